What follows belongs to an exercise in optimizing a design on an open flow for small area, a short achievable clock period and few clock cycles per item; a production flow would make more cautious choices.
In this exercise RTL edits were held to simulation tests only and were not proved equivalent to the original.
Runs are listed by start time; runs that overlapped did not see each other's results, and the first one shown may already differ from the original design.
Some runs may be left out. An edit can pass the tests and still lose a function that they never use.

--- design/flow/design.v ---
module htv_fmul (
    input  wire [31:0] a,
    input  wire [31:0] b,
    output reg  [31:0] z
);
    wire        sa = a[31];
    wire        sb = b[31];
    wire [7:0]  ea = a[30:23];
    wire [7:0]  eb = b[30:23];
    wire [22:0] fa = a[22:0];
    wire [22:0] fb = b[22:0];
    wire        sz = sa ^ sb;
    wire a_nan  = (ea == 8'hFF) && (fa != 0);
    wire b_nan  = (eb == 8'hFF) && (fb != 0);
    wire a_inf  = (ea == 8'hFF) && (fa == 0);
    wire b_inf  = (eb == 8'hFF) && (fb == 0);
    wire a_zero = (ea == 8'h00) && (fa == 0);
    wire b_zero = (eb == 8'h00) && (fb == 0);
    wire [23:0] ma = {ea != 0, fa};
    wire [23:0] mb = {eb != 0, fb};
    wire [9:0]  xa = (ea == 0) ? 10'd1 : {2'b00, ea};
    wire [9:0]  xb = (eb == 0) ? 10'd1 : {2'b00, eb};
    wire [47:0] p = ma * mb;
    reg  [5:0]  lead;
    integer     i;
    always @* begin
        lead = 6'd0;
        for (i = 0; i < 48; i = i + 1)
            if (p[i]) lead = i[5:0];
    end
    reg signed [10:0] e;        
    reg [47:0]        pn;       
    reg [47:0]        ps;       
    reg               sticky;
    reg [10:0]        rsh;
    reg [23:0]        mant;
    reg               g, st, rup;
    reg [31:0]        pk;
    integer           k;
    always @* begin
        pn = p << (6'd47 - lead);
        e  = $signed({1'b0, xa}) + $signed({1'b0, xb}) + $signed({5'b0, lead}) - 11'sd173;
        if (e < 11'sd1) begin
            rsh = 11'd1 - e;
            e   = 11'sd1;
        end else begin
            rsh = 11'd0;
        end
        if (rsh > 11'd48) rsh = 11'd48;
        ps     = pn >> rsh;
        sticky = 1'b0;
        for (k = 0; k < 48; k = k + 1)
            if (k < rsh && pn[k]) sticky = 1'b1;
        mant = ps[47:24];
        g    = ps[23];
        st   = (ps[22:0] != 0) || sticky;
        rup  = g && (st || mant[0]);
        pk = {1'b0, e[7:0] - 8'd1, 23'd0} + {8'd0, mant} + {31'd0, rup};
        if (a_nan || b_nan || (a_inf && b_zero) || (a_zero && b_inf))
            z = 32'h7FC00000;
        else if (a_inf || b_inf)
            z = {sz, 8'hFF, 23'd0};
        else if (a_zero || b_zero)
            z = {sz, 31'd0};
        else if (e > 11'sd254)
            z = {sz, 8'hFF, 23'd0};
        else
            z = {sz, pk[30:0]};
    end
endmodule
module htv_fadd (
    input  wire [31:0] a,
    input  wire [31:0] b,
    output reg  [31:0] z
);
    wire a_nan = (a[30:23] == 8'hFF) && (a[22:0] != 0);
    wire b_nan = (b[30:23] == 8'hFF) && (b[22:0] != 0);
    wire a_inf = (a[30:23] == 8'hFF) && (a[22:0] == 0);
    wire b_inf = (b[30:23] == 8'hFF) && (b[22:0] == 0);
    wire        swap = (b[30:0] > a[30:0]);
    wire [31:0] x = swap ? b : a;
    wire [31:0] y = swap ? a : b;
    wire [7:0]  ex = (x[30:23] == 0) ? 8'd1 : x[30:23];
    wire [7:0]  ey = (y[30:23] == 0) ? 8'd1 : y[30:23];
    wire [26:0] mx = {x[30:23] != 0, x[22:0], 3'b000};    
    wire [26:0] my = {y[30:23] != 0, y[22:0], 3'b000};
    wire [7:0]  d  = ex - ey;
    wire        sub = x[31] ^ y[31];
    reg [26:0] mys;
    reg        sh_st;
    reg [27:0] s;
    reg [9:0]  e;
    reg [4:0]  lz;
    reg [4:0]  sh;
    reg [23:0] mant;
    reg        g, st, rup;
    reg [31:0] pk;
    reg        zero_sign;
    integer    k;
    always @* begin
        if (d > 8'd26) begin
            mys   = 27'd0;
            sh_st = (my != 0);
        end else begin
            mys   = my >> d;
            sh_st = 1'b0;
            for (k = 0; k < 27; k = k + 1)
                if (k < d && my[k]) sh_st = 1'b1;
        end
        mys[0] = mys[0] | sh_st;
        s = sub ? ({1'b0, mx} - {1'b0, mys}) : ({1'b0, mx} + {1'b0, mys});
        e = {2'b00, ex};
        if (s[27]) begin
            s = {1'b0, s[27:2], s[1] | s[0]};
            e = e + 10'd1;
        end else begin
            lz = 5'd27;
            for (k = 0; k < 27; k = k + 1)
                if (s[k]) lz = 5'd26 - k[4:0];
            sh = (lz < e[4:0] || e > 10'd27) ? lz : (e[4:0] - 5'd1);
            if (lz == 5'd27) sh = 5'd0;
            s = s << sh;
            e = e - {5'd0, sh};
        end
        mant = s[26:3];
        g    = s[2];
        st   = s[1] | s[0];
        rup  = g && (st || mant[0]);
        pk = {1'b0, e[7:0] - 8'd1, 23'd0} + {8'd0, mant} + {31'd0, rup};
        zero_sign = x[31] & y[31];
        if (a_nan || b_nan || (a_inf && b_inf && (a[31] != b[31])))
            z = 32'h7FC00000;
        else if (a_inf)
            z = a;
        else if (b_inf)
            z = b;
        else if (s == 0)
            z = {zero_sign, 31'd0};
        else if (e > 10'd254)
            z = {x[31], 8'hFF, 23'd0};
        else
            z = {x[31], pk[30:0]};
    end
endmodule
module htv_amdem (
    input  wire        clk,
    input  wire        rst,
    input  wire        in_valid,
    output wire        in_ready,
    input  wire [31:0] in_i,
    input  wire [31:0] in_q,
    output wire        out_valid,
    input  wire        out_ready,
    output reg  [31:0] out_mag
);
    localparam [2:0] S_IDLE = 3'd0,
                     S_SQI  = 3'd1,
                     S_SQQ  = 3'd2,
                     S_SUM  = 3'd3,
                     S_ROOT = 3'd4,
                     S_PACK = 3'd5,
                     S_DONE = 3'd6;
    reg [2:0]  state;
    reg [31:0] xi, xq;        
    reg [31:0] pi;            
    reg [31:0] pq;            
    wire [31:0] mul_a = (state == S_SQI) ? xi : xq;
    wire [31:0] mul_z, add_z;
    htv_fmul u_mul (.a(mul_a), .b(mul_a), .z(mul_z));
    htv_fadd u_add (.a(pi), .b(pq), .z(add_z));
    reg         special;      
    reg [31:0]  special_z;
    reg [7:0]   rexp;         
    reg [49:0]  rad;          
    reg [26:0]  rem;          
    reg [24:0]  root;         
    reg [4:0]   step;
    reg  [4:0]  lz;
    reg  [23:0] m;
    reg  signed [9:0] e;      
    reg  [24:0] m2;
    reg  signed [9:0] e2;
    integer     k;
    always @* begin
        lz = 5'd0;
        for (k = 0; k < 23; k = k + 1)
            if (add_z[k]) lz = 5'd22 - k[4:0];
        if (add_z[30:23] == 8'd0) begin
            m = {1'b0, add_z[22:0]} << (lz + 5'd1);
            e = -10'sd126 - $signed({5'd0, lz}) - 10'sd1;
        end else begin
            m = {1'b1, add_z[22:0]};
            e = $signed({2'b00, add_z[30:23]}) - 10'sd127;
        end
        if (e[0]) begin
            m2 = {m, 1'b0};
            e2 = e - 10'sd1;
        end else begin
            m2 = {1'b0, m};
            e2 = e;
        end
    end
    wire [28:0] trial = {rem, rad[49:48]};
    wire [28:0] sub   = {2'b00, root, 2'b01};
    wire        fits  = (trial >= sub);
    assign in_ready  = (state == S_IDLE);
    assign out_valid = (state == S_DONE);
    always @(posedge clk) begin
        if (rst) begin
            state <= S_IDLE;
        end else begin
            case (state)
                S_IDLE: if (in_valid) begin
                    xi <= in_i;
                    xq <= in_q;
                    state <= S_SQI;
                end
                S_SQI: begin pi <= mul_z; state <= S_SQQ; end
                S_SQQ: begin pq <= mul_z; state <= S_SUM; end
                S_SUM: begin
                    rem  <= 27'd0;
                    root <= 25'd0;
                    step <= 5'd0;
                    rad  <= {m2, 25'd0};
                    rexp <= e2[8:1] + 8'd127;
                    special <= 1'b1;
                    if (add_z[30:23] == 8'hFF && add_z[22:0] != 0)
                        special_z <= 32'h7FC00000;           
                    else if (add_z[30:0] == 0)
                        special_z <= add_z;                  
                    else if (add_z[31])
                        special_z <= 32'h7FC00000;           
                    else if (add_z[30:23] == 8'hFF)
                        special_z <= 32'h7F800000;           
                    else
                        special <= 1'b0;
                    state <= S_ROOT;
                end
                S_ROOT: begin
                    if (fits) begin
                        rem  <= trial[26:0] - sub[26:0];
                        root <= {root[23:0], 1'b1};
                    end else begin
                        rem  <= trial[26:0];
                        root <= {root[23:0], 1'b0};
                    end
                    rad  <= {rad[47:0], 2'b00};
                    step <= step + 5'd1;
                    if (step == 5'd24) state <= S_PACK;
                end
                S_PACK: begin
                    if (special)
                        out_mag <= special_z;
                    else
                        out_mag <= {1'b0, rexp - 8'd1, 23'd0} + {8'd0, root[24:1]} + {31'd0, root[0]};
                    state <= S_DONE;
                end
                S_DONE: if (out_ready) state <= S_IDLE;
                default: state <= S_IDLE;
            endcase
        end
    end
endmodule
--- design/flow/run.sh ---
#!/bin/bash
# synth_recipe.tcl (not shown) runs the flow's synth.tcl, then flattens the netlist and writes it again
# the make line also repeats each setting of config.mk as NAME=value (left out here)
make -C /OpenROAD-flow-scripts/flow DESIGN_CONFIG=/design/flow/config.mk WORK_HOME=/design/flow/orfs CLKGATE_MAP_FILE= SYNTH_SCRIPT=/design/flow/synth_recipe.tcl finish
--- design/flow/config.mk ---
export PLATFORM = sky130hd
export DESIGN_NAME = htv_amdem
export DESIGN_NICKNAME = htv_amdem
export VERILOG_FILES = /design/flow/design.v
export SDC_FILE = /design/flow/constraint.sdc
export NUM_CORES = 4
export LEC_CHECK = 0
export CAP_MARGIN = 20
export CORE_MARGIN = 2
export CORE_UTILIZATION = 40
export SLEW_MARGIN = 20
--- design/flow/constraint.sdc ---
create_clock -name core_clock -period 20.0 [get_ports {clk}]
set_input_delay 4.0000 -clock core_clock [delete_from_list [all_inputs] [get_ports {clk}]]
set_output_delay 4.0000 -clock core_clock [all_outputs]
set_load 0.01 [all_outputs]
==> results of run 1 <==
state kept, by name, indices dropped and copies added, names as in the netlist:
register	flops
step	5
state	3
pq	31
pi	31
special	1
xi	31
rem	27
rad	25
root	25
special_z	31
out_mag	32
xq	31
rexp	8
kinds of logic after synthesis:
group	Yosys count	synth area share
and+or+nand+nor	2211	0.200
muxes	308	0.0694
adders and majority gates	731	0.236
AOI/OAI and AO/OA	1672	0.220
other	1	0.0000717
buffers and inverters	1025	0.0766
DFF	281	0.161
xor gates and xnor gates	215	0.0365
cell usage after synthesis, drive strengths merged (20+ instances only):
library cell    n  area [µm²]
and2           62         388
fa            427        8550
mux4           36         811
nand2b         49         307
nor4           65         428
xor2           76         673
nand4          66         419
o211a          20         200
edfxtp        278        8350
inv           679        2550
xnor2         139        1230
nor2          687        2580
a22oi          33         248
nand2         591        2220
nor3b          22         185
a211o          21         184
o31ai          38         304
or2            38         238
o221ai         25         231
o211ai         89         668
a21oi         317        1620
a2111oi        28         279
mux2i         207        2080
or3            42         263
nor2b          28         175
clkbuf        226         850
nor3          197        1010
o21a           43         323
nand3         218        1100
o22ai          69         438
buf           113         579
o21ai         373        1880
a221oi         44         398
a32oi          28         245
a22o           26         228
ha            302        3780
a31oi          91         576
a21boi         44         330
a211oi         85         673
a21o           74         556
and3           59         369
mux2           65         739
worst max-delay path by stage:
stage	startpoint	endpoint	slack, ns	cells after the start
6_report	pi[12]	rad[46]	0.97	76
3_5_place_dp	state[0]	pi[22]	0.46	65
5_1_grt	pi[13]	rad[46]	0.05	80
3_3_place_gp	state[0]	pi[22]	0.58	64
4_1_cts	state[0]	pi[22]	0.35	68
2_1_floorplan	state[2]	pi[22]	1.73	76
worst max-delay path, delay by kind of cell (launching register included):
family	cells	cell delay [ns]
xor+xnor	1	0.07
buf+inv	7	1.29
compound gates	35	8.47
simple gates	23	5.01
fa+ha+maj	7	2.52
mux	3	0.81
flops	1	0.60
cell usage in the layout, fill, tap and decap left out, types with 37 or more instances in the layout:
master           Yosys  final
fa_1               427    427
a21o_1              74     74
or3_1               42     42
o22ai_1             68     68
nand2_1            590    587
nor3_1             193    186
buf_4                8    225
a21oi_1            309    305
o21ai_0            343    342
and2_1              62     62
a211oi_1            81     79
ha_1               302    301
mux2i_1            205    197
nand3_1            216    216
and3_1              59     59
xnor2_1            137    135
nand2b_1            49     49
nor2_1             685    678
mux2_2              60     60
a221oi_1            42     40
a21boi_0            37     37
o211ai_1            89     89
edfxtp_1           278    278
inv_1              674    673
clkdlybuf4s50_1      0     99
o21a_1              43     43
nor4_1              63     62
xor2_1              75     74
nand4_1             65     65
a31oi_1             90     90
through the flow:
step,instance area (µm²),worst slack [ns]
finish,57300,0.972
global route,57300,0.0456
CTS,57200,0.352
detailed placement,56000,0.464
global placement,56000,0.575
floorplan,52300,1.73
repair_timing:
item	CTS	global route
hold buffers	0	0
resized for setup	0	16
setup buffers	0	2
endpoints found under the hold margin	0	0
endpoints found under the setup margin	0	65
layer usage:
metal  GRT usage  up-vias  share of wire
met1       0.397    25172           0.41
met5           0        -       0.000063
met2       0.500     2453           0.46
met4       0.129        2          0.048
li1            -    23307              -
met3      0.0502      511          0.083
final cells by class:
type                       count  area, µm²
tap                         1742       2180
clock buffer                  40        916
multi-input combinational   5159      40200
inverter                     686       2570
fill                       13077      72400
timing repair buffer         327       2740
antenna                        1       2.50
sequential                   281       8410
clock inverter                25        269
==> results list, run 1 <==
- Required @ worst endpoint: 20.38 ns
- Vias in the first global route: 50424
- Counting I/O delays and the setup requirement, the final critical path takes 19.03 ns.
* Overflow left after global routing: 0
- The net count of the finished layout is 7288.
* Crit start category: register
- For this run, the total global-route usage over all layers was measured as 0.305.
* Worst-skew pair later-pin latency: 0.62 ns
* Average cell area after synthesis: 8.11 µm²
* GPL Wtd Cong: 0.988
- The number of antenna violations at the first check in global routing came to 4.
- Crit path kind: reg2reg
- In the finished design, the share of the clock period the worst path needs comes to 0.951.
* Seq cells post-synth: 281
* Via count: 51445
* Worst min-delay path class: reg2reg
* Internal reg-to-reg setup slack: 0.97 ns
- Clock skew: 0.0487 ns
* Async set-or-reset flop fraction in the synthesized netlist: 0
- Boundary pin count: 102
- TritonCTS created 36 clock buffers.
- Count of flip-flops with a built-in enable after synthesis: 278
- The tool flagged a number of max-cap violations equal to 0.
- The tree is rooted in a clkbuf_16.
- The finished layout holds 8261 standard cells, fillers aside.
- Share of post-route cells with drive strength above 1: 0.0830
* RR Startpoint: pi[12]
- For this configuration, the core starts out at a cell density of 0.403.
* Number of DRC violations after detailed-routing iteration 0: 5461
- Row generation in the floorplan step produced 132 rows.
- Chip width: 365 µm
* Most used DFF post-synth: edfxtp_1
* Global-route wire length before repair: 313000 µm
- Along the worst hold path, the cell count comes to 2.
- Wires add up to 206000 µm.
* DRC viols: 0
- CORE AREA: 0.130 mm²
- The cell that appears most often on the critical path is nor2_1.
* Via density per instance: 6.23
- Post-Route Utilization: 0.442
* Buffer levels on the longest clock path: 3
- End of the worst register-to-register path: rad[46]
* Outcome: no timing/DRC/antenna violations
* Hold Path Sink: out_mag[15]
- For the pin with the worst max-slew slack, the measured transition is 1.07 ns.
- Slowest cell on the critical path: a311oi_1
* Port Buffers: 99
- Of all nets on the critical path, the largest fanout is 36.
* Detailed placer's ending HPWL: 163000 µm
- Number of detailed-routing iterations run before antenna repair: 9
* TritonCTS clock tree: built
* Die height: 365 µm
* Worst endpoint data arrival time: 19.41 ns
- Count of final max-slew check failures: 0
* Floorplan die area: 0.134 mm²
- Smallest hold slack: 0.526 ns
- Post-route setup TNS: 0 ns
* Count of mapped cells out of synthesis: 6444
* Maximum clock frequency: 0.0526 GHz
- The clock tree synthesis step divided the H-tree into 2 levels.
- Sort of element at the end of the critical path: register
- Number of cells traversed by the worst register-to-register path: 76
- For this run, the register share of the synthesized area comes to 0.161.
- Routed wire per std cell: 24.9 µm
* Worst-path clk slew: 0.06 ns
- Number of distinct library cell variants in the gate-level netlist after synthesis: 133
* Synthesized area: 0.0523 mm²
- Entering global routing, the biggest net connects 81 pins.
* Placed Instances: 8193
* Growth of design area from synthesis to finish: 9.63%
- RSZ-0062 raised after global routing: no
- Setup violations remaining at the end of the flow were counted as 0.
- Delay of the slowest cell on the worst path: 0.61 ns
* Max-slew headroom at the worst pin: 0.282
* Final Hold Violating Endpoints: 0
- The worst hold path begins at special_z[15].
* Number of synthesis warnings: 3
* Remaining antenna violation count: 0
- Clock sink count: 281
Testbench counts, summed over its fixed seeds: cycles 99,200, samples 3,200.
Power of run 1 is left out: the tool's default activity adds up to more than one toggle a clock period on the data nets, which glitch-free logic cannot reach.
==> run 2, diff against run 1 <==
==> design/flow/design.v (replaced) <==
module htv_sq (
    input  wire [22:0] f,
    output wire [47:0] x,
    output wire [47:0] y
);
    wire s1;
    wire c2;
    wire s3;
    wire c4;
    wire s5;
    wire c6;
    wire s7;
    wire c8;
    wire s9;
    wire c10;
    wire s11;
    wire c12;
    wire s13;
    wire c14;
    wire s15;
    wire c16;
    wire s17;
    wire c18;
    wire s19;
    wire c20;
    wire s21;
    wire c22;
    wire s23;
    wire c24;
    wire s25;
    wire c26;
    wire s27;
    wire c28;
    wire s29;
    wire c30;
    wire s31;
    wire c32;
    wire s33;
    wire c34;
    wire s35;
    wire c36;
    wire s37;
    wire c38;
    wire s39;
    wire c40;
    wire s41;
    wire c42;
    wire s43;
    wire c44;
    wire s45;
    wire c46;
    wire s47;
    wire c48;
    wire s49;
    wire c50;
    wire s51;
    wire c52;
    wire s53;
    wire c54;
    wire s55;
    wire c56;
    wire s57;
    wire c58;
    wire s59;
    wire c60;
    wire s61;
    wire c62;
    wire s63;
    wire c64;
    wire s65;
    wire c66;
    wire s67;
    wire c68;
    wire s69;
    wire c70;
    wire s71;
    wire c72;
    wire s73;
    wire c74;
    wire s75;
    wire c76;
    wire s77;
    wire c78;
    wire s79;
    wire c80;
    wire s81;
    wire c82;
    wire s83;
    wire c84;
    wire s85;
    wire c86;
    wire s87;
    wire c88;
    wire s89;
    wire c90;
    wire s91;
    wire c92;
    wire s93;
    wire c94;
    wire s95;
    wire c96;
    wire s97;
    wire c98;
    wire s99;
    wire c100;
    wire s101;
    wire c102;
    wire s103;
    wire c104;
    wire s105;
    wire c106;
    wire s107;
    wire c108;
    wire s109;
    wire c110;
    wire s111;
    wire c112;
    wire s113;
    wire c114;
    wire s115;
    wire c116;
    wire s117;
    wire c118;
    wire s119;
    wire c120;
    wire s121;
    wire c122;
    wire s123;
    wire c124;
    wire s125;
    wire c126;
    wire s127;
    wire c128;
    wire s129;
    wire c130;
    wire s131;
    wire c132;
    wire s133;
    wire c134;
    wire s135;
    wire c136;
    wire s137;
    wire c138;
    wire s139;
    wire c140;
    wire s141;
    wire c142;
    wire s143;
    wire c144;
    wire s145;
    wire c146;
    wire s147;
    wire c148;
    wire s149;
    wire c150;
    wire s151;
    wire c152;
    wire s153;
    wire c154;
    wire s155;
    wire c156;
    wire s157;
    wire c158;
    wire s159;
    wire c160;
    wire s161;
    wire c162;
    wire s163;
    wire c164;
    wire s165;
    wire c166;
    wire s167;
    wire c168;
    wire s169;
    wire c170;
    wire s171;
    wire c172;
    wire s173;
    wire c174;
    wire s175;
    wire c176;
    wire s177;
    wire c178;
    wire s179;
    wire c180;
    wire s181;
    wire c182;
    wire s183;
    wire c184;
    wire s185;
    wire c186;
    wire s187;
    wire c188;
    wire s189;
    wire c190;
    wire s191;
    wire c192;
    wire s193;
    wire c194;
    wire s195;
    wire c196;
    wire s197;
    wire c198;
    wire s199;
    wire c200;
    wire s201;
    wire c202;
    wire s203;
    wire c204;
    wire s205;
    wire c206;
    wire s207;
    wire c208;
    wire s209;
    wire c210;
    wire s211;
    wire c212;
    wire s213;
    wire c214;
    wire s215;
    wire c216;
    wire s217;
    wire c218;
    wire s219;
    wire c220;
    wire s221;
    wire c222;
    wire s223;
    wire c224;
    wire s225;
    wire c226;
    wire s227;
    wire c228;
    wire s229;
    wire c230;
    wire s231;
    wire c232;
    wire s233;
    wire c234;
    wire s235;
    wire c236;
    wire s237;
    wire c238;
    wire s239;
    wire c240;
    wire s241;
    wire c242;
    wire s243;
    wire c244;
    wire s245;
    wire c246;
    wire s247;
    wire c248;
    wire s249;
    wire c250;
    wire s251;
    wire c252;
    wire s253;
    wire c254;
    wire s255;
    wire c256;
    wire s257;
    wire c258;
    wire s259;
    wire c260;
    wire s261;
    wire c262;
    wire s263;
    wire c264;
    wire s265;
    wire c266;
    wire s267;
    wire c268;
    wire s269;
    wire c270;
    wire s271;
    wire c272;
    wire s273;
    wire c274;
    wire s275;
    wire c276;
    wire s277;
    wire c278;
    wire s279;
    wire c280;
    wire s281;
    wire c282;
    wire s283;
    wire c284;
    wire s285;
    wire c286;
    wire s287;
    wire c288;
    wire s289;
    wire c290;
    wire s291;
    wire c292;
    wire s293;
    wire c294;
    wire s295;
    wire c296;
    wire s297;
    wire c298;
    wire s299;
    wire c300;
    wire s301;
    wire c302;
    wire s303;
    wire c304;
    wire s305;
    wire c306;
    wire s307;
    wire c308;
    wire s309;
    wire c310;
    wire s311;
    wire c312;
    wire s313;
    wire c314;
    wire s315;
    wire c316;
    wire s317;
    wire c318;
    wire s319;
    wire c320;
    wire s321;
    wire c322;
    wire s323;
    wire c324;
    wire s325;
    wire c326;
    wire s327;
    wire c328;
    wire s329;
    wire c330;
    wire s331;
    wire c332;
    wire s333;
    wire c334;
    wire s335;
    wire c336;
    wire s337;
    wire c338;
    wire s339;
    wire c340;
    wire s341;
    wire c342;
    wire s343;
    wire c344;
    wire s345;
    wire c346;
    wire s347;
    wire c348;
    wire s349;
    wire c350;
    wire s351;
    wire c352;
    wire s353;
    wire c354;
    wire s355;
    wire c356;
    wire s357;
    wire c358;
    wire s359;
    wire c360;
    wire s361;
    wire c362;
    wire s363;
    wire c364;
    wire s365;
    wire c366;
    wire s367;
    wire c368;
    wire s369;
    wire c370;
    wire s371;
    wire c372;
    wire s373;
    wire c374;
    wire s375;
    wire c376;
    wire s377;
    wire c378;
    wire s379;
    wire c380;
    wire s381;
    wire c382;
    wire s383;
    wire c384;
    wire s385;
    wire c386;
    wire s387;
    wire c388;
    wire s389;
    wire c390;
    wire s391;
    wire c392;
    wire s393;
    wire c394;
    wire s395;
    wire c396;
    wire s397;
    wire c398;
    wire s399;
    wire c400;
    wire s401;
    wire c402;
    wire s403;
    wire c404;
    wire s405;
    wire c406;
    wire s407;
    wire c408;
    wire s409;
    wire c410;
    wire s411;
    wire c412;
    wire s413;
    wire c414;
    wire s415;
    wire c416;
    wire s417;
    wire c418;
    wire s419;
    wire c420;
    wire s421;
    wire c422;
    wire s423;
    wire c424;
    wire s425;
    wire c426;
    wire s427;
    wire c428;
    wire s429;
    wire c430;
    wire s431;
    wire c432;
    wire s433;
    wire c434;
    wire s435;
    wire c436;
    wire s437;
    wire c438;
    wire s439;
    wire c440;
    wire s441;
    wire c442;
    wire s443;
    wire c444;
    wire s445;
    wire c446;
    wire s447;
    wire c448;
    wire s449;
    wire c450;
    wire s451;
    wire c452;
    wire s453;
    wire c454;
    wire s455;
    wire c456;
    wire s457;
    wire c458;
    wire s459;
    wire c460;
    assign s1 = (f[8] & f[9]) ^ (f[0] & f[18]);
    assign c2 = (f[8] & f[9]) & (f[0] & f[18]);
    assign s3 = (f[10] & ~f[9]) ^ (f[0] & f[19]) ^ (f[1] & f[18]);
    assign c4 = ((f[10] & ~f[9]) & (f[0] & f[19])) | ((f[1] & f[18]) & ((f[10] & ~f[9]) ^ (f[0] & f[19])));
    assign s5 = (f[9] & f[10]) ^ (f[0] & f[20]) ^ (f[1] & f[19]);
    assign c6 = ((f[9] & f[10]) & (f[0] & f[20])) | ((f[1] & f[19]) & ((f[9] & f[10]) ^ (f[0] & f[20])));
    assign s7 = (f[2] & f[18]) ^ (f[3] & f[17]);
    assign c8 = (f[2] & f[18]) & (f[3] & f[17]);
    assign s9 = (f[11] & ~f[10]) ^ (f[0] & f[21]) ^ (f[1] & f[20]);
    assign c10 = ((f[11] & ~f[10]) & (f[0] & f[21])) | ((f[1] & f[20]) & ((f[11] & ~f[10]) ^ (f[0] & f[21])));
    assign s11 = (f[2] & f[19]) ^ (f[3] & f[18]) ^ (f[4] & f[17]);
    assign c12 = ((f[2] & f[19]) & (f[3] & f[18])) | ((f[4] & f[17]) & ((f[2] & f[19]) ^ (f[3] & f[18])));
    assign s13 = (f[10] & f[11]) ^ (f[0] & f[22]) ^ (f[1] & f[21]);
    assign c14 = ((f[10] & f[11]) & (f[0] & f[22])) | ((f[1] & f[21]) & ((f[10] & f[11]) ^ (f[0] & f[22])));
    assign s15 = (f[2] & f[20]) ^ (f[3] & f[19]) ^ (f[4] & f[18]);
    assign c16 = ((f[2] & f[20]) & (f[3] & f[19])) | ((f[4] & f[18]) & ((f[2] & f[20]) ^ (f[3] & f[19])));
    assign s17 = (f[5] & f[17]) ^ (f[6] & f[16]);
    assign c18 = (f[5] & f[17]) & (f[6] & f[16]);
    assign s19 = (f[12] & ~f[11]) ^ f[0] ^ (f[1] & f[22]);
    assign c20 = ((f[12] & ~f[11]) & f[0]) | ((f[1] & f[22]) & ((f[12] & ~f[11]) ^ f[0]));
    assign s21 = (f[2] & f[21]) ^ (f[3] & f[20]) ^ (f[4] & f[19]);
    assign c22 = ((f[2] & f[21]) & (f[3] & f[20])) | ((f[4] & f[19]) & ((f[2] & f[21]) ^ (f[3] & f[20])));
    assign s23 = (f[5] & f[18]) ^ (f[6] & f[17]) ^ (f[7] & f[16]);
    assign c24 = ((f[5] & f[18]) & (f[6] & f[17])) | ((f[7] & f[16]) & ((f[5] & f[18]) ^ (f[6] & f[17])));
    assign s25 = (f[11] & f[12]) ^ f[1] ^ (f[2] & f[22]);
    assign c26 = ((f[11] & f[12]) & f[1]) | ((f[2] & f[22]) & ((f[11] & f[12]) ^ f[1]));
    assign s27 = (f[3] & f[21]) ^ (f[4] & f[20]) ^ (f[5] & f[19]);
    assign c28 = ((f[3] & f[21]) & (f[4] & f[20])) | ((f[5] & f[19]) & ((f[3] & f[21]) ^ (f[4] & f[20])));
    assign s29 = (f[6] & f[18]) ^ (f[7] & f[17]) ^ (f[8] & f[16]);
    assign c30 = ((f[6] & f[18]) & (f[7] & f[17])) | ((f[8] & f[16]) & ((f[6] & f[18]) ^ (f[7] & f[17])));
    assign s31 = (f[13] & ~f[12]) ^ f[2] ^ (f[3] & f[22]);
    assign c32 = ((f[13] & ~f[12]) & f[2]) | ((f[3] & f[22]) & ((f[13] & ~f[12]) ^ f[2]));
    assign s33 = (f[4] & f[21]) ^ (f[5] & f[20]) ^ (f[6] & f[19]);
    assign c34 = ((f[4] & f[21]) & (f[5] & f[20])) | ((f[6] & f[19]) & ((f[4] & f[21]) ^ (f[5] & f[20])));
    assign s35 = (f[7] & f[18]) ^ (f[8] & f[17]);
    assign c36 = (f[7] & f[18]) & (f[8] & f[17]);
    assign s37 = (f[12] & f[13]) ^ f[3] ^ (f[4] & f[22]);
    assign c38 = ((f[12] & f[13]) & f[3]) | ((f[4] & f[22]) & ((f[12] & f[13]) ^ f[3]));
    assign s39 = (f[5] & f[21]) ^ (f[6] & f[20]) ^ (f[7] & f[19]);
    assign c40 = ((f[5] & f[21]) & (f[6] & f[20])) | ((f[7] & f[19]) & ((f[5] & f[21]) ^ (f[6] & f[20])));
    assign s41 = (f[8] & f[18]) ^ (f[9] & f[17]);
    assign c42 = (f[8] & f[18]) & (f[9] & f[17]);
    assign s43 = (f[14] & ~f[13]) ^ f[4] ^ (f[5] & f[22]);
    assign c44 = ((f[14] & ~f[13]) & f[4]) | ((f[5] & f[22]) & ((f[14] & ~f[13]) ^ f[4]));
    assign s45 = (f[6] & f[21]) ^ (f[7] & f[20]) ^ (f[8] & f[19]);
    assign c46 = ((f[6] & f[21]) & (f[7] & f[20])) | ((f[8] & f[19]) & ((f[6] & f[21]) ^ (f[7] & f[20])));
    assign s47 = (f[13] & f[14]) ^ f[5] ^ (f[6] & f[22]);
    assign c48 = ((f[13] & f[14]) & f[5]) | ((f[6] & f[22]) & ((f[13] & f[14]) ^ f[5]));
    assign s49 = (f[7] & f[21]) ^ (f[8] & f[20]);
    assign c50 = (f[7] & f[21]) & (f[8] & f[20]);
    assign s51 = (f[15] & ~f[14]) ^ f[6] ^ (f[7] & f[22]);
    assign c52 = ((f[15] & ~f[14]) & f[6]) | ((f[7] & f[22]) & ((f[15] & ~f[14]) ^ f[6]));
    assign s53 = (f[14] & f[15]) ^ f[7];
    assign c54 = (f[14] & f[15]) & f[7];
    assign s55 = (f[5] & f[6]) ^ (f[0] & f[12]);
    assign c56 = (f[5] & f[6]) & (f[0] & f[12]);
    assign s57 = (f[7] & ~f[6]) ^ (f[0] & f[13]) ^ (f[1] & f[12]);
    assign c58 = ((f[7] & ~f[6]) & (f[0] & f[13])) | ((f[1] & f[12]) & ((f[7] & ~f[6]) ^ (f[0] & f[13])));
    assign s59 = (f[6] & f[7]) ^ (f[0] & f[14]) ^ (f[1] & f[13]);
    assign c60 = ((f[6] & f[7]) & (f[0] & f[14])) | ((f[1] & f[13]) & ((f[6] & f[7]) ^ (f[0] & f[14])));
    assign s61 = (f[2] & f[12]) ^ (f[3] & f[11]);
    assign c62 = (f[2] & f[12]) & (f[3] & f[11]);
    assign s63 = (f[8] & ~f[7]) ^ (f[0] & f[15]) ^ (f[1] & f[14]);
    assign c64 = ((f[8] & ~f[7]) & (f[0] & f[15])) | ((f[1] & f[14]) & ((f[8] & ~f[7]) ^ (f[0] & f[15])));
    assign s65 = (f[2] & f[13]) ^ (f[3] & f[12]) ^ (f[4] & f[11]);
    assign c66 = ((f[2] & f[13]) & (f[3] & f[12])) | ((f[4] & f[11]) & ((f[2] & f[13]) ^ (f[3] & f[12])));
    assign s67 = (f[7] & f[8]) ^ (f[0] & f[16]) ^ (f[1] & f[15]);
    assign c68 = ((f[7] & f[8]) & (f[0] & f[16])) | ((f[1] & f[15]) & ((f[7] & f[8]) ^ (f[0] & f[16])));
    assign s69 = (f[2] & f[14]) ^ (f[3] & f[13]) ^ (f[4] & f[12]);
    assign c70 = ((f[2] & f[14]) & (f[3] & f[13])) | ((f[4] & f[12]) & ((f[2] & f[14]) ^ (f[3] & f[13])));
    assign s71 = (f[5] & f[11]) ^ (f[6] & f[10]);
    assign c72 = (f[5] & f[11]) & (f[6] & f[10]);
    assign s73 = (f[9] & ~f[8]) ^ (f[0] & f[17]) ^ (f[1] & f[16]);
    assign c74 = ((f[9] & ~f[8]) & (f[0] & f[17])) | ((f[1] & f[16]) & ((f[9] & ~f[8]) ^ (f[0] & f[17])));
    assign s75 = (f[2] & f[15]) ^ (f[3] & f[14]) ^ (f[4] & f[13]);
    assign c76 = ((f[2] & f[15]) & (f[3] & f[14])) | ((f[4] & f[13]) & ((f[2] & f[15]) ^ (f[3] & f[14])));
    assign s77 = (f[5] & f[12]) ^ (f[6] & f[11]) ^ (f[7] & f[10]);
    assign c78 = ((f[5] & f[12]) & (f[6] & f[11])) | ((f[7] & f[10]) & ((f[5] & f[12]) ^ (f[6] & f[11])));
    assign s79 = (f[1] & f[17]) ^ (f[2] & f[16]) ^ (f[3] & f[15]);
    assign c80 = ((f[1] & f[17]) & (f[2] & f[16])) | ((f[3] & f[15]) & ((f[1] & f[17]) ^ (f[2] & f[16])));
    assign s81 = (f[4] & f[14]) ^ (f[5] & f[13]) ^ (f[6] & f[12]);
    assign c82 = ((f[4] & f[14]) & (f[5] & f[13])) | ((f[6] & f[12]) & ((f[4] & f[14]) ^ (f[5] & f[13])));
    assign s83 = (f[7] & f[11]) ^ (f[8] & f[10]) ^ s1;
    assign c84 = ((f[7] & f[11]) & (f[8] & f[10])) | (s1 & ((f[7] & f[11]) ^ (f[8] & f[10])));
    assign s85 = (f[2] & f[17]) ^ (f[3] & f[16]) ^ (f[4] & f[15]);
    assign c86 = ((f[2] & f[17]) & (f[3] & f[16])) | ((f[4] & f[15]) & ((f[2] & f[17]) ^ (f[3] & f[16])));
    assign s87 = (f[5] & f[14]) ^ (f[6] & f[13]) ^ (f[7] & f[12]);
    assign c88 = ((f[5] & f[14]) & (f[6] & f[13])) | ((f[7] & f[12]) & ((f[5] & f[14]) ^ (f[6] & f[13])));
    assign s89 = (f[8] & f[11]) ^ c2 ^ s3;
    assign c90 = ((f[8] & f[11]) & c2) | (s3 & ((f[8] & f[11]) ^ c2));
    assign s91 = (f[4] & f[16]) ^ (f[5] & f[15]) ^ (f[6] & f[14]);
    assign c92 = ((f[4] & f[16]) & (f[5] & f[15])) | ((f[6] & f[14]) & ((f[4] & f[16]) ^ (f[5] & f[15])));
    assign s93 = (f[7] & f[13]) ^ (f[8] & f[12]) ^ (f[9] & f[11]);
    assign c94 = ((f[7] & f[13]) & (f[8] & f[12])) | ((f[9] & f[11]) & ((f[7] & f[13]) ^ (f[8] & f[12])));
    assign s95 = c4 ^ s5 ^ s7;
    assign c96 = (c4 & s5) | (s7 & (c4 ^ s5));
    assign s97 = (f[5] & f[16]) ^ (f[6] & f[15]) ^ (f[7] & f[14]);
    assign c98 = ((f[5] & f[16]) & (f[6] & f[15])) | ((f[7] & f[14]) & ((f[5] & f[16]) ^ (f[6] & f[15])));
    assign s99 = (f[8] & f[13]) ^ (f[9] & f[12]) ^ c6;
    assign c100 = ((f[8] & f[13]) & (f[9] & f[12])) | (c6 & ((f[8] & f[13]) ^ (f[9] & f[12])));
    assign s101 = c8 ^ s9 ^ s11;
    assign c102 = (c8 & s9) | (s11 & (c8 ^ s9));
    assign s103 = (f[7] & f[15]) ^ (f[8] & f[14]) ^ (f[9] & f[13]);
    assign c104 = ((f[7] & f[15]) & (f[8] & f[14])) | ((f[9] & f[13]) & ((f[7] & f[15]) ^ (f[8] & f[14])));
    assign s105 = (f[10] & f[12]) ^ c10 ^ c12;
    assign c106 = ((f[10] & f[12]) & c10) | (c12 & ((f[10] & f[12]) ^ c10));
    assign s107 = s13 ^ s15 ^ s17;
    assign c108 = (s13 & s15) | (s17 & (s13 ^ s15));
    assign s109 = (f[8] & f[15]) ^ (f[9] & f[14]) ^ (f[10] & f[13]);
    assign c110 = ((f[8] & f[15]) & (f[9] & f[14])) | ((f[10] & f[13]) & ((f[8] & f[15]) ^ (f[9] & f[14])));
    assign s111 = c14 ^ c16 ^ c18;
    assign c112 = (c14 & c16) | (c18 & (c14 ^ c16));
    assign s113 = s19 ^ s21 ^ s23;
    assign c114 = (s19 & s21) | (s23 & (s19 ^ s21));
    assign s115 = (f[9] & f[15]) ^ (f[10] & f[14]) ^ (f[11] & f[13]);
    assign c116 = ((f[9] & f[15]) & (f[10] & f[14])) | ((f[11] & f[13]) & ((f[9] & f[15]) ^ (f[10] & f[14])));
    assign s117 = c20 ^ c22 ^ c24;
    assign c118 = (c20 & c22) | (c24 & (c20 ^ c22));
    assign s119 = s25 ^ s27 ^ s29;
    assign c120 = (s25 & s27) | (s29 & (s25 ^ s27));
    assign s121 = (f[9] & f[16]) ^ (f[10] & f[15]) ^ (f[11] & f[14]);
    assign c122 = ((f[9] & f[16]) & (f[10] & f[15])) | ((f[11] & f[14]) & ((f[9] & f[16]) ^ (f[10] & f[15])));
    assign s123 = c26 ^ c28 ^ c30;
    assign c124 = (c26 & c28) | (c30 & (c26 ^ c28));
    assign s125 = s31 ^ s33 ^ s35;
    assign c126 = (s31 & s33) | (s35 & (s31 ^ s33));
    assign s127 = (f[10] & f[16]) ^ (f[11] & f[15]) ^ (f[12] & f[14]);
    assign c128 = ((f[10] & f[16]) & (f[11] & f[15])) | ((f[12] & f[14]) & ((f[10] & f[16]) ^ (f[11] & f[15])));
    assign s129 = c32 ^ c34 ^ c36;
    assign c130 = (c32 & c34) | (c36 & (c32 ^ c34));
    assign s131 = s37 ^ s39 ^ s41;
    assign c132 = (s37 & s39) | (s41 & (s37 ^ s39));
    assign s133 = (f[9] & f[18]) ^ (f[10] & f[17]) ^ (f[11] & f[16]);
    assign c134 = ((f[9] & f[18]) & (f[10] & f[17])) | ((f[11] & f[16]) & ((f[9] & f[18]) ^ (f[10] & f[17])));
    assign s135 = (f[12] & f[15]) ^ c38 ^ c40;
    assign c136 = ((f[12] & f[15]) & c38) | (c40 & ((f[12] & f[15]) ^ c38));
    assign s137 = c42 ^ s43 ^ s45;
    assign c138 = (c42 & s43) | (s45 & (c42 ^ s43));
    assign s139 = (f[9] & f[19]) ^ (f[10] & f[18]) ^ (f[11] & f[17]);
    assign c140 = ((f[9] & f[19]) & (f[10] & f[18])) | ((f[11] & f[17]) & ((f[9] & f[19]) ^ (f[10] & f[18])));
    assign s141 = (f[12] & f[16]) ^ (f[13] & f[15]) ^ c44;
    assign c142 = ((f[12] & f[16]) & (f[13] & f[15])) | (c44 & ((f[12] & f[16]) ^ (f[13] & f[15])));
    assign s143 = c46 ^ s47 ^ s49;
    assign c144 = (c46 & s47) | (s49 & (c46 ^ s47));
    assign s145 = (f[8] & f[21]) ^ (f[9] & f[20]) ^ (f[10] & f[19]);
    assign c146 = ((f[8] & f[21]) & (f[9] & f[20])) | ((f[10] & f[19]) & ((f[8] & f[21]) ^ (f[9] & f[20])));
    assign s147 = (f[11] & f[18]) ^ (f[12] & f[17]) ^ (f[13] & f[16]);
    assign c148 = ((f[11] & f[18]) & (f[12] & f[17])) | ((f[13] & f[16]) & ((f[11] & f[18]) ^ (f[12] & f[17])));
    assign s149 = c48 ^ c50 ^ s51;
    assign c150 = (c48 & c50) | (s51 & (c48 ^ c50));
    assign s151 = (f[8] & f[22]) ^ (f[9] & f[21]) ^ (f[10] & f[20]);
    assign c152 = ((f[8] & f[22]) & (f[9] & f[21])) | ((f[10] & f[20]) & ((f[8] & f[22]) ^ (f[9] & f[21])));
    assign s153 = (f[11] & f[19]) ^ (f[12] & f[18]) ^ (f[13] & f[17]);
    assign c154 = ((f[11] & f[19]) & (f[12] & f[18])) | ((f[13] & f[17]) & ((f[11] & f[19]) ^ (f[12] & f[18])));
    assign s155 = (f[14] & f[16]) ^ c52 ^ s53;
    assign c156 = ((f[14] & f[16]) & c52) | (s53 & ((f[14] & f[16]) ^ c52));
    assign s157 = (f[16] & ~f[15]) ^ f[8] ^ (f[9] & f[22]);
    assign c158 = ((f[16] & ~f[15]) & f[8]) | ((f[9] & f[22]) & ((f[16] & ~f[15]) ^ f[8]));
    assign s159 = (f[10] & f[21]) ^ (f[11] & f[20]) ^ (f[12] & f[19]);
    assign c160 = ((f[10] & f[21]) & (f[11] & f[20])) | ((f[12] & f[19]) & ((f[10] & f[21]) ^ (f[11] & f[20])));
    assign s161 = (f[13] & f[18]) ^ (f[14] & f[17]) ^ c54;
    assign c162 = ((f[13] & f[18]) & (f[14] & f[17])) | (c54 & ((f[13] & f[18]) ^ (f[14] & f[17])));
    assign s163 = (f[15] & f[16]) ^ f[9] ^ (f[10] & f[22]);
    assign c164 = ((f[15] & f[16]) & f[9]) | ((f[10] & f[22]) & ((f[15] & f[16]) ^ f[9]));
    assign s165 = (f[11] & f[21]) ^ (f[12] & f[20]) ^ (f[13] & f[19]);
    assign c166 = ((f[11] & f[21]) & (f[12] & f[20])) | ((f[13] & f[19]) & ((f[11] & f[21]) ^ (f[12] & f[20])));
    assign s167 = (f[14] & f[18]) ^ (f[15] & f[17]);
    assign c168 = (f[14] & f[18]) & (f[15] & f[17]);
    assign s169 = (f[17] & ~f[16]) ^ f[10] ^ (f[11] & f[22]);
    assign c170 = ((f[17] & ~f[16]) & f[10]) | ((f[11] & f[22]) & ((f[17] & ~f[16]) ^ f[10]));
    assign s171 = (f[12] & f[21]) ^ (f[13] & f[20]) ^ (f[14] & f[19]);
    assign c172 = ((f[12] & f[21]) & (f[13] & f[20])) | ((f[14] & f[19]) & ((f[12] & f[21]) ^ (f[13] & f[20])));
    assign s173 = (f[16] & f[17]) ^ f[11] ^ (f[12] & f[22]);
    assign c174 = ((f[16] & f[17]) & f[11]) | ((f[12] & f[22]) & ((f[16] & f[17]) ^ f[11]));
    assign s175 = (f[13] & f[21]) ^ (f[14] & f[20]);
    assign c176 = (f[13] & f[21]) & (f[14] & f[20]);
    assign s177 = (f[18] & ~f[17]) ^ f[12] ^ (f[13] & f[22]);
    assign c178 = ((f[18] & ~f[17]) & f[12]) | ((f[13] & f[22]) & ((f[18] & ~f[17]) ^ f[12]));
    assign s179 = (f[17] & f[18]) ^ f[13];
    assign c180 = (f[17] & f[18]) & f[13];
    assign s181 = (f[3] & f[4]) ^ (f[0] & f[8]);
    assign c182 = (f[3] & f[4]) & (f[0] & f[8]);
    assign s183 = (f[5] & ~f[4]) ^ (f[0] & f[9]) ^ (f[1] & f[8]);
    assign c184 = ((f[5] & ~f[4]) & (f[0] & f[9])) | ((f[1] & f[8]) & ((f[5] & ~f[4]) ^ (f[0] & f[9])));
    assign s185 = (f[4] & f[5]) ^ (f[0] & f[10]) ^ (f[1] & f[9]);
    assign c186 = ((f[4] & f[5]) & (f[0] & f[10])) | ((f[1] & f[9]) & ((f[4] & f[5]) ^ (f[0] & f[10])));
    assign s187 = (f[2] & f[8]) ^ (f[3] & f[7]);
    assign c188 = (f[2] & f[8]) & (f[3] & f[7]);
    assign s189 = (f[6] & ~f[5]) ^ (f[0] & f[11]) ^ (f[1] & f[10]);
    assign c190 = ((f[6] & ~f[5]) & (f[0] & f[11])) | ((f[1] & f[10]) & ((f[6] & ~f[5]) ^ (f[0] & f[11])));
    assign s191 = (f[2] & f[9]) ^ (f[3] & f[8]) ^ (f[4] & f[7]);
    assign c192 = ((f[2] & f[9]) & (f[3] & f[8])) | ((f[4] & f[7]) & ((f[2] & f[9]) ^ (f[3] & f[8])));
    assign s193 = (f[1] & f[11]) ^ (f[2] & f[10]) ^ (f[3] & f[9]);
    assign c194 = ((f[1] & f[11]) & (f[2] & f[10])) | ((f[3] & f[9]) & ((f[1] & f[11]) ^ (f[2] & f[10])));
    assign s195 = (f[4] & f[8]) ^ (f[5] & f[7]) ^ s55;
    assign c196 = ((f[4] & f[8]) & (f[5] & f[7])) | (s55 & ((f[4] & f[8]) ^ (f[5] & f[7])));
    assign s197 = (f[2] & f[11]) ^ (f[3] & f[10]) ^ (f[4] & f[9]);
    assign c198 = ((f[2] & f[11]) & (f[3] & f[10])) | ((f[4] & f[9]) & ((f[2] & f[11]) ^ (f[3] & f[10])));
    assign s199 = (f[5] & f[8]) ^ c56 ^ s57;
    assign c200 = ((f[5] & f[8]) & c56) | (s57 & ((f[5] & f[8]) ^ c56));
    assign s201 = (f[4] & f[10]) ^ (f[5] & f[9]) ^ (f[6] & f[8]);
    assign c202 = ((f[4] & f[10]) & (f[5] & f[9])) | ((f[6] & f[8]) & ((f[4] & f[10]) ^ (f[5] & f[9])));
    assign s203 = c58 ^ s59 ^ s61;
    assign c204 = (c58 & s59) | (s61 & (c58 ^ s59));
    assign s205 = (f[5] & f[10]) ^ (f[6] & f[9]) ^ c60;
    assign c206 = ((f[5] & f[10]) & (f[6] & f[9])) | (c60 & ((f[5] & f[10]) ^ (f[6] & f[9])));
    assign s207 = c62 ^ s63 ^ s65;
    assign c208 = (c62 & s63) | (s65 & (c62 ^ s63));
    assign s209 = (f[7] & f[9]) ^ c64 ^ c66;
    assign c210 = ((f[7] & f[9]) & c64) | (c66 & ((f[7] & f[9]) ^ c64));
    assign s211 = s67 ^ s69 ^ s71;
    assign c212 = (s67 & s69) | (s71 & (s67 ^ s69));
    assign s213 = c68 ^ c70 ^ c72;
    assign c214 = (c68 & c70) | (c72 & (c68 ^ c70));
    assign s215 = s73 ^ s75 ^ s77;
    assign c216 = (s73 & s75) | (s77 & (s73 ^ s75));
    assign s217 = c74 ^ c76 ^ c78;
    assign c218 = (c74 & c76) | (c78 & (c74 ^ c76));
    assign s219 = s79 ^ s81 ^ s83;
    assign c220 = (s79 & s81) | (s83 & (s79 ^ s81));
    assign s221 = c80 ^ c82 ^ c84;
    assign c222 = (c80 & c82) | (c84 & (c80 ^ c82));
    assign s223 = s85 ^ s87 ^ s89;
    assign c224 = (s85 & s87) | (s89 & (s85 ^ s87));
    assign s225 = c86 ^ c88 ^ c90;
    assign c226 = (c86 & c88) | (c90 & (c86 ^ c88));
    assign s227 = s91 ^ s93 ^ s95;
    assign c228 = (s91 & s93) | (s95 & (s91 ^ s93));
    assign s229 = c92 ^ c94 ^ c96;
    assign c230 = (c92 & c94) | (c96 & (c92 ^ c94));
    assign s231 = s97 ^ s99 ^ s101;
    assign c232 = (s97 & s99) | (s101 & (s97 ^ s99));
    assign s233 = c98 ^ c100 ^ c102;
    assign c234 = (c98 & c100) | (c102 & (c98 ^ c100));
    assign s235 = s103 ^ s105 ^ s107;
    assign c236 = (s103 & s105) | (s107 & (s103 ^ s105));
    assign s237 = c104 ^ c106 ^ c108;
    assign c238 = (c104 & c106) | (c108 & (c104 ^ c106));
    assign s239 = s109 ^ s111 ^ s113;
    assign c240 = (s109 & s111) | (s113 & (s109 ^ s111));
    assign s241 = c110 ^ c112 ^ c114;
    assign c242 = (c110 & c112) | (c114 & (c110 ^ c112));
    assign s243 = s115 ^ s117 ^ s119;
    assign c244 = (s115 & s117) | (s119 & (s115 ^ s117));
    assign s245 = c116 ^ c118 ^ c120;
    assign c246 = (c116 & c118) | (c120 & (c116 ^ c118));
    assign s247 = s121 ^ s123 ^ s125;
    assign c248 = (s121 & s123) | (s125 & (s121 ^ s123));
    assign s249 = c122 ^ c124 ^ c126;
    assign c250 = (c122 & c124) | (c126 & (c122 ^ c124));
    assign s251 = s127 ^ s129 ^ s131;
    assign c252 = (s127 & s129) | (s131 & (s127 ^ s129));
    assign s253 = c128 ^ c130 ^ c132;
    assign c254 = (c128 & c130) | (c132 & (c128 ^ c130));
    assign s255 = s133 ^ s135 ^ s137;
    assign c256 = (s133 & s135) | (s137 & (s133 ^ s135));
    assign s257 = c134 ^ c136 ^ c138;
    assign c258 = (c134 & c136) | (c138 & (c134 ^ c136));
    assign s259 = s139 ^ s141 ^ s143;
    assign c260 = (s139 & s141) | (s143 & (s139 ^ s141));
    assign s261 = c140 ^ c142 ^ c144;
    assign c262 = (c140 & c142) | (c144 & (c140 ^ c142));
    assign s263 = s145 ^ s147 ^ s149;
    assign c264 = (s145 & s147) | (s149 & (s145 ^ s147));
    assign s265 = c146 ^ c148 ^ c150;
    assign c266 = (c146 & c148) | (c150 & (c146 ^ c148));
    assign s267 = s151 ^ s153 ^ s155;
    assign c268 = (s151 & s153) | (s155 & (s151 ^ s153));
    assign s269 = c152 ^ c154 ^ c156;
    assign c270 = (c152 & c154) | (c156 & (c152 ^ c154));
    assign s271 = s157 ^ s159 ^ s161;
    assign c272 = (s157 & s159) | (s161 & (s157 ^ s159));
    assign s273 = c158 ^ c160 ^ c162;
    assign c274 = (c158 & c160) | (c162 & (c158 ^ c160));
    assign s275 = s163 ^ s165 ^ s167;
    assign c276 = (s163 & s165) | (s167 & (s163 ^ s165));
    assign s277 = (f[15] & f[18]) ^ c164 ^ c166;
    assign c278 = ((f[15] & f[18]) & c164) | (c166 & ((f[15] & f[18]) ^ c164));
    assign s279 = c168 ^ s169 ^ s171;
    assign c280 = (c168 & s169) | (s171 & (c168 ^ s169));
    assign s281 = (f[15] & f[19]) ^ (f[16] & f[18]) ^ c170;
    assign c282 = ((f[15] & f[19]) & (f[16] & f[18])) | (c170 & ((f[15] & f[19]) ^ (f[16] & f[18])));
    assign s283 = c172 ^ s173 ^ s175;
    assign c284 = (c172 & s173) | (s175 & (c172 ^ s173));
    assign s285 = (f[14] & f[21]) ^ (f[15] & f[20]) ^ (f[16] & f[19]);
    assign c286 = ((f[14] & f[21]) & (f[15] & f[20])) | ((f[16] & f[19]) & ((f[14] & f[21]) ^ (f[15] & f[20])));
    assign s287 = c174 ^ c176 ^ s177;
    assign c288 = (c174 & c176) | (s177 & (c174 ^ c176));
    assign s289 = (f[14] & f[22]) ^ (f[15] & f[21]) ^ (f[16] & f[20]);
    assign c290 = ((f[14] & f[22]) & (f[15] & f[21])) | ((f[16] & f[20]) & ((f[14] & f[22]) ^ (f[15] & f[21])));
    assign s291 = (f[17] & f[19]) ^ c178 ^ s179;
    assign c292 = ((f[17] & f[19]) & c178) | (s179 & ((f[17] & f[19]) ^ c178));
    assign s293 = (f[19] & ~f[18]) ^ f[14] ^ (f[15] & f[22]);
    assign c294 = ((f[19] & ~f[18]) & f[14]) | ((f[15] & f[22]) & ((f[19] & ~f[18]) ^ f[14]));
    assign s295 = (f[16] & f[21]) ^ (f[17] & f[20]) ^ c180;
    assign c296 = ((f[16] & f[21]) & (f[17] & f[20])) | (c180 & ((f[16] & f[21]) ^ (f[17] & f[20])));
    assign s297 = (f[18] & f[19]) ^ f[15] ^ (f[16] & f[22]);
    assign c298 = ((f[18] & f[19]) & f[15]) | ((f[16] & f[22]) & ((f[18] & f[19]) ^ f[15]));
    assign s299 = (f[17] & f[21]) ^ (f[18] & f[20]);
    assign c300 = (f[17] & f[21]) & (f[18] & f[20]);
    assign s301 = (f[20] & ~f[19]) ^ f[16] ^ (f[17] & f[22]);
    assign c302 = ((f[20] & ~f[19]) & f[16]) | ((f[17] & f[22]) & ((f[20] & ~f[19]) ^ f[16]));
    assign s303 = (f[19] & f[20]) ^ f[17];
    assign c304 = (f[19] & f[20]) & f[17];
    assign s305 = (f[2] & f[3]) ^ (f[0] & f[6]);
    assign c306 = (f[2] & f[3]) & (f[0] & f[6]);
    assign s307 = (f[4] & ~f[3]) ^ (f[0] & f[7]) ^ (f[1] & f[6]);
    assign c308 = ((f[4] & ~f[3]) & (f[0] & f[7])) | ((f[1] & f[6]) & ((f[4] & ~f[3]) ^ (f[0] & f[7])));
    assign s309 = (f[1] & f[7]) ^ (f[2] & f[6]) ^ (f[3] & f[5]);
    assign c310 = ((f[1] & f[7]) & (f[2] & f[6])) | ((f[3] & f[5]) & ((f[1] & f[7]) ^ (f[2] & f[6])));
    assign s311 = (f[2] & f[7]) ^ (f[3] & f[6]) ^ c182;
    assign c312 = ((f[2] & f[7]) & (f[3] & f[6])) | (c182 & ((f[2] & f[7]) ^ (f[3] & f[6])));
    assign s313 = (f[4] & f[6]) ^ c184 ^ s185;
    assign c314 = ((f[4] & f[6]) & c184) | (s185 & ((f[4] & f[6]) ^ c184));
    assign s315 = c186 ^ c188 ^ s189;
    assign c316 = (c186 & c188) | (s189 & (c186 ^ c188));
    assign s317 = c190 ^ c192 ^ s193;
    assign c318 = (c190 & c192) | (s193 & (c190 ^ c192));
    assign s319 = c194 ^ c196 ^ s197;
    assign c320 = (c194 & c196) | (s197 & (c194 ^ c196));
    assign s321 = c198 ^ c200 ^ s201;
    assign c322 = (c198 & c200) | (s201 & (c198 ^ c200));
    assign s323 = c202 ^ c204 ^ s205;
    assign c324 = (c202 & c204) | (s205 & (c202 ^ c204));
    assign s325 = c206 ^ c208 ^ s209;
    assign c326 = (c206 & c208) | (s209 & (c206 ^ c208));
    assign s327 = c210 ^ c212 ^ s213;
    assign c328 = (c210 & c212) | (s213 & (c210 ^ c212));
    assign s329 = c214 ^ c216 ^ s217;
    assign c330 = (c214 & c216) | (s217 & (c214 ^ c216));
    assign s331 = c218 ^ c220 ^ s221;
    assign c332 = (c218 & c220) | (s221 & (c218 ^ c220));
    assign s333 = c222 ^ c224 ^ s225;
    assign c334 = (c222 & c224) | (s225 & (c222 ^ c224));
    assign s335 = c226 ^ c228 ^ s229;
    assign c336 = (c226 & c228) | (s229 & (c226 ^ c228));
    assign s337 = c230 ^ c232 ^ s233;
    assign c338 = (c230 & c232) | (s233 & (c230 ^ c232));
    assign s339 = c234 ^ c236 ^ s237;
    assign c340 = (c234 & c236) | (s237 & (c234 ^ c236));
    assign s341 = c238 ^ c240 ^ s241;
    assign c342 = (c238 & c240) | (s241 & (c238 ^ c240));
    assign s343 = c242 ^ c244 ^ s245;
    assign c344 = (c242 & c244) | (s245 & (c242 ^ c244));
    assign s345 = c246 ^ c248 ^ s249;
    assign c346 = (c246 & c248) | (s249 & (c246 ^ c248));
    assign s347 = c250 ^ c252 ^ s253;
    assign c348 = (c250 & c252) | (s253 & (c250 ^ c252));
    assign s349 = c254 ^ c256 ^ s257;
    assign c350 = (c254 & c256) | (s257 & (c254 ^ c256));
    assign s351 = c258 ^ c260 ^ s261;
    assign c352 = (c258 & c260) | (s261 & (c258 ^ c260));
    assign s353 = c262 ^ c264 ^ s265;
    assign c354 = (c262 & c264) | (s265 & (c262 ^ c264));
    assign s355 = c266 ^ c268 ^ s269;
    assign c356 = (c266 & c268) | (s269 & (c266 ^ c268));
    assign s357 = c270 ^ c272 ^ s273;
    assign c358 = (c270 & c272) | (s273 & (c270 ^ c272));
    assign s359 = c274 ^ c276 ^ s277;
    assign c360 = (c274 & c276) | (s277 & (c274 ^ c276));
    assign s361 = c278 ^ c280 ^ s281;
    assign c362 = (c278 & c280) | (s281 & (c278 ^ c280));
    assign s363 = c282 ^ c284 ^ s285;
    assign c364 = (c282 & c284) | (s285 & (c282 ^ c284));
    assign s365 = c286 ^ c288 ^ s289;
    assign c366 = (c286 & c288) | (s289 & (c286 ^ c288));
    assign s367 = c290 ^ c292 ^ s293;
    assign c368 = (c290 & c292) | (s293 & (c290 ^ c292));
    assign s369 = c294 ^ c296 ^ s297;
    assign c370 = (c294 & c296) | (s297 & (c294 ^ c296));
    assign s371 = (f[18] & f[21]) ^ c298 ^ c300;
    assign c372 = ((f[18] & f[21]) & c298) | (c300 & ((f[18] & f[21]) ^ c298));
    assign s373 = (f[18] & f[22]) ^ (f[19] & f[21]) ^ c302;
    assign c374 = ((f[18] & f[22]) & (f[19] & f[21])) | (c302 & ((f[18] & f[22]) ^ (f[19] & f[21])));
    assign s375 = (f[21] & ~f[20]) ^ f[18] ^ (f[19] & f[22]);
    assign c376 = ((f[21] & ~f[20]) & f[18]) | ((f[19] & f[22]) & ((f[21] & ~f[20]) ^ f[18]));
    assign s377 = (f[20] & f[21]) ^ f[19];
    assign c378 = (f[20] & f[21]) & f[19];
    assign s379 = (f[1] & f[2]) ^ (f[0] & f[4]);
    assign c380 = (f[1] & f[2]) & (f[0] & f[4]);
    assign s381 = (f[3] & ~f[2]) ^ (f[0] & f[5]) ^ (f[1] & f[4]);
    assign c382 = ((f[3] & ~f[2]) & (f[0] & f[5])) | ((f[1] & f[4]) & ((f[3] & ~f[2]) ^ (f[0] & f[5])));
    assign s383 = (f[1] & f[5]) ^ (f[2] & f[4]) ^ s305;
    assign c384 = ((f[1] & f[5]) & (f[2] & f[4])) | (s305 & ((f[1] & f[5]) ^ (f[2] & f[4])));
    assign s385 = (f[2] & f[5]) ^ c306 ^ s307;
    assign c386 = ((f[2] & f[5]) & c306) | (s307 & ((f[2] & f[5]) ^ c306));
    assign s387 = s181 ^ c308 ^ s309;
    assign c388 = (s181 & c308) | (s309 & (s181 ^ c308));
    assign s389 = s183 ^ c310 ^ s311;
    assign c390 = (s183 & c310) | (s311 & (s183 ^ c310));
    assign s391 = s187 ^ c312 ^ s313;
    assign c392 = (s187 & c312) | (s313 & (s187 ^ c312));
    assign s393 = s191 ^ c314 ^ s315;
    assign c394 = (s191 & c314) | (s315 & (s191 ^ c314));
    assign s395 = s195 ^ c316 ^ s317;
    assign c396 = (s195 & c316) | (s317 & (s195 ^ c316));
    assign s397 = s199 ^ c318 ^ s319;
    assign c398 = (s199 & c318) | (s319 & (s199 ^ c318));
    assign s399 = s203 ^ c320 ^ s321;
    assign c400 = (s203 & c320) | (s321 & (s203 ^ c320));
    assign s401 = s207 ^ c322 ^ s323;
    assign c402 = (s207 & c322) | (s323 & (s207 ^ c322));
    assign s403 = s211 ^ c324 ^ s325;
    assign c404 = (s211 & c324) | (s325 & (s211 ^ c324));
    assign s405 = s215 ^ c326 ^ s327;
    assign c406 = (s215 & c326) | (s327 & (s215 ^ c326));
    assign s407 = s219 ^ c328 ^ s329;
    assign c408 = (s219 & c328) | (s329 & (s219 ^ c328));
    assign s409 = s223 ^ c330 ^ s331;
    assign c410 = (s223 & c330) | (s331 & (s223 ^ c330));
    assign s411 = s227 ^ c332 ^ s333;
    assign c412 = (s227 & c332) | (s333 & (s227 ^ c332));
    assign s413 = s231 ^ c334 ^ s335;
    assign c414 = (s231 & c334) | (s335 & (s231 ^ c334));
    assign s415 = s235 ^ c336 ^ s337;
    assign c416 = (s235 & c336) | (s337 & (s235 ^ c336));
    assign s417 = s239 ^ c338 ^ s339;
    assign c418 = (s239 & c338) | (s339 & (s239 ^ c338));
    assign s419 = s243 ^ c340 ^ s341;
    assign c420 = (s243 & c340) | (s341 & (s243 ^ c340));
    assign s421 = s247 ^ c342 ^ s343;
    assign c422 = (s247 & c342) | (s343 & (s247 ^ c342));
    assign s423 = s251 ^ c344 ^ s345;
    assign c424 = (s251 & c344) | (s345 & (s251 ^ c344));
    assign s425 = s255 ^ c346 ^ s347;
    assign c426 = (s255 & c346) | (s347 & (s255 ^ c346));
    assign s427 = s259 ^ c348 ^ s349;
    assign c428 = (s259 & c348) | (s349 & (s259 ^ c348));
    assign s429 = s263 ^ c350 ^ s351;
    assign c430 = (s263 & c350) | (s351 & (s263 ^ c350));
    assign s431 = s267 ^ c352 ^ s353;
    assign c432 = (s267 & c352) | (s353 & (s267 ^ c352));
    assign s433 = s271 ^ c354 ^ s355;
    assign c434 = (s271 & c354) | (s355 & (s271 ^ c354));
    assign s435 = s275 ^ c356 ^ s357;
    assign c436 = (s275 & c356) | (s357 & (s275 ^ c356));
    assign s437 = s279 ^ c358 ^ s359;
    assign c438 = (s279 & c358) | (s359 & (s279 ^ c358));
    assign s439 = s283 ^ c360 ^ s361;
    assign c440 = (s283 & c360) | (s361 & (s283 ^ c360));
    assign s441 = s287 ^ c362 ^ s363;
    assign c442 = (s287 & c362) | (s363 & (s287 ^ c362));
    assign s443 = s291 ^ c364 ^ s365;
    assign c444 = (s291 & c364) | (s365 & (s291 ^ c364));
    assign s445 = s295 ^ c366 ^ s367;
    assign c446 = (s295 & c366) | (s367 & (s295 ^ c366));
    assign s447 = s299 ^ c368 ^ s369;
    assign c448 = (s299 & c368) | (s369 & (s299 ^ c368));
    assign s449 = s301 ^ c370 ^ s371;
    assign c450 = (s301 & c370) | (s371 & (s301 ^ c370));
    assign s451 = s303 ^ c372 ^ s373;
    assign c452 = (s303 & c372) | (s373 & (s303 ^ c372));
    assign s453 = c304 ^ c374 ^ s375;
    assign c454 = (c304 & c374) | (s375 & (c304 ^ c374));
    assign s455 = (f[20] & f[22]) ^ c376 ^ s377;
    assign c456 = ((f[20] & f[22]) & c376) | (s377 & ((f[20] & f[22]) ^ c376));
    assign s457 = (f[22] & ~f[21]) ^ f[20] ^ c378;
    assign c458 = ((f[22] & ~f[21]) & f[20]) | (c378 & ((f[22] & ~f[21]) ^ f[20]));
    assign s459 = (f[21] & f[22]) ^ f[21];
    assign c460 = (f[21] & f[22]) & f[21];
    assign x[0] = f[0];
    assign y[0] = 1'b0;
    assign x[1] = 1'b0;
    assign y[1] = 1'b0;
    assign x[2] = (f[1] & ~f[0]);
    assign y[2] = 1'b0;
    assign x[3] = (f[0] & f[1]);
    assign y[3] = (f[0] & f[2]);
    assign x[4] = (f[2] & ~f[1]);
    assign y[4] = (f[0] & f[3]);
    assign x[5] = (f[1] & f[3]);
    assign y[5] = s379;
    assign x[6] = c380;
    assign y[6] = s381;
    assign x[7] = c382;
    assign y[7] = s383;
    assign x[8] = c384;
    assign y[8] = s385;
    assign x[9] = c386;
    assign y[9] = s387;
    assign x[10] = c388;
    assign y[10] = s389;
    assign x[11] = c390;
    assign y[11] = s391;
    assign x[12] = c392;
    assign y[12] = s393;
    assign x[13] = c394;
    assign y[13] = s395;
    assign x[14] = c396;
    assign y[14] = s397;
    assign x[15] = c398;
    assign y[15] = s399;
    assign x[16] = c400;
    assign y[16] = s401;
    assign x[17] = c402;
    assign y[17] = s403;
    assign x[18] = c404;
    assign y[18] = s405;
    assign x[19] = c406;
    assign y[19] = s407;
    assign x[20] = c408;
    assign y[20] = s409;
    assign x[21] = c410;
    assign y[21] = s411;
    assign x[22] = c412;
    assign y[22] = s413;
    assign x[23] = c414;
    assign y[23] = s415;
    assign x[24] = c416;
    assign y[24] = s417;
    assign x[25] = c418;
    assign y[25] = s419;
    assign x[26] = c420;
    assign y[26] = s421;
    assign x[27] = c422;
    assign y[27] = s423;
    assign x[28] = c424;
    assign y[28] = s425;
    assign x[29] = c426;
    assign y[29] = s427;
    assign x[30] = c428;
    assign y[30] = s429;
    assign x[31] = c430;
    assign y[31] = s431;
    assign x[32] = c432;
    assign y[32] = s433;
    assign x[33] = c434;
    assign y[33] = s435;
    assign x[34] = c436;
    assign y[34] = s437;
    assign x[35] = c438;
    assign y[35] = s439;
    assign x[36] = c440;
    assign y[36] = s441;
    assign x[37] = c442;
    assign y[37] = s443;
    assign x[38] = c444;
    assign y[38] = s445;
    assign x[39] = c446;
    assign y[39] = s447;
    assign x[40] = c448;
    assign y[40] = s449;
    assign x[41] = c450;
    assign y[41] = s451;
    assign x[42] = c452;
    assign y[42] = s453;
    assign x[43] = c454;
    assign y[43] = s455;
    assign x[44] = c456;
    assign y[44] = s457;
    assign x[45] = c458;
    assign y[45] = s459;
    assign x[46] = ~f[22];
    assign y[46] = c460;
    assign x[47] = f[22];
    assign y[47] = 1'b0;
endmodule
module htv_sqrnd (
    input  wire [7:0]  ex,       
    input  wire        xnan,     
    input  wire [25:0] p,
    input  wire        st21,
    output wire        nan,
    output wire        inf,
    output wire        zero,
    output wire [8:0]  eb,       
    output wire [22:0] fr        
);
    wire        sub = (ex < 8'd64);
    wire [4:0]  j   = sub ? {ex[3:0] ^ 4'hF, 1'b0} + 5'd2 : {4'd0, p[25]};
    wire [24:0] hi  = p[25:1];                 
    wire [24:0] msk = ~(25'h1FFFFFF << j);    
    wire        lsb = hi[j];
    wire        g   = p[j];                    
    wire        st  = st21 | ((p[24:0] & msk) != 25'd0);   
    wire        rup = g & (st | lsb);
    wire [25:0] r   = rup ? ({1'b0, hi} | {1'b0, msk}) + 26'd1 : {1'b0, hi & ~msk};
    wire [1:0]  adj = r[25] ? 2'd2 : (r[24] ? 2'd1 : 2'd0);
    wire [9:0]  e   = {1'b0, ex, 1'b0} - 10'd104 + {8'd0, adj};
    assign fr   = r[24] ? r[23:1] : r[22:0];
    assign nan  = xnan;
    assign inf  = !xnan && ((ex == 8'hFF) || (ex > 8'd190) || (ex == 8'd190 && r[25]));
    assign zero = (ex < 8'd52) || (r[25:23] == 3'd0);
    assign eb   = zero ? 9'd0 : e[8:0];
endmodule
module htv_fadd (
    input  wire        a_nan, a_inf, a_zero,
    input  wire [8:0]  a_e,
    input  wire [22:0] a_f,
    input  wire        b_nan, b_inf, b_zero,
    input  wire [8:0]  b_e,
    input  wire [22:0] b_f,
    output wire        z_nan, z_inf, z_zero,
    output wire [8:0]  z_e,
    output wire [22:0] z_f
);
    wire [9:0]  dab  = {1'b0, a_e} - {1'b0, b_e};
    wire [9:0]  dba  = {1'b0, b_e} - {1'b0, a_e};
    wire        swap = dab[9];
    wire [8:0]  ex   = swap ? b_e : a_e;
    wire [8:0]  d    = swap ? dba[8:0] : dab[8:0];
    wire [26:0] mx   = swap ? {!b_zero, b_f, 3'b000} : {!a_zero, a_f, 3'b000};
    wire [26:0] my   = swap ? {!a_zero, a_f, 3'b000} : {!b_zero, b_f, 3'b000};
    wire        yz   = swap ? a_zero : b_zero;    
    wire        far  = (d > 9'd26) | yz;
    wire [26:0] mys  = far ? 27'd0 : (my >> d[4:0]);
    wire        sst  = far ? !yz : ((my & ~(27'h7FFFFFF << d[4:0])) != 27'd0);
    wire [27:0] s    = {1'b0, mx} + {1'b0, mys[26:1], mys[0] | sst};
    wire [26:0] sn   = s[27] ? {s[27:2], s[1] | s[0]} : s[26:0];
    wire [9:0]  en   = {1'b0, ex} + {9'd0, s[27]};
    wire        rup  = sn[2] & (sn[1] | sn[0] | sn[3]);
    wire [24:0] mr   = {1'b0, sn[26:3]} + {24'd0, rup};
    wire [9:0]  er   = en + {9'd0, mr[24]};
    assign z_nan  = a_nan | b_nan;
    assign z_inf  = !z_nan && (a_inf || b_inf || er >= 10'd278);
    assign z_zero = a_zero & b_zero;
    assign z_e    = er[8:0];
    assign z_f    = mr[24] ? 23'd0 : mr[22:0];
endmodule
module htv_amdem (
    input  wire        clk,
    input  wire        rst,
    input  wire        in_valid,
    output wire        in_ready,
    input  wire [31:0] in_i,
    input  wire [31:0] in_q,
    output wire        out_valid,
    input  wire        out_ready,
    output reg  [31:0] out_mag
);
    localparam [25:0] CUT = 26'b01_0010_0100_1001_0010_0100_1000;
    reg  [1:0]  cnt;             
    reg  [31:0] skid;
    wire        adv = !cnt[1];   
    assign in_ready  = adv;
    assign out_valid = (cnt != 2'd0);
    reg         v0;
    reg  [30:0] xi, xq;
    always @(posedge clk) begin
        if (rst) v0 <= 1'b0;
        else if (adv) v0 <= in_valid;
        if (adv) begin
            xi <= in_i[30:0];
            xq <= in_q[30:0];
        end
    end
    wire [47:0] sxi, syi, sxq, syq;
    htv_sq u_sqi (.f(xi[22:0]), .x(sxi), .y(syi));
    htv_sq u_sqq (.f(xq[22:0]), .x(sxq), .y(syq));
    wire [47:0] pi_w = sxi + syi;
    wire [47:0] pq_w = sxq + syq;
    reg         v1;
    reg  [7:0]  ei1, eq1;
    reg         ni1, nq1, si1, sq1;
    reg  [25:0] pi1, pq1;
    always @(posedge clk) begin
        if (rst) v1 <= 1'b0;
        else if (adv) v1 <= v0;
        if (adv) begin
            ei1 <= xi[30:23];
            eq1 <= xq[30:23];
            ni1 <= (xi[30:23] == 8'hFF) && (xi[22:0] != 23'd0);
            nq1 <= (xq[30:23] == 8'hFF) && (xq[22:0] != 23'd0);
            si1 <= (xi[10:0] != 11'd0);      
            sq1 <= (xq[10:0] != 11'd0);
            pi1 <= pi_w[47:22];
            pq1 <= pq_w[47:22];
        end
    end
    wire        ri_nan, ri_inf, ri_zero, rq_nan, rq_inf, rq_zero;
    wire [8:0]  ri_e, rq_e;
    wire [22:0] ri_f, rq_f;
    htv_sqrnd u_ri (.ex(ei1), .xnan(ni1), .p(pi1), .st21(si1),
                    .nan(ri_nan), .inf(ri_inf), .zero(ri_zero), .eb(ri_e), .fr(ri_f));
    htv_sqrnd u_rq (.ex(eq1), .xnan(nq1), .p(pq1), .st21(sq1),
                    .nan(rq_nan), .inf(rq_inf), .zero(rq_zero), .eb(rq_e), .fr(rq_f));
    reg         v15;
    reg         ai_n, ai_i, ai_z, aq_n, aq_i, aq_z;
    reg  [8:0]  ai_e, aq_e;
    reg  [22:0] ai_f, aq_f;
    always @(posedge clk) begin
        if (rst) v15 <= 1'b0;
        else if (adv) v15 <= v1;
        if (adv) begin
            ai_n <= ri_nan; ai_i <= ri_inf; ai_z <= ri_zero; ai_e <= ri_e; ai_f <= ri_f;
            aq_n <= rq_nan; aq_i <= rq_inf; aq_z <= rq_zero; aq_e <= rq_e; aq_f <= rq_f;
        end
    end
    wire        s_nan, s_inf, s_zero;
    wire [8:0]  s_e;
    wire [22:0] s_f;
    htv_fadd u_add (.a_nan(ai_n), .a_inf(ai_i), .a_zero(ai_z), .a_e(ai_e), .a_f(ai_f),
                    .b_nan(aq_n), .b_inf(aq_i), .b_zero(aq_z), .b_e(aq_e), .b_f(aq_f),
                    .z_nan(s_nan), .z_inf(s_inf), .z_zero(s_zero), .z_e(s_e), .z_f(s_f));
    reg         v2;
    reg         n2, i2, z2;
    reg  [8:0]  e2;
    reg  [22:0] f2;
    always @(posedge clk) begin
        if (rst) v2 <= 1'b0;
        else if (adv) v2 <= v15;
        if (adv) begin
            n2 <= s_nan; i2 <= s_inf; z2 <= s_zero;
            e2 <= s_e; f2 <= s_f;
        end
    end
    wire [7:0]  x0 = (n2 | i2) ? 8'hFF : (z2 ? 8'h00 : e2[8:1] + 8'd52);
    wire [24:0] m0 = e2[0] ? {1'b1, f2, 1'b0} : {2'b01, f2};
    wire [24:0] q  [0:25];    
    wire [26:0] r  [0:25];    
    wire [24:0] m  [0:25];    
    wire [7:0]  xe [0:25];
    wire        xn [0:25];
    wire        vv [0:25];
    assign q[0] = 25'd0; assign r[0] = 27'd0; assign m[0] = m0;
    assign xe[0] = x0; assign xn[0] = n2; assign vv[0] = v2;
    genvar j;
    generate
        for (j = 1; j <= 25; j = j + 1) begin : g_step
            wire [j+1:0] t = {r[j-1][j-1:0], m[j-1][24:23]};
            wire [j:0]   s;
            if (j == 1) begin : g_s1
                assign s = 2'b01;
            end else begin : g_sn
                assign s = {q[j-1][j-2:0], 2'b01};
            end
            wire [j+2:0] d = {1'b0, t} - {2'b00, s};
            wire         fit = !d[j+2];
            wire [j:0]   rn = fit ? d[j:0] : t[j:0];
            wire [24:0]  qn;
            if (j == 1) begin : g_q1
                assign qn = {24'd0, fit};
            end else begin : g_qn
                assign qn = {{(25-j){1'b0}}, q[j-1][j-2:0], fit};
            end
            wire [26:0]  rw = {{(26-j){1'b0}}, rn};
            wire [24:0]  mw = {m[j-1][22:0], 2'b00};
            if (CUT[j]) begin : g_reg
                reg [24:0] qr; reg [26:0] rr; reg [24:0] mr; reg [7:0] xr; reg nr; reg vr;
                always @(posedge clk) begin
                    if (rst) vr <= 1'b0;
                    else if (adv) vr <= vv[j-1];
                    if (adv) begin
                        qr <= qn; rr <= rw; mr <= mw; xr <= xe[j-1]; nr <= xn[j-1];
                    end
                end
                assign q[j] = qr; assign r[j] = rr; assign m[j] = mr;
                assign xe[j] = xr; assign xn[j] = nr; assign vv[j] = vr;
            end else begin : g_wire
                assign q[j] = qn; assign r[j] = rw; assign m[j] = mw;
                assign xe[j] = xe[j-1]; assign xn[j] = xn[j-1]; assign vv[j] = vv[j-1];
            end
        end
    endgenerate
    wire [7:0]  xf = xe[25];
    wire [30:0] pk = {xf - 8'd1, 23'd0} + {7'd0, q[25][24:1]} + {30'd0, q[25][0]};
    wire [31:0] res = (xf == 8'hFF) ? (xn[25] ? 32'h7FC00000 : 32'h7F800000) :
                      (xf == 8'h00) ? 32'h00000000 : {1'b0, pk};
    wire        push = adv & vv[25];
    wire        take = out_ready & out_valid;
    always @(posedge clk) begin
        if (rst) cnt <= 2'd0;
        else cnt <= cnt + {1'b0, push} - {1'b0, take};
        if (cnt == 2'd1) skid <= res;
        if (cnt == 2'd0 || out_ready) out_mag <= cnt[1] ? skid : res;
    end
endmodule
--- a/design/flow/config.mk
+++ b/design/flow/config.mk
@@ -5,7 +5,8 @@
 export SDC_FILE = /design/flow/constraint.sdc
 export NUM_CORES = 4
 export LEC_CHECK = 0
+export ABC_CLOCK_PERIOD_IN_PS = 5000
 export CAP_MARGIN = 20
 export CORE_MARGIN = 2
-export CORE_UTILIZATION = 40
+export CORE_UTILIZATION = 55
 export SLEW_MARGIN = 20
==> run 2 against run 1 <==
Against the previous run:
- clock skew fell by 0.015 ns
- flip-flop and latch count increased by 366
- critical path depth fell by 34
- critical endpoint is now i2
- largest cell class unchanged
==> results list, run 2 <==
- Dividing the detail-routed via count by the number of cells gives 5.76.
* Simple-gate share of the synthesized area: 0.159
- Across the run, the number of max-cap violations was 0.
- Commonest cells in the netlist: nand2_1, inv_1, edfxtp_1
- Number of detailed-routing iterations run before antenna repair: 7
* Worst min-delay path class: reg2reg
- # Post-CTS Setup Buffers: 0
* Post-route setup TNS: 0 ns
- By area, the combinational part of the netlist is dominated by adder cells.
- During I/O placement, the number of pins put on the boundary was 102.
- Buffering stage count on the worst path with inverters included: 5
- After the last flow step, the layout net total stands at 7654.
- For this block, the routed nets add up to 150000 µm of wire.
- Required @ worst endpoint: 20.38 ns
* Setup-failing EPs final: 0
- Number of H-tree levels: 3
* Vias in the first global route: 47341
- A synthesized cell averages 9.46 µm².
- Of the cells placed in the final design, the portion with a size suffix greater than 1 is 0.0663.
* Mux cell area share after synthesis: 0.0503
- By area the synthesized netlist is led by edfxtp_1, fa_1, ha_1, nand2_1, inv_1.
- Via count: 47470
- At the pin with the least slew margin, the transition time is 1.21 ns.
* Synthesized area: 0.0629 mm²
- Die height: 342 µm
* Reg with most FFs: g_step.g_reg.rr
- Share of the synthesized area in compound gates (AO/OA/AOI/OAI): 0.139
- The final count of pins violating max slew came to 0.
* Detailed placer's ending HPWL: 113000 µm
* Largest registers: g_step.g_reg.rr (112), g_step.g_reg.qr (108), g_step.g_reg.xr (64)
* Max FFs per register: 112
* Initial antenna violation count: 0
* Number of synthesis warnings: 1
* Maximum clock frequency: 0.0841 GHz
- Sequential cell area fraction in the yosys report: 0.307
- Of the post-synthesis cell area, the dominant cell type holds 0.302.
- Site row count: 124
- The detail route stage leaves a number of antenna-violating nets equal to 0.
* Global-route total usage across every layer: 0.260
- The tree built by TritonCTS fans out to 647 sinks.
* Slowest cell on the critical path: a211oi_4
- Count of flip-flops with a built-in enable after synthesis: 633
- Counting every instance in the synthesized netlist gives 6650.
- The count of buffers added on input and output ports is 98.
* Seq cells post-synth: 647
- Of the total synthesized cell area, the portion taken by full adders, half adders and majority gates is 0.234.
- The congestion estimate from routability-driven global placement came to 0.920.
- Grouping stages by cell kind, the critical path spends the most delay in compound AO/OA/AOI/OAI gates.
- Sort of element at the end of the critical path: register
* Worst-path clk slew: 0.06 ns
- TritonCTS clock tree: built
* Growth of design area from synthesis to finish: 8.04%
- Post-route cell area: 0.0680 mm²
- The clock reaches the later pin of the worst-skew pair after 0.68 ns.
* Final Hold Violating Endpoints: 0
- The number of hold buffers added after CTS was 0.
* RSZ-0062 raised after global routing: no
- The worst setup path is of the reg2reg kind.
* Resized Gates After CTS: 0
- The die covers 0.117 mm².
- Number of antenna repair diodes: 0
- Entering global routing, the biggest net connects 150 pins.
- Fraction of synthesized cell area in xor and xnor cells: 0.0547
* Leading cell type in the layout, fill and taps excluded: nand2_1
- Dividing the detail-routed wire length by the instance count gives 18.2 µm.
- Most instantiated library cell after synthesis: nand2_1
- Number of DRC violations after detailed-routing iteration 0: 3016
* Effective utilization at floorplan: 0.552
* Internal reg-to-reg setup slack: 8.12 ns
- Clock Root Buffer: clkbuf_16
- Chip width: 342 µm
- Dpl cell area: 0.0654 mm²
- The clock period could shrink to 11.88 ns.
* Buffer levels on the longest clock path: 3
* DRC viols: 0
- Part of the cycle the worst path needs: 0.594
- The worst pin sits at a relative slew slack of 0.195.
- Overflow left after global routing: 0
- The biggest area contributor in the post-synthesis netlist is edfxtp_1.
- Clock skew: 0.0335 ns
- CORE AREA: 0.114 mm²
- Of all flip-flops after synthesis, the portion carrying an async set or reset was 0.
- Most used DFF post-synth: edfxtp_1
- Data on the critical path arrives at its endpoint at 12.27 ns.
* Crit start category: register
- TritonCTS created 78 clock buffers.
* Outcome: no timing/DRC/antenna violations
- Delay of the slowest cell on the worst path: 0.86 ns
- Crit-path most repeated cell: a21oi_1
* Global-route wire length before repair: 247000 µm
* Number of distinct library cell variants in the gate-level netlist after synthesis: 118
* Critical path peak fanout: 76
* Most frequent cells in the layout: nand2_1, inv_1, edfxtp_1, nor2_1, ha_1
==> run 2: final cells by class <==
cell class | instances | area, µm²
Tap cell | 1512 | 1890
Timing Repair Buffer | 183 | 1640
Sequential cell | 647 | 19300
Fill cell | 9961 | 45900
Clock buffer | 95 | 2100
Clock inverter | 42 | 439
Inverter | 674 | 2540
Multi-Input combinational cell | 5083 | 40100
==> run 2: final timing paths <==
check / to / startpoint / cells past startpoint
worst min register to register: g_step[15].g_reg.xr[5] / g_step[12].g_reg.xr[5] / 0
worst max register to register: i2 / aq_e[2] / 42
worst max-delay path: i2 / aq_e[2] / 42
worst min-delay path: g_step[15].g_reg.xr[5] / g_step[12].g_reg.xr[5] / 0
==> run 2: per-stage QoR <==
| step | utilization | hold slack (ns) | setup slack (ns) | instances |
|---|---|---|---|---|
| floorplan | - | 0.400 | 8.24 | 6651 |
| global placement | 0.574 | 0.402 | 8.43 | 8098 |
| detailed placement | 0.574 | 0.405 | 8.34 | 8098 |
| CTS | 0.596 | 0.390 | 8.24 | 8235 |
| global route | 0.597 | 0.405 | 7.22 | 8236 |
| finish | 0.597 | 0.397 | 8.12 | 8236 |
==> run 2: metal layers <==
| layer | up-vias | routed length [µm] | global-route usage |
|---|---|---|---|
| li1 | 23192 | - | - |
| met1 | 22959 | 69800 | 0.369 |
| met2 | 1102 | 69500 | 0.420 |
| met3 | 217 | 7260 | 0.0348 |
| met4 | 0 | 3300 | 0.0669 |
| met5 | - | 0 | 0 |
==> run 2: cell families after synthesis <==
logic type | count (synthesis)
and+or+nand+nor | 2144
adders and majority gates | 919
muxes | 289
buffers and inverters | 921
other | 2
DFF | 647
AOI/OAI and AO/OA | 1336
xor gates and xnor gates | 392
==> run 2: worst register-to-register path: cells and delay by family, from the launching register on <==
| kind | cells | cell delay, ns |
|---|---|---|
| buffers and inverters | 5 | 1.62 |
| XOR/XNOR | 1 | 0.19 |
| AO/OA/AOI/OAI | 16 | 3.59 |
| multiplexers | 4 | 1.46 |
| adder cells (fa/ha/maj) | 5 | 1.63 |
| AND/OR/NAND/NOR | 11 | 2.64 |
| flip-flops | 1 | 0.45 |
Testbench counts for the RTL of run 2, summed over its fixed seeds: cycles 3,304, samples 3,200.
Power of run 2 is left out for the same reason.
==> run 3, diff against run 2 <==
--- a/design/flow/design.v
+++ b/design/flow/design.v
@@ -1021,66 +1021,65 @@
     assign y[47] = 1'b0;
 endmodule
 module htv_sqrnd (
-    input  wire [7:0]  ex,       
-    input  wire        xnan,     
+    input  wire [7:0]  ex,
     input  wire [25:0] p,
     input  wire        st21,
-    output wire        nan,
-    output wire        inf,
-    output wire        zero,
-    output wire [8:0]  eb,       
-    output wire [22:0] fr        
+    output wire [24:0] hi,
+    output wire [24:0] msk,
+    output wire        rup
 );
-    wire        sub = (ex < 8'd64);
-    wire [4:0]  j   = sub ? {ex[3:0] ^ 4'hF, 1'b0} + 5'd2 : {4'd0, p[25]};
-    wire [24:0] hi  = p[25:1];                 
-    wire [24:0] msk = ~(25'h1FFFFFF << j);    
-    wire        lsb = hi[j];
-    wire        g   = p[j];                    
-    wire        st  = st21 | ((p[24:0] & msk) != 25'd0);   
-    wire        rup = g & (st | lsb);
-    wire [25:0] r   = rup ? ({1'b0, hi} | {1'b0, msk}) + 26'd1 : {1'b0, hi & ~msk};
-    wire [1:0]  adj = r[25] ? 2'd2 : (r[24] ? 2'd1 : 2'd0);
-    wire [9:0]  e   = {1'b0, ex, 1'b0} - 10'd104 + {8'd0, adj};
-    assign fr   = r[24] ? r[23:1] : r[22:0];
-    assign nan  = xnan;
-    assign inf  = !xnan && ((ex == 8'hFF) || (ex > 8'd190) || (ex == 8'd190 && r[25]));
-    assign zero = (ex < 8'd52) || (r[25:23] == 3'd0);
-    assign eb   = zero ? 9'd0 : e[8:0];
+    wire        zero = (ex < 8'd52);
+    wire        sub  = (ex < 8'd64);
+    wire [4:0]  j    = sub ? {ex[3:0] ^ 4'hF, 1'b0} + 5'd2 : {4'd0, p[25]};
+    assign hi  = zero ? 25'd0 : p[25:1];
+    assign msk = ~(25'h1FFFFFF << j);
+    wire        lsb = p[j + 5'd1];
+    wire        g   = p[j];
+    wire        st  = st21 | ((p[24:0] & msk) != 25'd0);
+    assign rup = !zero & g & (st | lsb);
 endmodule
 module htv_fadd (
-    input  wire        a_nan, a_inf, a_zero,
-    input  wire [8:0]  a_e,
-    input  wire [22:0] a_f,
-    input  wire        b_nan, b_inf, b_zero,
-    input  wire [8:0]  b_e,
-    input  wire [22:0] b_f,
-    output wire        z_nan, z_inf, z_zero,
-    output wire [8:0]  z_e,
-    output wire [22:0] z_f
+    input  wire [24:0] ahi,
+    input  wire [24:0] amsk,
+    input  wire        arup,
+    input  wire [24:0] bhi,
+    input  wire [24:0] bmsk,
+    input  wire        brup,
+    input  wire [3:0]  dh,       
+    input  wire        far,      
+    output wire [28:0] s         
 );
-    wire [9:0]  dab  = {1'b0, a_e} - {1'b0, b_e};
-    wire [9:0]  dba  = {1'b0, b_e} - {1'b0, a_e};
-    wire        swap = dab[9];
-    wire [8:0]  ex   = swap ? b_e : a_e;
-    wire [8:0]  d    = swap ? dba[8:0] : dab[8:0];
-    wire [26:0] mx   = swap ? {!b_zero, b_f, 3'b000} : {!a_zero, a_f, 3'b000};
-    wire [26:0] my   = swap ? {!a_zero, a_f, 3'b000} : {!b_zero, b_f, 3'b000};
-    wire        yz   = swap ? a_zero : b_zero;    
-    wire        far  = (d > 9'd26) | yz;
-    wire [26:0] mys  = far ? 27'd0 : (my >> d[4:0]);
-    wire        sst  = far ? !yz : ((my & ~(27'h7FFFFFF << d[4:0])) != 27'd0);
-    wire [27:0] s    = {1'b0, mx} + {1'b0, mys[26:1], mys[0] | sst};
-    wire [26:0] sn   = s[27] ? {s[27:2], s[1] | s[0]} : s[26:0];
-    wire [9:0]  en   = {1'b0, ex} + {9'd0, s[27]};
-    wire        rup  = sn[2] & (sn[1] | sn[0] | sn[3]);
-    wire [24:0] mr   = {1'b0, sn[26:3]} + {24'd0, rup};
-    wire [9:0]  er   = en + {9'd0, mr[24]};
-    assign z_nan  = a_nan | b_nan;
-    assign z_inf  = !z_nan && (a_inf || b_inf || er >= 10'd278);
-    assign z_zero = a_zero & b_zero;
-    assign z_e    = er[8:0];
-    assign z_f    = mr[24] ? 23'd0 : mr[22:0];
+    wire [25:0] rb   = brup ? ({1'b0, bhi | bmsk} + 26'd1) : {1'b0, bhi & ~bmsk};
+    wire [27:0] bx   = {rb, 2'b00};
+    wire [4:0]  d    = {dh, 1'b0};
+    wire [27:0] bs   = far ? 28'd0 : (bx >> d);
+    wire        bst  = far ? (rb != 26'd0) : ((bx & ~(28'hFFFFFFF << d)) != 28'd0);
+    wire [27:0] ax   = {1'b0, arup ? (ahi | amsk) : (ahi & ~amsk), arup, arup};
+    assign s = {1'b0, ax} + {1'b0, bs[27:1], bs[0] | bst} + {28'd0, arup};
+endmodule
+module htv_fnorm (
+    input  wire [28:0] s,
+    output wire [24:0] m2,
+    output wire        up,       
+    output wire        zero
+);
+    wire [26:0] sh = s[28:2];
+    wire [1:0]  u  = s[28] ? 2'd3 : s[27] ? 2'd2 : s[26] ? 2'd1 : 2'd0;
+    reg         l, g, st;
+    always @* begin
+        case (u)
+            2'd0: begin l = s[2]; g = s[1]; st = s[0]; end
+            2'd1: begin l = s[3]; g = s[2]; st = |s[1:0]; end
+            2'd2: begin l = s[4]; g = s[3]; st = |s[2:0]; end
+            default: begin l = s[5]; g = s[4]; st = |s[3:0]; end
+        endcase
+    end
+    wire        rup = g & (st | l);
+    wire [26:0] msk = ~(27'h7FFFFFF << u);
+    wire [26:0] rs  = rup ? ((sh | msk) + 27'd1) : (sh & ~msk);
+    assign up   = rs[26] | rs[25];
+    assign m2   = up ? rs[26:2] : rs[24:0];
+    assign zero = (s[28:25] == 4'd0);
 endmodule
 module htv_amdem (
     input  wire        clk,
@@ -1093,7 +1092,8 @@
     input  wire        out_ready,
     output reg  [31:0] out_mag
 );
-    localparam [25:0] CUT = 26'b01_0010_0100_1001_0010_0100_1000;
+    localparam [25:0] CUT  = 26'b01_0010_0100_1001_0010_0100_1001;
+    localparam        CUTS = 1'b1;
     reg  [1:0]  cnt;             
     reg  [31:0] skid;
     wire        adv = !cnt[1];   
@@ -1109,96 +1109,112 @@
             xq <= in_q[30:0];
         end
     end
-    wire [47:0] sxi, syi, sxq, syq;
-    htv_sq u_sqi (.f(xi[22:0]), .x(sxi), .y(syi));
-    htv_sq u_sqq (.f(xq[22:0]), .x(sxq), .y(syq));
-    wire [47:0] pi_w = sxi + syi;
-    wire [47:0] pq_w = sxq + syq;
+    wire        sw = (xq[30:23] > xi[30:23]);
+    wire [30:0] xa = sw ? xq : xi;      
+    wire [30:0] xb = sw ? xi : xq;
+    wire [7:0]  dx = xa[30:23] - xb[30:23];
+    wire [47:0] sxa, sya, sxb, syb;
+    htv_sq u_sqa (.f(xa[22:0]), .x(sxa), .y(sya));
+    htv_sq u_sqb (.f(xb[22:0]), .x(sxb), .y(syb));
+    wire [47:0] pa_w = sxa + sya;
+    wire [47:0] pb_w = sxb + syb;
+    wire        a_nan = (xa[30:23] == 8'hFF) && (xa[22:0] != 23'd0);
+    wire        b_nan = (xb[30:23] == 8'hFF) && (xb[22:0] != 23'd0);
     reg         v1;
-    reg  [7:0]  ei1, eq1;
-    reg         ni1, nq1, si1, sq1;
-    reg  [25:0] pi1, pq1;
+    reg  [7:0]  ea1, eb1;
+    reg  [3:0]  dh1;
+    reg         far1, nan1, inf1, sa1, sb1;
+    reg  [25:0] pa1, pb1;
     always @(posedge clk) begin
         if (rst) v1 <= 1'b0;
         else if (adv) v1 <= v0;
         if (adv) begin
-            ei1 <= xi[30:23];
-            eq1 <= xq[30:23];
-            ni1 <= (xi[30:23] == 8'hFF) && (xi[22:0] != 23'd0);
-            nq1 <= (xq[30:23] == 8'hFF) && (xq[22:0] != 23'd0);
-            si1 <= (xi[10:0] != 11'd0);      
-            sq1 <= (xq[10:0] != 11'd0);
-            pi1 <= pi_w[47:22];
-            pq1 <= pq_w[47:22];
-        end
-    end
-    wire        ri_nan, ri_inf, ri_zero, rq_nan, rq_inf, rq_zero;
-    wire [8:0]  ri_e, rq_e;
-    wire [22:0] ri_f, rq_f;
-    htv_sqrnd u_ri (.ex(ei1), .xnan(ni1), .p(pi1), .st21(si1),
-                    .nan(ri_nan), .inf(ri_inf), .zero(ri_zero), .eb(ri_e), .fr(ri_f));
-    htv_sqrnd u_rq (.ex(eq1), .xnan(nq1), .p(pq1), .st21(sq1),
-                    .nan(rq_nan), .inf(rq_inf), .zero(rq_zero), .eb(rq_e), .fr(rq_f));
-    reg         v15;
-    reg         ai_n, ai_i, ai_z, aq_n, aq_i, aq_z;
-    reg  [8:0]  ai_e, aq_e;
-    reg  [22:0] ai_f, aq_f;
-    always @(posedge clk) begin
-        if (rst) v15 <= 1'b0;
-        else if (adv) v15 <= v1;
-        if (adv) begin
-            ai_n <= ri_nan; ai_i <= ri_inf; ai_z <= ri_zero; ai_e <= ri_e; ai_f <= ri_f;
-            aq_n <= rq_nan; aq_i <= rq_inf; aq_z <= rq_zero; aq_e <= rq_e; aq_f <= rq_f;
+            ea1  <= xa[30:23];
+            eb1  <= xb[30:23];
+            dh1  <= dx[3:0];
+            far1 <= (dx > 8'd13);
+            nan1 <= a_nan | b_nan;
+            inf1 <= (xa[30:23] == 8'hFF);    
+            sa1  <= (xa[10:0] != 11'd0);     
+            sb1  <= (xb[10:0] != 11'd0);
+            pa1  <= pa_w[47:22];
+            pb1  <= pb_w[47:22];
         end
     end
-    wire        s_nan, s_inf, s_zero;
-    wire [8:0]  s_e;
-    wire [22:0] s_f;
-    htv_fadd u_add (.a_nan(ai_n), .a_inf(ai_i), .a_zero(ai_z), .a_e(ai_e), .a_f(ai_f),
-                    .b_nan(aq_n), .b_inf(aq_i), .b_zero(aq_z), .b_e(aq_e), .b_f(aq_f),
-                    .z_nan(s_nan), .z_inf(s_inf), .z_zero(s_zero), .z_e(s_e), .z_f(s_f));
-    reg         v2;
-    reg         n2, i2, z2;
-    reg  [8:0]  e2;
-    reg  [22:0] f2;
-    always @(posedge clk) begin
-        if (rst) v2 <= 1'b0;
-        else if (adv) v2 <= v15;
-        if (adv) begin
-            n2 <= s_nan; i2 <= s_inf; z2 <= s_zero;
-            e2 <= s_e; f2 <= s_f;
+    wire [24:0] ahi, amsk, bhi, bmsk;
+    wire        arup, brup;
+    htv_sqrnd u_ra (.ex(ea1), .p(pa1), .st21(sa1), .hi(ahi), .msk(amsk), .rup(arup));
+    htv_sqrnd u_rb (.ex(eb1), .p(pb1), .st21(sb1), .hi(bhi), .msk(bmsk), .rup(brup));
+    wire [28:0] s_w;
+    htv_fadd u_add (.ahi(ahi), .amsk(amsk), .arup(arup), .bhi(bhi), .bmsk(bmsk), .brup(brup),
+                    .dh(dh1), .far(far1), .s(s_w));
+    wire        inf2_w = inf1 | (ea1 > 8'd190);
+    wire        v2;
+    wire [28:0] s2;
+    wire [7:0]  ea2;
+    wire        nan2, inf2;
+    generate
+        if (CUTS) begin : g_cs
+            reg vr; reg [28:0] sr; reg [7:0] er; reg nr, ir;
+            always @(posedge clk) begin
+                if (rst) vr <= 1'b0;
+                else if (adv) vr <= v1;
+                if (adv) begin
+                    sr <= s_w; er <= ea1; nr <= nan1; ir <= inf2_w;
+                end
+            end
+            assign v2 = vr; assign s2 = sr; assign ea2 = er; assign nan2 = nr; assign inf2 = ir;
+        end else begin : g_ns
+            assign v2 = v1; assign s2 = s_w; assign ea2 = ea1; assign nan2 = nan1; assign inf2 = inf2_w;
         end
-    end
-    wire [7:0]  x0 = (n2 | i2) ? 8'hFF : (z2 ? 8'h00 : e2[8:1] + 8'd52);
-    wire [24:0] m0 = e2[0] ? {1'b1, f2, 1'b0} : {2'b01, f2};
+    endgenerate
+    wire [24:0] m0;
+    wire        up0, zero0;
+    htv_fnorm u_nrm (.s(s2), .m2(m0), .up(up0), .zero(zero0));
+    wire        big0 = inf2 | (ea2 == 8'd190 && up0);
+    wire [7:0]  x0 = (nan2 | big0) ? 8'hFF : (zero0 ? 8'h00 : ea2 + {7'd0, up0});
     wire [24:0] q  [0:25];    
     wire [26:0] r  [0:25];    
     wire [24:0] m  [0:25];    
     wire [7:0]  xe [0:25];
     wire        xn [0:25];
     wire        vv [0:25];
-    assign q[0] = 25'd0; assign r[0] = 27'd0; assign m[0] = m0;
-    assign xe[0] = x0; assign xn[0] = n2; assign vv[0] = v2;
     genvar j;
     generate
+        if (CUT[0]) begin : g_c0
+            reg [24:0] mr; reg [7:0] xr; reg nr; reg vr;
+            always @(posedge clk) begin
+                if (rst) vr <= 1'b0;
+                else if (adv) vr <= v2;
+                if (adv) begin
+                    mr <= m0; xr <= x0; nr <= nan2;
+                end
+            end
+            assign m[0] = mr; assign xe[0] = xr; assign xn[0] = nr; assign vv[0] = vr;
+        end else begin : g_n0
+            assign m[0] = m0; assign xe[0] = x0; assign xn[0] = nan2; assign vv[0] = v2;
+        end
+        assign q[0] = 25'd0; assign r[0] = 27'd0;
         for (j = 1; j <= 25; j = j + 1) begin : g_step
             wire [j+1:0] t = {r[j-1][j-1:0], m[j-1][24:23]};
-            wire [j:0]   s;
+            wire         fit;
+            wire [j:0]   rn;
             if (j == 1) begin : g_s1
-                assign s = 2'b01;
+                assign fit = 1'b1;
+                assign rn  = t[1:0] - 2'd1;
             end else begin : g_sn
-                assign s = {q[j-1][j-2:0], 2'b01};
+                wire [j:0]   s = {q[j-1][j-2:0], 2'b01};
+                wire [j+2:0] d = {1'b0, t} - {2'b00, s};
+                assign fit = !d[j+2];
+                assign rn  = fit ? d[j:0] : t[j:0];
             end
-            wire [j+2:0] d = {1'b0, t} - {2'b00, s};
-            wire         fit = !d[j+2];
-            wire [j:0]   rn = fit ? d[j:0] : t[j:0];
             wire [24:0]  qn;
             if (j == 1) begin : g_q1
-                assign qn = {24'd0, fit};
+                assign qn = 25'd1;
             end else begin : g_qn
                 assign qn = {{(25-j){1'b0}}, q[j-1][j-2:0], fit};
             end
-            wire [26:0]  rw = {{(26-j){1'b0}}, rn};
+            wire [26:0]  rw = (j == 25) ? 27'd0 : {{(26-j){1'b0}}, rn};
             wire [24:0]  mw = {m[j-1][22:0], 2'b00};
             if (CUT[j]) begin : g_reg
                 reg [24:0] qr; reg [26:0] rr; reg [24:0] mr; reg [7:0] xr; reg nr; reg vr;
--- a/design/flow/config.mk
+++ b/design/flow/config.mk
@@ -5,7 +5,7 @@
 export SDC_FILE = /design/flow/constraint.sdc
 export NUM_CORES = 4
 export LEC_CHECK = 0
-export ABC_CLOCK_PERIOD_IN_PS = 5000
+export ABC_CLOCK_PERIOD_IN_PS = 4500
 export CAP_MARGIN = 20
 export CORE_MARGIN = 2
 export CORE_UTILIZATION = 55
==> run 3 against run 2 <==
Against the previous run:
- still clean on timing, DRC and antenna
- die area down 4.4%
- non-clock buffer count down 1
- first-iteration DRC count up 13%
- cell area down 4.3%
- clock skew up 0.0011 ns
- critical endpoint is now g_step[24].g_reg.rr[7]
- highest routed layer is now met5
==> results list, run 3 <==
- Worst endpoint data arrival time: 11.31 ns
* Number of DRC violations after detailed-routing iteration 0: 3402
- Static timing analysis puts the maximum clock frequency at 0.0917 GHz.
- Met1 usage: 0.373
- A synthesized cell averages 9.35 µm².
- Site row count: 121
- No sink is reached through more buffers than the 3 on the longest clock path.
* Slowest cell on the critical path: a211o_1
- Total of max-cap violations: 0
- The register with the most flip-flops in the final layout is g_step.g_reg.rr.
- Destination of the critical timing path: g_step[24].g_reg.rr[7]
- Once placement finished, the instance area stood at 0.0627 mm².
- Post-route cell area: 0.0650 mm²
- Counting the fill cells in the layout gives 9431.
- End of the worst register-to-register path: g_step[24].g_reg.rr[7]
* Largest net degree at the start of global routing: 169
- Number of synthesis warnings: 2
* Remaining antenna violation count: 0
- Global-route wire length before repair: 249000 µm
* Overflow left after global routing: 0
- From bottom edge to top edge, the die measures 335 µm.
- The worst register-to-register path has a setup slack of 9.10 ns.
- Via density per instance: 5.90
* Resized Gates After CTS: 0
- Number of distinct library cell variants in the gate-level netlist after synthesis: 108
* Sort of element at the end of the critical path: register
- Setup repair after global routing left no endpoint under its margin.
* Max FFs per register: 112
- The library cell used most frequently in the layout, excluding fill and tap cells, is nand2_1.
- Worst-path clk slew: 0.06 ns
- Dividing the final minimum period by the clock period gives 0.545.
- The die covers 0.112 mm².
- In the global route stage, met3 resource usage came out at 0.0364.
- Max-slew headroom at the worst pin: 0.201
* TritonCTS buffer count: 73
* Count of non-filler cells in the finished layout: 7940
- Data on the critical path is required at its endpoint by 20.41 ns.
* Largest area contributor in the synthesized netlist: edfxtp_1
* Crit start category: register
- Clock skew: 0.0346 ns
* Crit path kind: reg2reg
- Delay of the slowest cell on the worst path: 0.67 ns
- Final Routed Wirelength: 157000 µm
* CORE AREA: 0.109 mm²
* Effective utilization at floorplan: 0.554
* Hold buffer count at cts: 0
- After detailed routing, the number of remaining DRC violations is 0.
* # Post-CTS Setup Buffers: 0
- The number of failing hold endpoints at the final stage was 0.
- For this run, the leading register cell type out of synthesis is edfxtp_1.
* Portion of synthesized cell area occupied by the leading cell type: 0.299
* Setup-failing EPs final: 0
- Number of cells traversed by the worst register-to-register path: 38
- Along the worst path, the maximum fanout reaches 31.
- The cell sitting at the root of the clock tree is a clkbuf_16.
- Placed Instances: 7805
- RR Startpoint: g_step[21].g_reg.qr[0]
- The number of global-route vias before repair is 45485.
- For the final routed database, the setup TNS stands at 0 ns.
- The final route contains 46830 vias.
* Port Buffers: 98
- Largest registers: g_step.g_reg.rr (112), g_step.g_reg.qr (100), g_step.g_reg.xr (64)
- Commonest cells in the netlist: nand2_1, inv_1, edfxtp_1, nor2_1, ha_1
- Counting flops with a built-in enable in the synthesized netlist gives 598.
- By instance count, the leading cell after synthesis is nand2_1.
- The number of antenna violations at the first check in global routing came to 6.
- Sequential cell area fraction in the yosys report: 0.303
* Detailed placer's ending HPWL: 119000 µm
- Count of mapped cells out of synthesis: 6425
* Worst min-delay path class: reg2reg
* Number of H-tree levels: 3
- The most critical setup path has its startpoint at g_step[21].g_reg.qr[0].
- Boundary pin count: 102
- Share of post-route cells with drive strength above 1: 0.0676
- Count of final max-slew check failures: 0
* Routed wire per std cell: 19.8 µm
- Global-route track usage on met2: 0.470
* Async set-or-reset flop fraction in the synthesized netlist: 0
- After synthesis, the cell types taking the most area are edfxtp_1, fa_1, ha_1, nand2_1, inv_1.
- The synthesized netlist occupies a cell area of 0.0601 mm².
* Clock sink count: 612
- Chip width: 335 µm
* Number of nets in the layout: 7420
- TritonCTS built the clock tree.
* Fin crit period: 10.90 ns
- Seq cells post-synth: 612
- Global-route total usage across every layer: 0.279
* Most frequent cells in the layout: nand2_1, inv_1, edfxtp_1, nor2_1, ha_1
* Smallest hold slack: 0.390 ns
* Growth of design area from synthesis to finish: 8.23%
- GPL Wtd Cong: 0.923
* Worst-skew pair later-pin latency: 0.66 ns
- The run finished with no timing, DRC or antenna violations.
- For the pin with the worst max-slew slack, the measured transition is 1.18 ns.
- The layer flagged by global routing as most heavily used is met2.
* Number of detailed-routing iterations run before antenna repair: 7
-- run 3: kinds of logic after synthesis --
| logic type | Yosys count | share of synthesized area |
|---|---|---|
| and+or+nand+nor | 1996 | 0.150 |
| AOI/OAI and AO/OA | 1351 | 0.147 |
| buffers and inverters | 961 | 0.0610 |
| adders and majority gates | 887 | 0.238 |
| DFF | 612 | 0.303 |
| xor gates and xnor gates | 348 | 0.0508 |
| muxes | 268 | 0.0503 |
| other | 2 | 0.000125 |
-- run 3: how the worst min path moves through the flow --
stage                                         to  slack [ns]              startpoint  depth (start not counted)
final                     g_step[24].g_reg.xr[1]        0.39  g_step[21].g_reg.xr[1]                          0
after global routing      g_step[18].g_reg.xr[1]        0.39  g_step[15].g_reg.xr[1]                          0
after CTS                 g_step[15].g_reg.xr[6]        0.39  g_step[12].g_reg.xr[6]                          0
after detailed placement  g_step[12].g_reg.xr[2]        0.40   g_step[9].g_reg.xr[2]                          0
after global placement    g_step[24].g_reg.xr[3]        0.40  g_step[21].g_reg.xr[3]                          0
after floorplan                          g_cs.nr        0.40                    nan1                          0
-- run 3: critical path: cells and delay by family (launching register included) --
kind / cells / cell delay, ns
flip-flops: 1 / 0.46
buffers and inverters: 4 / 0.97
adder cells (fa/ha/maj): 5 / 1.68
AO/OA/AOI/OAI: 22 / 5.64
AND/OR/NAND/NOR: 5 / 1.01
multiplexers: 2 / 0.84
-- run 3: per-stage QoR --
| step | utilization | worst slack [ns] |
|---|---|---|
| after global placement | 0.577 | 9.22 |
| after detailed placement | 0.577 | 9.19 |
| after CTS | 0.599 | 9.12 |
| after floorplan | - | 0.726 |
| final | 0.599 | 9.10 |
| after global routing | 0.599 | 8.40 |
-- run 3: per-layer routing --
metal / up-vias / share of wire
met5: - / 0.00050
met4: 12 / 0.030
met3: 324 / 0.056
met2: 1369 / 0.48
met1: 22619 / 0.44
li1: 22506 / -
-- run 3: layout make-up --
type / count / area (µm²) / area share
inverters: 742 / 2790 / 0.0429
clock inverters: 44 / 485 / 0.00746
clock buffers: 89 / 1890 / 0.0290
repair buffers: 182 / 1640 / 0.0252
diodes: 2 / 5.00 / 0.0000769
well taps: 1414 / 1770 / 0.0272
flip-flops and latches: 612 / 18200 / 0.280
multi-input cells: 4855 / 38200 / 0.588
Testbench counts for the RTL of run 3, summed over its fixed seeds: cycles 3,304, samples 3,200.
Power of run 3 is left out for the same reason.
==> run 4, diff against run 3 <==
==> design/flow/flow/run.sh (new file) <==
#!/bin/bash
# Standard layout (standard.sh: standard synthesis and ORFS flow),
# with the timing repair asked to leave a setup margin, so that it works on
# paths well inside the 20 ns clock period.  The SDC is the standard flow's, unchanged.
set -euo pipefail
bash standard.sh SETUP_SLACK_MARGIN=12.5 finish > standard_flow.log 2>&1
==> design/flow/standard.sh (new file) <==
#!/bin/bash
# synth_recipe.tcl (not shown) runs the flow's synth.tcl, then flattens the netlist and writes it again
# the make line also repeats each setting of config.mk as NAME=value (left out here)
make -C /OpenROAD-flow-scripts/flow DESIGN_CONFIG=/design/flow/config.mk WORK_HOME=/design/flow/orfs CLKGATE_MAP_FILE= SYNTH_SCRIPT=/design/flow/synth_recipe.tcl "${@:-finish}"
removed: design/flow/run.sh
==> run 4 against run 3 <==
Against the previous run:
- utilization increased by 5.4 points
- count of clock-buffer cells in the layout increased by 5
- synthesized cell count unchanged
- area after synthesis unchanged
- sequential share of layout area decreased by 2.3 points
- global-route usage increased by 1.7 points
- via count increased by 5.1%
- die area unchanged
- routed wire length increased by 8.1%
- highest routed layer unchanged
==> results list, run 4 <==
* Outcome: no timing/DRC/antenna violations
* Fin crit period: 8.61 ns
- Yosys instantiated no cell more often than nand2_1.
* Seq cells post-synth: 612
- Leading cell type in the layout, fill and taps excluded: nand2_1
- Max-slew headroom at the worst pin: 0.267
- GPL Wtd Cong: 0.913
* Crit path kind: reg2reg
- Number of cells traversed by the worst register-to-register path: 37
- Of the cells placed in the final design, the portion with a size suffix greater than 1 is 0.172.
- Internal reg-to-reg setup slack: 11.39 ns
* Worst endpoint data arrival time: 9.01 ns
* Post-route setup TNS: 0 ns
* Async set-or-reset flop fraction in the synthesized netlist: 0
- Slew at the pin with the worst max-slew slack: 1.09 ns
- Slowest cell on the critical path: edfxtp_1
- Initial antenna violation count: 5
- Setup repair after global routing could not meet its margin everywhere.
* Clock Root Buffer: clkbuf_16
- In the synthesized netlist, the cells that appear most often are nand2_1, inv_1, edfxtp_1, nor2_1, ha_1.
* Synthesized area: 0.0601 mm²
- Sequential cell area fraction in the yosys report: 0.303
- Delay of the slowest cell on the worst path: 0.48 ns
- The sequential cells in the finished layout cover a total of 0.0182 mm².
- The most numerous cell type found on the critical path is a21o_1.
- STA classifies the critical path endpoint as a register.
- The number of failing hold endpoints at the final stage was 0.
- TritonCTS built the clock tree.
* Total of max-cap violations: 0
- Maximum clock frequency: 0.116 GHz
- The die covers 0.112 mm².
- Critical path launch point: g_step[21].g_reg.rr[0]
- Number of detailed-routing iterations run before antenna repair: 6
- STA classifies the critical path startpoint as a register.
- The synthesized design spends more area on one cell type than any other, namely edfxtp_1.
- Site row count: 121
- Among all flip-flop cells after synthesis, the most frequent one is edfxtp_1.
* Reg with most FFs: g_step.g_reg.rr
- The number of global-route vias before repair came to 47887.
* Via count: 49230
* Worst-path clk slew: 0.06 ns
- In the routed layout, each cell is associated on average with a via count of 5.92.
* Remaining antenna violation count: 0
* Worst hold stages: 0
- Number of DRC violations after detailed-routing iteration 0: 3919
* Setup-failing EPs final: 0
- Count of flip-flops with a built-in enable after synthesis: 598
- Dividing the final minimum period by the clock period gives 0.430.
* Top cells by area in the synthesized netlist: edfxtp_1, fa_1, ha_1, nand2_1, inv_1
- RR Startpoint: g_step[21].g_reg.rr[0]
- For this run, the number of Yosys warnings is 2.
* Buffer levels on the longest clock path: 3
- Area of the multi-input gates: 0.0405 mm²
* Most frequent cells in the layout: nand2_1, inv_1, edfxtp_1, nor2_1, ha_1
- At the end of the flow, the number of nets in the layout was 7802.
* Final Routed Wirelength: 170000 µm
* Die height: 335 µm
- Routed wire per std cell: 20.4 µm
- After detailed routing, the number of remaining DRC violations is 0.
* CORE AREA: 0.109 mm²
- Synthesis produced a netlist whose cell count is 6425.
* Final-layout fill cell count: 8928
* Portion of synthesized cell area occupied by the leading cell type: 0.299
- For the worst setup path, the data required time is 20.40 ns.
- Destination of the critical timing path: g_step[24].g_reg.rr[11]
* Clock sink count: 612
- The final count of pins violating max slew came to 0.
* End of the worst register-to-register path: g_step[24].g_reg.rr[11]
* Growth of design area from synthesis to finish: 18.0%
- Clock skew: 0.0377 ns
- The largest registers in the layout are g_step.g_reg.rr (112), g_step.g_reg.qr (100), g_step.g_reg.xr (64).
- Measured along the x axis, the die boundary spans 335 µm.
- Average cell area after synthesis: 9.35 µm²
- Detailed placer's ending HPWL: 120000 µm
- Largest net degree at the start of global routing: 183
- TritonCTS buffer count: 73
- Port buffering added 98 buffers.
- Max FFs per register: 112
* Global-route total usage across every layer: 0.296
- The tightest min-delay check is of the reg2reg type.
- Overflow left after global routing: 0
- Global-route wire length before repair: 262000 µm
* Critical path peak fanout: 12
* Worst-skew pair later-pin latency: 0.66 ns
- Synthesis instantiated 108 different standard cells from the library.
- The clock tree synthesis step divided the H-tree into 3 levels.
* Boundary pin count: 102
- The initial utilization of the core area, before any placement, comes to 0.554.
-- run 4: cell count changes in the layout (fill, tap and decap cells not counted), sizes merged, moves of 2 or more --
cell	change
buf	+363
clkinvlp	+29
inv	-29
clkbuf	+11
clkinv	-4
a211o	+3
and2	+2
bufinv	-2
-- run 4: logic make-up after synthesis --
logic type,after synthesis,synth area share
other,2,0.000125
AND/OR/NAND/NOR,1996,0.150
multiplexers,268,0.0503
adder cells (fa/ha/maj),887,0.238
XOR/XNOR,348,0.0508
flip-flops,612,0.303
AO/OA/AOI/OAI,1351,0.147
buffers and inverters,961,0.0610
-- run 4: area by class of cell --
| cell class | count | share of cell area |
|---|---|---|
| diodes | 1 | 0.0000353 |
| clock buffers | 94 | 0.0275 |
| clock inverters | 35 | 0.00543 |
| inverters | 742 | 0.0431 |
| multi-input cells | 4864 | 0.571 |
| flip-flops and latches | 612 | 0.257 |
| well taps | 1414 | 0.0250 |
| repair buffers | 552 | 0.0701 |
| repair inverters | 3 | 0.000265 |
-- run 4: how the worst min path moves through the flow --
stage	start	endpoint	slack, ns
4_1_cts	g_step[6].g_reg.xr[1]	g_step[9].g_reg.xr[1]	0.41
3_5_place_dp	g_c0.xr[1]	g_step[3].g_reg.xr[1]	0.40
5_1_grt	g_step[21].g_reg.xr[4]	g_step[24].g_reg.xr[4]	0.41
3_3_place_gp	g_step[6].g_reg.mr[18]	g_step[9].g_reg.mr[24]	0.40
2_1_floorplan	nan1	g_cs.nr	0.40
6_report	g_step[6].g_reg.xr[1]	g_step[9].g_reg.xr[1]	0.41
-- run 4: per-layer routing --
metal / track usage / wire length [µm] / vias up
li1: - / - / 23345
met1: 0.385 / 71100 / 23754
met2: 0.491 / 80000 / 1659
met3: 0.0401 / 9650 / 462
met4: 0.136 / 8880 / 10
met5: 0 / 77 / -
-- run 4: critical path: cells and delay by family, from the launching register on --
| family | cells | cell delay [ns] |
|---|---|---|
| AO/OA/AOI/OAI | 21 | 4.55 |
| adder cells (fa/ha/maj) | 4 | 1.07 |
| AND/OR/NAND/NOR | 5 | 0.96 |
| multiplexers | 2 | 0.65 |
| buffers and inverters | 5 | 0.60 |
| flip-flops | 1 | 0.48 |
-- run 4: through the flow --
stage / cells / instance area, µm² / utilization / worst slack [ns] / hold WS (ns)
global placement: 7780 / 62800 / 0.578 / 10.05 / 0.403
detailed placement: 7780 / 62800 / 0.578 / 10.02 / 0.405
finish: 8317 / 70900 / 0.653 / 11.39 / 0.409
global route: 8316 / 70900 / 0.653 / 11.14 / 0.413
floorplan: 6428 / 60600 / - / 11.87 / 0.400
CTS: 8160 / 68600 / 0.632 / 11.35 / 0.411
-- run 4: timing repair --
action / CTS / global route
setup buffers: 238 / 144
hold buffers: 0 / 0
pin swaps: 99 / 141
resized for setup: 338 / 258
gates cloned: 13 / 12
setup endpoints to repair: 167 / 144
Power of run 4 is left out for the same reason.
==> run 5, diff against run 4 <==
==> design/flow/run.sh (new file) <==
#!/bin/bash
# synth_recipe.tcl (not shown) runs the flow's synth.tcl, then flattens the netlist and writes it again
# the make line also repeats each setting of config.mk as NAME=value (left out here)
make -C /OpenROAD-flow-scripts/flow DESIGN_CONFIG=/design/flow/config.mk WORK_HOME=/design/flow/orfs CLKGATE_MAP_FILE= SYNTH_SCRIPT=/design/flow/synth_recipe.tcl finish
--- a/design/flow/config.mk
+++ b/design/flow/config.mk
@@ -5,7 +5,7 @@
 export SDC_FILE = /design/flow/constraint.sdc
 export NUM_CORES = 4
 export LEC_CHECK = 0
-export ABC_CLOCK_PERIOD_IN_PS = 4500
+export ABC_AREA = 1
 export CAP_MARGIN = 20
 export CORE_MARGIN = 2
 export CORE_UTILIZATION = 55
removed: design/flow/flow/run.sh
removed: design/flow/standard.sh
==> run 5 against run 4 <==
Against the previous run:
- setup slack worse by 0.38 ns
- first-iteration DRC count is 4.9% higher
- sequential share of layout area grew 1.3 points
- register-to-register slack lost 0.38 ns
- critical path depth is 3 higher
- count of clock-buffer cells in the layout is 13 lower
- die area increased by 4.2%
==> results list, run 5 <==
- The flow ran to the end and the layout has no timing, DRC or antenna violations.
* Worst min-delay path class: reg2reg
* Max FFs per register: 112
* Remaining antenna violation count: 0
- Leading cell type in the layout, fill and taps excluded: nand2_1
- Number of H-tree levels: 3
- Most used DFF post-synth: edfxtp_1
* Largest area contributor in the synthesized netlist: edfxtp_1
- Part of the cycle the worst path needs: 0.449
- Crit path max-delay family: simple AND/OR/NAND/NOR gates
* Setup-failing EPs final: 0
* Async set-or-reset flop fraction in the synthesized netlist: 0
* Worst endpoint data arrival time: 9.31 ns
* Count of final max-slew check failures: 0
- RSZ-0062 raised after global routing: no
- Using the TritonRoute via totals, the vias-per-cell ratio works out to 5.59.
- The largest registers in the layout are g_step.g_reg.rr (112), g_step.g_reg.qr (100), g_step.g_reg.xr (64).
* Final Routed Wirelength: 177000 µm
* Global-route total usage across every layer: 0.304
- The worst setup path is launched from a register.
* Total of max-cap violations: 0
- Overflow left after global routing: 0
* Port Buffers: 98
- Clock skew: 0.0311 ns
* Top Metal Used: met5
- For this run, design rule violations remaining after detail routing come to 0.
* Sequential cell area fraction in the yosys report: 0.291
* Delay of the slowest cell on the worst path: 0.61 ns
- Among the stages of the critical path, the cell type that occurs most often is nand2_1.
- Met1 layer wirelength in the final routing: 74700 µm
- More flip-flops sit in one register than any other, and that register is g_step.g_reg.rr.
- The number of failing hold endpoints at the final stage is 0.
* End of the worst register-to-register path: g_step[24].g_reg.rr[12]
- Slew at the pin with the worst max-slew slack: 1.13 ns
- Effective utilization at floorplan: 0.556
- Chip width: 342 µm
* Number of DRC violations after detailed-routing iteration 0: 4111
- Required @ worst endpoint: 20.32 ns
- Share of post-route cells with drive strength above 1: 0.0338
- TritonCTS clock tree: built
- The synthesized netlist occupies a cell area of 0.0627 mm².
- Hold Path Sink: g_step[12].g_reg.xr[4]
- Boundary pin count: 102
- Number of cells traversed by the worst register-to-register path: 40
- The worst path in the final design needs a cycle of 8.99 ns, including I/O delays and setup.
- Buffer levels on the longest clock path: 3
- Dividing the synthesized area by the synthesized cell count gives 7.71 µm².
- The total area inside the core boundary comes to 0.113 mm².
* Met3 wire length: 11100 µm
* TritonCTS buffer count: 69
- Synthesis produced a netlist whose cell count is 8127.
- The worst hold path begins at g_step[9].g_reg.xr[4].
- Crit path kind: reg2reg
- Clock Root Buffer: clkbuf_16
* Number of synthesis warnings: 2
* Maximum clock frequency: 0.111 GHz
* Amount of wire on met2 after detailed routing: 85900 µm
- Internal reg-to-reg setup slack: 11.01 ns
* GPL Wtd Cong: 0.934
* RR Startpoint: g_step[21].g_reg.qr[0]
- Sort of element at the end of the critical path: register
- For this run, the detailed router's first-pass iteration total came to 5.
- Entering global routing, the biggest net connects 175 pins.
- Number of nets in the layout: 9117
- Sorting the synthesized cells by how often they occur yields nand2_1, inv_1, nor2_1.
- Top cells by area in the synthesized netlist: edfxtp_1, fa_1, nand2_1, ha_1, inv_1
- Hold buffer count at cts: 0
- In this run the tightest slew margin relative to its limit is 0.244.
- Count of flip-flops with a built-in enable after synthesis: 598
- The clock reaches the later pin of the worst-skew pair after 0.64 ns.
* Clock sink count: 612
- Slowest cell on the critical path: inv_1
- Once layout is complete, the utilization of the core stands at 0.598.
- Critical path peak fanout: 36
- The number of antenna violations at the first check in global routing was 12.
* Worst-path clk slew: 0.07 ns
- Via count: 54340
- Number of distinct library cell variants in the gate-level netlist after synthesis: 69
* Growth of design area from synthesis to finish: 7.64%
* Buffering stage count on the worst path with inverters included: 8
- Setup total negative slack on the finished layout was measured at 0 ns.
* Most instantiated library cell after synthesis: nand2_1
* Most frequent cells in the layout: nand2_1, inv_1, nor2_1, edfxtp_1, a21oi_1
- Site row count: 123
- Vias in the first global route: 53350
- Counting instances, the worst hold path has a depth of 0.
- The wire-length estimate of the detail-placed layout is 139000 µm.
- The die is 342 µm tall.
- Seq cells post-synth: 612
- Post-CTS repair changed the size of 0 cells.
- Routed wire per std cell: 18.2 µm
- Global-route wire length before repair: 282000 µm
* Floorplan die area: 0.117 mm²
- Portion of synthesized cell area occupied by the leading cell type: 0.287
- # Post-CTS Setup Buffers: 0
[run 5: cell count changes after synthesis, moves of 134 or more]
cell,delta
inv_1,+457
nand2_1,+1386
mux2_2,-134
nand3_1,+292
nor2_1,+178
o21ai_0,+226
[run 5: cells by family after synthesis]
logic type      after synthesis  share of synthesized area
buf+inv                    1402                     0.0869
compound gates             1285                      0.113
flops                       612                      0.291
mux                           2                   0.000319
fa+ha+maj                   886                      0.228
xor+xnor                    308                     0.0430
simple gates               3630                      0.238
other cells                   2                   0.000120
[run 5: worst max path at each step]
stage	start	to	slack, ns	depth (start not counted)
CTS	g_step[21].g_reg.qr[0]	g_step[24].g_reg.rr[9]	11.18	40
finish	g_step[21].g_reg.qr[0]	g_step[24].g_reg.rr[12]	11.01	40
floorplan	cnt[1]	in_ready	9.23	3
global placement	g_step[21].g_reg.qr[0]	g_step[24].g_reg.rr[9]	11.35	40
detailed placement	g_step[21].g_reg.qr[0]	g_step[24].g_reg.rr[12]	11.20	40
global route	g_step[21].g_reg.qr[0]	g_step[24].g_reg.rr[9]	10.0	40
[run 5: final cells by class]
class / instances / area, µm²
fill: 10471 / 45300
multi-input combinational: 6116 / 39000
sequential: 612 / 18200
inverter: 1205 / 4530
tap: 1500 / 1880
clock buffer: 81 / 1800
timing repair buffer: 159 / 1450
clock inverter: 44 / 537
antenna: 2 / 5.00
[run 5: per-layer routing]
metal,track usage,up-vias
met5,0,-
met4,0.0948,22
met3,0.0456,360
met2,0.526,1723
met1,0.391,25659
li1,-,26576
[run 5: through the flow]
| stage | std cells | area, µm² | setup slack (ns) | hold slack (ns) |
|---|---|---|---|---|
| final | 9719 | 67500 | 11.01 | 0.411 |
| after global routing | 9717 | 67500 | 10.0 | 0.411 |
| after CTS | 9717 | 67500 | 11.18 | 0.409 |
| after detailed placement | 9592 | 65100 | 11.20 | 0.405 |
| after global placement | 9592 | 65100 | 11.35 | 0.401 |
| after floorplan | 8130 | 62700 | 9.23 | 0.400 |
Power of run 5 is left out for the same reason.
==> run 6, diff against run 5 <==
--- a/design/flow/design.v
+++ b/design/flow/design.v
@@ -1092,13 +1092,14 @@
     input  wire        out_ready,
     output reg  [31:0] out_mag
 );
-    localparam [25:0] CUT  = 26'b01_0010_0100_1001_0010_0100_1001;
+    localparam [25:0] CUT  = 26'h1AAAA90;
     localparam        CUTS = 1'b1;
-    reg  [1:0]  cnt;             
+    localparam        SQSPLIT = 1'b0;
+    reg         ne, full;        
     reg  [31:0] skid;
-    wire        adv = !cnt[1];   
+    wire        adv = !full;     
     assign in_ready  = adv;
-    assign out_valid = (cnt != 2'd0);
+    assign out_valid = ne;
     reg         v0;
     reg  [30:0] xi, xq;
     always @(posedge clk) begin
@@ -1109,38 +1110,64 @@
             xq <= in_q[30:0];
         end
     end
-    wire        sw = (xq[30:23] > xi[30:23]);
-    wire [30:0] xa = sw ? xq : xi;      
-    wire [30:0] xb = sw ? xi : xq;
-    wire [7:0]  dx = xa[30:23] - xb[30:23];
-    wire [47:0] sxa, sya, sxb, syb;
-    htv_sq u_sqa (.f(xa[22:0]), .x(sxa), .y(sya));
-    htv_sq u_sqb (.f(xb[22:0]), .x(sxb), .y(syb));
-    wire [47:0] pa_w = sxa + sya;
-    wire [47:0] pb_w = sxb + syb;
-    wire        a_nan = (xa[30:23] == 8'hFF) && (xa[22:0] != 23'd0);
-    wire        b_nan = (xb[30:23] == 8'hFF) && (xb[22:0] != 23'd0);
+    wire [7:0]  ei = xi[30:23], eq = xq[30:23];
+    wire        sw = (eq > ei);             
+    wire [7:0]  dx = sw ? eq - ei : ei - eq;
+    wire [47:0] sxi, syi, sxq, syq;
+    htv_sq u_sqi (.f(xi[22:0]), .x(sxi), .y(syi));
+    htv_sq u_sqq (.f(xq[22:0]), .x(sxq), .y(syq));
+    wire        i_nan = (ei == 8'hFF) && (xi[22:0] != 23'd0);
+    wire        q_nan = (eq == 8'hFF) && (xq[22:0] != 23'd0);
     reg         v1;
-    reg  [7:0]  ea1, eb1;
+    reg  [7:0]  ei1, eq1;
     reg  [3:0]  dh1;
-    reg         far1, nan1, inf1, sa1, sb1;
-    reg  [25:0] pa1, pb1;
+    reg         sw1, far1, nan1, inf1, si1, sq1;
+    wire [25:0] pi1, pq1;
     always @(posedge clk) begin
         if (rst) v1 <= 1'b0;
         else if (adv) v1 <= v0;
         if (adv) begin
-            ea1  <= xa[30:23];
-            eb1  <= xb[30:23];
+            ei1  <= ei;
+            eq1  <= eq;
+            sw1  <= sw;
             dh1  <= dx[3:0];
             far1 <= (dx > 8'd13);
-            nan1 <= a_nan | b_nan;
-            inf1 <= (xa[30:23] == 8'hFF);    
-            sa1  <= (xa[10:0] != 11'd0);     
-            sb1  <= (xb[10:0] != 11'd0);
-            pa1  <= pa_w[47:22];
-            pb1  <= pb_w[47:22];
+            nan1 <= i_nan | q_nan;
+            inf1 <= (ei == 8'hFF) | (eq == 8'hFF);   
+            si1  <= (xi[10:0] != 11'd0);     
+            sq1  <= (xq[10:0] != 11'd0);
         end
     end
+    generate
+        if (SQSPLIT) begin : g_sqs
+            wire [22:0] li = {1'b0, sxi[21:0]} + {1'b0, syi[21:0]};
+            wire [22:0] lq = {1'b0, sxq[21:0]} + {1'b0, syq[21:0]};
+            reg  [25:0] xir, yir, xqr, yqr;
+            reg         cir, cqr;
+            always @(posedge clk) if (adv) begin
+                xir <= sxi[47:22]; yir <= syi[47:22]; cir <= li[22];
+                xqr <= sxq[47:22]; yqr <= syq[47:22]; cqr <= lq[22];
+            end
+            assign pi1 = xir + yir + {25'd0, cir};
+            assign pq1 = xqr + yqr + {25'd0, cqr};
+        end else begin : g_sqn
+            wire [47:0] pi_w = sxi + syi;
+            wire [47:0] pq_w = sxq + syq;
+            reg  [25:0] pir, pqr;
+            always @(posedge clk) if (adv) begin
+                pir <= pi_w[47:22];
+                pqr <= pq_w[47:22];
+            end
+            assign pi1 = pir;
+            assign pq1 = pqr;
+        end
+    endgenerate
+    wire [7:0]  ea1 = sw1 ? eq1 : ei1;
+    wire [7:0]  eb1 = sw1 ? ei1 : eq1;
+    wire [25:0] pa1 = sw1 ? pq1 : pi1;
+    wire [25:0] pb1 = sw1 ? pi1 : pq1;
+    wire        sa1 = sw1 ? sq1 : si1;
+    wire        sb1 = sw1 ? si1 : sq1;
     wire [24:0] ahi, amsk, bhi, bmsk;
     wire        arup, brup;
     htv_sqrnd u_ra (.ex(ea1), .p(pa1), .st21(sa1), .hi(ahi), .msk(amsk), .rup(arup));
@@ -1238,11 +1265,15 @@
     wire [31:0] res = (xf == 8'hFF) ? (xn[25] ? 32'h7FC00000 : 32'h7F800000) :
                       (xf == 8'h00) ? 32'h00000000 : {1'b0, pk};
     wire        push = adv & vv[25];
-    wire        take = out_ready & out_valid;
     always @(posedge clk) begin
-        if (rst) cnt <= 2'd0;
-        else cnt <= cnt + {1'b0, push} - {1'b0, take};
-        if (cnt == 2'd1) skid <= res;
-        if (cnt == 2'd0 || out_ready) out_mag <= cnt[1] ? skid : res;
+        if (rst) begin
+            ne   <= 1'b0;
+            full <= 1'b0;
+        end else begin
+            ne   <= push | full | (ne & !out_ready);
+            full <= !out_ready & (full | (ne & push));
+        end
+        if (ne & !full) skid <= res;
+        if (!ne || out_ready) out_mag <= full ? skid : res;
     end
 endmodule
==> design/flow/flow/run.sh (new file) <==
#!/bin/bash
# Standard layout (standard.sh: standard synthesis and ORFS flow),
# with the timing repair asked to leave a setup margin, so that it works on
# paths well inside the 20 ns clock period.  The SDC is the standard flow's, unchanged.
set -euo pipefail
bash standard.sh SETUP_SLACK_MARGIN=14 finish > standard_flow.log 2>&1
==> design/flow/standard.sh (new file) <==
#!/bin/bash
# synth_recipe.tcl (not shown) runs the flow's synth.tcl, then flattens the netlist and writes it again
# the make line also repeats each setting of config.mk as NAME=value (left out here)
make -C /OpenROAD-flow-scripts/flow DESIGN_CONFIG=/design/flow/config.mk WORK_HOME=/design/flow/orfs CLKGATE_MAP_FILE= SYNTH_SCRIPT=/design/flow/synth_recipe.tcl "${@:-finish}"
removed: design/flow/run.sh
==> run 6 against run 5 <==
Against the previous run:
- still clean
- cell count is 1.2% lower
- count of clock-buffer cells in the layout is 16 higher
- worst hold slack worse by 0.0092 ns
- register-to-register slack better by 3.1 ns
- critical path depth is 15 lower
- global-route usage is 3.3 points lower
- first-iteration DRC count is 1.7% lower
- die area is 3.0% higher
- flip-flop and latch count is 102 higher
- utilization is 1.4 points higher
- critical path type unchanged
- highest routed layer unchanged
==> results list, run 6 <==
* Outcome: no timing/DRC/antenna violations
- Global-route wire length before repair: 262000 µm
- Post-route setup TNS: 0 ns
- Max FFs per register: 168
- Async set-or-reset flop fraction in the synthesized netlist: 0
* Boundary pin count: 102
* Worst-path clk slew: 0.06 ns
- Number of antenna repair diodes: 0
* Count of flip-flops with a built-in enable after synthesis: 698
* Clock sink count: 714
- Growth of design area from synthesis to finish: 10.2%
- Of the cells placed in the final design, the portion with a size suffix greater than 1 is 0.0578.
* TritonCTS clock tree: built
- Worst-skew pair later-pin latency: 0.72 ns
- Clock skew on the completed layout was measured at 0.0551 ns.
- The core region is 0.116 mm².
- The floorplan step set the die width to 347 µm.
* Global-route total usage across every layer: 0.270
- Largest net degree at the start of global routing: 115
- Fin crit period: 5.85 ns
- Buffer levels on the longest clock path: 3
- Met3 wire length: 8850 µm
* Most frequent cells in the layout: nand2_1, inv_1, edfxtp_1, a21oi_1, o21ai_0
- Detailed placer's ending HPWL: 123000 µm
- Vias in the first global route: 50586
* Max-slew headroom at the worst pin: 0.185
- Setup-failing EPs final: 0
* Delay of the slowest cell on the worst path: 0.91 ns
* Number of DRC violations after detailed-routing iteration 0: 4043
- The routed layout has 52219 vias.
- Clock Root Buffer: clkbuf_16
* Site row count: 125
- Synthesized area: 0.0646 mm²
- Using the TritonRoute via totals, the vias-per-cell ratio works out to 5.44.
* Most used DFF post-synth: edfxtp_1
- Number of distinct library cell variants in the gate-level netlist after synthesis: 71
- In this run the number of H-tree levels came out at 3.
- Top cells by area in the synthesized netlist: edfxtp_1, fa_1, nand2_1, ha_1, inv_1
- STA classifies the critical path startpoint as a register.
- Reg with most FFs: g_step.g_reg.rr
* Floorplan die area: 0.120 mm²
- Maximum clock frequency: 0.171 GHz
* Met1 layer wirelength in the final routing: 72300 µm
- Worst endpoint data arrival time: 6.32 ns
* Critical path peak fanout: 14
- Overflow left after global routing: 0
* Seq cells post-synth: 714
* Die height: 347 µm
- Top Metal Used: met5
- Count of final max-slew check failures: 0
* TritonCTS buffer count: 86
- The number of hold buffers added after CTS was 0.
* Worst min-delay path class: reg2reg
* Part of the cycle the worst path needs: 0.293
* Routed wire per std cell: 17.1 µm
* Slew at the pin with the worst max-slew slack: 1.21 ns
* Average cell area after synthesis: 8.16 µm²
- Number of detailed-routing iterations run before antenna repair: 7
- Number of nets in the layout: 8962
- Largest registers: g_step.g_reg.rr (168), g_step.g_reg.qr (152), g_step.g_reg.xr (88)
* GPL Wtd Cong: 0.943
- Amount of wire on met2 after detailed routing: 76400 µm
- At the worst endpoint, the required time is 20.47 ns.
* Leading cell type in the layout, fill and taps excluded: nand2_1
- Synthesis produced a netlist whose cell count is 7913.
- Setup repair after global routing could not meet its margin everywhere.
- Buffering stage count on the worst path with inverters included: 5
- Number of synthesis warnings: 2
- Crit path kind: reg2reg
* Sequential cell area fraction in the yosys report: 0.329
- The share of synthesized area in the top cell type comes to 0.324.
* Final Routed Wirelength: 164000 µm
* Port Buffers: 98
- DRC viols: 0
- Effective utilization at floorplan: 0.555
- nand2_1 is the most common cell in the netlist.
- Sort of element at the end of the critical path: register
- Total of max-cap violations: 0
- Final-layout fill cell count: 10396
- Broken down by cell family, the worst path's largest delay share belongs to compound AO/OA/AOI/OAI gates.
- Commonest cells in the netlist: nand2_1, inv_1, edfxtp_1
- Final Hold Violating Endpoints: 0
* Remaining antenna violation count: 0
- Slowest cell on the critical path: o21ai_0
- Summed over all instances, the cell type with the most area after synthesis is edfxtp_1.
- The number of antenna violations at the first check in global routing was 1.
-- run 6: cell types whose count changed after synthesis, sizes merged, moves of 16 or more --
cell    before   now
nor2       790   433
clkbuf     115   175
buf         82    57
nand2     2167  2149
a31oi       67    51
edfxtp     598   698
nand3      426   348
xnor2      108   132
a21oi      475   492
inv       1191  1300
-- run 6: path summary, 6_finish.rpt --
| check | slack (ns) | cells after the start | startpoint | endpoint |
|---|---|---|---|---|
| max reg2reg | 14.15 | 25 | sw1 | g_cs.sr[18] |
| max | 14.15 | 25 | sw1 | g_cs.sr[18] |
| min reg2reg | 0.40 | 0 | g_step[9].g_reg.mr[19] | g_step[11].g_reg.mr[23] |
| min | 0.40 | 0 | g_step[9].g_reg.mr[19] | g_step[11].g_reg.mr[23] |
-- run 6: kinds of logic (layout without fill, tap and decap cells) --
| logic type | count (synthesis) | in the layout | synth area share |
|---|---|---|---|
| AO/OA/AOI/OAI | 1279 | 1279 | 0.109 |
| flip-flops | 714 | 714 | 0.329 |
| AND/OR/NAND/NOR | 3149 | 3152 | 0.201 |
| multiplexers | 6 | 6 | 0.000930 |
| adder cells (fa/ha/maj) | 887 | 887 | 0.222 |
| other | 2 | 3 | 0.000116 |
| buffers and inverters | 1540 | 1702 | 0.0923 |
| XOR/XNOR | 336 | 336 | 0.0457 |
-- run 6: timing repair --
item | in CTS | in global routing
pin swaps | 1 | 28
setup buffers | 15 | 40
cloned | 6 | 4
setup endpoints to repair | 123 | 142
resized for setup | 48 | 107
-- run 6: area by class of cell --
cell class	instances	area [µm²]	area share
Clock inverter	63	788	0.0111
Tap cell	1524	1910	0.0268
Inverter	1308	5010	0.0705
Timing Repair inverter	5	35.0	0.000492
Timing Repair Buffer	229	2110	0.0297
Clock buffer	97	2210	0.0311
Sequential cell	714	21300	0.299
Multi-Input combinational cell	5663	37800	0.531
-- run 6: worst register-to-register path, cell delays in order (launching register included) --
cell,delay [ns]
edfxtp_1,0.47
buf_12,0.20
buf_4,0.19
o21ai_0,0.92
inv_1,0.18
o21ai_1,0.18
a21oi_1,0.05
o21ai_1,0.12
nand2_1,0.08
nand2_1,0.09
inv_1,0.07
nor2_4,0.29
nand2_4,0.22
o21ai_1,0.20
nand2_2,0.17
o211ai_2,0.18
nand4_1,0.13
a21oi_1,0.26
ha_1,0.34
a21oi_1,0.24
inv_1,0.09
a31oi_1,0.26
a21boi_0,0.26
o21ai_2,0.14
a21o_1,0.19
xor2_1,0.14
-- run 6: per-stage QoR --
stage | util | instances | setup slack [ns] | hold slack [ns] | cell area [µm²]
global placement | 0.576 | 9378 | 12.69 | 0.401 | 67100
CTS | 0.605 | 9559 | 14.01 | 0.404 | 70400
global route | 0.612 | 9603 | 13.93 | 0.419 | 71200
finish | 0.612 | 9603 | 14.15 | 0.401 | 71200
detailed placement | 0.576 | 9378 | 12.44 | 0.405 | 67100
floorplan | - | 7914 | 13.92 | 0.400 | 64700
-- run 6: layer usage --
layer / up-vias / GRT usage
met3: 313 / 0.0391
met4: 2 / 0.108
met5: - / 0
met2: 1385 / 0.444
li1: 25905 / -
met1: 24614 / 0.362
Testbench counts for the RTL of run 6, summed over its fixed seeds: cycles 3,320, samples 3,200.
Power of run 6 is not shown: the default activity estimate is doubtful for this run.
==> run 7, diff against run 6 <==
--- a/design/flow/design.v
+++ b/design/flow/design.v
@@ -1092,7 +1092,7 @@
     input  wire        out_ready,
     output reg  [31:0] out_mag
 );
-    localparam [25:0] CUT  = 26'h1AAAA90;
+    localparam [25:0] CUT  = 26'h1554920;
     localparam        CUTS = 1'b1;
     localparam        SQSPLIT = 1'b0;
     reg         ne, full;        
==> design/flow/flow/run.sh (replaced) <==
#!/bin/bash
# Standard layout (standard.sh: standard synthesis and ORFS flow),
# with the timing repair asked to leave a setup margin, so that it works on
# paths well inside the 20 ns clock period.  The SDC is the standard flow's, unchanged.
set -euo pipefail
bash standard.sh SETUP_SLACK_MARGIN=13.5 finish > standard_flow.log 2>&1
==> run 7 against run 6 <==
Against the previous run:
- maximum frequency down 4.0%
- area after synthesis down 4.0%
- setup slack worse by 0.24 ns
- first-iteration DRC count is 17% lower
- routed wire length shrank 1.4%
- non-clock buffer count is 18 lower
- via count fell by 2.0%
- die area decreased by 4.0%
- global-route usage grew 0.89 points
- cell area fell by 4.8%
- critical path depth grew 2
- synthesized cell count shrank 1.5%
==> results list, run 7 <==
- Number of distinct library cell variants in the gate-level netlist after synthesis: 72
* TritonCTS buffer count: 77
- Number of H-tree levels: 3
* Boundary pin count: 102
* Portion of synthesized cell area occupied by the leading cell type: 0.300
- STA classifies the critical path startpoint as a register.
* Effective utilization at floorplan: 0.553
- After clock tree synthesis, the clock-pin slew on the worst setup and hold paths is 0.06 ns.
- In the finished design, the share of the clock period the worst path needs comes to 0.305.
- Slew at the pin with the worst max-slew slack: 1.12 ns
- Overflow left after global routing: 0
- The detail route stage leaves a number of antenna-violating nets equal to 0.
- In this run the tightest slew margin relative to its limit is 0.252.
- Crit path kind: reg2reg
- Wires add up to 162000 µm.
* Number of nets in the layout: 8813
* Required @ worst endpoint: 20.41 ns
* Growth of design area from synthesis to finish: 9.26%
* Most frequent cells in the layout: nand2_1, inv_1, edfxtp_1, ha_1, fa_1
- Of all cell types, the one taking the most synthesized area is edfxtp_1.
- Die height: 340 µm
- Worst-skew pair later-pin latency: 0.68 ns
- TritonCTS built the clock tree.
- Before antenna repair, the detailed router went through 6 iterations.
* Buffer levels on the longest clock path: 3
- Max FFs per register: 141
- The critical path ends at g_sqn.pqr[25].
* Buffering stage count on the worst path with inverters included: 5
* Delay of the slowest cell on the worst path: 0.53 ns
- Hold buffer count at cts: 0
- Worst endpoint data arrival time: 6.50 ns
* Largest registers: g_step.g_reg.rr (141), g_step.g_reg.qr (129), g_step.g_reg.xr (72)
- The number of antenna violations at the first check in global routing was 0.
- Sorting the synthesized cells by area gives the leading types as edfxtp_1, fa_1, nand2_1, ha_1, inv_1.
- The cell count after synthesis came out at 7796.
* End of the worst register-to-register path: g_sqn.pqr[25]
* Number of synthesis warnings: 2
- After detailed routing, the number of remaining DRC violations is 0.
- In the synthesized netlist the dominant register cell turns out to be edfxtp_1.
- Routability-driven placement finished with a final weighted congestion of 0.957.
- The clock drives 633 sinks.
- Via density per instance: 5.43
* Routed wire per std cell: 17.2 µm
- Crit path max-delay family: adder cells
* Largest net degree at the start of global routing: 183
- Of the cells placed in the final design, the portion with a size suffix greater than 1 is 0.0574.
- Setup violations remaining at the end of the flow were counted as 0.
- The HPWL after detailed placement is 124000 µm.
* Slowest cell on the critical path: fa_1
- The worst setup path is captured at a register.
- RR Startpoint: xq[10]
* Async set-or-reset flop fraction in the synthesized netlist: 0
* Number of antenna repair diodes: 0
- Sequential cell area fraction in the yosys report: 0.304
- The detailed router finished its first iteration with 3365 violations.
- CORE AREA: 0.112 mm²
- Count of final max-slew check failures: 0
- The worst hold path passes through 0 cells.
- Global-route wire length before repair: 260000 µm
- The run finished with no timing, DRC or antenna violations.
- Maximum clock frequency: 0.164 GHz
* Port Buffers: 98
- Chip width: 340 µm
- Clock Root Buffer: clkbuf_16
- The number of failing hold endpoints at the final stage was 0.
* Post-route setup TNS: 0 ns
- The commonest cells after synthesis are nand2_1, inv_1, edfxtp_1.
* Global-route total usage across every layer: 0.279
* RSZ-0062 raised after global routing: no
- The die covers 0.115 mm².
- Seq cells post-synth: 633
- Internal reg-to-reg setup slack: 13.91 ns
- The path class of the tightest hold or removal check is reg2reg.
* Site row count: 123
- Vias in the first global route: 50161
* Reg with most FFs: g_step.g_reg.rr
- Dividing the synthesized area by the synthesized cell count gives 7.95 µm².
* Critical path launch point: xq[10]
- The final route contains 51166 vias.
- Critical path peak fanout: 24
- Fin crit period: 6.09 ns
- Clock skew: 0.0550 ns
- Total of max-cap violations: 0
- Synthesized area: 0.0620 mm²
- Count of flip-flops with a built-in enable after synthesis: 619
* Logic depth of the worst path, buffers included: 27
- The most common cell in the synthesized netlist is nand2_1.
- Measured in cells, the most critical reg-to-reg path has a length of 27.
- The library cell used most frequently in the layout, excluding fill and tap cells, is nand2_1.
==> run 7: cell types whose count changed after synthesis, sizes merged, moves of 10 or more <==
cell	before	now
o21ai	545	507
nand2	2149	2238
nand3	348	368
nand4	70	60
a31oi	51	35
a21oi	492	426
edfxtp	698	619
nor3	74	58
xnor2	132	103
==> run 7: layer usage <==
| layer | vias to the layer above | routed length, µm | GRT usage |
|---|---|---|---|
| met3 | 338 | 7570 | 0.0296 |
| met2 | 1284 | 79500 | 0.489 |
| met5 | - | 0 | 0 |
| met1 | 24221 | 67600 | 0.353 |
| met4 | 0 | 7160 | 0.114 |
| li1 | 25323 | - | - |
==> run 7: cell type report <==
type	instances	area [µm²]
timing repair inverter	4	27.5
multi-input combinational	5637	37500
fill	10208	44400
inverter	1296	4920
sequential	633	18900
clock buffer	92	2060
clock inverter	51	579
tap	1500	1880
timing repair buffer	211	1890
==> run 7: logic make-up after synthesis <==
family          after synthesis  share of synthesized area
compound gates             1188                      0.108
xor+xnor                    309                     0.0436
fa+ha+maj                   885                      0.230
buf+inv                    1528                     0.0955
flops                       633                      0.304
mux                           8                    0.00129
other cells                   2                   0.000121
simple gates               3243                      0.217
==> run 7: worst min path at each step <==
stage | from | endpoint
after floorplan | nan1 | g_cs.nr
after global placement | g_step[22].g_reg.xr[3] | g_step[24].g_reg.xr[3]
after detailed placement | g_step[8].g_reg.xr[0] | g_step[11].g_reg.xr[0]
after CTS | g_step[16].g_reg.nr | g_step[18].g_reg.nr
after global routing | g_step[20].g_reg.xr[2] | g_step[22].g_reg.xr[2]
final | g_step[22].g_reg.xr[3] | g_step[24].g_reg.xr[3]
==> run 7: stage by stage <==
step / instances / hold WS (ns) / utilization / instance area [µm²] / worst slack (ns)
3_5_place_dp: 9225 / 0.405 / 0.573 / 64300 / 11.89
4_1_cts: 9383 / 0.397 / 0.599 / 67200 / 13.50
6_report: 9424 / 0.392 / 0.604 / 67800 / 13.91
2_1_floorplan: 7797 / 0.400 / - / 62000 / 13.98
5_1_grt: 9424 / 0.404 / 0.604 / 67800 / 13.50
3_3_place_gp: 9225 / 0.400 / 0.573 / 64300 / 12.05
==> run 7: repair_timing <==
| item | 4_1_cts | 5_1_grt |
|---|---|---|
| pin swaps | 1 | 15 |
| setup endpoints to repair | 121 | 158 |
| cloned | 4 | 2 |
| resized for setup | 32 | 76 |
| setup buffers | 11 | 39 |
Testbench counts for the RTL of run 7, summed over its fixed seeds: cycles 3,304, samples 3,200.
Power of run 7 is left out: the tool's default activity adds up to more than one toggle a clock period on the data nets, which glitch-free logic cannot reach.
==> run 8, diff against run 7 <==
--- a/design/flow/design.v
+++ b/design/flow/design.v
@@ -1092,14 +1092,15 @@
     input  wire        out_ready,
     output reg  [31:0] out_mag
 );
-    localparam [25:0] CUT  = 26'h1554920;
+    localparam [25:0] CUT  = 26'h1AAAA90;
     localparam        CUTS = 1'b1;
     localparam        SQSPLIT = 1'b0;
     reg         ne, full;        
+    reg         rdy, ovl;        
     reg  [31:0] skid;
     wire        adv = !full;     
-    assign in_ready  = adv;
-    assign out_valid = ne;
+    assign in_ready  = rdy;
+    assign out_valid = ovl;
     reg         v0;
     reg  [30:0] xi, xq;
     always @(posedge clk) begin
@@ -1269,9 +1270,13 @@
         if (rst) begin
             ne   <= 1'b0;
             full <= 1'b0;
+            ovl  <= 1'b0;
+            rdy  <= 1'b1;
         end else begin
             ne   <= push | full | (ne & !out_ready);
             full <= !out_ready & (full | (ne & push));
+            ovl  <= push | full | (ne & !out_ready);
+            rdy  <= !(!out_ready & (full | (ne & push)));
         end
         if (ne & !full) skid <= res;
         if (!ne || out_ready) out_mag <= full ? skid : res;
==> design/flow/flow/run.sh (replaced) <==
#!/bin/bash
# Standard layout (standard.sh: standard synthesis and ORFS flow),
# with the timing repair asked to leave a setup margin, so that it works on
# paths well inside the 20 ns clock period.  The SDC is the standard flow's, unchanged.
set -euo pipefail
bash standard.sh SETUP_SLACK_MARGIN=15 finish > standard_flow.log 2>&1
==> run 8 against run 7 <==
Against the previous run:
- still clean
- first-iteration DRC count up 39%
- setup slack better by 0.70 ns
- maximum frequency up 13%
- area after synthesis up 4.5%
- clock skew down 0.032 ns
- die area up 4.5%
- count of clock-buffer cells in the layout up 5
- critical endpoint is now g_cs.sr[27]
- highest routed layer is now met5
==> results list, run 8 <==
- The number of failing hold endpoints at the final stage came to 0.
* Mux cell area share after synthesis: 0.000927
- In the routed layout, each cell is associated on average with a via count of 5.64.
- TritonCTS clock tree: built
* Slew at the pin with the worst max-slew slack: 1.27 ns
- The detail route stage leaves a number of antenna-violating nets equal to 0.
- After synthesis, the mean cell area works out to 8.15 µm².
* Number of synthesis warnings: 2
* Max FFs per register: 168
* Chip width: 347 µm
- Site row count: 125
- Max-slew headroom at the worst pin: 0.152
- Die height: 347 µm
- After routing the design area is 0.0813 mm².
- Part of the cycle the worst path needs: 0.270
- For this run, the post-layout net count is 9495.
* Worst min-delay path class: reg2reg
- By area, the combinational part of the netlist is dominated by adder cells.
* Portion of synthesized cell area occupied by the leading cell type: 0.323
* Vias in the first global route: 53915
- Worst-skew pair later-pin latency: 0.70 ns
* Growth of design area from synthesis to finish: 25.5%
* Leading cell type in the layout, fill and taps excluded: nand2_1
- Sort of element at the end of the critical path: register
- Global-route wire length before repair: 290000 µm
* Setup-failing EPs final: 0
- Routability-driven placement finished with a final weighted congestion of 0.979.
- For this block, the initial DRC count from the detailed router was 4686.
- Clock Root Buffer: clkbuf_16
- Fin crit period: 5.39 ns
- The clock drives 715 sinks.
* Number of distinct library cell variants in the gate-level netlist after synthesis: 68
- Largest net degree at the start of global routing: 201
- Worst-path clk slew: 0.06 ns
- Along the worst path, the maximum fanout reaches 13.
* Count of mapped cells out of synthesis: 7953
- CORE AREA: 0.117 mm²
* Top cells by area in the synthesized netlist: edfxtp_1, fa_1, nand2_1, ha_1, inv_1
- Placed Instances: 9404
- Of the cells placed in the final design, the portion with a size suffix greater than 1 is 0.221.
- The final layout contains routed wiring with a total length of 196000 µm.
- Commonest cells in the netlist: nand2_1, inv_1, edfxtp_1
- Effective utilization at floorplan: 0.556
- Fraction of synthesized cell area in xor and xnor cells: 0.0439
- Seq cells post-synth: 715
- Outcome: no timing/DRC/antenna violations
* Boundary pin count: 102
- Reg with most FFs: g_step.g_reg.rr
- The most used flip-flop cell after synthesis is edfxtp_1.
* DRC viols: 0
- Sequential cell area fraction in the yosys report: 0.329
* Count of non-filler cells in the finished layout: 10130
- Of all cell types, the one taking the most synthesized area is edfxtp_1.
- The critical path is of the reg2reg type.
* RSZ-0062 raised after global routing: yes
- Via count: 57139
- Largest registers: g_step.g_reg.rr (168), g_step.g_reg.qr (152), g_step.g_reg.xr (88)
- The die covers 0.121 mm².
- Buffer levels on the longest clock path: 3
* Worst endpoint data arrival time: 5.83 ns
- Max-cap violations in this run came to 0.
- Maximum clock frequency: 0.185 GHz
- Number of antenna repair diodes: 0
- Once detailed placement completed, the half-perimeter wirelength came to 129000 µm.
* Share of the synthesized area in compound gates (AO/OA/AOI/OAI): 0.111
* Post-route setup TNS: 0 ns
- Summing every instance area after synthesis gives 0.0648 mm².
- The number of antenna violations at the first check in global routing came to 1.
- In this run the number of H-tree levels came out at 3.
- In the synthesized netlist the async set-or-reset flop fraction comes to 0.
- Count of flip-flops with a built-in enable after synthesis: 698
* Hold buffer count at cts: 0
- The final count of pins violating max slew came to 0.
* Most frequent cells in the layout: nand2_1, inv_1, edfxtp_1, buf_4, fa_1
- Crit start category: register
- Of the total synthesized cell area, the portion taken by full adders, half adders and majority gates is 0.221.
- Clock skew: 0.0226 ns
- Port Buffers: 98
* Most instantiated library cell after synthesis: nand2_1
- TritonCTS buffer count: 85
* Simple-gate share of the synthesized area: 0.202
* Number of detailed-routing iterations run before antenna repair: 6
- The total overflow left after global routing is 0.
* Dpl cell area: 0.0672 mm²
* Required @ worst endpoint: 20.43 ns
* Global-route total usage across every layer: 0.303
* Routed wire per std cell: 19.3 µm
## run 8: cell types whose count changed in the layout (fill, tap and decap cells not counted), moves of 65 or more
cell,previous run,this run
nand2_2,30,208
nand2_1,2186,1833
buf_4,107,434
ha_4,3,75
edfxtp_1,619,698
nand3_2,9,74
nor2_1,407,342
o21ai_2,15,84
nand3_1,355,233
buf_6,1,82
ha_1,455,375
## run 8: timing repair
item / in CTS / in global routing
setup buffers: 257 / 262
pin swaps: 215 / 459
gates cloned: 38 / 14
endpoints found under the setup margin: 238 / 263
gates resized for setup: 804 / 996
## run 8: cell type report
| cell class | instances | area [µm²] |
|---|---|---|
| Timing Repair inverter | 11 | 104 |
| Sequential cell | 715 | 21300 |
| Tap cell | 1524 | 1910 |
| Fill cell | 9265 | 35200 |
| Clock buffer | 97 | 2190 |
| Clock inverter | 57 | 526 |
| Timing Repair Buffer | 698 | 6800 |
| Multi-Input combinational cell | 5695 | 43400 |
| Inverter | 1333 | 5150 |
## run 8: worst max-delay path, stage by stage, from the launching register on
cell and delay, ns:
edfxtp_1 0.48, buf_12 0.20, buf_6 0.18, nand2_1 0.10
o21ai_4 0.14, inv_1 0.13, ha_1 0.36, nand2_4 0.14
inv_2 0.10, nor2_4 0.18, o21ai_0 0.11, o2111ai_1 0.28
nand3_1 0.17, nor3_4 0.19, buf_12 0.15, nand2_8 0.09
o21ai_0 0.66, ha_4 0.33, buf_4 0.15, buf_4 0.14
a31oi_4 0.15, o21ai_2 0.08, a31oi_1 0.19, nand2_2 0.12
nand2_2 0.11, nand2_1 0.06, nand2_1 0.05, nand2_1 0.06
## run 8: cell families (layout without fill, tap and decap cells)
kind of cell,Yosys count,after routing
AOI/OAI and AO/OA,1297,1297
xor gates and xnor gates,325,325
adders and majority gates,888,888
buffers and inverters,1564,2196
DFF,715,715
muxes,6,6
other,2,3
and+or+nand+nor,3156,3176
## run 8: per-stage QoR
step	util	hold slack, ns	setup WS [ns]
final	0.698	0.409	14.61
after global routing	0.698	0.399	14.41
after CTS	0.645	0.400	14.70
after detailed placement	0.577	0.405	12.23
after global placement	0.577	0.401	12.25
after floorplan	-	0.400	15.00
## run 8: path summary, 6_finish.rpt
check	from	end	slack, ns	depth (start not counted)
worst min register to register	g_step[4].g_reg.nr	g_step[7].g_reg.nr	0.41	0
worst max-delay path	sw1	g_cs.sr[27]	14.61	27
worst min-delay path	g_step[4].g_reg.nr	g_step[7].g_reg.nr	0.41	0
worst max register to register	sw1	g_cs.sr[27]	14.61	27
## run 8: per-layer routing
metal,part of all wire,GRT usage,vias up
li1,-,-,27084
met5,0.00027,0,-
met1,0.41,0.408,27319
met4,0.050,0.127,2
met3,0.070,0.0449,532
met2,0.47,0.489,2202
Testbench counts for the RTL of run 8, summed over its fixed seeds: cycles 3,320, samples 3,200.
Power of run 8 is left out for the same reason.
==> run 9, diff against run 8 <==
==> design/flow/flow/run.sh (replaced) <==
#!/bin/bash
# Standard layout (standard.sh: standard synthesis and ORFS flow),
# with the timing repair asked to leave a setup margin, so that it works on
# paths well inside the 20 ns clock period.  The SDC is the standard flow's, unchanged.
set -euo pipefail
bash standard.sh SETUP_SLACK_MARGIN=14.5 finish > standard_flow.log 2>&1
--- a/design/flow/config.mk
+++ b/design/flow/config.mk
@@ -8,5 +8,5 @@
 export ABC_AREA = 1
 export CAP_MARGIN = 20
 export CORE_MARGIN = 2
-export CORE_UTILIZATION = 55
+export CORE_UTILIZATION = 65
 export SLEW_MARGIN = 20
==> run 9 against run 8 <==
Against the previous run:
- synthesized cell count unchanged
- first-iteration DRC count down 6.8%
- maximum frequency down 0.68%
- critical path depth down 8
- flip-flop and latch count unchanged
- register-to-register slack worse by 0.04 ns
==> results list, run 9 <==
* Number of DRC violations after detailed-routing iteration 0: 4366
- Final Routed Wirelength: 171000 µm
- Via count: 54457
- Clock skew: 0.0433 ns
* Portion of synthesized cell area occupied by the leading cell type: 0.323
- Number of H-tree levels: 3
- Internal reg-to-reg setup slack: 14.57 ns
* Routed wire per std cell: 18.0 µm
* Min-delay src: g_step[7].g_reg.xr[1]
- Crit path max-delay family: adder cells
- Number of distinct library cell variants in the gate-level netlist after synthesis: 68
- Number of nets in the layout: 9096
- Hold repair after CTS inserted 0 buffers.
- Vias in the first global route: 52233
- Clock Root Buffer: clkbuf_16
- Number of antenna repair diodes: 0
- Clock tree synthesis found a total of 715 sinks.
- STA classifies the critical path startpoint as a register.
* Seq cells post-synth: 715
- Leaving out fill and tap cells, the most frequent cells in the layout are nand2_1, inv_1, edfxtp_1, a21oi_1, o21ai_0.
- Sort of element at the end of the critical path: register
- Max-slew headroom at the worst pin: 0.152
- Along the worst path, the maximum fanout reaches 8.
- Top cells by area in the synthesized netlist: edfxtp_1, fa_1, nand2_1, ha_1, inv_1
* Met1 layer wirelength in the final routing: 69100 µm
- After synthesis, the share of flip-flops with an asynchronous set or reset is 0.
* Count of final max-slew check failures: 0
- Input and output buffers added on the ports amount to 98.
- The number of antenna violations at the first check in global routing was 1.
- STA puts the critical path data required time at 20.37 ns.
- Buffers inserted during clock tree synthesis total 80.
- Final hold analysis gives a worst-case slack of 0.400 ns.
- Top Metal Used: met5
* Outcome: no timing/DRC/antenna violations
- Share of post-route cells with drive strength above 1: 0.0985
* Maximum clock frequency: 0.184 GHz
- At the pin with the least slew margin, the transition time is 1.26 ns.
- Dividing the detail-routed via count by the number of cells gives 5.74.
* Floorplan die area: 0.102 mm²
* Slowest cell on the critical path: fa_1
* Detailed placer's ending HPWL: 123000 µm
* Global-route wire length before repair: 264000 µm
* Max FFs per register: 168
- The largest registers in the layout are g_step.g_reg.rr (168), g_step.g_reg.qr (152), g_step.g_reg.xr (88).
* GPL Wtd Cong: 0.964
- After clock tree synthesis, the clock-pin slew on the worst setup and hold paths is 0.06 ns.
- The startpoint identified for the worst register-to-register timing path is xi[12].
* Largest area contributor in the synthesized netlist: edfxtp_1
* Part of the cycle the worst path needs: 0.272
* Crit-path most repeated cell: fa_1
* Buffering stage count on the worst path with inverters included: 5
- In the routed design, unresolved DRC markers number 0.
- Summed over all failing endpoints, the final setup total negative slack is 0 ns.
* Worst endpoint data arrival time: 5.80 ns
* Global-route total usage across every layer: 0.322
- Largest net degree at the start of global routing: 182
* Worst min-delay path class: reg2reg
- Worst-skew pair later-pin latency: 0.67 ns
- Number of detailed-routing iterations run before antenna repair: 6
- In this run the deepest clock path goes through 3 buffers.
- Sorting the synthesized cells by how often they occur yields nand2_1, inv_1, edfxtp_1.
* Most used DFF post-synth: edfxtp_1
- In the post-synthesis netlist, the cell with the most instances is nand2_1.
* Number of cells traversed by the worst register-to-register path: 19
- More flip-flops sit in one register than any other, and that register is g_step.g_reg.rr.
- Overflow left after global routing: 0
- TritonCTS clock tree: built
* Die height: 320 µm
- Count of mapped cells out of synthesis: 7953
* Sequential cell area fraction in the yosys report: 0.329
* Count of flip-flops with a built-in enable after synthesis: 698
- During I/O placement, the number of pins put on the boundary was 102.
- Cell chain of the critical path: buf_12 > buf_4 > buf_4 > nand2_1 > fa_1 > inv_1 > fa_1 > fa_1 > fa_1 > fa_1 > ha_4 > a21oi_2 > o21ai_0 > a21oi_1 > o211ai_1 > buf_4 > a41oi_1 > o21ai_1 > xor2_1
- CORE AREA: 0.0986 mm²
- Hold Path Sink: g_step[9].g_reg.xr[1]
* End of the worst register-to-register path: g_sqn.pir[23]
* Worst hold stages: 0
* Total of max-cap violations: 0
- Average cell area after synthesis: 8.15 µm²
- Growth of design area from synthesis to finish: 12.9%
- Synthesized area: 0.0648 mm²
- Site row count: 115
* Effective utilization at floorplan: 0.658
* RSZ-0062 raised after global routing: yes
- Measured along the x axis, the die boundary spans 320 µm.
- Setup-failing EPs final: 0
* Amount of wire on met2 after detailed routing: 82500 µm
* Crit path kind: reg2reg
- Delay of the slowest cell on the worst path: 0.54 ns
- After layout, the minimum clock period comes to 5.43 ns.
- Leaving out fill and tap cells, the most frequent cell in the layout is nand2_1.
- Wire segments on met3 add up to 10800 µm in the final route.
* Number of synthesis warnings: 2
- Remaining antenna violation count: 0
- Final Hold Violating Endpoints: 0
==> run 9: cell counts after synthesis <==
Identical to the previous run, type by type.
==> run 9: metal layers <==
| metal | vias up | GRT usage |
|---|---|---|
| li1 | 26229 | - |
| met1 | 25732 | 0.415 |
| met2 | 2034 | 0.552 |
| met3 | 460 | 0.0360 |
| met4 | 2 | 0.136 |
| met5 | - | 0 |
==> run 9: worst max-delay path by stage <==
stage	start	slack (ns)	endpoint	cells past startpoint
floorplan	xi[18]	14.63	g_sqn.pir[24]	23
global placement	sw1	12.48	g_cs.sr[26]	31
detailed placement	sw1	12.31	g_cs.sr[26]	31
CTS	sw1	14.49	g_cs.sr[26]	35
global route	xi[12]	14.39	g_sqn.pir[23]	19
finish	xi[12]	14.57	g_sqn.pir[23]	19
==> run 9: final cells by class <==
type | count | area (µm²)
clock buffer | 93 | 2080
clock inverter | 50 | 614
fill | 7332 | 25400
inverter | 1333 | 5090
multi-input combinational | 5690 | 39400
sequential | 715 | 21300
tap | 1287 | 1610
timing repair buffer | 316 | 3080
timing repair inverter | 4 | 25.0
==> run 9: cell families after synthesis <==
group,synth area share
compound gates,0.111
xor+xnor,0.0439
fa+ha+maj,0.221
buf+inv,0.0931
flops,0.329
mux,0.000927
other cells,0.000116
simple gates,0.202
==> run 9: worst reg2reg max path, cell delays in order (launching register included) <==
cell      delay [ns]
edfxtp_1        0.41
buf_12          0.13
buf_4           0.16
buf_4           0.20
nand2_1         0.09
fa_1            0.51
inv_1           0.06
fa_1            0.50
fa_1            0.43
fa_1            0.54
fa_1            0.47
ha_4            0.31
a21oi_2         0.19
o21ai_0         0.13
a21oi_1         0.17
o211ai_1        0.11
buf_4           0.17
a41oi_1         0.28
o21ai_1         0.11
xor2_1          0.20
==> run 9: timing repair <==
action / 4_1_cts / 5_1_grt
cloned: 12 / 17
setup buffers: 43 / 103
pin swaps: 21 / 107
setup endpoints to repair: 202 / 169
gates resized for setup: 169 / 391
==> run 9: through the flow <==
| stage | instances | utilization | area [µm²] | setup WS, ns |
|---|---|---|---|---|
| floorplan | 7954 | - | 64800 | 14.63 |
| global placement | 9169 | 0.678 | 66900 | 12.48 |
| detailed placement | 9170 | 0.679 | 66900 | 12.31 |
| CTS | 9368 | 0.716 | 70500 | 14.49 |
| global route | 9488 | 0.742 | 73200 | 14.39 |
| finish | 9488 | 0.742 | 73200 | 14.57 |
Power of run 9 is left out for the same reason.
==> run 10, diff against run 9 <==
--- a/design/flow/config.mk
+++ b/design/flow/config.mk
@@ -8,5 +8,5 @@
 export ABC_AREA = 1
 export CAP_MARGIN = 20
 export CORE_MARGIN = 2
-export CORE_UTILIZATION = 65
+export CORE_UTILIZATION = 75
 export SLEW_MARGIN = 20
==> run 10 against run 9 <==
Against the previous run:
- synthesized cell count is the same
- the run now fails in global routing (5_1_grt)
- area after synthesis is the same
==> results list, run 10 <==
- Most used DFF post-synth: edfxtp_1
- Worst-path endpoint after global-route repair_timing: g_sqn.pir[22]$_DFFE_PN_/D
- For this configuration, the core starts out at a cell density of 0.759.
- The mapped netlist covers 0.0648 mm².
- The congestion estimate from routability-driven global placement came to 0.975.
- Buffers inserted during clock tree synthesis total 79.
- The flow stopped in global routing (5_1_grt).
* Port Buffers: 98
- Number of distinct library cell variants in the gate-level netlist after synthesis: 68
* Outcome: stopped before the end
- Global-route total usage across every layer: 0.689
- Overflow left after global routing: 154
- From bottom edge to top edge, the die measures 298 µm.
- The H-tree was split into 3 levels.
- Detailed placer's ending HPWL: 131000 µm
* Largest net degree at the start of global routing: 150
- For this run, the register share of the synthesized area comes to 0.329.
- The number of antenna violations at the first check in global routing is 39.
* Async set-or-reset flop fraction in the synthesized netlist: 0
- Commonest cells in the netlist: nand2_1, inv_1, edfxtp_1
- Number of synthesis warnings: 2
- Site row count: 107
- Chip width: 298 µm
- After the last repair the worst path ends at a sequential cell input.
* Count of flip-flops with a built-in enable after synthesis: 698
* Clock sink count: 715
- Buffer levels on the longest clock path: 3
- In this run the mean area of a mapped cell was 8.15 µm².
- The tree is rooted in a clkbuf_16.
- Portion of synthesized cell area occupied by the leading cell type: 0.323
* Top cells by area in the synthesized netlist: edfxtp_1, fa_1, nand2_1, ha_1, inv_1
- Of all cell types, the one taking the most synthesized area is edfxtp_1.
- The cell count after synthesis came out at 7953.
- In the post-synthesis netlist, the cell with the most instances is nand2_1.
- In this run, post-CTS hold repair placed 0 buffers.
- Counting flops and latches in the post-synthesis netlist gives 715.
- The first error in the log reads "[ERROR GRT-0232] Routing congestion too high. Check the congestion heatmap in the GUI".
- Boundary pin count: 102
run 10: cell counts after synthesis:
No cell type changed its count.
run 10: logic make-up after synthesis:
kind of cell	share of synthesized area
fa+ha+maj	0.221
flops	0.329
other cells	0.000116
compound gates	0.111
simple gates	0.202
xor+xnor	0.0439
buf+inv	0.0931
mux	0.000927
run 10: timing repair:
| action | CTS |
|---|---|
| pin swaps | 43 |
| setup buffers | 73 |
| resized for setup | 233 |
| setup endpoints to repair | 214 |
| cloned | 15 |
run 10: how the worst max path moves through the flow:
stage	startpoint	endpoint	slack, ns	depth (start not counted)
4_1_cts	sw1	g_cs.sr[26]	14.49	34
3_5_place_dp	sw1	g_cs.sr[26]	12.79	32
3_3_place_gp	sw1	g_cs.sr[26]	12.90	32
2_1_floorplan	xi[18]	g_sqn.pir[24]	14.63	23
run 10: metal layers:
metal / global-route usage / overflow
met4: 0.616 / 60
met3: 0.509 / 14
met5: 0.298 / 0
met1: 0.711 / 7
met2: 0.877 / 73
run 10: through the flow:
step	setup slack [ns]	util	std cells	hold slack, ns	area, µm²
floorplan	14.63	-	7954	0.400	64800
global placement	12.90	0.780	9021	0.400	66600
detailed placement	12.79	0.780	9021	0.405	66600
CTS	14.49	0.828	9251	0.414	70700
==> run 11, diff against run 10 <==
==> design/flow/flow/run.sh (replaced) <==
#!/bin/bash
# Standard layout (standard.sh: standard synthesis and ORFS flow),
# with the timing repair asked to leave a setup margin, so that it works on
# paths well inside the 20 ns clock period.  The SDC is the standard flow's, unchanged.
set -euo pipefail
bash standard.sh SETUP_SLACK_MARGIN=14 finish > standard_flow.log 2>&1
--- a/design/flow/config.mk
+++ b/design/flow/config.mk
@@ -8,5 +8,5 @@
 export ABC_AREA = 1
 export CAP_MARGIN = 20
 export CORE_MARGIN = 2
-export CORE_UTILIZATION = 75
+export CORE_UTILIZATION = 70
 export SLEW_MARGIN = 20
==> run 11 against run 10 <==
Against the previous run:
- now clean on timing, DRC and antenna
- area after synthesis unchanged
- synthesized cell count stayed put
==> results list, run 11 <==
- Outcome: no timing/DRC/antenna violations
- The first TritonRoute pass finished after 7 iterations.
- Growth of design area from synthesis to finish: 8.47%
- Setup total negative slack on the finished layout was measured at 0 ns.
- Part of the cycle the worst path needs: 0.293
- Reg with most FFs: g_step.g_reg.rr
- Slowest cell on the critical path: fa_1
- Crit start category: register
- Data on the critical path is required at its endpoint by 20.40 ns.
* Vias in the first global route: 53643
* Number of synthesis warnings: 2
- In this run the remaining antenna-violating nets after routing total 0.
* Average cell area after synthesis: 8.15 µm²
- Leaving out fill and tap cells, the most frequent cell in the layout is nand2_1.
- The largest registers in the layout are g_step.g_reg.rr (168), g_step.g_reg.qr (152), g_step.g_reg.xr (88).
* Most instantiated library cell after synthesis: nand2_1
- Critical path launch point: xi[12]
- Along the worst path, the maximum fanout reaches 26.
- Routed wire per std cell: 17.9 µm
* Seq cells post-synth: 715
- Sort of element at the end of the critical path: register
- Overflow left after global routing: 0
* Worst endpoint data arrival time: 6.25 ns
- Global-route wire length before repair: 264000 µm
- Worst min-delay path class: reg2reg
- Worst-path clk slew: 0.07 ns
* Largest area contributor in the synthesized netlist: edfxtp_1
* RR Startpoint: xi[12]
- Setup-failing EPs final: 0
* Effective utilization at floorplan: 0.707
- Most used DFF post-synth: edfxtp_1
- Counting the buffers created by CTS gives 81.
* Sequential cell area fraction in the yosys report: 0.329
- The count of buffers added on input and output ports is 98.
- Die height: 308 µm
- The final count of pins violating max slew is 0.
- The tree is rooted in a clkbuf_16.
- Floorplan die area: 0.0950 mm²
* Total of max-cap violations: 0
* Global-route total usage across every layer: 0.347
- The H-tree generated during clock tree synthesis spans 3 levels.
* Count of flip-flops with a built-in enable after synthesis: 698
- After detailed routing, the number of remaining DRC violations is 0.
- Slew at the pin with the worst max-slew slack: 1.26 ns
- Buffer levels on the longest clock path: 3
- Across the routed clock network, the largest skew measured is 0.0341 ns.
* Synthesized area: 0.0648 mm²
- After the first detailed-routing iteration, the DRC count stood at 4859.
- Traced cell by cell, the critical path runs through buf_4 > or2_2 > fa_1 > inv_1 > fa_1 > fa_1 > fa_1 > fa_1 > ha_1 > a21oi_1 > inv_1 > a31oi_1 > o211ai_1 > a21oi_1 > o21ai_2 > nand2_1 > o311ai_1 > xor2_1.
- Max FFs per register: 168
- The HPWL after detailed placement is 124000 µm.
- Min-delay src: g_step[4].g_reg.mr[12]
- Async set-or-reset flop fraction in the synthesized netlist: 0
* Chip width: 308 µm
- Portion of synthesized cell area occupied by the leading cell type: 0.323
- The library cells used most frequently in the layout, excluding fill and tap cells, are nand2_1, inv_1, edfxtp_1, a21oi_1, o21ai_0.
- Final Hold Violating Endpoints: 0
- Site row count: 111
- Delay of the slowest cell on the worst path: 0.56 ns
- The worst path in the final design needs a cycle of 5.86 ns, including I/O delays and setup.
* CORE AREA: 0.0917 mm²
- Crit-path most repeated cell: fa_1
- Hold repair after CTS inserted 0 buffers.
- At the end of routability-driven placement, the weighted congestion stood at 0.995.
- RSZ-0062 raised after global routing: yes
- TritonCTS clock tree: built
- Summing over every cut layer, the via total after detailed routing is 54234.
- Synthesis handed over a netlist of 7953 instances.
- Clock sink count: 715
- Number of nets in the layout: 8977
* Initial antenna violation count: 1
- The commonest cells after synthesis are nand2_1, inv_1, edfxtp_1.
- Boundary pin count: 102
* Crit path kind: reg2reg
- The later pin in the worst-skew pair is clocked with a latency of 0.68 ns.
* Maximum clock frequency: 0.171 GHz
* Share of post-route cells with drive strength above 1: 0.0584
- Counting distinct cell types in the post-synthesis netlist gives 68.
* Top cells by area in the synthesized netlist: edfxtp_1, fa_1, nand2_1, ha_1, inv_1
* Max-slew headroom at the worst pin: 0.148
- Final Routed Wirelength: 166000 µm
- Using the TritonRoute via totals, the vias-per-cell ratio works out to 5.85.
- Largest net degree at the start of global routing: 167
## run 11: cell counts after synthesis
No cell type changed its count.
## run 11: critical path: cells and delay by family, from the launching register on
kind                       cells  cell delay (ns)
AOI/OAI and AO/OA              6             1.30
xor gates and xnor gates       1             0.18
adders and majority gates      6             2.82
buffers and inverters          3             0.43
DFF                            1             0.40
and+or+nand+nor                2             0.46
## run 11: cell families after synthesis
| group | count (synthesis) | share of synthesized area |
|---|---|---|
| AND/OR/NAND/NOR | 3156 | 0.202 |
| buffers and inverters | 1564 | 0.0931 |
| AO/OA/AOI/OAI | 1297 | 0.111 |
| adder cells (fa/ha/maj) | 888 | 0.221 |
| flip-flops | 715 | 0.329 |
| XOR/XNOR | 325 | 0.0439 |
| multiplexers | 6 | 0.000927 |
| other | 2 | 0.000116 |
## run 11: metrics by stage
stage          instances  setup slack, ns  instance area (µm²)  hold slack [ns]  utilization
2_1_floorplan       7954            14.39                64800            0.400            -
3_3_place_gp        9065            13.04                66700            0.401        0.728
3_5_place_dp        9065            12.90                66700            0.405        0.728
4_1_cts             9225            14.00                69600            0.414        0.759
5_1_grt             9266            13.87                70300            0.419        0.767
6_report            9267            14.14                70300            0.415        0.767
## run 11: path summary, 6_finish.rpt
kind	to	slack [ns]	cells past startpoint
worst max-delay path	g_sqn.pir[22]	14.14	18
worst min-delay path	g_step[7].g_reg.mr[18]	0.41	0
worst max register to register	g_sqn.pir[22]	14.14	18
worst min register to register	g_step[7].g_reg.mr[18]	0.41	0
## run 11: layout make-up
type,instances,area [µm²]
multi-input cells,5678,37900
fillers,6593,21400
flip-flops and latches,715,21300
inverters,1333,5050
clock buffers,99,2170
repair buffers,206,1940
well taps,1186,1480
clock inverters,43,389
repair inverters,6,35.0
diodes,1,2.50
## run 11: metal layers
layer	part of all wire	wire length, µm	global-route usage	vias to the layer above
met2	0.48	79100	0.588	2253
met4	0.054	8960	0.177	0
met1	0.40	65900	0.438	25504
met5	0	0	0	-
met3	0.071	11800	0.0464	512
li1	-	-	-	25965
## run 11: timing repair
action / in CTS / in global routing
setup buffers: 11 / 36
resized for setup: 45 / 117
endpoints found under the setup margin: 130 / 140
pin swaps: 5 / 29
cloned: 7 / 4
Power of run 11 is left out for the same reason.
==> run 12, diff against run 11 <==
==> design/flow/flow/run.sh (replaced) <==
#!/bin/bash
# Standard layout (standard.sh: standard synthesis and ORFS flow),
# with the timing repair asked to leave a setup margin, so that it works on
# paths well inside the 20 ns clock period.  The SDC is the standard flow's, unchanged.
set -euo pipefail
bash standard.sh SETUP_SLACK_MARGIN=14.5 finish > standard_flow.log 2>&1
--- a/design/flow/config.mk
+++ b/design/flow/config.mk
@@ -8,5 +8,5 @@
 export ABC_AREA = 1
 export CAP_MARGIN = 20
 export CORE_MARGIN = 2
-export CORE_UTILIZATION = 70
+export CORE_UTILIZATION = 60
 export SLEW_MARGIN = 20
==> run 12 against run 11 <==
Against the previous run:
- flip-flop and latch count unchanged
- via count rose by 1.5%
- worst hold slack worse by 0.012 ns
- cell count up 4.1%
- global-route usage is 2.8 points lower
- maximum frequency up 8.6%
- largest cell class unchanged
- still clean
- utilization fell by 8.0 points
- cell area increased by 4.7%
- sequential share of layout area decreased by 1.4 points
- critical endpoint unchanged
- synthesized cell count stayed put
- routed wire length grew 9.5%
- non-clock buffer count increased by 147
==> results list, run 12 <==
- Slew at the pin with the worst max-slew slack: 1.06 ns
- Boundary pin count: 102
- Outcome: no timing/DRC/antenna violations
* Via count: 55052
* Sort of element at the end of the critical path: register
* Clock skew: 0.0438 ns
- The number of global-route vias before repair was 52884.
- Of the post-synthesis cell area, the dominant cell type holds 0.323.
* Growth of design area from synthesis to finish: 13.5%
- In this run the deepest clock path goes through 3 buffers.
- Most frequent cells in the layout: nand2_1, inv_1, edfxtp_1, a21oi_1, ha_1
* Via density per instance: 5.71
* Most instantiated library cell after synthesis: nand2_1
- Averaged over all synthesized cells, the footprint is 8.15 µm².
- Routability-driven placement finished with a final weighted congestion of 1.00.
- Post-route setup TNS: 0 ns
* Commonest cells in the netlist: nand2_1, inv_1, edfxtp_1
* Hold buffer count at cts: 0
- Crit path kind: reg2reg
* Effective utilization at floorplan: 0.605
- Largest area contributor in the synthesized netlist: edfxtp_1
- The total area inside the core boundary comes to 0.107 mm².
* Dpl cell area: 0.0670 mm²
- Largest net degree at the start of global routing: 187
- The H-tree generated during clock tree synthesis spans 3 levels.
- RSZ-0062 raised after global routing: yes
- For this run, asynchronously set or reset flops after synthesis account for 0.
- Number of antenna repair diodes: 0
- Initial antenna violation count: 2
- DRC viols: 0
- The register with the most flip-flops in the layout has 168 of them.
* Floorplan die area: 0.111 mm²
- Total of max-cap violations: 0
- The library cell used most frequently in the layout, excluding fill and tap cells, is nand2_1.
- Global-route total usage across every layer: 0.319
- Clock tree synthesis selected as its root buffer the cell clkbuf_16.
- With fillers left out, the area of the finished cells amounts to 0.0736 mm².
- Remaining antenna violation count: 0
- Maximum clock frequency: 0.185 GHz
- The worst setup path is launched from a register.
- Routed wire per std cell: 18.8 µm
- Port Buffers: 98
- Count of mapped cells out of synthesis: 7953
- The worst hold path belongs to the class reg2reg.
- TritonCTS buffer count: 81
- In the finished design, the share of the clock period the worst path needs comes to 0.270.
* Reg with most FFs: g_step.g_reg.rr
- The wire-length estimate of the detail-placed layout is 133000 µm.
- Setup slack closes at 14.60 ns.
* Number of synthesis warnings: 2
- Die height: 333 µm
- TritonCTS built the clock tree.
- Setup violations remaining at the end of the flow were counted as 0.
- For this block, the initial DRC count from the detailed router was 4559.
- Final Routed Wirelength: 181000 µm
- Number of detailed-routing iterations run before antenna repair: 7
- Largest registers: g_step.g_reg.rr (168), g_step.g_reg.qr (152), g_step.g_reg.xr (88)
* Most used DFF post-synth: edfxtp_1
- At the later pin of the worst-skew pair, clock insertion delay measures 0.68 ns.
- Subtracting the final worst setup slack from the clock period gives 5.40 ns.
- The share of the Yosys chip area taken by registers is 0.329.
* Global-route wire length before repair: 281000 µm
- Chip width: 333 µm
- After synthesis the netlist holds a flip-flop and latch count of 715.
- Post-Route Utilization: 0.687
- Synthesis instantiated 68 different standard cells from the library.
* Top cells by area in the synthesized netlist: edfxtp_1, fa_1, nand2_1, ha_1, inv_1
* Count of final max-slew check failures: 0
* Placement Setup Slack: 12.42 ns
- Synthesized area: 0.0648 mm²
* Final Hold Violating Endpoints: 0
- In this run the tightest slew margin relative to its limit is 0.283.
* Worst endpoint data arrival time: 5.78 ns
- Yosys mapped a number of flops with a built-in enable equal to 698.
- Of the cells placed in the final design, the portion with a size suffix greater than 1 is 0.102.
* Required @ worst endpoint: 20.38 ns
- Critical path peak fanout: 4
- The initialized floorplan defines 120 standard-cell rows.
* Overflow left after global routing: 0
- The final layout contains 9132 nets.
* Clock sink count: 715
* Worst-path clk slew: 0.06 ns
run 12: cell counts after synthesis:
No cell type changed its count.
run 12: cell families (layout without fill, tap and decap cells):
logic type	Yosys count	after routing	share of synthesized area
buf+inv	1564	1842	0.0931
xor+xnor	325	325	0.0439
compound gates	1297	1297	0.111
fa+ha+maj	888	888	0.221
other cells	2	3	0.000116
flops	715	715	0.329
mux	6	6	0.000927
simple gates	3156	3165	0.202
run 12: what timing repair did:
item	4_1_cts	5_1_grt
setup buffers	83	102
cloned	13	16
hold endpoints to repair	0	0
setup endpoints to repair	205	188
resized for setup	218	350
pin swaps	25	99
run 12: metal layers:
| metal | part of all wire | track usage | vias to the layer above |
|---|---|---|---|
| li1 | - | - | 26284 |
| met2 | 0.47 | 0.531 | 2130 |
| met1 | 0.41 | 0.426 | 26186 |
| met3 | 0.075 | 0.0433 | 448 |
| met5 | 0.00017 | 0 | - |
| met4 | 0.043 | 0.121 | 4 |
run 12: worst paths after layout:
path                               start                      to  slack (ns)  depth (start not counted)
setup / recovery                  xi[12]           g_sqn.pir[22]       14.60                         20
setup reg to reg                  xi[12]           g_sqn.pir[22]       14.60                         20
hold / removal    g_step[11].g_reg.xr[3]  g_step[13].g_reg.xr[3]        0.40                          0
hold reg to reg   g_step[11].g_reg.xr[3]  g_step[13].g_reg.xr[3]        0.40                          0
run 12: layout make-up:
type	count	area [µm²]
Clock buffer	96	2140
Clock inverter	52	574
Fill cell	8692	33500
Inverter	1333	5090
Multi-Input combinational cell	5684	39200
Sequential cell	715	21300
Tap cell	1403	1760
Timing Repair Buffer	353	3450
Timing Repair inverter	8	57.6
run 12: through the flow:
step	std cells	hold WS (ns)
after floorplan	7954	0.400
after CTS	9526	0.404
after detailed placement	9282	0.405
after global placement	9282	0.401
final	9644	0.403
after global routing	9644	0.407
run 12: worst max-delay path, stage by stage, from the launching register on:
cell      delay (ns)
edfxtp_1        0.45
buf_12          0.16
or2_2           0.30
fa_1            0.51
inv_1           0.06
fa_1            0.42
inv_1           0.08
fa_1            0.41
inv_1           0.09
fa_2            0.49
fa_2            0.59
ha_4            0.22
a21oi_1         0.12
inv_1           0.09
a31oi_2         0.19
o211ai_1        0.13
a21oi_2         0.27
o21ai_2         0.12
nand2_2         0.12
o311ai_4        0.10
xor2_1          0.18
Power of run 12 is not shown: the default activity estimate is doubtful for this run.
==> run 13, diff against run 12 <==
--- a/design/flow/design.v
+++ b/design/flow/design.v
@@ -1092,7 +1092,7 @@
     input  wire        out_ready,
     output reg  [31:0] out_mag
 );
-    localparam [25:0] CUT  = 26'h1AAAA90;
+    localparam [25:0] CUT  = 26'h1AAAAA8;
     localparam        CUTS = 1'b1;
     localparam        SQSPLIT = 1'b0;
     reg         ne, full;        
--- a/design/flow/config.mk
+++ b/design/flow/config.mk
@@ -8,5 +8,5 @@
 export ABC_AREA = 1
 export CAP_MARGIN = 20
 export CORE_MARGIN = 2
-export CORE_UTILIZATION = 60
+export CORE_UTILIZATION = 65
 export SLEW_MARGIN = 20
==> run 13 against run 12 <==
Against the previous run:
- highest routed layer unchanged
- critical endpoint is now g_step[19].g_reg.rr[18]
- critical path depth increased by 20
- count of clock-buffer cells in the layout decreased by 3
- register-to-register slack got worse by 0.24 ns
==> results list, run 13 <==
* Leading cell type in the layout, fill and taps excluded: nand2_1
* Delay of the slowest cell on the worst path: 0.42 ns
- In this run the tightest slew margin relative to its limit is 0.167.
* Max FFs per register: 173
* Largest registers: g_step.g_reg.rr (173), g_step.g_reg.qr (155), g_step.g_reg.xr (96)
* Slowest cell on the critical path: edfxtp_1
- The area growth from synthesis to layout is 13.9%.
* Buffer levels on the longest clock path: 3
- Seq cells post-synth: 750
* Post-route setup TNS: 0 ns
* Effective utilization at floorplan: 0.654
- Initial antenna violation count: 3
- Die height: 321 µm
- From left edge to right edge, the die measures 321 µm.
- Most used DFF post-synth: edfxtp_1
* Largest net degree at the start of global routing: 181
- Sort of element at the end of the critical path: register
- Final Hold Violating Endpoints: 0
* Number of DRC violations after detailed-routing iteration 0: 5247
- Port Buffers: 98
- After technology mapping, the gate count stands at 7959.
- Most instantiated library cell after synthesis: nand2_1
* Worst min-delay path class: reg2reg
* Final Routed Wirelength: 178000 µm
- In the layout the commonest cells are nand2_1, inv_1, edfxtp_1, nor2_1, ha_1.
- Portion of synthesized cell area occupied by the leading cell type: 0.336
* PnR worst setup slack: 14.37 ns
- The register with the most flip-flops in the final layout is g_step.g_reg.rr.
* RSZ-0062 raised after global routing: yes
* Clock Root Buffer: clkbuf_16
- Grouping stages by cell kind, the critical path spends the most delay in simple AND/OR/NAND/NOR gates.
- Along the worst path, the maximum fanout reaches 8.
- The largest total area in the synthesized netlist belongs to edfxtp_1.
* Top cells by area in the synthesized netlist: edfxtp_1, fa_1, nand2_1, ha_1, inv_1
- Worst-path clk slew: 0.07 ns
- Number of distinct library cell variants in the gate-level netlist after synthesis: 64
- Share of post-route cells with drive strength above 1: 0.101
- The final count of pins violating max slew came to 0.
- In the global route stage, overall resource usage came out at 0.333.
- Buffering stage count on the worst path with inverters included: 6
- The number of global-route vias before repair is 53936.
- The smallest clock period supported by the final layout is computed as 5.63 ns.
- Sequential cell area fraction in the yosys report: 0.341
* Average cell area after synthesis: 8.22 µm²
- After detailed routing, the number of vias per cell comes to 5.83.
* DRC viols: 0
- CORE AREA: 0.100 mm²
* Routed wire per std cell: 18.6 µm
* Number of detailed-routing iterations run before antenna repair: 8
- Setup-failing EPs final: 0
- Site row count: 116
* GPL Wtd Cong: 0.986
* Hold buffer count at cts: 0
* Number of synthesis warnings: 2
- Overflow left after global routing: 0
* Maximum clock frequency: 0.178 GHz
- Boundary pin count: 102
* Worst endpoint data arrival time: 6.18 ns
- Outcome: no timing/DRC/antenna violations
* Via count: 55967
- Commonest cells in the netlist: nand2_1, inv_1, edfxtp_1
- Clock sink count: 750
- Clock skew: 0.0446 ns
- Counting flops with a built-in enable in the synthesized netlist gives 732.
- Async set-or-reset flop fraction in the synthesized netlist: 0
- The H-tree was split into 3 levels.
- After legalization and detailed placement, the total HPWL measured 126000 µm.
- Of the available clock period, the critical path in the final layout requires 0.282.
* Crit start category: register
* Remaining antenna violation count: 0
- Counting the buffers created by CTS gives 83.
- For the worst-skew pair, the clock arrives at the later sink with an insertion delay of 0.69 ns.
* Number of nets in the layout: 9187
- The synthesized netlist occupies a cell area of 0.0654 mm².
- Placement Setup Slack: 12.45 ns
* Total of max-cap violations: 0
- Floorplan die area: 0.103 mm²
* Global-route wire length before repair: 275000 µm
- Crit path kind: reg2reg
* Crit-path most repeated cell: nand2_2
- For the pin with the worst max-slew slack, the measured transition is 1.24 ns.
* Required @ worst endpoint: 20.54 ns
- TritonCTS clock tree: built
## run 13: changes by cell type in the layout (fill, tap and decap cells not counted), sizes merged, moves of 17 or more
| cell | delta |
|---|---|
| a31oi | -23 |
| buf | +52 |
| edfxtp | +34 |
| nor2 | +19 |
| nor3 | -20 |
| xnor2 | +25 |
| xor2 | -17 |
## run 13: cell type report
type	instances	area, µm²
well taps	1298	1620
multi-input cells	5654	38800
fillers	7208	25500
flip-flops and latches	750	22300
clock buffers	93	2110
diodes	1	2.50
repair buffers	401	3800
inverters	1334	5080
repair inverters	9	65.1
clock inverters	61	693
## run 13: per-stage QoR
step                 util  area, µm²  hold slack [ns]  std cells
finish              0.745      74500            0.408       9601
global route        0.745      74500            0.423       9600
CTS                 0.721      72200            0.415       9483
detailed placement  0.675      67500            0.405       9186
global placement    0.675      67500            0.401       9186
floorplan               -      65400            0.400       7960
## run 13: what timing repair did
action / CTS / global route
setup buffers: 128 / 109
cloned: 15 / 8
endpoints found under the setup margin: 189 / 156
hold endpoints to repair: 0 / 0
resized for setup: 222 / 367
pin swaps: 49 / 124
## run 13: worst paths after layout
| kind | start | to | slack (ns) | cells past startpoint |
|---|---|---|---|---|
| max | g_step[17].g_reg.qr[0] | g_step[19].g_reg.rr[18] | 14.37 | 40 |
| min | g_step[3].g_reg.nr | g_step[5].g_reg.nr | 0.41 | 0 |
| max reg2reg | g_step[17].g_reg.qr[0] | g_step[19].g_reg.rr[18] | 14.37 | 40 |
| min reg2reg | g_step[3].g_reg.nr | g_step[5].g_reg.nr | 0.41 | 0 |
## run 13: metal layers
layer	routed length, µm	global-route usage	vias up
li1	-	-	26414
met1	70700	0.431	26458
met2	84500	0.557	2523
met3	14600	0.0561	568
met4	8640	0.140	4
met5	21	0	-
## run 13: kinds of logic (layout without fill, tap and decap cells)
logic type               count (synthesis)  in the layout  synth area share
AO/OA/AOI/OAI                         1269           1269             0.107
buffers and inverters                 1562           1898            0.0913
XOR/XNOR                               333            333            0.0446
flip-flops                             750            750             0.341
other                                    2              4          0.000115
adder cells (fa/ha/maj)                886            886             0.218
AND/OR/NAND/NOR                       3152           3158             0.196
multiplexers                             5              5          0.000765
Testbench counts for the RTL of run 13, summed over its fixed seeds: cycles 3,328, samples 3,200.
Power of run 13 is left out: the tool's default activity adds up to more than one toggle a clock period on the data nets, which glitch-free logic cannot reach.
==> run 14, diff against run 13 <==
--- a/design/flow/design.v
+++ b/design/flow/design.v
@@ -1092,7 +1092,7 @@
     input  wire        out_ready,
     output reg  [31:0] out_mag
 );
-    localparam [25:0] CUT  = 26'h1AAAAA8;
+    localparam [25:0] CUT  = 26'h1AAAA90;
     localparam        CUTS = 1'b1;
     localparam        SQSPLIT = 1'b0;
     reg         ne, full;        
--- a/design/flow/config.mk
+++ b/design/flow/config.mk
@@ -9,4 +9,5 @@
 export CAP_MARGIN = 20
 export CORE_MARGIN = 2
 export CORE_UTILIZATION = 65
+export CTS_BUF_LIST = sky130_fd_sc_hd__clkbuf_8
 export SLEW_MARGIN = 20
==> run 14 against run 13 <==
Against the previous run:
- still clean
- area after synthesis fell by 0.94%
- cell count is 0.27% lower
- synthesized cell count about the same
- highest routed layer is now met4
==> results list, run 14 <==
- Count of final max-slew check failures: 0
* Share of post-route cells with drive strength above 1: 0.107
* TritonCTS buffer count: 120
- Most frequent cells in the layout: nand2_1, inv_1, edfxtp_1, a21oi_1, o21ai_0
- Sequential cell area fraction in the yosys report: 0.329
- The synthesized design spends more area on one cell type than any other, namely edfxtp_1.
- The cell area that synthesis handed to floorplanning was 0.0648 mm².
* Post-route setup TNS: 0 ns
- The initial utilization of the core area, before any placement, comes to 0.658.
- Using the TritonRoute via totals, the vias-per-cell ratio works out to 5.74.
- Counting flops with an async set or reset pin after synthesis yields a share of 0.
- The library cell used most frequently in the layout, excluding fill and tap cells, is nand2_1.
- STA classifies the critical path endpoint as a register.
- Port Buffers: 98
- Most instantiated library cell after synthesis: nand2_1
- Seq cells post-synth: 715
- At the pin with the least slew margin, the transition time is 1.33 ns.
* Hold buffer count at cts: 0
* Global-route wire length before repair: 265000 µm
- Number of nets in the layout: 9138
* Die height: 320 µm
- The flow ran to the end and the layout has no timing, DRC or antenna violations.
- Worst endpoint data arrival time: 6.03 ns
* Delay of the slowest cell on the worst path: 0.40 ns
- Crit start category: register
- The number of antenna violations at the first check in global routing was 1.
* Final Routed Wirelength: 171000 µm
- The HPWL after detailed placement is 123000 µm.
* Site row count: 115
- Vias in the first global route: 52446
- Internal reg-to-reg setup slack: 14.54 ns
- After detailed routing, the number of remaining DRC violations is 0.
- For this run, the top clock speed supported by timing is 0.183 GHz.
- In this run the worst setup path begins at g_step[15].g_reg.qr[0].
* GPL Wtd Cong: 0.964
* Number of detailed-routing iterations run before antenna repair: 8
- Setup-failing EPs final: 0
- Slowest cell on the critical path: edfxtp_1
- Boundary pin count: 102
- In this run the tightest slew margin relative to its limit is 0.106.
* Worst-path clk slew: 0.07 ns
* Buffer levels on the longest clock path: 3
* RR Startpoint: g_step[15].g_reg.qr[0]
- Measured along the x axis, the die boundary spans 320 µm.
- Worst-skew pair later-pin latency: 0.84 ns
* Count of flip-flops with a built-in enable after synthesis: 698
- The critical path in this run is classified as reg2reg.
- Fin crit period: 5.46 ns
- Setup repair after global routing could not meet its margin everywhere.
- Yosys mapped the design onto 68 distinct sky130hd cell types.
- By instance count, the cell type seen most on the critical path is nand2_1.
- By count the netlist is led by nand2_1, inv_1, edfxtp_1.
- Total of max-cap violations: 0
* Required @ worst endpoint: 20.58 ns
- Part of the cycle the worst path needs: 0.273
- By area the synthesized netlist is led by edfxtp_1, fa_1, nand2_1, ha_1, inv_1.
* CORE AREA: 0.0986 mm²
* Worst min-delay path class: reg2reg
- The worst register-to-register path has a depth of 38.
- Average cell area after synthesis: 8.15 µm²
* Largest registers: g_step.g_reg.rr (168), g_step.g_reg.qr (152), g_step.g_reg.xr (88)
- The H-tree was split into 3 levels.
- Routed wire per std cell: 17.9 µm
* Max FFs per register: 168
- Remaining antenna violation count: 0
* Portion of synthesized cell area occupied by the leading cell type: 0.323
- Among all flip-flop cells after synthesis, the most frequent one is edfxtp_1.
- Counting every instance in the synthesized netlist gives 7953.
- More flip-flops sit in one register than any other, and that register is g_step.g_reg.rr.
* Global-route total usage across every layer: 0.322
- Number of synthesis warnings: 2
- The detailed router placed 54928 vias in this run.
- Of all nets on the critical path, the largest fanout is 6.
- End of the worst register-to-register path: g_step[17].g_reg.rr[15]
- Floorplan die area: 0.102 mm²
- Destination of the critical timing path: g_step[17].g_reg.rr[15]
- TritonCTS clock tree: built
* Overflow left after global routing: 0
* Clock Root Buffer: clkbuf_8
- Number of DRC violations after detailed-routing iteration 0: 4468
- Largest net degree at the start of global routing: 182
- The number of failing hold endpoints at the final stage was 0.
- Clock sink count: 715
- Clock skew: 0.0833 ns
- From synthesis to final layout, the design area changed by 12.6%.
[run 14: metrics by stage]
step | cell area (µm²) | hold slack (ns) | util | worst slack, ns | std cells
after floorplan | 64800 | 0.400 | - | 14.63 | 7954
after global placement | 66900 | 0.400 | 0.678 | 12.48 | 9169
after detailed placement | 66900 | 0.405 | 0.679 | 12.31 | 9170
after CTS | 70400 | 0.371 | 0.714 | 14.47 | 9451
after global routing | 73000 | 0.367 | 0.741 | 14.29 | 9574
final | 73000 | 0.367 | 0.741 | 14.54 | 9575
[run 14: worst max-delay path, delay by kind of cell, from the launching register on]
family / cells / cell delay [ns]
adder cells (fa/ha/maj): 3 / 0.82
buffers and inverters: 8 / 0.96
flip-flops: 1 / 0.40
AND/OR/NAND/NOR: 12 / 1.16
AO/OA/AOI/OAI: 15 / 1.87
[run 14: per-layer routing]
layer	wire, µm	track usage	vias up
met4	8610	0.137	0
met1	69300	0.414	25922
met2	81900	0.551	2172
li1	-	-	26337
met5	0	0	-
met3	11200	0.0391	497
[run 14: timing repair]
action	CTS	global route
pin swaps	23	107
setup buffers	42	104
resized for setup	253	416
gates cloned	14	17
setup endpoints to repair	204	186
[run 14: cell families after synthesis]
family          synth area share
fa+ha+maj                  0.221
flops                      0.329
buf+inv                   0.0931
other cells             0.000116
compound gates             0.111
xor+xnor                  0.0439
simple gates               0.202
mux                     0.000927
[run 14: final cells by class]
class | instances | area (µm²)
antenna | 3 | 7.51
clock buffer | 120 | 1650
clock inverter | 105 | 878
fill | 7417 | 25600
inverter | 1333 | 5080
multi-input combinational | 5690 | 39400
sequential | 715 | 21300
tap | 1287 | 1610
timing repair buffer | 316 | 3000
timing repair inverter | 6 | 42.5
[run 14: how the worst min path moves through the flow]
| stage | from | end | slack, ns | cells after the start |
|---|---|---|---|---|
| 6_report | g_step[11].g_reg.xr[3] | g_step[13].g_reg.xr[3] | 0.37 | 0 |
| 5_1_grt | g_step[21].g_reg.nr | g_step[23].g_reg.nr | 0.37 | 0 |
| 4_1_cts | g_step[7].g_reg.xr[1] | g_step[9].g_reg.xr[1] | 0.37 | 0 |
| 3_5_place_dp | g_step[9].g_reg.xr[0] | g_step[11].g_reg.xr[0] | 0.40 | 0 |
| 3_3_place_gp | g_step[15].g_reg.xr[7] | g_step[17].g_reg.xr[7] | 0.40 | 0 |
| 2_1_floorplan | nan1 | g_cs.nr | 0.40 | 0 |
Testbench counts for the RTL of run 14, summed over its fixed seeds: cycles 3,320, samples 3,200.
Power of run 14 is left out for the same reason.
==> run 15, diff against run 14 <==
--- a/design/flow/config.mk
+++ b/design/flow/config.mk
@@ -10,4 +10,5 @@
 export CORE_MARGIN = 2
 export CORE_UTILIZATION = 65
 export CTS_BUF_LIST = sky130_fd_sc_hd__clkbuf_8
+export GPL_TIMING_DRIVEN = 0
 export SLEW_MARGIN = 20
==> run 15 against run 14 <==
Against the previous run:
- highest routed layer unchanged
- still clean on timing, DRC and antenna
- synthesized cell count unchanged
- critical path depth shrank 18
- routed wire length up 7.5%
- non-clock buffer count up 149
- count of clock-buffer cells in the layout is 4 lower
- register-to-register slack worse by 0.02 ns
- largest cell class unchanged
- die area stayed put
- maximum frequency shrank 0.44%
- global-route usage rose by 3.0 points
==> results list, run 15 <==
* Outcome: no timing/DRC/antenna violations
- Detailed routing inserted a total of 56252 vias.
- The number of cells on the worst reg-to-reg path is 20.
- Slew at the pin with the worst max-slew slack: 1.23 ns
* Number of DRC violations after detailed-routing iteration 0: 5416
* Delay of the slowest cell on the worst path: 0.57 ns
* Synthesized area: 0.0648 mm²
* Critical path peak fanout: 6
- Number of H-tree levels: 3
- Overflow left after global routing: 0
- The number of global-route vias before repair is 55135.
- TritonCTS clock tree: built
- Smallest hold slack: 0.380 ns
- Port Buffers: 98
- Registers take 0.0213 mm².
* Routed wire per std cell: 19.0 µm
- After detailed routing, the total wire length is 184000 µm.
- GPL Wtd Cong: 0.994
* Count of non-filler cells in the finished layout: 9693
- Via density per instance: 5.80
- PnR worst setup slack: 14.52 ns
- A synthesized cell averages 8.15 µm².
- RR Startpoint: xi[12]
- The clock net in this run drives a total of 715 sinks.
* Buffer levels on the longest clock path: 3
- Async set-or-reset flop fraction in the synthesized netlist: 0
- Effective utilization at floorplan: 0.658
- TritonCTS buffer count: 116
- Data on the critical path arrives at its endpoint at 6.01 ns.
- The number of failing hold endpoints at the final stage came to 0.
- Max-slew headroom at the worst pin: 0.169
- Area of the multi-input gates: 0.0389 mm²
* Die height: 320 µm
- Portion of synthesized cell area occupied by the leading cell type: 0.323
- The final count of pins violating max slew is 0.
* Cell chain of the critical path: buf_6 > or2_2 > fa_1 > inv_1 > fa_1 > inv_1 > fa_1 > inv_2 > fa_1 > fa_1 > ha_4 > a21oi_1 > inv_1 > a31oi_1 > o211ai_1 > a21oi_2 > o21ai_2 > nand2_2 > o311ai_4 > xor2_1
- Critical path launch point: xi[12]
- Counting flops per register, the top entry is g_step.g_reg.rr.
- Top cells by area in the synthesized netlist: edfxtp_1, fa_1, nand2_1, ha_1, inv_1
* Clock skew: 0.0811 ns
- Most frequent cells in the layout: nand2_1, inv_1, edfxtp_1, a21oi_1
- Worst-skew pair later-pin latency: 0.85 ns
* CORE AREA: 0.0986 mm²
* Crit path kind: reg2reg
- Max FFs per register: 168
- Remaining antenna violation count: 0
- Ranked by instance count, the synthesized netlist is headed by nand2_1, inv_1, edfxtp_1.
- Count of flip-flops with a built-in enable after synthesis: 698
- Entering global routing, the biggest net connects 137 pins.
* RSZ-0062 raised after global routing: yes
- Share of post-route cells with drive strength above 1: 0.112
- For this run, the leading register cell type out of synthesis is edfxtp_1.
- Worst min-delay path class: reg2reg
- Counting I/O delays and the setup requirement, the final critical path takes 5.48 ns.
- By instance count, the leading cell after synthesis is nand2_1.
* DRC viols: 0
* Seq cells post-synth: 715
* Sort of element at the end of the critical path: register
- Setup violations remaining at the end of the flow were counted as 0.
* Chip width: 320 µm
- For this run, the top clock speed supported by timing is 0.183 GHz.
- Growth of design area from synthesis to finish: 12.7%
* Total of max-cap violations: 0
- Site row count: 115
* Sequential cell area fraction in the yosys report: 0.329
* Count of mapped cells out of synthesis: 7953
- Counting stages on the worst path, the most repeated cell is fa_1.
- The Yosys step of the flow raised 2 warnings.
- The die covers 0.102 mm².
- Required @ worst endpoint: 20.53 ns
* Part of the cycle the worst path needs: 0.274
- For this run, the total global-route usage over all layers was measured as 0.352.
- The largest registers in the layout are g_step.g_reg.rr (168), g_step.g_reg.qr (152), g_step.g_reg.xr (88).
- The HPWL after detailed placement is 140000 µm.
- Clock Root Buffer: clkbuf_8
- The worst setup path is launched from a register.
- Post-route setup TNS: 0 ns
* Number of distinct library cell variants in the gate-level netlist after synthesis: 68
* End of the worst register-to-register path: g_sqn.pir[22]
* Internal reg-to-reg setup slack: 14.52 ns
- Boundary pin count: 102
- Final-layout fill cell count: 7251
- Leading cell type in the layout, fill and taps excluded: nand2_1
* Global-route wire length before repair: 285000 µm
- Initial antenna violation count: 2
- Worst-path clk slew: 0.06 ns
- The largest total area in the synthesized netlist belongs to edfxtp_1.
- Following the worst setup path forward leads to its endpoint at g_sqn.pir[22].
- The slowest stage of the critical path belongs to the cell fa_1.
- Placement Setup Slack: 13.26 ns
* Number of nets in the layout: 9262
- Including well taps, the total number of placed cells is 9344.
- The pre-antenna-repair detailed-routing pass consisted of 7 iterations.
run 15: layer usage:
layer	global-route usage	routed length, µm	vias to the layer above	share of wire
met3	0.0534	14100	632	0.076
met1	0.443	72300	26445	0.39
li1	-	-	26580	-
met2	0.593	87400	2595	0.47
met5	0	0	-	0
met4	0.179	10200	0	0.056
run 15: metrics by stage:
step	utilization	cell area, µm²
2_1_floorplan	-	64800
3_3_place_gp	0.684	67400
3_5_place_dp	0.686	67600
4_1_cts	0.720	71000
5_1_grt	0.741	73100
6_report	0.741	73100
run 15: how the worst min path moves through the flow:
stage	startpoint	to	slack (ns)	cells past startpoint
after global placement	g_step[11].g_reg.xr[2]	g_step[13].g_reg.xr[2]	0.40	0
after global routing	g_step[4].g_reg.mr[18]	g_step[7].g_reg.mr[24]	0.39	0
after CTS	g_step[4].g_reg.mr[18]	g_step[7].g_reg.mr[24]	0.38	0
after floorplan	nan1	g_cs.nr	0.40	0
after detailed placement	g_step[9].g_reg.nr	g_step[11].g_reg.nr	0.40	0
final	g_step[4].g_reg.xr[4]	g_step[7].g_reg.xr[4]	0.38	0
run 15: cell families after synthesis:
logic type / after synthesis / share of synthesized area
adder cells (fa/ha/maj): 888 / 0.221
AND/OR/NAND/NOR: 3156 / 0.202
XOR/XNOR: 325 / 0.0439
buffers and inverters: 1564 / 0.0931
multiplexers: 6 / 0.000927
flip-flops: 715 / 0.329
other: 2 / 0.000116
AO/OA/AOI/OAI: 1297 / 0.111
run 15: final cells by class:
class,count,area share
sequential,715,0.292
antenna,2,0.0000685
multi-input combinational,5675,0.532
clock buffer,116,0.0219
timing repair buffer,234,0.0266
clock inverter,100,0.0144
buffer,231,0.0227
inverter,1333,0.0687
tap,1287,0.0220
run 15: repair_timing:
item,4_1_cts,5_1_grt
resized for setup,420,470
hold buffers,0,0
pin swaps,17,95
setup endpoints to repair,202,173
setup buffers,23,107
gates cloned,0,1
run 15: worst max-delay path: cells and delay by family, from the launching register on:
| kind | cells | cell delay (ns) |
|---|---|---|
| buffers and inverters | 5 | 0.53 |
| and+or+nand+nor | 2 | 0.41 |
| xor gates and xnor gates | 1 | 0.19 |
| DFF | 1 | 0.44 |
| AOI/OAI and AO/OA | 6 | 1.08 |
| adders and majority gates | 6 | 2.59 |
Power of run 15 is left out for the same reason.
==> run 16, diff against run 15 <==
--- a/design/flow/config.mk
+++ b/design/flow/config.mk
@@ -8,7 +8,6 @@
 export ABC_AREA = 1
 export CAP_MARGIN = 20
 export CORE_MARGIN = 2
-export CORE_UTILIZATION = 65
+export CORE_UTILIZATION = 68
 export CTS_BUF_LIST = sky130_fd_sc_hd__clkbuf_8
-export GPL_TIMING_DRIVEN = 0
 export SLEW_MARGIN = 20
==> run 16 against run 15 <==
Against the previous run:
- still clean on timing, DRC and antenna
- worst hold slack gained 0.012 ns
- first-iteration DRC count grew 13%
- non-clock buffer count shrank 147
- clock skew shrank 0.018 ns
- setup slack gained 0.035 ns
- utilization grew 2.9 points
- synthesized cell count is the same
- via count shrank 0.94%
- die area shrank 4.4%
- global-route usage shrank 0.54 points
- cell count shrank 1.5%
- cell area shrank 0.14%
==> results list, run 16 <==
* Outcome: no timing/DRC/antenna violations
- The most used flip-flop cell after synthesis is edfxtp_1.
- CTS saw 715 sinks.
- Detailed placer's ending HPWL: 124000 µm
* Area of the multi-input gates: 0.0393 mm²
* Min-delay src: g_step[4].g_reg.mr[11]
- The clock period could shrink to 5.44 ns.
- The worst register-to-register path begins at xq[10].
- RSZ-0062 raised after global routing: yes
* Largest registers: g_step.g_reg.rr (168), g_step.g_reg.qr (152), g_step.g_reg.xr (88)
- The number of failing hold endpoints at the final stage was 0.
* Via count: 55725
- Buffers placed on the I/O ports in this run total 98.
* Post-route setup TNS: 0 ns
- Number of H-tree levels: 3
* Number of detailed-routing iterations run before antenna repair: 7
* Worst min-delay path class: reg2reg
* Required @ worst endpoint: 20.58 ns
- Between clock sinks in the finished design, the worst skew comes to 0.0633 ns.
* Largest net degree at the start of global routing: 178
- Seq cells post-synth: 715
- The critical path starts at xq[10].
- The root buffer cell chosen for the clock tree is clkbuf_8.
- Most instantiated library cell after synthesis: nand2_1
- Slew at the pin with the worst max-slew slack: 1.34 ns
- Global-route wire length before repair: 273000 µm
- After synthesis, the cell types taking the most area are edfxtp_1, fa_1, nand2_1, ha_1, inv_1.
- Most frequent cells in the layout: nand2_1, inv_1, edfxtp_1, a21oi_1, o21ai_0
* Count of final max-slew check failures: 0
- Count of flip-flops with a built-in enable after synthesis: 698
* Final Routed Wirelength: 176000 µm
- The share of the Yosys chip area taken by registers is 0.329.
- Of all nets on the critical path, the largest fanout is 5.
- Clock tree synthesis inserted a total of 118 buffers.
* Setup-failing EPs final: 0
- The number of antenna violations at the first check in global routing is 3.
- Number of synthesis warnings: 2
- The layout has 6657 filler cells.
* Growth of design area from synthesis to finish: 12.6%
- In the synthesized netlist the async set-or-reset flop fraction comes to 0.
- Leading cell type in the layout, fill and taps excluded: nand2_1
* Average cell area after synthesis: 8.15 µm²
* Die height: 313 µm
* Hold buffer count at cts: 0
- The number of global-route vias before repair was 54033.
- Sequential cell area in the final layout: 0.0213 mm²
* Worst-path clk slew: 0.06 ns
- GPL Wtd Cong: 1.01
* Count of mapped cells out of synthesis: 7953
* Via density per instance: 5.84
- Summed over all layers, the global routing overflow is 0.
* Chip width: 313 µm
* CORE AREA: 0.0947 mm²
* Global-route total usage across every layer: 0.347
* Number of nets in the layout: 9136
- Worst endpoint data arrival time: 6.02 ns
- In this run the remaining antenna-violating nets after routing total 0.
- Synthesized area: 0.0648 mm²
- Floorplan die area: 0.0978 mm²
* Largest area contributor in the synthesized netlist: edfxtp_1
- The later pin in the worst-skew pair is clocked with a latency of 0.85 ns.
- The register with the most flip-flops in the layout has 168 of them.
* Number of distinct library cell variants in the gate-level netlist after synthesis: 68
- TritonCTS clock tree: built
* Number of DRC violations after detailed-routing iteration 0: 6112
- Max-cap violations in this run came to 0.
* Maximum clock frequency: 0.184 GHz
- Share of post-route cells with drive strength above 1: 0.106
- Commonest cells in the netlist: nand2_1, inv_1, edfxtp_1
- Portion of synthesized cell area occupied by the leading cell type: 0.323
- Headroom to the max-slew limit came out at 0.100.
- More flip-flops sit in one register than any other, and that register is g_step.g_reg.rr.
- Routed wire per std cell: 18.4 µm
- Boundary pin count: 102
- Dividing the final minimum period by the clock period gives 0.272.
- The worst setup path is launched from a register.
- For this configuration, the core starts out at a cell density of 0.684.
- DRC viols: 0
- Row generation in the floorplan step produced 113 rows.
* Buffer levels on the longest clock path: 3
- Crit path kind: reg2reg
- Sort of element at the end of the critical path: register
==> run 16: cell counts after synthesis <==
No cell type changed its count.
==> run 16: path summary, 6_finish.rpt <==
check | end | slack [ns] | cells past startpoint
min reg2reg | g_step[7].g_reg.mr[17] | 0.39 | 0
max | g_sqn.pqr[22] | 14.56 | 18
max reg2reg | g_sqn.pqr[22] | 14.56 | 18
min | g_step[7].g_reg.mr[17] | 0.39 | 0
==> run 16: critical path: stages, from the launching register on <==
cell	delay (ns)
edfxtp_1	0.42
inv_1	0.24
nand2_1	0.13
fa_1	0.54
inv_1	0.06
fa_1	0.39
inv_1	0.08
fa_1	0.43
inv_1	0.09
fa_1	0.42
fa_1	0.47
ha_1	0.41
a21oi_1	0.24
o21ai_0	0.16
a221oi_1	0.36
o21ai_2	0.17
a31oi_1	0.26
o21ai_1	0.14
xor2_1	0.17
==> run 16: timing repair <==
action,CTS,global route
setup buffers,70,84
pin swaps,42,107
cloned,18,12
setup endpoints to repair,207,181
hold endpoints to repair,0,0
gates resized for setup,277,354
==> run 16: cells by family (layout without fill, tap and decap cells) <==
| logic type | count (synthesis) | in the layout | synth area share |
|---|---|---|---|
| AOI/OAI and AO/OA | 1297 | 1297 | 0.111 |
| xor gates and xnor gates | 325 | 325 | 0.0439 |
| adders and majority gates | 888 | 888 | 0.221 |
| buffers and inverters | 1564 | 1877 | 0.0931 |
| DFF | 715 | 715 | 0.329 |
| muxes | 6 | 6 | 0.000927 |
| other | 2 | 6 | 0.000116 |
| and+or+nand+nor | 3156 | 3168 | 0.202 |
==> run 16: metrics by stage <==
stage          utilization  hold WS, ns  instance area (µm²)  setup slack, ns  std cells
6_report             0.770        0.393                73000            14.56       9547
5_1_grt              0.770        0.403                73000            14.31       9546
4_1_cts              0.747        0.386                70800            14.49       9448
3_5_place_dp         0.705        0.405                66800            12.15       9141
3_3_place_gp         0.705        0.400                66800            12.26       9141
2_1_floorplan            -        0.400                64800            14.63       7954
==> run 16: routing by layer <==
layer	vias up	track usage	wire length (µm)
met5	-	0	15
met2	2542	0.577	83000
met4	2	0.169	9630
met1	26213	0.445	69100
met3	618	0.0530	14000
li1	26350	-	-
==> run 16: area by class of cell <==
class,count,area share
Antenna cell,3,0.000103
Tap cell,1265,0.0217
Timing Repair Buffer,318,0.0421
Inverter,1333,0.0697
Clock buffer,124,0.0234
Multi-Input combinational cell,5687,0.539
Timing Repair inverter,7,0.000703
Clock inverter,95,0.0114
Sequential cell,715,0.292
Power of run 16 is left out for the same reason.
==> run 17, diff against run 16 <==
==> design/flow/flow/run.sh (replaced) <==
#!/bin/bash
# Standard layout (standard.sh: standard synthesis and ORFS flow),
# with the timing repair asked to leave a setup margin, so that it works on
# paths well inside the 20 ns clock period.  The SDC is the standard flow's, unchanged.
set -euo pipefail
bash standard.sh SETUP_SLACK_MARGIN=14.75 finish > standard_flow.log 2>&1
--- a/design/flow/config.mk
+++ b/design/flow/config.mk
@@ -8,6 +8,5 @@
 export ABC_AREA = 1
 export CAP_MARGIN = 20
 export CORE_MARGIN = 2
-export CORE_UTILIZATION = 68
-export CTS_BUF_LIST = sky130_fd_sc_hd__clkbuf_8
+export CORE_UTILIZATION = 65
 export SLEW_MARGIN = 20
==> run 17 against run 16 <==
Against the previous run:
- still clean on timing, DRC and antenna
- sequential share of layout area down 1.4 points
- maximum frequency down 1.4%
- non-clock buffer count up 170
- critical path depth up 3
- cell count up 1.2%
- utilization up 0.66 points
- flip-flop and latch count unchanged
- synthesized cell count unchanged
- area after synthesis unchanged
- via count up 1.6%
- count of clock-buffer cells in the layout down 34
- global-route usage down 1.2 points
- critical path type unchanged
- highest routed layer is now met4
==> results list, run 17 <==
- Entering global routing, the biggest net connects 152 pins.
- Slew at the pin with the worst max-slew slack: 1.29 ns
* Share of the synthesized area in compound gates (AO/OA/AOI/OAI): 0.111
* Effective utilization at floorplan: 0.658
- Worst min-delay path class: reg2reg
* Main combinational cell family by area after synthesis: adder cells
* Reg with most FFs: g_step.g_reg.rr
* DRC viols: 0
- Counting the buffers created by CTS gives 79.
- Growth of design area from synthesis to finish: 18.1%
* Post-route cell area: 0.0766 mm²
- Of the cells placed in the final design, the portion with a size suffix greater than 1 is 0.157.
- Portion of synthesized cell area occupied by the leading cell type: 0.323
- The number of failing hold endpoints at the final stage was 0.
- After clock tree synthesis, the clock-pin slew on the worst setup and hold paths is 0.07 ns.
* Via density per instance: 5.86
* Critical path peak fanout: 6
- Setup slack closes at 14.48 ns.
- Initial antenna violation count: 2
- TritonCTS clock tree: built
* Number of cells traversed by the worst register-to-register path: 21
- The worst path in the final design needs a cycle of 5.52 ns, including I/O delays and setup.
* Most frequent cells in the layout: nand2_1, inv_1, edfxtp_1, a21oi_1, ha_1
- The placed instances occupy a cell area of 0.0669 mm².
- Final-layout fill cell count: 6724
* Global-route total usage across every layer: 0.335
- Leading cell type in the layout, fill and taps excluded: nand2_1
- Mux cell area share after synthesis: 0.000927
* Chip width: 320 µm
- Crit start category: register
* Count of flip-flops with a built-in enable after synthesis: 698
- Count of final max-slew check failures: 0
- Sequential cell area fraction in the yosys report: 0.329
* Number of distinct library cell variants in the gate-level netlist after synthesis: 68
* Count of mapped cells out of synthesis: 7953
- Post-Route Utilization: 0.777
* Most used DFF post-synth: edfxtp_1
- CORE AREA: 0.0986 mm²
- The average instance in the mapped netlist occupies 8.15 µm².
- Die height: 320 µm
- Site row count: 115
- Number of synthesis warnings: 2
* Async set-or-reset flop fraction in the synthesized netlist: 0
* Number of DRC violations after detailed-routing iteration 0: 5493
* Placement Setup Slack: 12.23 ns
- Setup repair after global routing could not meet its margin everywhere.
- At the later pin of the worst-skew pair, clock insertion delay measures 0.67 ns.
* GPL Wtd Cong: 0.991
- Max-slew headroom at the worst pin: 0.130
- In this run the cell area of the synthesized design comes to 0.0648 mm².
- The count of nets left with antenna violations once routing finished came out at 0.
- Fraction of synthesized cell area in xor and xnor cells: 0.0439
* Part of the cycle the worst path needs: 0.276
- The first global-routing pass estimated 274000 µm of wire.
- Of the total synthesized cell area, the portion taken by full adders, half adders and majority gates is 0.221.
* Largest registers: g_step.g_reg.rr (168), g_step.g_reg.qr (152), g_step.g_reg.xr (88)
- Global routing finished with a remaining overflow of 0.
* Routed wire per std cell: 19.0 µm
* Total of max-cap violations: 0
- In this run, synthesis produced a sequential element count of 715.
- CTS built an H-tree with a depth of 3.
- Boundary pin count: 102
- STA classifies the critical path endpoint as a register.
- Summed over all failing endpoints, the final setup total negative slack is 0 ns.
* Detailed placer's ending HPWL: 123000 µm
- Clock Root Buffer: clkbuf_16
- Vias in the first global route: 53661
- Floorplan die area: 0.102 mm²
* Simple-gate share of the synthesized area: 0.202
- Port Buffers: 98
- Worst hold stages: 0
- Derived from the worst setup path, the maximum achievable clock frequency is 0.181 GHz.
- Of all cell types, the one taking the most synthesized area is edfxtp_1.
- The register with the most flip-flops in the layout has 168 of them.
- By startpoint and endpoint, the worst setup path is classified as reg2reg.
- The run finished with no timing, DRC or antenna violations.
* Final Routed Wirelength: 184000 µm
- The clock passes through at most 3 buffers.
- After the last flow step, the layout net total stands at 9272.
- Required @ worst endpoint: 20.43 ns
- Yosys attributes the largest share of cell area to edfxtp_1, fa_1, nand2_1, ha_1, inv_1.
- Most instantiated library cell after synthesis: nand2_1
- Data arrives at the worst endpoint at 5.96 ns.
- The commonest cells after synthesis are nand2_1, inv_1, edfxtp_1.
- Clock sink count: 715
* Via count: 56605
- For this run, the detailed router's first-pass iteration total came to 12.
* Setup-failing EPs final: 0
- For the final database, setup skew stands at 0.0298 ns.
-- run 17: worst paths after layout --
| kind | start | to | slack (ns) |
|---|---|---|---|
| max | xi[21] | g_sqn.pir[22] | 14.48 |
| min | g_step[11].g_reg.nr | g_step[13].g_reg.nr | 0.41 |
| max reg2reg | xi[21] | g_sqn.pir[22] | 14.48 |
| min reg2reg | g_step[11].g_reg.nr | g_step[13].g_reg.nr | 0.41 |
-- run 17: final cells by class --
cell class / count / area [µm²] / share of cell area
multi-input cells: 5689 / 41000 / 0.536
flip-flops and latches: 715 / 21300 / 0.278
inverters: 1333 / 5100 / 0.0667
repair buffers: 488 / 4760 / 0.0622
clock buffers: 90 / 2020 / 0.0264
well taps: 1287 / 1610 / 0.0210
clock inverters: 52 / 679 / 0.00887
repair inverters: 10 / 83.8 / 0.00109
diodes: 2 / 5.00 / 0.0000654
-- run 17: repair_timing --
| item | 4_1_cts | 5_1_grt |
|---|---|---|
| gates resized for setup | 517 | 657 |
| pin swaps | 92 | 269 |
| setup endpoints to repair | 215 | 279 |
| gates cloned | 22 | 19 |
| hold buffers | 0 | 0 |
| setup buffers | 135 | 174 |
-- run 17: metal layers --
layer  global-route usage  wire length [µm]
met5                    0                 0
met4                0.169             11500
met3               0.0431             14800
met2                0.557             85800
met1                0.433             72000
-- run 17: logic make-up after synthesis --
family          after synthesis
simple gates               3156
buf+inv                    1564
compound gates             1297
fa+ha+maj                   888
flops                       715
xor+xnor                    325
mux                           6
other cells                   2
-- run 17: critical path: stages, from the launching register on --
cell      delay (ns)
edfxtp_1        0.51
buf_4           0.19
buf_4           0.12
nand2_1         0.09
fa_1            0.68
inv_1           0.10
fa_1            0.38
inv_1           0.08
fa_1            0.41
inv_1           0.09
fa_1            0.44
fa_1            0.45
ha_2            0.42
a21oi_1         0.09
inv_1           0.11
a31oi_1         0.11
o221ai_1        0.17
inv_1           0.08
o21ai_2         0.07
nand2_1         0.10
o311ai_2        0.25
xor2_1          0.34
-- run 17: per-stage QoR --
step | hold WS (ns) | instances
after detailed placement | 0.405 | 9171
final | 0.414 | 9666
after global routing | 0.418 | 9664
after floorplan | 0.400 | 7954
after global placement | 0.401 | 9171
after CTS | 0.410 | 9470
Power of run 17 is left out for the same reason.
==> run 18, diff against run 17 <==
==> design/flow/flow/run.sh (replaced) <==
#!/bin/bash
# Standard layout (standard.sh: standard synthesis and ORFS flow),
# with the timing repair asked to leave a setup margin, so that it works on
# paths well inside the 20 ns clock period.  The SDC is the standard flow's, unchanged.
set -euo pipefail
bash standard.sh SETUP_SLACK_MARGIN=14.5 finish > standard_flow.log 2>&1
--- a/design/flow/config.mk
+++ b/design/flow/config.mk
@@ -6,7 +6,7 @@
 export NUM_CORES = 4
 export LEC_CHECK = 0
 export ABC_AREA = 1
-export CAP_MARGIN = 20
+export CAP_MARGIN = 10
 export CORE_MARGIN = 2
 export CORE_UTILIZATION = 65
-export SLEW_MARGIN = 20
+export SLEW_MARGIN = 10
==> run 18 against run 17 <==
Against the previous run:
- synthesized cell count stayed put
- critical path depth is 15 higher
- cell count decreased by 1.9%
- area after synthesis stayed put
- die area is the same
- non-clock buffer count decreased by 178
- critical endpoint is now g_step[17].g_reg.rr[9]
- clock skew is 0.0026 ns higher
- critical path type unchanged
- register-to-register slack lost 0.02 ns
- setup slack got worse by 0.022 ns
==> results list, run 18 <==
- For this block, the initial DRC count from the detailed router was 4541.
- Clock tree synthesis found a total of 715 sinks.
* Commonest cells in the netlist: nand2_1, inv_1, edfxtp_1
- For this run, the leading register cell type out of synthesis is edfxtp_1.
- The congestion estimate from routability-driven global placement came to 0.964.
- PnR worst setup slack: 14.46 ns
* Slowest cell on the critical path: edfxtp_1
- Reg with most FFs: g_step.g_reg.rr
- After detailed routing, the average wire length per cell comes to 18.0 µm.
- Port buffering added 98 buffers.
- TritonCTS clock tree: built
- 0 antenna diodes ended up in the layout.
* Chip width: 320 µm
- For the final routed database, the setup TNS stands at 0 ns.
- Detailed placer's ending HPWL: 123000 µm
* Delay of the slowest cell on the worst path: 0.41 ns
- The run finished with no timing, DRC or antenna violations.
* Global-route wire length before repair: 264000 µm
- Setup violations remaining at the end of the flow were counted as 0.
* Crit-path most repeated cell: nand2_1
* Part of the cycle the worst path needs: 0.277
* TritonCTS buffer count: 81
* Final Routed Wirelength: 171000 µm
- Die height: 320 µm
- Synthesis instantiated 68 different standard cells from the library.
* Most instantiated library cell after synthesis: nand2_1
- Via density per instance: 5.75
* Number of synthesis warnings: 2
- Worst endpoint data arrival time: 5.95 ns
* Number of nets in the layout: 9091
- CORE AREA: 0.0986 mm²
- The number of global-route vias before repair came to 52413.
- The initial utilization of the core area, before any placement, comes to 0.658.
- The die covers 0.102 mm².
- Once detail routing completed, the nets flagged for antenna violations numbered 0.
- By area the synthesized netlist is led by edfxtp_1, fa_1, nand2_1, ha_1, inv_1.
* Final Hold Violating Endpoints: 0
- Fin crit period: 5.54 ns
* Crit path max-delay family: compound AO/OA/AOI/OAI gates
- Post-Route Utilization: 0.741
- Synthesis inferred 715 register bits.
- Synthesis produced 7953 cells.
- Async set-or-reset flop fraction in the synthesized netlist: 0
- The routed layout has 54559 vias.
- Crit start category: register
- CTS built an H-tree with a depth of 3.
- Initial antenna violation count: 1
- The longest clock path from root to sink contains 3 buffers.
- For this run, the register share of the synthesized area comes to 0.329.
- 102 I/O pins were placed.
* Worst min-delay path class: reg2reg
* Count of flip-flops with a built-in enable after synthesis: 698
* Slew at the pin with the worst max-slew slack: 1.28 ns
* DRC viols: 0
- In the final layout, the multi-input gates occupy 0.0393 mm².
- The largest total area in the synthesized netlist belongs to edfxtp_1.
- Leading cell type in the layout, fill and taps excluded: nand2_1
* Site row count: 115
- The final count of pins violating max slew was 0.
- Headroom to the max-slew limit came out at 0.138.
* Portion of synthesized cell area occupied by the leading cell type: 0.323
* Clock Root Buffer: clkbuf_16
- Growth of design area from synthesis to finish: 12.7%
* Overflow left after global routing: 0
- Static timing analysis puts the maximum clock frequency at 0.180 GHz.
* Sort of element at the end of the critical path: register
* Buffering stage count on the worst path with inverters included: 9
- The register with the most flip-flops in the layout has 168 of them.
- Average cell area after synthesis: 8.15 µm²
* Worst-path clk slew: 0.06 ns
- Final-layout fill cell count: 7371
* Worst-skew pair later-pin latency: 0.67 ns
- Crit path kind: reg2reg
- Of all nets on the critical path, the largest fanout is 7.
- Placement Setup Slack: 12.35 ns
* Sequential cell area in the final layout: 0.0213 mm²
- Largest net degree at the start of global routing: 182
- At the worst endpoint, the required time is 20.41 ns.
* Clock skew: 0.0324 ns
- Share of post-route cells with drive strength above 1: 0.0968
* Most frequent cells in the layout: nand2_1, inv_1, edfxtp_1, a21oi_1, o21ai_0
- Number of detailed-routing iterations run before antenna repair: 7
- Largest registers: g_step.g_reg.rr (168), g_step.g_reg.qr (152), g_step.g_reg.xr (88)
- In the global route stage, overall resource usage came out at 0.322.
- RSZ-0062 raised after global routing: yes
- The cell area that synthesis handed to floorplanning was 0.0648 mm².
* Total of max-cap violations: 0
-- run 18: logic make-up (layout without fill, tap and decap cells) --
group / after synthesis / in the layout / share of synthesized area
AND/OR/NAND/NOR: 3156 / 3168 / 0.202
other: 2 / 3 / 0.000116
adder cells (fa/ha/maj): 888 / 888 / 0.221
AO/OA/AOI/OAI: 1297 / 1297 / 0.111
flip-flops: 715 / 715 / 0.329
XOR/XNOR: 325 / 325 / 0.0439
buffers and inverters: 1564 / 1792 / 0.0931
multiplexers: 6 / 6 / 0.000927
-- run 18: final cells by class --
class / instances / area share
clock buffer: 88 / 0.0281
clock inverter: 54 / 0.00804
inverter: 1333 / 0.0697
multi-input combinational: 5687 / 0.538
sequential: 715 / 0.292
tap: 1287 / 0.0220
timing repair buffer: 310 / 0.0416
timing repair inverter: 7 / 0.000702
-- run 18: timing repair --
item                                    4_1_cts  5_1_grt
hold buffers                                  0        0
pin swaps                                    21      109
cloned                                       13       16
setup buffers                                44       97
endpoints found under the setup margin      205      168
resized for setup                           171      373
-- run 18: worst paths after layout --
check | cells after the start | slack, ns | startpoint | endpoint
hold reg to reg | 0 | 0.41 | g_step[19].g_reg.xr[1] | g_step[21].g_reg.xr[1]
setup reg to reg | 36 | 14.46 | g_step[15].g_reg.qr[0] | g_step[17].g_reg.rr[9]
setup / recovery | 36 | 14.46 | g_step[15].g_reg.qr[0] | g_step[17].g_reg.rr[9]
hold / removal | 0 | 0.41 | g_step[19].g_reg.xr[1] | g_step[21].g_reg.xr[1]
-- run 18: layer usage --
metal / global-route usage / share of wire / up-vias
li1: - / - / 26229
met1: 0.412 / 0.40 / 25674
met2: 0.552 / 0.48 / 2191
met3: 0.0355 / 0.067 / 465
met4: 0.143 / 0.047 / 0
met5: 0 / 0 / -
-- run 18: through the flow --
step / hold WS, ns / std cells / instance area, µm²
global route: 0.419 / 9481 / 73000
global placement: 0.400 / 9169 / 66900
finish: 0.414 / 9481 / 73000
CTS: 0.410 / 9368 / 70400
floorplan: 0.400 / 7954 / 64800
detailed placement: 0.405 / 9169 / 66900
-- run 18: worst register-to-register path, delay by kind of cell (launching register included) --
kind | cells | cell delay, ns
AOI/OAI and AO/OA | 12 | 1.75
and+or+nand+nor | 12 | 1.24
buffers and inverters | 9 | 1.06
adders and majority gates | 3 | 0.86
DFF | 1 | 0.41
Power of run 18 is left out for the same reason.

## afterwards: timing with drivers on the ports
How much do the figures lean on ideal ports? The routed layouts below were timed once more, with nothing changed but the port constraints.
Step 1, drivers: a clkbuf_16 drives clk and a buf_2 each remaining input, both assumed.
Step 2, shift: input delay + t, output delay - t, t = (earliest + latest rising clock arrival at the registers) / 2. This alone moves slack from input paths to output paths.
Slacks: ideal / step 1 / step 2; pairs: ideal / step 1.
| run | shift t [ns] | slack for setup (ns) | worst data-port slew with drivers (ns) |
|---|---|---|---|
| run 1 | 0.675 | 0.972 / 0.972 / 0.972 | 0.10 |
| run 2 | 0.744 | 8.115 / 8.115 / 8.115 | 0.05 |
| run 3 | 0.720 | 9.100 / 9.100 / 9.100 | 0.08 |
| run 4 | 0.720 | 11.390 / 11.390 / 11.390 | 0.08 |
| run 5 | 0.698 | 11.015 / 11.015 / 11.015 | 0.08 |
| run 6 | 0.766 | 14.148 / 14.117 / 14.148 | 0.05 |
| run 7 | 0.732 | 13.907 / 13.907 / 13.907 | 0.05 |
| run 8 | 0.769 | 14.605 / 14.605 / 14.495 | 0.05 |
| run 9 | 0.731 | 14.568 / 14.532 / 14.505 | 0.04 |
| run 11 | 0.738 | 14.142 / 14.142 / 14.142 | 0.05 |
| run 12 | 0.734 | 14.603 / 14.576 / 14.543 | 0.08 |
| run 13 | 0.742 | 14.368 / 14.368 / 14.368 | 0.05 |
| run 14 | 0.870 | 14.545 / 14.500 / 14.538 | 0.05 |
| run 15 | 0.889 | 14.521 / 14.480 / 14.513 | 0.07 |
| run 16 | 0.890 | 14.555 / 14.489 / 14.499 | 0.06 |
| run 17 | 0.740 | 14.478 / 14.478 / 14.478 | 0.05 |
| run 18 | 0.727 | 14.456 / 14.456 / 14.456 | 0.05 |
After both steps setup and hold are still met in every run listed. The setup slack of run 8, which loses most, moves by 0.000 ns with the drivers and by -0.110 ns with both steps.
